From an optimization exercise on the open Yosys and OpenROAD flow, aimed at small area, a short achievable clock period and few clock cycles; shortcuts taken in it are not production practice. At most, simulation tests tie the RTL to the original design; equivalence was not proved. Order is by start time. A run may have started before the one above it ended, and the first run may already hold edits. Not every run is shown, and edits may drop behaviour that the tests do not exercise. No functional check of the RTL was part of runs 10, 13, 14 and 17. Power is estimated from default activity; no workload was simulated.

`design/flow/run.sh`:
```
#!/bin/bash
# synth_recipe.tcl (not shown) runs the flow's synth.tcl, then flattens the netlist and writes it again
# the make line also repeats each setting of config.mk as NAME=value (left out here)
make -C /OpenROAD-flow-scripts/flow DESIGN_CONFIG=/design/flow/config.mk WORK_HOME=/design/flow/orfs CLKGATE_MAP_FILE= SYNTH_SCRIPT=/design/flow/synth_recipe.tcl finish
```
`design/flow/config.mk`:
```
export PLATFORM = sky130hd
export DESIGN_NAME = epb
export DESIGN_NICKNAME = epb
export VERILOG_FILES = /design/flow/design.v
export SDC_FILE = /design/flow/constraint.sdc
export NUM_CORES = 4
export LEC_CHECK = 0
export CAP_MARGIN = 20
export CORE_MARGIN = 2
export CORE_UTILIZATION = 40
export SLEW_MARGIN = 20
```
`design/flow/constraint.sdc`:
```
create_clock -name core_clock -period 8.0 [get_ports {clk}]
set_input_delay 1.6000 -clock core_clock [delete_from_list [all_inputs] [get_ports {clk}]]
set_output_delay 1.6000 -clock core_clock [all_outputs]
set_load 0.01 [all_outputs]
```
`design/flow/design.v`:
```
module epb (
    input  wire        clk,
    input  wire        rst,           
    input  wire        host_we,
    input  wire [4:0]  host_waddr,
    input  wire [31:0] host_wdata,
    input  wire [4:0]  host_raddr,
    output reg  [31:0] host_rdata,
    output wire        host_ready,    
    output wire        host_halted,   
    output reg         dev_req,
    output reg         dev_we,
    output reg  [11:0] dev_addr,
    output reg  [15:0] dev_wdata,
    input  wire        dev_ack,
    input  wire [15:0] dev_rdata
);
    localparam [11:0] E2P_CMD_OFF      = 12'h030;
    localparam [11:0] E2P_DATA_OFF     = 12'h034;
    localparam [11:0] MAC_CSR_CMD_OFF  = 12'h0A4;
    localparam [11:0] MAC_CSR_DATA_OFF = 12'h0A8;
    localparam [4:0] HA_REQ      = 5'd0;
    localparam [4:0] HA_ARG_VAL  = 5'd1;
    localparam [4:0] HA_ARG_MAC0 = 5'd2;
    localparam [4:0] HA_ARG_MAC1 = 5'd3;
    localparam [4:0] HA_STATUS   = 5'd4;
    localparam [4:0] HA_RES      = 5'd5;
    localparam [4:0] HA_LAST_CMD = 5'd6;
    localparam [3:0] OP_WRITE_REG = 4'h1;
    localparam [3:0] OP_READ_REG  = 4'h2;
    localparam [3:0] OP_READ_MAC  = 4'h3;
    localparam [3:0] OP_WAIT_IDLE = 4'h4;
    localparam [3:0] OP_SUBMIT    = 4'h5;
    localparam [3:0] OP_READ_CELL = 4'h6;
    localparam [3:0] OP_EN_WRITE  = 4'h7;
    localparam [3:0] OP_WR_CELL   = 4'h8;
    localparam [3:0] OP_DIS_WRITE = 4'h9;
    localparam [3:0] OP_DUMP      = 4'hA;
    localparam [3:0] OP_PROGRAM   = 4'hB;
    localparam [2:0] CMD_READ  = 3'd0;
    localparam [2:0] CMD_EWDS  = 3'd1;
    localparam [2:0] CMD_EWEN  = 3'd2;
    localparam [2:0] CMD_WRITE = 3'd3;
    localparam [2:0] OUT_OK      = 3'd1;
    localparam [2:0] OUT_TIMEOUT = 3'd2;
    localparam [2:0] OUT_BAD_OP  = 3'd3;
    localparam [2:0] OUT_BAD_ARG = 3'd4;
    localparam [2:0] S_IDLE      = 3'd0;
    localparam [2:0] S_SINGLE    = 3'd1;
    localparam [2:0] S_DUMP_PRE  = 3'd2;
    localparam [2:0] S_UNLOCK    = 3'd3;
    localparam [2:0] S_WRITE     = 3'd4;
    localparam [2:0] S_LOCK      = 3'd5;
    localparam [2:0] S_DUMP_POST = 3'd6;
    localparam [2:0] S_HALTED    = 3'd7;
    localparam [3:0] C_IDLE     = 4'd0;
    localparam [3:0] C_PREWAIT  = 4'd1;
    localparam [3:0] C_DATA     = 4'd2;
    localparam [3:0] C_ISSUE1   = 4'd3;
    localparam [3:0] C_ISSUE2   = 4'd4;
    localparam [3:0] C_BUSY     = 4'd5;
    localparam [3:0] C_CHECK    = 4'd6;
    localparam [3:0] C_COMPLETE = 4'd7;
    localparam [3:0] C_TIMEOUT  = 4'd8;
    localparam [3:0] C_XFER     = 4'd9;
    localparam [3:0] C_READ     = 4'd10;
    localparam [7:0] MAGIC = 8'hA5;
    reg [31:0] req_r;
    reg [31:0] arg_val;
    reg [7:0]  arg_mac [0:5];
    reg [31:0] res_r;
    reg [31:0] last_cmd;
    reg [7:0]  pre_img  [0:31];
    reg [7:0]  post_img [0:31];
    reg        halted;
    reg [2:0]  outcome;
    reg [3:0]  opst;
    reg [2:0]  seqst;
    reg [3:0]  cmdst;
    reg [4:0]  cell_r;
    reg        half;
    reg        to_r;
    reg [3:0]  cur_op;
    reg [11:0] cur_off;
    reg        cur_idx;
    reg [2:0]  cur_cmd;
    reg [7:0]  cur_addr;
    reg [7:0]  cur_data;
    reg [31:0] cur_val;
    reg [7:0]  cur_mac [0:5];
    reg [15:0] latch_lo;
    reg        xph;         
    wire ready = (seqst == S_IDLE);
    wire running = (seqst != S_IDLE) && (seqst != S_HALTED);
    assign host_ready  = ready;
    assign host_halted = halted;
    wire [31:0] status = {5'd0, to_r, half, cell_r, cmdst, 1'b0, seqst, opst,
                          3'd0, outcome, halted, ready};
    integer k;
    always @(*) begin
        host_rdata = 32'd0;
        case (host_raddr)
            HA_REQ:      host_rdata = req_r;
            HA_ARG_VAL:  host_rdata = arg_val;
            HA_ARG_MAC0: host_rdata = {arg_mac[3], arg_mac[2], arg_mac[1], arg_mac[0]};
            HA_ARG_MAC1: host_rdata = {16'd0, arg_mac[5], arg_mac[4]};
            HA_STATUS:   host_rdata = status;
            HA_RES:      host_rdata = res_r;
            HA_LAST_CMD: host_rdata = last_cmd;
            default: begin
                if (host_raddr[4:3] == 2'b01)
                    host_rdata = {pre_img[{host_raddr[2:0], 2'd3}], pre_img[{host_raddr[2:0], 2'd2}],
                                  pre_img[{host_raddr[2:0], 2'd1}], pre_img[{host_raddr[2:0], 2'd0}]};
                else if (host_raddr[4:3] == 2'b10)
                    host_rdata = {post_img[{host_raddr[2:0], 2'd3}], post_img[{host_raddr[2:0], 2'd2}],
                                  post_img[{host_raddr[2:0], 2'd1}], post_img[{host_raddr[2:0], 2'd0}]};
            end
        endcase
    end
    wire        req_wr = host_we && (host_waddr == HA_REQ);
    wire [31:0] q      = host_wdata;
    wire [3:0]  q_op   = q[31:28];
    reg [31:0] q_mask;
    always @(*) begin
        case (q_op)
            OP_WRITE_REG, OP_READ_REG: q_mask = 32'hF000FFFF;
            OP_READ_MAC:               q_mask = 32'hFFFEFFFF;
            OP_SUBMIT:                 q_mask = 32'hFFF800FF;
            OP_READ_CELL:              q_mask = 32'hFFFF00FF;
            OP_WR_CELL:                q_mask = 32'hFFFF0000;
            default:                   q_mask = 32'hFFFFFFFF;
        endcase
    end
    wire q_bad_op  = (q_op == 4'h0) || (q_op >= 4'hC);
    wire q_bad_rsv = ((q & q_mask) != {q_op, 28'd0});
    reg  q_bad_rng;
    always @(*) begin
        case (q_op)
            OP_WRITE_REG, OP_READ_REG: q_bad_rng = q[16] || (q[27:16] > 12'hFFC);
            OP_READ_CELL:              q_bad_rng = (q[15:8] > 8'd31);
            OP_WR_CELL:                q_bad_rng = (q[15:8] > 8'd6);
            default:                   q_bad_rng = 1'b0;
        endcase
    end
    reg        nx_we;
    reg [11:0] nx_addr;
    reg [15:0] nx_wdata;
    always @(*) begin
        nx_we    = 1'b0;
        nx_addr  = E2P_CMD_OFF;
        nx_wdata = 16'd0;
        case (cmdst)
            C_XFER: begin
                if (cur_op == OP_WRITE_REG) begin
                    nx_we    = 1'b1;
                    nx_addr  = cur_off;
                    nx_wdata = half ? cur_val[31:16] : cur_val[15:0];
                end else if (cur_op == OP_READ_REG) begin
                    nx_addr  = cur_off;
                end else if (!xph) begin
                    nx_we    = 1'b1;
                    nx_addr  = MAC_CSR_CMD_OFF;
                    nx_wdata = half ? 16'hC000 : {15'd0, cur_idx};
                end else begin
                    nx_addr  = MAC_CSR_DATA_OFF;
                end
            end
            C_DATA: begin
                nx_we    = 1'b1;
                nx_addr  = E2P_DATA_OFF;
                nx_wdata = half ? 16'd0 : {8'd0, cur_data};
            end
            C_ISSUE1: begin
                nx_we    = 1'b1;
                nx_wdata = half ? {1'b0, cur_cmd, 12'd0} : {8'd0, cur_addr};
            end
            C_ISSUE2: begin
                nx_we    = 1'b1;
                nx_wdata = half ? {1'b1, cur_cmd, 12'd0} : {8'd0, cur_addr};
            end
            C_READ: begin
                nx_addr  = E2P_DATA_OFF;
            end
            default: ;  
        endcase
        if (half)
            nx_addr = nx_addr + 12'd2;
    end
    wire        xfer_done = dev_req && dev_ack;
    wire [31:0] rd_word   = {dev_rdata, latch_lo};    
    wire        rd_busy   = dev_rdata[15];
    task finish_ok;
        begin
            outcome <= OUT_OK;
            opst    <= 4'd0;
            cell_r    <= 5'd0;
            half    <= 1'b0;
            seqst   <= S_IDLE;
            cmdst   <= C_COMPLETE;
        end
    endtask
    task finish_reject(input [2:0] c);
        begin
            outcome <= c;
            opst    <= 4'd0;
            cell_r    <= 5'd0;
            half    <= 1'b0;
            seqst   <= S_IDLE;
            cmdst   <= C_IDLE;
        end
    endtask
    task start_cell_op(input [2:0] cmd, input [4:0] a);
        begin
            cell_r     <= a;
            cur_cmd  <= cmd;
            cur_addr <= {3'd0, a};
            cmdst    <= C_PREWAIT;
        end
    endtask
    task cell_op_end(input [7:0] b);
        begin
            case (seqst)
                S_SINGLE: begin
                    if (cur_op == OP_READ_CELL)
                        res_r <= {24'd0, b};
                    else
                        res_r <= 32'd0;
                    finish_ok;
                end
                S_DUMP_PRE: begin
                    pre_img[cell_r] <= b;
                    if (cell_r != 5'd31) begin
                        start_cell_op(CMD_READ, cell_r + 5'd1);
                    end else if (cur_op == OP_DUMP) begin
                        res_r <= 32'd0;
                        finish_ok;
                    end else begin
                        seqst <= S_UNLOCK;
                        start_cell_op(CMD_EWEN, 5'd0);
                    end
                end
                S_UNLOCK: begin
                    seqst    <= S_WRITE;
                    cur_data <= MAGIC;
                    start_cell_op(CMD_WRITE, 5'd0);
                end
                S_WRITE: begin
                    if (cell_r != 5'd6) begin
                        cur_data <= cur_mac[cell_r[2:0]];
                        start_cell_op(CMD_WRITE, cell_r + 5'd1);
                    end else begin
                        seqst <= S_LOCK;
                        start_cell_op(CMD_EWDS, 5'd0);
                    end
                end
                S_LOCK: begin
                    seqst <= S_DUMP_POST;
                    start_cell_op(CMD_READ, 5'd0);
                end
                S_DUMP_POST: begin
                    post_img[cell_r] <= b;
                    if (cell_r != 5'd31) begin
                        start_cell_op(CMD_READ, cell_r + 5'd1);
                    end else begin
                        res_r <= 32'd0;
                        finish_ok;
                    end
                end
                default: ;
            endcase
        end
    endtask
    always @(posedge clk) begin
        if (rst) begin
            req_r    <= 32'd0;
            arg_val  <= 32'd0;
            res_r    <= 32'd0;
            last_cmd <= 32'd0;
            for (k = 0; k < 6; k = k + 1) begin
                arg_mac[k] <= 8'd0;
                cur_mac[k] <= 8'd0;
            end
            for (k = 0; k < 32; k = k + 1) begin
                pre_img[k]  <= 8'd0;
                post_img[k] <= 8'd0;
            end
            halted    <= 1'b0;
            outcome   <= 3'd0;
            opst      <= 4'd0;
            seqst     <= S_IDLE;
            cmdst     <= C_IDLE;
            cell_r      <= 5'd0;
            half      <= 1'b0;
            to_r      <= 1'b0;
            cur_op    <= 4'd0;
            cur_off   <= 12'd0;
            cur_idx   <= 1'b0;
            cur_cmd   <= 3'd0;
            cur_addr  <= 8'd0;
            cur_data  <= 8'd0;
            cur_val   <= 32'd0;
            latch_lo  <= 16'd0;
            xph       <= 1'b0;
            dev_req   <= 1'b0;
            dev_we    <= 1'b0;
            dev_addr  <= 12'd0;
            dev_wdata <= 16'd0;
        end else begin
            if (host_we) begin
                case (host_waddr)
                    HA_ARG_VAL:  arg_val <= host_wdata;
                    HA_ARG_MAC0: begin
                        arg_mac[0] <= host_wdata[7:0];
                        arg_mac[1] <= host_wdata[15:8];
                        arg_mac[2] <= host_wdata[23:16];
                        arg_mac[3] <= host_wdata[31:24];
                    end
                    HA_ARG_MAC1: begin
                        arg_mac[4] <= host_wdata[7:0];
                        arg_mac[5] <= host_wdata[15:8];
                    end
                    default: ;
                endcase
            end
            if (req_wr && ready) begin
                req_r  <= q;
                cur_op <= q_op;
                opst   <= q_op;
                if (q_bad_op) begin
                    finish_reject(OUT_BAD_OP);
                end else if (q_bad_rsv || q_bad_rng) begin
                    finish_reject(OUT_BAD_ARG);
                end else begin
                    cur_val <= arg_val;
                    for (k = 0; k < 6; k = k + 1)
                        cur_mac[k] <= arg_mac[k];
                    half <= 1'b0;
                    xph  <= 1'b0;
                    case (q_op)
                        OP_WRITE_REG, OP_READ_REG: begin
                            cur_off <= q[27:16];
                            seqst   <= S_SINGLE;
                            cmdst   <= C_XFER;
                        end
                        OP_READ_MAC: begin
                            cur_idx <= q[16];
                            seqst   <= S_SINGLE;
                            cmdst   <= C_XFER;
                        end
                        OP_WAIT_IDLE: begin
                            seqst <= S_SINGLE;
                            cell_r  <= 5'd0;
                            cmdst <= C_BUSY;
                        end
                        OP_SUBMIT: begin
                            cur_cmd  <= q[18:16];
                            cur_addr <= q[15:8];
                            seqst    <= S_SINGLE;
                            cell_r     <= 5'd0;
                            cmdst    <= C_ISSUE1;
                        end
                        OP_READ_CELL: begin
                            seqst <= S_SINGLE;
                            start_cell_op(CMD_READ, q[12:8]);
                        end
                        OP_EN_WRITE: begin
                            seqst <= S_SINGLE;
                            start_cell_op(CMD_EWEN, 5'd0);
                        end
                        OP_WR_CELL: begin
                            seqst    <= S_SINGLE;
                            cur_data <= q[7:0];
                            start_cell_op(CMD_WRITE, q[12:8]);
                        end
                        OP_DIS_WRITE: begin
                            seqst <= S_SINGLE;
                            start_cell_op(CMD_EWDS, 5'd0);
                        end
                        OP_DUMP, OP_PROGRAM: begin
                            seqst <= S_DUMP_PRE;
                            start_cell_op(CMD_READ, 5'd0);
                        end
                        default: ;
                    endcase
                end
            end
            if (running && !dev_req) begin
                dev_req   <= 1'b1;
                dev_we    <= nx_we;
                dev_addr  <= nx_addr;
                dev_wdata <= nx_wdata;
            end
            if (running && xfer_done) begin
                dev_req <= 1'b0;
                if (!half) begin
                    half <= 1'b1;
                    if (!dev_we)
                        latch_lo <= dev_rdata;
                end else begin
                    half <= 1'b0;
                    case (cmdst)
                        C_XFER: begin
                            if (cur_op == OP_WRITE_REG) begin
                                res_r <= 32'd0;
                                finish_ok;
                            end else if (cur_op == OP_READ_REG) begin
                                res_r <= rd_word;
                                finish_ok;
                            end else if (!xph) begin
                                xph <= 1'b1;
                            end else begin
                                res_r <= rd_word;
                                finish_ok;
                            end
                        end
                        C_PREWAIT: begin
                            last_cmd <= rd_word;
                            if (!rd_busy)
                                cmdst <= (cur_cmd == CMD_WRITE) ? C_DATA : C_ISSUE1;
                        end
                        C_DATA:   cmdst <= C_ISSUE1;
                        C_ISSUE1: cmdst <= C_ISSUE2;
                        C_ISSUE2: begin
                            if (cur_op == OP_SUBMIT) begin
                                res_r <= 32'd0;
                                finish_ok;
                            end else begin
                                cmdst <= C_BUSY;
                            end
                        end
                        C_BUSY: begin
                            last_cmd <= rd_word;
                            if (!rd_busy) begin
                                if (cur_op == OP_WAIT_IDLE) begin
                                    res_r <= rd_word;
                                    finish_ok;
                                end else if (cur_cmd == CMD_READ) begin
                                    cmdst <= C_READ;
                                end else if (cur_cmd == CMD_EWEN) begin
                                    cmdst <= C_CHECK;
                                end else begin
                                    cell_op_end(8'd0);
                                end
                            end
                        end
                        C_READ: begin
                            cell_op_end(latch_lo[7:0]);
                        end
                        C_CHECK: begin
                            last_cmd <= rd_word;
                            to_r     <= latch_lo[9];
                            if (latch_lo[9]) begin
                                res_r   <= rd_word;
                                outcome <= OUT_TIMEOUT;
                                opst    <= 4'd0;
                                cell_r    <= 5'd0;
                                seqst   <= S_HALTED;
                                cmdst   <= C_TIMEOUT;
                                halted  <= 1'b1;
                            end else if (cur_op == OP_EN_WRITE) begin
                                res_r <= rd_word;
                                finish_ok;
                            end else begin
                                cell_op_end(8'd0);
                            end
                        end
                        default: ;
                    endcase
                end
            end
        end
    end
endmodule
```
==> results of run 1 <==
worst max path at each step:
stage | end
after floorplan | host_rdata[28]
after global placement | host_rdata[17]
after detailed placement | host_rdata[17]
after CTS | host_rdata[17]
after global routing | host_rdata[17]
final | host_rdata[17]
worst max-delay path, delay by kind of cell:
| kind | cells | cell delay, ns |
|---|---|---|
| AND/OR/NAND/NOR | 2 | 0.32 |
| AO/OA/AOI/OAI | 4 | 1.61 |
| buffers and inverters | 3 | 1.60 |
power by group through the flow:
stage                     Clock [mW]  Combinational (mW)  Sequential (mW)
after floorplan                    0               0.332             4.97
after detailed placement           0               0.584             5.00
final                           4.32               0.592             4.91
after global routing            4.53               0.618             4.91
after global placement             0               0.582             5.00
after CTS                       4.37               0.586             4.90
state kept, by name (all words and copies together) (netlist names), 12 cells and up:
signal,flops
pre_img,256
req_r,28
cur_val,32
dev_wdata,16
latch_lo,16
last_cmd,32
cur_mac,48
post_img,256
cur_off,12
arg_val,32
res_r,32
dev_addr,12
arg_mac,48
stage by stage:
step                      area, um2  setup WS [ns]  utilization  total power [mW]
after global routing          44700           1.11        0.460              10.1
after floorplan               39200           2.72            -              5.31
final                         44700           1.25        0.460              9.82
after CTS                     44700           1.26        0.460              9.86
after detailed placement      41600           1.27        0.429              5.58
after global placement        41600           1.32        0.429              5.58
cell usage after synthesis, drive strengths merged (5+ instances only):
| cell | instances | share of area |
|---|---|---|
| and3 | 18 | 0.0029 |
| mux4 | 128 | 0.073 |
| nor2 | 681 | 0.065 |
| nor3b | 6 | 0.0011 |
| mux2i | 83 | 0.021 |
| xor2 | 9 | 0.0020 |
| and2 | 23 | 0.0037 |
| edfxtp | 512 | 0.39 |
| a222oi | 20 | 0.0051 |
| a221oi | 31 | 0.0069 |
| nor4bb | 5 | 0.0013 |
| a211oi | 14 | 0.0027 |
| nand2b | 55 | 0.0088 |
| a22o | 20 | 0.0045 |
| ha | 8 | 0.0026 |
| dfxtp | 357 | 0.18 |
| o211ai | 13 | 0.0025 |
| nor4b | 7 | 0.0016 |
| or2 | 10 | 0.0016 |
| buf | 50 | 0.0054 |
| o21bai | 30 | 0.0057 |
| a21o | 6 | 0.0011 |
| o31ai | 6 | 0.0011 |
| a41oi | 10 | 0.0022 |
| a21oi | 336 | 0.043 |
| nor2b | 18 | 0.0029 |
| o21a | 6 | 0.0011 |
| clkbuf | 262 | 0.025 |
| inv | 15 | 0.0014 |
| o21ai | 77 | 0.0098 |
| a22oi | 93 | 0.018 |
| nand2 | 620 | 0.059 |
| or3 | 13 | 0.0021 |
| nand3 | 73 | 0.0093 |
| a31oi | 25 | 0.0040 |
| o32ai | 6 | 0.0013 |
| o22ai | 34 | 0.0054 |
| nand4 | 9 | 0.0016 |
| nor4 | 11 | 0.0021 |
| nor3 | 33 | 0.0043 |
layout make-up:
class                      instances  area [um2]
fill                            9042       52300
sequential                       869       22500
multi-input combinational       2589       15500
clock buffer                     122        2600
timing repair buffer             211        1930
tap                             1276        1600
clock inverter                    44         409
inverter                          15        56.3
antenna                            3        7.51
metal layers:
metal  global-route usage  vias to the layer above  part of all wire
met1                0.354                    15200              0.39
met2                0.406                     1758              0.44
li1                     -                    13600                 -
met5                    0                        -          0.000096
met3               0.0524                      364             0.097
met4                0.143                        2             0.064
kinds of logic after synthesis:
logic type               share of synthesized area
AND/OR/NAND/NOR                              0.172
flip-flops                                   0.574
AO/OA/AOI/OAI                                0.121
buffers and inverters                       0.0319
multiplexers                                0.0955
XOR/XNOR                                   0.00290
adder cells (fa/ha/maj)                    0.00255
==> impl_metrics.py, run 1 <==
metrics = {
    "final_layout": {
        "final_common_cell": "nor2_1",
        "layout-drive-gt1-share": 0.103,
        "final_cells": 5129,
        "fin_nets": 3848,
        "area_growth_pct": 13.8,
        "layout_common_cells": "nor2_1 (674), nand2_1 (620), edfxtp_1 (512)",
    },
    "die": {
        "dieWidth_um": 317,
        "io_pins": 126,
        "die_y_um": 317,
        "die_area_um2": 101000,
        "rows": 114,
        "coreArea_um2": 97000,
        "start_util": 0.405,
    },
    "clock_tree": {
        "cts_made_buffers": 92,
        "ctsHoldBuffers": 0,
        "postCtsSetupRepairBufs": 0,
        "cts_htree_levels": 3,
        "cts_tree": "built",
        "clk_pin_slew_ns": 0.06,
        "insertion_delay_ns": 0.68,
        "cts_root_buffer": "clkbuf_16",
        "post_cts_resize_count": 0,
        "clock_path_buffers": 3,
        "cts_sinks": 869,
    },
    "power": {
        "p_per_area_nw_per_um2": 220,
        "p_leak_nw": 13.7,
        "switching_power_mw": 2.25,
        "p_seq_frac": 0.500,
        "p_sw_frac": 0.229,
        "internal_power_mw": 7.57,
        "combPwrFrac": 0.060,
        "vdd_ir_drop_max_v": 0.000192,
        "clockPowerShare": 0.440,
    },
    "worst_hold_path": {
        "hold_path_depth": 2,
        "hold-path-endpoint": "cur_mac[1][6]$_SDFFE_PP0P_",
        "min_path_type": "flip-flop to flip-flop",
        "min_from": "cur_mac[1][6]$_SDFFE_PP0P_",
    },
    "placed_design": {
        "place_inst": 4960,
        "place_congestion": 0.962,
        "hpwl_um": 91700,
        "io_buffers": 125,
    },
    "sta": {
        "maxSlewHeadroom": 0.221,
        "tightest_slew_ns": 1.16,
        "period_needed_ns": 6.75,
        "slew_viol_final": 0,
        "finalSetupViolations": 0,
        "hold_slack_ns": 0.447,
        "tns_ns": 0,
        "rsz0062_at_grt": "no",
        "finClkSkew_ns": 0.0424,
        "report.final.hold_viol_count": 0,
        "max_freq_mhz": 148,
        "post-route-period-util": 0.844,
    },
    "global_route": {
        "grt_pass1_wl_um": 196000,
        "grt-ovfl-total": 0,
        "antenna_found_initial": 5,
        "grt_pass1_vias": 28800,
        "grt_max_degree": 215,
        "grtUsageTotal": 0.265,
    },
    "critical_path": {
        "cp_max_fo": 32,
        "critPathLaunchType": "input pin",
        "slowest_delay_ns": 0.69,
        "crit_required_ns": 6.40,
        "rr_worst_depth": 8,
        "startpoint": "host_raddr[4]",
        "ff2ff_setup_slack_ns": 3.50,
        "cpMostUsedCell": "clkdlybuf4s50_1",
        "regToRegEndpoint": "post_img[28][3]$_SDFFCE_PN0P_",
        "critPathKind": "input pin to output pin",
        "r2r_start": "cmdst[2]$_SDFF_PP0_",
        "crit_chain": "clkdlybuf4s50_1, or3_1, nor3_2, buf_4, a22o_1, a221o_1, a221oi_1, o21ai_0, clkdlybuf4s50_1",
        "slowest_stage": "clkdlybuf4s50_1",
        "arrival_ns": 5.15,
        "endpoint_kind": "output pin",
    },
    "route": {
        "firstDrtPassIters": 6,
        "avgRoutedWirePerCell_um": 26.3,
        "drt_wl_total_um": 135000,
        "ant_nets": 0,
        "drt_iter0_markers": 4325,
        "route.detailed.drc": 0,
        "vias_per_cell": 6.02,
        "num_vias": 30900,
    },
    "run": {
        "drv_cap": 0,
    },
    "synth": {
        "synth.avg_cell_area_um2": 10.4,
        "synth_enable_flop_cells": 512,
        "ys_warn_count": 3,
        "ys.flop_type": "edfxtp_1",
        "ys_seq_area_frac": 0.574,
        "ys_seq_elements": 869,
        "syn_inst": 3785,
        "async_reset_ff_frac": 0,
        "synthDistinctLibCells": 72,
        "synthesis.area_um2": 39200,
    },
    "run_status": {
        "outcome": "finished clean",
    },
}
Testbench counts, summed over its fixed seeds: cycles 32,760.
==> run 2: changes to the inputs <==
==> design/flow/design.v (replaced) <==
module epb (
    input  wire        clk,
    input  wire        rst,           
    input  wire        host_we,
    input  wire [4:0]  host_waddr,
    input  wire [31:0] host_wdata,
    input  wire [4:0]  host_raddr,
    output reg  [31:0] host_rdata,
    output wire        host_ready,    
    output wire        host_halted,   
    output wire        dev_req,
    output reg         dev_we,
    output wire [11:0] dev_addr,
    output reg  [15:0] dev_wdata,
    input  wire        dev_ack,
    input  wire [15:0] dev_rdata
);
    localparam [3:0] OP_WRITE_REG = 4'h1;
    localparam [3:0] OP_READ_REG  = 4'h2;
    localparam [3:0] OP_READ_MAC  = 4'h3;
    localparam [3:0] OP_WAIT_IDLE = 4'h4;
    localparam [3:0] OP_SUBMIT    = 4'h5;
    localparam [3:0] OP_READ_CELL = 4'h6;
    localparam [3:0] OP_EN_WRITE  = 4'h7;
    localparam [3:0] OP_WR_CELL   = 4'h8;
    localparam [3:0] OP_DIS_WRITE = 4'h9;
    localparam [3:0] OP_DUMP      = 4'hA;
    localparam [3:0] OP_PROGRAM   = 4'hB;
    localparam [2:0] CMD_READ  = 3'd0;
    localparam [2:0] CMD_EWDS  = 3'd1;
    localparam [2:0] CMD_EWEN  = 3'd2;
    localparam [2:0] CMD_WRITE = 3'd3;
    localparam [2:0] OUT_OK      = 3'd1;
    localparam [2:0] OUT_TIMEOUT = 3'd2;
    localparam [2:0] OUT_BAD_OP  = 3'd3;
    localparam [2:0] OUT_BAD_ARG = 3'd4;
    localparam [2:0] S_SINGLE    = 3'd0;
    localparam [2:0] S_DUMP_PRE  = 3'd1;
    localparam [2:0] S_UNLOCK    = 3'd2;
    localparam [2:0] S_WRITE     = 3'd3;
    localparam [2:0] S_LOCK      = 3'd4;
    localparam [2:0] S_DUMP_POST = 3'd5;
    localparam [3:0] P_XFER    = 4'd0;    
    localparam [3:0] P_MACCMD  = 4'd1;    
    localparam [3:0] P_MACDATA = 4'd2;    
    localparam [3:0] P_PREWAIT = 4'd3;    
    localparam [3:0] P_DATA    = 4'd4;    
    localparam [3:0] P_ISSUE1  = 4'd5;    
    localparam [3:0] P_ISSUE2  = 4'd6;    
    localparam [3:0] P_BUSY    = 4'd7;    
    localparam [3:0] P_READ    = 4'd8;    
    localparam [3:0] P_CHECK   = 4'd9;    
    localparam [7:0] MAGIC = 8'hA5;
    reg [31:0]  req_r;
    reg [31:0]  arg_val;
    reg [47:0]  arg_mac;
    reg [31:0]  res_r;
    reg [31:0]  last_cmd;
    reg [255:0] pre_img;
    reg [255:0] post_img;
    reg         pre_v, post_v;
    reg         run;
    reg         halted;
    reg [2:0]   outcome;
    reg [2:0]   seq;
    reg [3:0]   ph;
    reg         half;
    reg [4:0]   cell_r;
    wire ready = !run && !halted;
    assign host_ready  = ready;
    assign host_halted = halted;
    assign dev_req     = run;
    wire [3:0] op = req_r[31:28];
    wire       ok = (outcome == OUT_OK) && !halted;
    wire [31:0] status = {5'd0, halted, 1'b0, 5'd0,
                          halted, ok, ok, ok, 1'b0,
                          halted, halted, halted, 4'd0,
                          3'd0, outcome, halted, ready};
    always @(*) begin
        host_rdata = 32'd0;
        case (host_raddr)
            5'd0:  host_rdata = req_r;
            5'd1:  host_rdata = arg_val;
            5'd2:  host_rdata = arg_mac[31:0];
            5'd3:  host_rdata = {16'd0, arg_mac[47:32]};
            5'd4:  host_rdata = status;
            5'd5:  host_rdata = res_r;
            5'd6:  host_rdata = last_cmd;
            5'd8:  host_rdata = pre_v  ? pre_img[ 31:  0] : 32'd0;
            5'd9:  host_rdata = pre_v  ? pre_img[ 63: 32] : 32'd0;
            5'd10: host_rdata = pre_v  ? pre_img[ 95: 64] : 32'd0;
            5'd11: host_rdata = pre_v  ? pre_img[127: 96] : 32'd0;
            5'd12: host_rdata = pre_v  ? pre_img[159:128] : 32'd0;
            5'd13: host_rdata = pre_v  ? pre_img[191:160] : 32'd0;
            5'd14: host_rdata = pre_v  ? pre_img[223:192] : 32'd0;
            5'd15: host_rdata = pre_v  ? pre_img[255:224] : 32'd0;
            5'd16: host_rdata = post_v ? post_img[ 31:  0] : 32'd0;
            5'd17: host_rdata = post_v ? post_img[ 63: 32] : 32'd0;
            5'd18: host_rdata = post_v ? post_img[ 95: 64] : 32'd0;
            5'd19: host_rdata = post_v ? post_img[127: 96] : 32'd0;
            5'd20: host_rdata = post_v ? post_img[159:128] : 32'd0;
            5'd21: host_rdata = post_v ? post_img[191:160] : 32'd0;
            5'd22: host_rdata = post_v ? post_img[223:192] : 32'd0;
            5'd23: host_rdata = post_v ? post_img[255:224] : 32'd0;
            default: host_rdata = 32'd0;
        endcase
    end
    wire        req_wr = host_we && (host_waddr == 5'd0);
    wire [31:0] q      = host_wdata;
    wire [3:0]  q_op   = q[31:28];
    reg [31:0] q_mask;
    always @(*) begin
        case (q_op)
            OP_WRITE_REG, OP_READ_REG: q_mask = 32'hF000FFFF;
            OP_READ_MAC:               q_mask = 32'hFFFEFFFF;
            OP_SUBMIT:                 q_mask = 32'hFFF800FF;
            OP_READ_CELL:              q_mask = 32'hFFFF00FF;
            OP_WR_CELL:                q_mask = 32'hFFFF0000;
            default:                   q_mask = 32'hFFFFFFFF;
        endcase
    end
    wire q_bad_op  = (q_op == 4'h0) || (q_op >= 4'hC);
    wire q_bad_rsv = ((q & q_mask) != {q_op, 28'd0});
    reg  q_bad_rng;
    always @(*) begin
        case (q_op)
            OP_WRITE_REG, OP_READ_REG: q_bad_rng = q[16] || (q[27:16] > 12'hFFC);
            OP_READ_CELL:              q_bad_rng = (q[15:8] > 8'd31);
            OP_WR_CELL:                q_bad_rng = (q[15:8] > 8'd6);
            default:                   q_bad_rng = 1'b0;
        endcase
    end
    reg [2:0] cmd;
    always @(*) begin
        case (seq)
            S_DUMP_PRE, S_DUMP_POST: cmd = CMD_READ;
            S_UNLOCK:                cmd = CMD_EWEN;
            S_WRITE:                 cmd = CMD_WRITE;
            S_LOCK:                  cmd = CMD_EWDS;
            default: begin
                case (op)
                    OP_SUBMIT:    cmd = req_r[18:16];
                    OP_EN_WRITE:  cmd = CMD_EWEN;
                    OP_WR_CELL:   cmd = CMD_WRITE;
                    OP_DIS_WRITE: cmd = CMD_EWDS;
                    default:      cmd = CMD_READ;
                endcase
            end
        endcase
    end
    wire [7:0] cmd_addr = (seq == S_SINGLE && op == OP_SUBMIT) ? req_r[15:8] : {3'd0, cell_r};
    reg [7:0] wr_byte;
    always @(*) begin
        if (seq == S_SINGLE)
            wr_byte = req_r[7:0];
        else begin
            case (cell_r[2:0])
                3'd1:    wr_byte = res_r[7:0];
                3'd2:    wr_byte = res_r[15:8];
                3'd3:    wr_byte = res_r[23:16];
                3'd4:    wr_byte = res_r[31:24];
                3'd5:    wr_byte = req_r[7:0];
                3'd6:    wr_byte = req_r[15:8];
                default: wr_byte = MAGIC;
            endcase
        end
    end
    reg [10:0] base;    
    always @(*) begin
        case (ph)
            P_XFER:            base = req_r[27:17];
            P_MACCMD:          base = 11'h052;    
            P_MACDATA:         base = 11'h054;    
            P_DATA, P_READ:    base = 11'h01A;    
            default:           base = 11'h018;    
        endcase
    end
    assign dev_addr = {base + {10'd0, half}, 1'b0};
    always @(*) begin
        dev_we    = 1'b0;
        dev_wdata = half ? {1'b0, cmd, 12'd0} : {8'd0, cmd_addr};
        case (ph)
            P_XFER: begin
                dev_we    = (op == OP_WRITE_REG);
                dev_wdata = half ? res_r[31:16] : res_r[15:0];
            end
            P_MACCMD: begin
                dev_we    = 1'b1;
                dev_wdata = half ? 16'hC000 : {15'd0, req_r[16]};
            end
            P_DATA: begin
                dev_we    = 1'b1;
                dev_wdata = half ? 16'd0 : {8'd0, wr_byte};
            end
            P_ISSUE1: begin
                dev_we    = 1'b1;
            end
            P_ISSUE2: begin
                dev_we    = 1'b1;
                dev_wdata = half ? {1'b1, cmd, 12'd0} : {8'd0, cmd_addr};
            end
            default: ;
        endcase
    end
    wire xfer   = run && dev_ack;
    wire rd_bsy = dev_rdata[15];
    wire is_wait = (seq == S_SINGLE) && (op == OP_WAIT_IDLE);
    wire cop_end = xfer && half && (
                       (ph == P_READ) ||
                       (ph == P_BUSY && !rd_bsy && !is_wait && cmd != CMD_READ && cmd != CMD_EWEN) ||
                       (ph == P_CHECK && !last_cmd[9] && seq != S_SINGLE));
    always @(posedge clk) begin
        if (rst) begin
            req_r    <= 32'd0;
            arg_val  <= 32'd0;
            arg_mac  <= 48'd0;
            res_r    <= 32'd0;
            last_cmd <= 32'd0;
            pre_v    <= 1'b0;
            post_v   <= 1'b0;
            run      <= 1'b0;
            halted   <= 1'b0;
            outcome  <= 3'd0;
            half     <= 1'b0;
        end else begin
            if (host_we) begin
                case (host_waddr)
                    5'd1: arg_val <= host_wdata;
                    5'd2: arg_mac[31:0] <= host_wdata;
                    5'd3: arg_mac[47:32] <= host_wdata[15:0];
                    default: ;
                endcase
            end
            if (req_wr && ready) begin
                req_r <= q;
                if (q_bad_op) begin
                    outcome <= OUT_BAD_OP;
                end else if (q_bad_rsv || q_bad_rng) begin
                    outcome <= OUT_BAD_ARG;
                end else begin
                    run  <= 1'b1;
                    half <= 1'b0;
                    cell_r <= q[12:8];
                    seq  <= S_SINGLE;
                    case (q_op)
                        OP_WRITE_REG: begin
                            res_r <= arg_val;
                            ph    <= P_XFER;
                        end
                        OP_READ_REG:  ph <= P_XFER;
                        OP_READ_MAC:  ph <= P_MACCMD;
                        OP_WAIT_IDLE: ph <= P_BUSY;
                        OP_SUBMIT:    ph <= P_ISSUE1;
                        OP_DUMP: begin
                            seq <= S_DUMP_PRE;
                            ph  <= P_PREWAIT;
                        end
                        OP_PROGRAM: begin
                            seq   <= S_DUMP_PRE;
                            ph    <= P_PREWAIT;
                            res_r <= arg_mac[31:0];
                            req_r[15:0] <= arg_mac[47:32];
                        end
                        default:      ph <= P_PREWAIT;
                    endcase
                end
            end
            if (xfer) begin
                half <= !half;
                if (!half) begin
                    case (ph)
                        P_XFER, P_MACDATA: res_r[15:0] <= dev_rdata;
                        P_PREWAIT, P_BUSY, P_CHECK: last_cmd[15:0] <= dev_rdata;
                        P_READ: begin
                            if (seq == S_SINGLE)
                                res_r <= {24'd0, dev_rdata[7:0]};
                            if (seq == S_DUMP_PRE)
                                pre_img <= {dev_rdata[7:0], pre_img[255:8]};
                            if (seq == S_DUMP_POST)
                                post_img <= {dev_rdata[7:0], post_img[255:8]};
                        end
                        default: ;
                    endcase
                end else begin
                    case (ph)
                        P_XFER: begin
                            if (op == OP_WRITE_REG)
                                res_r <= 32'd0;
                            else
                                res_r[31:16] <= dev_rdata;
                                run <= 1'b0;
                                outcome <= OUT_OK;
                        end
                        P_MACCMD: ph <= P_MACDATA;
                        P_MACDATA: begin
                            res_r[31:16] <= dev_rdata;
                            run <= 1'b0;
                            outcome <= OUT_OK;
                        end
                        P_PREWAIT: begin
                            last_cmd[31:16] <= dev_rdata;
                            if (!rd_bsy)
                                ph <= (cmd == CMD_WRITE) ? P_DATA : P_ISSUE1;
                        end
                        P_DATA:   ph <= P_ISSUE1;
                        P_ISSUE1: ph <= P_ISSUE2;
                        P_ISSUE2: begin
                            if (seq == S_SINGLE && op == OP_SUBMIT) begin
                                res_r <= 32'd0;
                                run <= 1'b0;
                                outcome <= OUT_OK;
                            end else begin
                                ph <= P_BUSY;
                            end
                        end
                        P_BUSY: begin
                            last_cmd[31:16] <= dev_rdata;
                            if (!rd_bsy) begin
                                if (seq == S_SINGLE && op == OP_WAIT_IDLE) begin
                                    res_r <= {dev_rdata, last_cmd[15:0]};
                                    run <= 1'b0;
                                    outcome <= OUT_OK;
                                end else if (cmd == CMD_READ) begin
                                    ph <= P_READ;
                                end else if (cmd == CMD_EWEN) begin
                                    ph <= P_CHECK;
                                end
                            end
                        end
                        P_READ: ;
                        default: begin  
                            last_cmd[31:16] <= dev_rdata;
                            if (last_cmd[9]) begin
                                res_r       <= {dev_rdata, last_cmd[15:0]};
                                req_r[15:0] <= 16'd0;
                                outcome     <= OUT_TIMEOUT;
                                halted      <= 1'b1;
                                run         <= 1'b0;
                            end else if (seq == S_SINGLE) begin
                                res_r <= {dev_rdata, last_cmd[15:0]};
                                run <= 1'b0;
                                outcome <= OUT_OK;
                            end
                        end
                    endcase
                end
            end
            if (cop_end) begin
                ph <= P_PREWAIT;
                case (seq)
                    S_SINGLE: begin
                        if (op != OP_READ_CELL)
                            res_r <= 32'd0;
                        run     <= 1'b0;
                        outcome <= OUT_OK;
                    end
                    S_DUMP_PRE: begin
                        cell_r <= cell_r + 5'd1;
                        if (cell_r == 5'd31) begin
                            pre_v <= 1'b1;
                            if (op == OP_DUMP) begin
                                res_r   <= 32'd0;
                                run     <= 1'b0;
                                outcome <= OUT_OK;
                            end else begin
                                seq <= S_UNLOCK;
                            end
                        end
                    end
                    S_UNLOCK: seq <= S_WRITE;
                    S_WRITE: begin
                        if (cell_r != 5'd6) begin
                            cell_r <= cell_r + 5'd1;
                        end else begin
                            cell_r <= 5'd0;
                            seq  <= S_LOCK;
                        end
                    end
                    S_LOCK: seq <= S_DUMP_POST;
                    default: begin  
                        cell_r <= cell_r + 5'd1;
                        if (cell_r == 5'd31) begin
                            post_v      <= 1'b1;
                            res_r       <= 32'd0;
                            req_r[15:0] <= 16'd0;
                            run         <= 1'b0;
                            outcome     <= OUT_OK;
                        end
                    end
                endcase
            end
        end
    end
endmodule
==> impl_metrics.py, run 2 <==
metrics = {
    "clock_tree": {
        "clock_path_buffers": 3,
        "cts_htree_levels": 3,
        "insertion_delay_ns": 0.63,
        "clk_pin_slew_ns": 0.06,
        "postCtsSetupRepairBufs": 0,
        "cts_tree": "built",
        "cts_root_buffer": "clkbuf_16",
        "post_cts_resize_count": 0,
        "cts_sinks": 708,
        "ctsHoldBuffers": 0,
        "cts_made_buffers": 77,
    },
    "synth": {
        "async_reset_ff_frac": 0,
        "synthMuxAreaShare": 0.0206,
        "syn_inst": 2434,
        "synth-simple-area-share": 0.104,
        "synth_comb_area_leader": "compound AO/OA/AOI/OAI gates",
        "yosys.area_share.adder": 0.00369,
        "ys_top_cells_by_area": "edfxtp_1 (53%), dfxtp_1 (12%), a22oi_1 (6.6%)",
        "ys.flop_type": "edfxtp_1",
        "ys_seq_area_frac": 0.651,
        "ys_warn_count": 1,
        "synth_common_cells": "edfxtp_1 (524), a22oi_1 (261), nand2_1 (231)",
        "synth_top_cell_by_area": "edfxtp_1",
        "synth_top_area_share": 0.528,
        "ys_seq_elements": 708,
        "synth.most_common_cell": "edfxtp_1",
        "synthesis.area_um2": 29800,
        "synth_enable_flop_cells": 524,
        "synth.avg_cell_area_um2": 12.3,
        "synthDistinctLibCells": 83,
        "synth-compound-area-share": 0.185,
        "synthXorXnorAreaFrac": 0.00352,
    },
    "die": {
        "die_area_um2": 76800,
        "io_pins": 126,
        "dieWidth_um": 277,
        "die_y_um": 277,
        "coreArea_um2": 74100,
        "rows": 100,
        "start_util": 0.403,
    },
    "route": {
        "firstDrtPassIters": 7,
        "drt_wl_total_um": 102000,
        "ant_nets": 0,
        "drt_iter0_markers": 3527,
        "vias_per_cell": 6.49,
        "avgRoutedWirePerCell_um": 28.8,
        "num_vias": 23000,
        "route.detailed.drc": 0,
    },
    "sta": {
        "rsz0062_at_grt": "no",
        "period_needed_ns": 6.81,
        "slew_viol_final": 0,
        "finalSetupViolations": 0,
        "report.final.hold_viol_count": 0,
        "max_freq_mhz": 147,
        "tightest_slew_ns": 1.13,
        "post-route-period-util": 0.851,
        "finClkSkew_ns": 0.0276,
        "hold_slack_ns": 0.440,
        "maxSlewHeadroom": 0.246,
    },
    "global_route": {
        "grt_pass1_wl_um": 148000,
        "antenna_found_initial": 3,
        "grt_max_degree": 163,
        "grt-ovfl-total": 0,
        "grtUsageTotal": 0.258,
        "grt_pass1_vias": 22200,
    },
    "placed_design": {
        "io_buffers": 124,
        "place_congestion": 0.982,
        "postPlaceCellArea_um2": 32100,
        "hpwl_um": 68700,
    },
    "final_layout": {
        "final_cell_area_um2": 34700,
        "area_growth_pct": 16.3,
        "layout_common_cells": "edfxtp_1 (524), a22oi_1 (261), nand2_1 (231)",
        "fin_nets": 2585,
        "largestRegisters": "post_img (256), pre_img (256), arg_mac (48)",
        "layout-drive-gt1-share": 0.0881,
        "n_antenna_cell": 0,
        "final_common_cell": "edfxtp_1",
    },
    "power": {
        "combPwrFrac": 0.038,
        "internal_power_mw": 6.04,
        "p_per_area_nw_per_um2": 224,
        "vdd_ir_drop_max_v": 0.000178,
        "p_leak_nw": 10.9,
        "p_sw_frac": 0.225,
        "switching_power_mw": 1.75,
        "p_seq_frac": 0.503,
        "clockPowerShare": 0.459,
    },
    "critical_path": {
        "arrival_ns": 5.21,
        "endpoint_kind": "output pin",
        "cp_max_fo": 20,
        "rr_worst_depth": 7,
        "critPathKind": "input pin to output pin",
        "critPathLaunchType": "input pin",
        "crit_required_ns": 6.40,
    },
    "run_status": {
        "outcome": "finished clean",
    },
    "run": {
        "drv_cap": 0,
    },
    "worst_hold_path": {
        "hold_path_depth": 0,
        "min_path_type": "flip-flop to flip-flop",
    },
}
==> run 2: layer usage <==
metal / vias up / wire (um) / global-route usage
li1: 9755 / - / -
met3: 284 / 11000 / 0.0571
met1: 11400 / 41300 / 0.356
met5: - / 13 / 0
met4: 2 / 5230 / 0.130
met2: 1542 / 44500 / 0.383
==> run 2: power groups by stage <==
stage	logic [mW]	clock network (mW)	registers [mW]
final	0.294	3.58	3.91
after detailed placement	0.285	0	3.99
after floorplan	0.147	0	3.98
after CTS	0.286	3.63	3.91
after global placement	0.283	0	3.99
after global routing	0.307	3.77	3.91
==> run 2: per-stage QoR <==
| step | power (mW) | TNS (ns) | setup slack, ns | util | instances |
|---|---|---|---|---|---|
| floorplan | 4.13 | -750.63 | -1.47 | - | 2434 |
| global placement | 4.27 | 0 | 1.35 | 0.433 | 3403 |
| detailed placement | 4.28 | 0 | 1.25 | 0.434 | 3404 |
| CTS | 7.83 | 0 | 1.22 | 0.468 | 3544 |
| global route | 7.99 | 0 | 1.07 | 0.468 | 3545 |
| finish | 7.78 | 0 | 1.19 | 0.468 | 3545 |
==> run 2: worst max-delay path: stages <==
cell and delay, ns:
clkdlybuf4s50_1 0.61, or3b_2 0.61, nor2_2 0.55, buf_4 0.41
a221oi_1 0.14, nand3_1 0.24, a22oi_1 0.22, nand4_1 0.23
clkdlybuf4s50_1 0.57
==> run 2: final timing paths <==
path                                 from                       to  slack (ns)
setup / recovery            host_raddr[2]           host_rdata[12]        1.19
hold reg to reg   post_img[243]$_DFFE_PP_  post_img[235]$_DFFE_PP_        0.44
hold / removal    post_img[243]$_DFFE_PP_  post_img[235]$_DFFE_PP_        0.44
setup reg to reg         seq[0]$_DFFE_PN_      res_r[1]$_SDFF_PP0_        4.12
==> run 2: kinds of logic (layout without fill, tap and decap cells) <==
| family | Yosys count | count (layout) |
|---|---|---|
| buffers and inverters | 232 | 374 |
| DFF | 708 | 708 |
| and+or+nand+nor | 667 | 667 |
| muxes | 61 | 61 |
| xor gates and xnor gates | 12 | 12 |
| other | 1 | 1 |
| AOI/OAI and AO/OA | 744 | 744 |
| adders and majority gates | 9 | 9 |
==> run 2: area by class of cell <==
| cell class | count | area [um2] |
|---|---|---|
| clock inverters | 46 | 544 |
| inverters | 47 | 176 |
| well taps | 969 | 1210 |
| multi-input cells | 1494 | 9560 |
| repair buffers | 187 | 1760 |
| clock buffers | 94 | 2000 |
| flip-flops and latches | 708 | 19400 |
| fillers | 6610 | 39400 |
Testbench counts for the RTL of run 2, summed over its fixed seeds: cycles 21,343.
==> run 3: changes to the inputs <==
--- a/design/flow/config.mk
+++ b/design/flow/config.mk
@@ -9,3 +9,4 @@
 export CORE_MARGIN = 2
-export CORE_UTILIZATION = 40
+export CORE_UTILIZATION = 60
+export SETUP_SLACK_MARGIN = 3
 export SLEW_MARGIN = 20
==> impl_metrics.py, run 3 <==
metrics = {
    "power": {
        "switching_power_mw": 1.73,
        "clockPowerShare": 0.439,
        "vdd_ir_drop_max_v": 0.000178,
        "p_sw_frac": 0.226,
        "internal_power_mw": 5.91,
        "p_per_area_nw_per_um2": 209,
        "p_seq_frac": 0.512,
        "combPwrFrac": 0.049,
        "power.total_mw": 7.63,
        "p_leak_nw": 12.2,
    },
    "synth": {
        "synth_enable_flop_cells": 524,
        "synth_top_cell_by_area": "edfxtp_1",
        "synth_top_area_share": 0.528,
        "synth.most_common_cell": "edfxtp_1",
        "ys_top_cells_by_area": "edfxtp_1 (53%), dfxtp_1 (12%), a22oi_1 (6.6%)",
        "syn_inst": 2434,
        "ys_warn_count": 1,
        "synthesis.area_um2": 29800,
        "synthDistinctLibCells": 83,
        "ys_seq_area_frac": 0.651,
        "synth.avg_cell_area_um2": 12.3,
        "ys_seq_elements": 708,
        "async_reset_ff_frac": 0,
        "synth_common_cells": "edfxtp_1 (524), a22oi_1 (261), nand2_1 (231)",
        "ys.flop_type": "edfxtp_1",
    },
    "worst_hold_path": {
        "min_path_type": "flip-flop to flip-flop",
        "min_from": "post_img[105]$_DFFE_PP_",
        "hold-path-endpoint": "post_img[97]$_DFFE_PP_",
        "hold_path_depth": 0,
    },
    "sta": {
        "finalSetupViolations": 0,
        "tightest_slew_ns": 1.16,
        "hold_slack_ns": 0.444,
        "slew_viol_final": 0,
        "finClkSkew_ns": 0.0230,
        "max_freq_mhz": 184,
        "post-route-period-util": 0.679,
        "report.final.hold_viol_count": 0,
        "tns_ns": 0,
        "period_needed_ns": 5.43,
        "rsz0062_at_grt": "yes",
        "maxSlewHeadroom": 0.223,
    },
    "critical_path": {
        "r2r_start": "run$_SDFF_PP0_",
        "arrival_ns": 3.83,
        "critPathKind": "input pin to output pin",
        "path_depth": 11,
        "regToRegEndpoint": "res_r[11]$_SDFF_PP0_",
        "path_delay_family": "compound AO/OA/AOI/OAI gates",
        "slowest_delay_ns": 0.47,
        "critical_path_buf_inv_count": 4,
        "ff2ff_setup_slack_ns": 4.23,
        "rr_worst_depth": 7,
        "cp_max_fo": 7,
        "crit_required_ns": 6.40,
        "endpoint_kind": "output pin",
        "critPathLaunchType": "input pin",
        "crit_chain": "buf_12, nand3b_1, buf_6, nor2_4, buf_12, a22o_1, a221oi_2, nand3_2, a22oi_2, nand4_1, buf_2",
        "cpMostUsedCell": "buf_12",
        "slowest_stage": "a22oi_2",
    },
    "global_route": {
        "grt_pass1_wl_um": 154000,
        "antenna_found_initial": 3,
        "grt_pass1_vias": 22900,
        "grt_max_degree": 193,
        "grt-ovfl-total": 0,
        "grtUsageTotal": 0.414,
    },
    "final_layout": {
        "seq_area_um2": 19400,
        "layout-drive-gt1-share": 0.192,
        "layout_common_cells": "edfxtp_1 (524), nand2_1 (226), a22oi_1 (226)",
        "final.fill_count": 3138,
        "final_core_util": 0.745,
        "final_common_cell": "edfxtp_1",
        "largestRegisters": "post_img (256), pre_img (256), arg_mac (48)",
        "fin_nets": 2686,
        "multi_input_area_um2": 10700,
        "area_growth_pct": 22.5,
    },
    "clock_tree": {
        "cts_htree_levels": 3,
        "cts_tree": "built",
        "insertion_delay_ns": 0.63,
        "clk_pin_slew_ns": 0.06,
        "ctsHoldBuffers": 0,
        "cts_root_buffer": "clkbuf_16",
        "clock_path_buffers": 3,
        "cts_sinks": 708,
        "cts_made_buffers": 72,
    },
    "placed_design": {
        "place_congestion": 1.00,
        "io_buffers": 124,
        "hpwl_um": 66500,
    },
    "route": {
        "avgRoutedWirePerCell_um": 34.2,
        "drt_wl_total_um": 114000,
        "firstDrtPassIters": 8,
        "num_vias": 24800,
        "drt_iter0_markers": 4923,
        "ant_nets": 0,
        "route.detailed.drc": 0,
        "vias_per_cell": 7.43,
    },
    "run": {
        "drv_cap": 0,
    },
    "die": {
        "coreArea_um2": 49100,
        "dieWidth_um": 227,
        "rows": 81,
        "die_y_um": 227,
        "start_util": 0.608,
        "die_area_um2": 51500,
        "io_pins": 126,
    },
    "run_status": {
        "outcome": "finished clean",
    },
}
[run 3: cell types whose count changed in the layout (fill, tap and decap cells not counted), sizes merged, moves of 10 or more]
cell / previous run / this run
clkbuf: 95 / 111
dlymetal6s2s: 0 / 10
buf: 63 / 195
clkinv: 34 / 22
clkdlybuf4s50: 123 / 76
[run 3: repair_timing]
action,CTS,global route
pin swaps,136,96
setup endpoints to repair,62,45
gates resized for setup,367,68
cloned,15,4
setup buffers,66,30
[run 3: area by class of cell]
cell class                      instances  share of cell area
Clock buffer                          107              0.0576
Timing Repair Buffer                  292              0.0857
Clock inverter                         23             0.00534
Sequential cell                       708               0.532
Antenna cell                            1           0.0000685
Multi-Input combinational cell       1495               0.292
Inverter                               47             0.00517
Tap cell                              664              0.0227
[run 3: cell families after synthesis]
| family | Yosys count | synth area share |
|---|---|---|
| xor gates and xnor gates | 12 | 0.00352 |
| other | 1 | 0.000126 |
| buffers and inverters | 232 | 0.0317 |
| muxes | 61 | 0.0206 |
| and+or+nand+nor | 667 | 0.104 |
| DFF | 708 | 0.651 |
| adders and majority gates | 9 | 0.00369 |
| AOI/OAI and AO/OA | 744 | 0.185 |
[run 3: how the worst max path moves through the flow]
| stage | slack [ns] | start | endpoint |
|---|---|---|---|
| after global placement | 1.43 | host_raddr[2] | host_rdata[18] |
| after CTS | 2.81 | host_raddr[4] | host_rdata[4] |
| after detailed placement | 1.32 | host_raddr[2] | host_rdata[18] |
| after floorplan | 1.65 | rst | post_img[0]$_DFFE_PP_ |
| after global routing | 2.57 | host_raddr[4] | host_rdata[21] |
| final | 2.57 | host_raddr[4] | host_rdata[4] |
[run 3: power groups by stage]
stage,clock [mW],combinational (mW),sequential [mW]
after floorplan,0,0.149,3.98
after global placement,0,0.274,3.99
after detailed placement,0,0.276,3.99
after CTS,3.30,0.335,3.91
after global routing,3.49,0.385,3.91
final,3.35,0.375,3.91
[run 3: per-layer routing]
layer	wire, um	global-route usage	vias up	part of all wire
met5	38	0	-	0.00033
met2	51000	0.631	2262	0.45
met1	40000	0.545	12100	0.35
met4	7720	0.230	6	0.068
li1	-	-	9971	-
met3	15300	0.107	459	0.13
[run 3: metrics by stage]
stage | setup WS, ns | cells | area, um2
after floorplan | 1.65 | 2434 | 29900
after global placement | 1.43 | 3091 | 31700
after detailed placement | 1.32 | 3091 | 31700
after CTS | 2.81 | 3302 | 35900
after global routing | 2.57 | 3336 | 36500
final | 2.57 | 3337 | 36500
[run 3: worst register-to-register path, stage by stage, from the launching register on]
cell	delay, ns
dfxtp_1	0.49
nor4_1	1.01
and4b_1	0.47
nand4_2	0.31
buf_4	0.39
o22ai_1	0.39
a21oi_1	0.13
a2111oi_1	0.44
==> run 4: changes to the inputs <==
--- a/design/flow/config.mk
+++ b/design/flow/config.mk
@@ -9,4 +9,4 @@
 export CORE_MARGIN = 2
-export CORE_UTILIZATION = 60
-export SETUP_SLACK_MARGIN = 3
+export CORE_UTILIZATION = 40
+export SETUP_SLACK_MARGIN = 4
 export SLEW_MARGIN = 20
==> impl_metrics.py, run 4 <==
metrics = {
    "critical_path": {
        "endpoint_kind": "output pin",
        "critPathLaunchType": "input pin",
        "crit_end": "host_rdata[5]",
        "startpoint": "host_raddr[3]",
        "regToRegEndpoint": "req_r[7]$_SDFF_PP0_",
        "arrival_ns": 3.84,
        "critPathKind": "input pin to output pin",
        "cp_max_fo": 6,
        "r2r_start": "seq[0]$_DFFE_PN_",
        "crit_required_ns": 6.40,
        "ff2ff_setup_slack_ns": 4.86,
        "rr_worst_depth": 8,
    },
    "final_layout": {
        "final_cell_area_um2": 38500,
        "layout-drive-gt1-share": 0.271,
        "area_growth_pct": 29.1,
        "fin_nets": 2786,
        "final_common_cell": "edfxtp_1",
        "layout_common_cells": "edfxtp_1 (524), nand2_1 (223), a22oi_1 (195)",
        "final_cells": 3744,
        "largestRegisters": "post_img (256), pre_img (256), arg_mac (48)",
        "n_antenna_cell": 0,
    },
    "synth": {
        "synth_comb_area_leader": "compound AO/OA/AOI/OAI gates",
        "ys_warn_count": 1,
        "ys_seq_area_frac": 0.651,
        "synth_enable_flop_cells": 524,
        "synth_top_cell_by_area": "edfxtp_1",
        "synth-compound-area-share": 0.185,
        "synthMuxAreaShare": 0.0206,
        "synthDistinctLibCells": 83,
        "ys.flop_type": "edfxtp_1",
        "async_reset_ff_frac": 0,
        "yosys.area_share.adder": 0.00369,
        "synth.most_common_cell": "edfxtp_1",
        "synth_top_area_share": 0.528,
        "synthesis.area_um2": 29800,
        "synth-simple-area-share": 0.104,
        "ys_seq_elements": 708,
        "synth.avg_cell_area_um2": 12.3,
        "synth_common_cells": "edfxtp_1 (524), a22oi_1 (261), nand2_1 (231)",
        "synthXorXnorAreaFrac": 0.00352,
        "ys_top_cells_by_area": "edfxtp_1 (53%), dfxtp_1 (12%), a22oi_1 (6.6%)",
        "syn_inst": 2434,
    },
    "sta": {
        "hold_slack_ns": 0.441,
        "tns_ns": 0,
        "slew_viol_final": 0,
        "setup_ws_ns": 2.56,
        "tightest_slew_ns": 1.00,
        "max_freq_mhz": 184,
        "finalSetupViolations": 0,
        "report.final.hold_viol_count": 0,
        "post-route-period-util": 0.680,
        "finClkSkew_ns": 0.0222,
        "period_needed_ns": 5.44,
        "rsz0062_at_grt": "yes",
        "maxSlewHeadroom": 0.331,
    },
    "clock_tree": {
        "cts_tree": "built",
        "ctsHoldBuffers": 0,
        "cts_made_buffers": 74,
        "cts_root_buffer": "clkbuf_16",
        "cts_htree_levels": 3,
        "clk_pin_slew_ns": 0.06,
        "insertion_delay_ns": 0.62,
        "clock_path_buffers": 3,
        "cts_sinks": 708,
    },
    "die": {
        "coreArea_um2": 74100,
        "dieWidth_um": 277,
        "io_pins": 126,
        "rows": 100,
        "die_y_um": 277,
        "die_area_um2": 76800,
        "start_util": 0.403,
    },
    "global_route": {
        "grt_pass1_vias": 23000,
        "grt_pass1_wl_um": 157000,
        "grt_max_degree": 187,
        "antenna_found_initial": 4,
        "grt-ovfl-total": 0,
        "grtUsageTotal": 0.274,
    },
    "power": {
        "vdd_ir_drop_max_v": 0.000128,
        "p_per_area_nw_per_um2": 202,
        "p_leak_nw": 12.8,
    },
    "route": {
        "route.detailed.drc": 0,
        "wl_met3_um": 10200,
        "wl_met2_um": 50500,
        "avgRoutedWirePerCell_um": 29.4,
        "highest-signal-layer": "met5",
        "wl_met1_um": 43200,
        "drt_iter0_markers": 3531,
        "num_vias": 24200,
        "drt_wl_total_um": 110000,
        "firstDrtPassIters": 9,
        "vias_per_cell": 6.45,
        "ant_nets": 0,
    },
    "placed_design": {
        "postPlaceCellArea_um2": 32500,
        "place_congestion": 0.968,
        "place_ws_ns": 1.13,
        "place_inst": 3407,
        "hpwl_um": 69900,
        "io_buffers": 124,
    },
    "run": {
        "drv_cap": 0,
    },
    "worst_hold_path": {
        "min_path_type": "flip-flop to flip-flop",
    },
    "run_status": {
        "outcome": "finished clean",
    },
}
[run 4: cells by family (layout without fill, tap and decap cells)]
| family | Yosys count | in the layout |
|---|---|---|
| multiplexers | 61 | 61 |
| other | 1 | 1 |
| buffers and inverters | 232 | 569 |
| XOR/XNOR | 12 | 12 |
| adder cells (fa/ha/maj) | 9 | 9 |
| flip-flops | 708 | 708 |
| AND/OR/NAND/NOR | 667 | 671 |
| AO/OA/AOI/OAI | 744 | 744 |
[run 4: power breakdown]
group	leakage (nW)	internal, mW	switching, mW	total [mW]
Clock	1.17	1.98	1.47	3.46
Combinational	5.47	0.164	0.249	0.413
Sequential	6.20	3.90	0.0108	3.91
[run 4: how the worst min path moves through the flow]
stage / start / end / cells after the start
floorplan: post_img[108]$_DFFE_PP_ / post_img[100]$_DFFE_PP_ / 0
global placement: pre_img[212]$_DFFE_PP_ / pre_img[204]$_DFFE_PP_ / 0
detailed placement: pre_img[159]$_DFFE_PP_ / pre_img[151]$_DFFE_PP_ / 0
CTS: post_img[54]$_DFFE_PP_ / post_img[46]$_DFFE_PP_ / 0
global route: post_img[54]$_DFFE_PP_ / post_img[46]$_DFFE_PP_ / 0
finish: pre_img[142]$_DFFE_PP_ / pre_img[134]$_DFFE_PP_ / 0
[run 4: metrics by stage]
stage / power [mW] / utilization
final: 7.78 / 0.520
after floorplan: 4.15 / -
after detailed placement: 4.28 / 0.438
after CTS: 7.77 / 0.505
after global placement: 4.28 / 0.438
after global routing: 7.97 / 0.520
[run 4: repair_timing]
item | CTS | global route
pin swaps | 187 | 141
endpoints found under the setup margin | 287 | 512
gates resized for setup | 576 | 115
setup buffers | 124 | 64
gates cloned | 10 | 4
[run 4: routing by layer]
| layer | global-route usage | vias to the layer above |
|---|---|---|
| met5 | 0 | - |
| met4 | 0.131 | 4 |
| met3 | 0.0523 | 312 |
| met2 | 0.430 | 1554 |
| met1 | 0.366 | 12100 |
| li1 | - | 10200 |
[run 4: area by class of cell]
| class | count | area (um2) |
|---|---|---|
| fill | 6224 | 35600 |
| inverter | 47 | 190 |
| clock buffer | 101 | 2070 |
| multi-input combinational | 1498 | 11400 |
| clock inverter | 34 | 328 |
| timing repair buffer | 387 | 3860 |
| tap | 969 | 1210 |
| sequential | 708 | 19400 |
[run 4: critical path, cell delays in order]
cell and delay, ns:
buf_12 0.10, nand3b_1 0.13, buf_6 0.14, nor2_4 0.06, buf_8 0.14, a22o_1 0.19, a221oi_2 0.23, nand3_1 0.14
a22oi_2 0.38, nand4_1 0.42, buf_2 0.29
==> run 5: changes to the inputs <==
--- a/design/flow/design.v
+++ b/design/flow/design.v
@@ -78,30 +78,30 @@
                           3'd0, outcome, halted, ready};
+    wire [4:0] ra = host_raddr;
+    wire [7:0] lo_sel;
+    genvar gi;
+    generate
+        for (gi = 0; gi < 8; gi = gi + 1) begin : g_lo
+            assign lo_sel[gi] = (ra[2:0] == gi);
+        end
+    endgenerate
+    wire grp_reg  = (ra[4:3] == 2'd0);
+    wire grp_pre  = (ra[4:3] == 2'd1) && pre_v;
+    wire grp_post = (ra[4:3] == 2'd2) && post_v;
+    reg [31:0] rd_reg, rd_pre, rd_post;
+    integer w;
     always @(*) begin
-        host_rdata = 32'd0;
-        case (host_raddr)
-            5'd0:  host_rdata = req_r;
-            5'd1:  host_rdata = arg_val;
-            5'd2:  host_rdata = arg_mac[31:0];
-            5'd3:  host_rdata = {16'd0, arg_mac[47:32]};
-            5'd4:  host_rdata = status;
-            5'd5:  host_rdata = res_r;
-            5'd6:  host_rdata = last_cmd;
-            5'd8:  host_rdata = pre_v  ? pre_img[ 31:  0] : 32'd0;
-            5'd9:  host_rdata = pre_v  ? pre_img[ 63: 32] : 32'd0;
-            5'd10: host_rdata = pre_v  ? pre_img[ 95: 64] : 32'd0;
-            5'd11: host_rdata = pre_v  ? pre_img[127: 96] : 32'd0;
-            5'd12: host_rdata = pre_v  ? pre_img[159:128] : 32'd0;
-            5'd13: host_rdata = pre_v  ? pre_img[191:160] : 32'd0;
-            5'd14: host_rdata = pre_v  ? pre_img[223:192] : 32'd0;
-            5'd15: host_rdata = pre_v  ? pre_img[255:224] : 32'd0;
-            5'd16: host_rdata = post_v ? post_img[ 31:  0] : 32'd0;
-            5'd17: host_rdata = post_v ? post_img[ 63: 32] : 32'd0;
-            5'd18: host_rdata = post_v ? post_img[ 95: 64] : 32'd0;
-            5'd19: host_rdata = post_v ? post_img[127: 96] : 32'd0;
-            5'd20: host_rdata = post_v ? post_img[159:128] : 32'd0;
-            5'd21: host_rdata = post_v ? post_img[191:160] : 32'd0;
-            5'd22: host_rdata = post_v ? post_img[223:192] : 32'd0;
-            5'd23: host_rdata = post_v ? post_img[255:224] : 32'd0;
-            default: host_rdata = 32'd0;
-        endcase
+        rd_reg = ({32{lo_sel[0]}} & req_r)
+               | ({32{lo_sel[1]}} & arg_val)
+               | ({32{lo_sel[2]}} & arg_mac[31:0])
+               | ({32{lo_sel[3]}} & {16'd0, arg_mac[47:32]})
+               | ({32{lo_sel[4]}} & status)
+               | ({32{lo_sel[5]}} & res_r)
+               | ({32{lo_sel[6]}} & last_cmd);
+        rd_pre  = 32'd0;
+        rd_post = 32'd0;
+        for (w = 0; w < 8; w = w + 1) begin
+            rd_pre  = rd_pre  | ({32{lo_sel[w]}} & pre_img[w*32 +: 32]);
+            rd_post = rd_post | ({32{lo_sel[w]}} & post_img[w*32 +: 32]);
+        end
+        host_rdata = ({32{grp_reg}} & rd_reg) | ({32{grp_pre}} & rd_pre) | ({32{grp_post}} & rd_post);
     end
--- a/design/flow/config.mk
+++ b/design/flow/config.mk
@@ -9,4 +9,4 @@
 export CORE_MARGIN = 2
-export CORE_UTILIZATION = 40
-export SETUP_SLACK_MARGIN = 4
+export CORE_UTILIZATION = 60
+export SETUP_SLACK_MARGIN = 5
 export SLEW_MARGIN = 20
==> impl_metrics.py, run 5 <==
metrics = {
    "power": {
        "p_sw_frac": 0.242,
        "p_leak_nw": 13.9,
        "switching_power_mw": 1.96,
        "p_seq_frac": 0.482,
        "vdd_ir_drop_max_v": 0.000158,
        "clockPowerShare": 0.442,
        "p_per_area_nw_per_um2": 198,
        "internal_power_mw": 6.15,
        "combPwrFrac": 0.075,
    },
    "clock_tree": {
        "insertion_delay_ns": 0.65,
        "cts_htree_levels": 3,
        "clock_path_buffers": 3,
        "ctsHoldBuffers": 0,
        "cts_root_buffer": "clkbuf_16",
        "cts_sinks": 708,
        "cts_tree": "built",
        "clk_pin_slew_ns": 0.06,
        "cts_made_buffers": 74,
    },
    "synth": {
        "synthesis.area_um2": 30200,
        "ys.flop_type": "edfxtp_1",
        "async_reset_ff_frac": 0,
        "ys_seq_elements": 708,
        "synth_enable_flop_cells": 524,
        "synth_top_cell_by_area": "edfxtp_1",
        "syn_inst": 2478,
        "ys_warn_count": 1,
        "synth.avg_cell_area_um2": 12.2,
        "synth_common_cells": "edfxtp_1 (524), nand2_1 (267), a22oi_1 (246)",
        "synth_top_area_share": 0.521,
        "synth.most_common_cell": "edfxtp_1",
        "ys_top_cells_by_area": "edfxtp_1 (52%), dfxtp_1 (12%), a22oi_1 (6.1%)",
        "ys_seq_area_frac": 0.643,
        "synthDistinctLibCells": 74,
    },
    "global_route": {
        "grt_pass1_wl_um": 171000,
        "grt-ovfl-total": 0,
        "grt_max_degree": 75,
        "antenna_found_initial": 2,
        "grtUsageTotal": 0.450,
        "grt_pass1_vias": 24800,
    },
    "critical_path": {
        "arrival_ns": 3.75,
        "ff2ff_setup_slack_ns": 4.68,
        "slowest_delay_ns": 0.41,
        "slowest_stage": "a221oi_4",
        "regToRegEndpoint": "res_r[3]$_SDFF_PP0_",
        "crit_required_ns": 6.40,
        "rr_worst_depth": 10,
        "endpoint_kind": "output pin",
        "crit_chain": "buf_16, buf_6, and3_4, buf_6, buf_4, a22o_1, a221oi_4, a31oi_2, a21oi_4, o21ai_2, buf_2",
        "cp_max_fo": 7,
        "critPathLaunchType": "input pin",
        "critPathKind": "input pin to output pin",
        "r2r_start": "seq[0]$_DFFE_PN_",
        "cpMostUsedCell": "buf_6",
    },
    "final_layout": {
        "layout_common_cells": "edfxtp_1 (524), nand2_1 (244), buf_4 (193)",
        "final_common_cell": "edfxtp_1",
        "final_cells": 3598,
        "area_growth_pct": 35.7,
        "fin_nets": 2937,
        "largestRegisters": "post_img (256), pre_img (256), arg_mac (48)",
        "n_antenna_cell": 0,
        "layout-drive-gt1-share": 0.349,
    },
    "sta": {
        "finClkSkew_ns": 0.0330,
        "period_needed_ns": 5.35,
        "report.final.hold_viol_count": 0,
        "setup_ws_ns": 2.65,
        "maxSlewHeadroom": 0.265,
        "post-route-period-util": 0.669,
        "max_freq_mhz": 187,
        "slew_viol_final": 0,
        "tightest_slew_ns": 1.10,
        "finalSetupViolations": 0,
        "rsz0062_at_grt": "yes",
    },
    "route": {
        "avgRoutedWirePerCell_um": 35.4,
        "vias_per_cell": 7.53,
        "num_vias": 27100,
        "firstDrtPassIters": 9,
        "drt_iter0_markers": 4747,
        "route.detailed.drc": 0,
        "ant_nets": 0,
        "drt_wl_total_um": 128000,
    },
    "placed_design": {
        "io_buffers": 124,
        "place_ws_ns": 1.53,
        "place_inst": 3147,
        "hpwl_um": 66500,
        "place_congestion": 0.995,
    },
    "die": {
        "die_y_um": 228,
        "die_area_um2": 52100,
        "start_util": 0.605,
        "dieWidth_um": 228,
        "rows": 82,
        "coreArea_um2": 49900,
        "io_pins": 126,
    },
    "worst_hold_path": {
        "hold_path_depth": 0,
        "min_path_type": "flip-flop to flip-flop",
        "min_from": "post_img[217]$_DFFE_PP_",
        "hold-path-endpoint": "post_img[209]$_DFFE_PP_",
    },
    "run_status": {
        "outcome": "finished clean",
    },
    "run": {
        "drv_cap": 0,
    },
}
==> run 5: worst max-delay path by stage <==
stage	end	start
after floorplan	post_img[0]$_DFFE_PP_	dev_ack
after global placement	host_rdata[3]	host_raddr[2]
after detailed placement	host_rdata[3]	host_raddr[2]
after CTS	host_rdata[20]	host_raddr[1]
after global routing	host_rdata[21]	host_raddr[0]
final	host_rdata[21]	host_raddr[0]
==> run 5: worst max-delay path, delay by kind of cell <==
kind	cells	cell delay (ns)
simple gates	1	0.20
buf+inv	5	0.66
compound gates	5	1.27
==> run 5: logic make-up after synthesis <==
logic type	after synthesis	share of synthesized area
mux	135	0.0474
compound gates	802	0.185
xor+xnor	9	0.00261
flops	708	0.643
other cells	1	0.000124
simple gates	609	0.0919
buf+inv	206	0.0263
fa+ha+maj	8	0.00332
==> run 5: cell type report <==
| class | count | area (um2) |
|---|---|---|
| Inverter | 16 | 73.8 |
| Sequential cell | 708 | 19400 |
| Timing Repair Buffer | 494 | 5560 |
| Clock inverter | 44 | 484 |
| Fill cell | 2522 | 8900 |
| Tap cell | 672 | 841 |
| Multi-Input combinational cell | 1573 | 12600 |
| Clock buffer | 91 | 1970 |
==> run 5: per-stage QoR <==
stage                     instance area (um2)  total power [mW]   TNS, ns  utilization  hold WS (ns)
final                                   41000              8.11         0        0.822         0.443
after global routing                    41000              8.23         0        0.822         0.455
after CTS                               39100              7.93         0        0.785         0.438
after detailed placement                32300              4.35         0        0.647         0.433
after global placement                  32300              4.34         0        0.647         0.428
after floorplan                         30500              4.19  -1316.03            -         0.420
==> run 5: timing repair <==
item,CTS,global route
resized for setup,869,279
pin swaps,181,151
setup buffers,194,75
cloned,39,8
setup endpoints to repair,734,428
==> run 5: power by group through the flow <==
| stage | Clock (mW) | Sequential [mW] | Combinational [mW] |
|---|---|---|---|
| 2_1_floorplan | 0 | 3.98 | 0.205 |
| 3_3_place_gp | 0 | 4.00 | 0.349 |
| 3_5_place_dp | 0 | 4.00 | 0.352 |
| 4_1_cts | 3.50 | 3.91 | 0.518 |
| 5_1_grt | 3.70 | 3.91 | 0.620 |
| 6_report | 3.59 | 3.91 | 0.611 |
==> run 5: routing by layer <==
| metal | up-vias | wire (um) | GRT usage |
|---|---|---|---|
| met5 | - | 13 | 0 |
| met4 | 2 | 12100 | 0.297 |
| met3 | 746 | 17300 | 0.114 |
| met2 | 2773 | 56900 | 0.697 |
| met1 | 13000 | 41100 | 0.565 |
| li1 | 10500 | - | - |
Testbench counts for the RTL of run 5, summed over its fixed seeds: cycles 21,343.
==> run 6: changes to the inputs <==
--- a/design/flow/config.mk
+++ b/design/flow/config.mk
@@ -10,3 +10,3 @@
 export CORE_UTILIZATION = 60
-export SETUP_SLACK_MARGIN = 5
+export SETUP_SLACK_MARGIN = 3
 export SLEW_MARGIN = 20
==> impl_metrics.py, run 6 <==
metrics = {
    "critical_path": {
        "path_delay_family": "buffers and inverters",
        "crit_chain": "buf_12, buf_12, nor2b_4, buf_8, nor2b_4, buf_12, buf_12, a22o_1, a221oi_2, a31oi_1, or3_1, buf_2",
        "arrival_ns": 3.70,
        "endpoint_kind": "output pin",
        "slowest_stage": "or3_1",
        "critPathLaunchType": "input pin",
        "cp_max_fo": 8,
        "critPathKind": "input pin to output pin",
        "critical_path_buf_inv_count": 6,
        "crit_required_ns": 6.40,
        "slowest_delay_ns": 0.38,
        "cpMostUsedCell": "buf_12",
    },
    "synth": {
        "synth_enable_flop_cells": 524,
        "ys.flop_type": "edfxtp_1",
        "synth-simple-area-share": 0.0919,
        "synth.most_common_cell": "edfxtp_1",
        "synth_comb_area_leader": "compound AO/OA/AOI/OAI gates",
        "ys_seq_area_frac": 0.643,
        "synthMuxAreaShare": 0.0474,
        "yosys.area_share.adder": 0.00332,
        "synthXorXnorAreaFrac": 0.00261,
        "synth.avg_cell_area_um2": 12.2,
        "synth_top_area_share": 0.521,
        "syn_inst": 2478,
        "ys_warn_count": 1,
        "synth_top_cell_by_area": "edfxtp_1",
        "ys_top_cells_by_area": "edfxtp_1 (52%), dfxtp_1 (12%), a22oi_1 (6.1%)",
        "async_reset_ff_frac": 0,
        "ys_seq_elements": 708,
        "synthesis.area_um2": 30200,
        "synth_common_cells": "edfxtp_1 (524), nand2_1 (267), a22oi_1 (246)",
        "synth-compound-area-share": 0.185,
        "synthDistinctLibCells": 74,
    },
    "final_layout": {
        "layout-drive-gt1-share": 0.200,
        "final.fill_count": 3266,
        "n_antenna_cell": 0,
        "fin_nets": 2739,
        "largestRegisters": "post_img (256), pre_img (256), arg_mac (48)",
        "final_cells": 3395,
        "final_common_cell": "edfxtp_1",
        "area_growth_pct": 22.7,
        "layout_common_cells": "edfxtp_1 (524), nand2_1 (264), a22oi_1 (209)",
    },
    "clock_tree": {
        "cts_htree_levels": 3,
        "insertion_delay_ns": 0.65,
        "cts_made_buffers": 73,
        "clock_path_buffers": 3,
        "clk_pin_slew_ns": 0.06,
        "cts_tree": "built",
        "cts_sinks": 708,
        "ctsHoldBuffers": 0,
        "cts_root_buffer": "clkbuf_16",
    },
    "sta": {
        "period_needed_ns": 5.30,
        "rsz0062_at_grt": "yes",
        "maxSlewHeadroom": 0.247,
        "max_freq_mhz": 189,
        "tightest_slew_ns": 1.13,
        "slew_viol_final": 0,
        "post-route-period-util": 0.663,
        "report.final.hold_viol_count": 0,
        "finClkSkew_ns": 0.0303,
        "setup_ws_ns": 2.70,
        "finalSetupViolations": 0,
    },
    "worst_hold_path": {
        "min_path_type": "flip-flop to flip-flop",
    },
    "power": {
        "p_sw_frac": 0.232,
        "clockPowerShare": 0.442,
        "combPwrFrac": 0.064,
        "p_leak_nw": 12.2,
        "p_seq_frac": 0.494,
        "vdd_ir_drop_max_v": 0.000172,
        "p_per_area_nw_per_um2": 213,
        "switching_power_mw": 1.84,
        "internal_power_mw": 6.07,
    },
    "die": {
        "start_util": 0.605,
        "io_pins": 126,
        "dieWidth_um": 228,
        "die_y_um": 228,
        "coreArea_um2": 49900,
        "rows": 82,
        "die_area_um2": 52100,
    },
    "global_route": {
        "use_met3": 0.102,
        "busiest_layer": "met2",
        "grtUsageTotal": 0.413,
        "grt_use_met1": 0.533,
        "grt-ovfl-total": 0,
        "antenna_found_initial": 2,
        "grt_max_degree": 193,
        "grt_pass1_wl_um": 158000,
        "grt_pass1_vias": 23400,
        "grt_use_met2": 0.635,
    },
    "placed_design": {
        "place_congestion": 0.971,
        "hpwl_um": 64500,
        "io_buffers": 124,
        "place_inst": 3137,
        "place_ws_ns": 1.60,
    },
    "run": {
        "drv_cap": 0,
    },
    "run_status": {
        "outcome": "finished clean",
    },
    "route": {
        "drt_iter0_markers": 3885,
        "firstDrtPassIters": 7,
        "vias_per_cell": 7.26,
        "num_vias": 24600,
        "avgRoutedWirePerCell_um": 32.6,
        "drt_wl_total_um": 111000,
        "route.detailed.drc": 0,
        "ant_nets": 0,
    },
}
[run 6: per-stage QoR]
| stage | hold slack, ns | util | total power, mW | setup TNS [ns] | cell area (um2) |
|---|---|---|---|---|---|
| floorplan | 0.420 | - | 4.18 | -1316.03 | 30200 |
| global placement | 0.430 | 0.643 | 4.34 | 0 | 32100 |
| detailed placement | 0.433 | 0.643 | 4.34 | 0 | 32100 |
| CTS | 0.431 | 0.733 | 7.85 | 0 | 36500 |
| global route | 0.455 | 0.743 | 8.06 | 0 | 37000 |
| finish | 0.437 | 0.743 | 7.91 | 0 | 37000 |
[run 6: power by group through the flow]
stage | Combinational, mW | Sequential (mW) | Clock [mW]
after global routing | 0.517 | 3.91 | 3.64
after global placement | 0.342 | 4.00 | 0
after floorplan | 0.194 | 3.98 | 0
final | 0.504 | 3.91 | 3.49
after detailed placement | 0.346 | 4.00 | 0
after CTS | 0.463 | 3.91 | 3.47
[run 6: logic make-up after synthesis]
family / count (synthesis)
compound gates: 802
flops: 708
simple gates: 609
buf+inv: 206
mux: 135
xor+xnor: 9
fa+ha+maj: 8
other cells: 1
[run 6: layout make-up]
type                            count  area [um2]  share of cell area
Clock buffer                       92        1990              0.0537
Clock inverter                     37         417              0.0112
Inverter                           16        60.1             0.00162
Multi-Input combinational cell   1574       11200               0.302
Sequential cell                   708       19400               0.524
Tap cell                          672         841              0.0227
Timing Repair Buffer              296        3140              0.0848
[run 6: final timing paths]
check | from | endpoint | slack (ns) | depth (start not counted)
max | host_raddr[1] | host_rdata[13] | 2.70 | 12
min | post_img[226]$_DFFE_PP_ | post_img[218]$_DFFE_PP_ | 0.44 | 0
max reg2reg | half$_SDFFE_PP0P_ | res_r[5]$_SDFF_PP0_ | 4.39 | 7
min reg2reg | post_img[226]$_DFFE_PP_ | post_img[218]$_DFFE_PP_ | 0.44 | 0
[run 6: per-layer routing]
layer | up-vias | routed length, um
li1 | 10100 | -
met1 | 12100 | 39300
met2 | 2039 | 50100
met3 | 444 | 13300
met4 | 4 | 8090
met5 | - | 34
[run 6: what timing repair did]
action | CTS | global route
resized for setup | 360 | 68
endpoints found under the setup margin | 63 | 46
cloned | 27 | 1
pin swaps | 81 | 52
setup buffers | 80 | 21
==> run 7: changes to the inputs <==
--- a/design/flow/config.mk
+++ b/design/flow/config.mk
@@ -10,3 +10,3 @@
 export CORE_UTILIZATION = 60
-export SETUP_SLACK_MARGIN = 3
+export SETUP_SLACK_MARGIN = 2.7
 export SLEW_MARGIN = 20
==> impl_metrics.py, run 7 <==
metrics = {
    "final_layout": {
        "layout_common_cells": "edfxtp_1 (524), nand2_1 (266), a22oi_1 (239)",
        "layout-drive-gt1-share": 0.149,
        "n_antenna_cell": 0,
        "final_common_cell": "edfxtp_1",
        "fin_nets": 2681,
        "largestRegisters": "post_img (256), pre_img (256), arg_mac (48)",
        "final_cell_area_um2": 35900,
        "area_growth_pct": 18.9,
    },
    "sta": {
        "period_needed_ns": 5.43,
        "finalSetupViolations": 0,
        "hold_slack_ns": 0.434,
        "rsz0062_at_grt": "yes",
        "setup_ws_ns": 2.57,
        "tns_ns": 0,
        "max_freq_mhz": 184,
        "tightest_slew_ns": 1.11,
        "finClkSkew_ns": 0.0279,
        "post-route-period-util": 0.679,
        "maxSlewHeadroom": 0.257,
        "slew_viol_final": 0,
        "report.final.hold_viol_count": 0,
    },
    "synth": {
        "syn_inst": 2478,
        "synth_common_cells": "edfxtp_1 (524), nand2_1 (267), a22oi_1 (246)",
        "synth_enable_flop_cells": 524,
        "ys_seq_area_frac": 0.643,
        "ys.flop_type": "edfxtp_1",
        "ys_seq_elements": 708,
        "synth.avg_cell_area_um2": 12.2,
        "async_reset_ff_frac": 0,
        "synth_top_cell_by_area": "edfxtp_1",
        "synth-compound-area-share": 0.185,
        "ys_warn_count": 1,
        "synth.most_common_cell": "edfxtp_1",
        "synth_top_area_share": 0.521,
        "synth-simple-area-share": 0.0919,
        "yosys.area_share.adder": 0.00332,
        "synthMuxAreaShare": 0.0474,
        "synthesis.area_um2": 30200,
        "synthXorXnorAreaFrac": 0.00261,
        "ys_top_cells_by_area": "edfxtp_1 (52%), dfxtp_1 (12%), a22oi_1 (6.1%)",
        "synthDistinctLibCells": 74,
        "synth_comb_area_leader": "compound AO/OA/AOI/OAI gates",
    },
    "global_route": {
        "grt_pass1_wl_um": 150000,
        "grt-ovfl-total": 0,
        "antenna_found_initial": 3,
        "grt_max_degree": 193,
        "grt_pass1_vias": 22700,
        "grtUsageTotal": 0.390,
    },
    "power": {
        "power.total_mw": 7.78,
        "p_leak_nw": 11.8,
        "p_per_area_nw_per_um2": 217,
        "vdd_ir_drop_max_v": 0.000171,
    },
    "clock_tree": {
        "insertion_delay_ns": 0.64,
        "cts_root_buffer": "clkbuf_16",
        "cts_sinks": 708,
        "cts_htree_levels": 3,
        "clk_pin_slew_ns": 0.06,
        "clock_path_buffers": 3,
        "cts_made_buffers": 74,
        "cts_tree": "built",
    },
    "worst_hold_path": {
        "min_path_type": "flip-flop to flip-flop",
        "hold_path_depth": 0,
    },
    "critical_path": {
        "slowest_delay_ns": 0.50,
        "cp_max_fo": 38,
        "critPathLaunchType": "input pin",
        "arrival_ns": 3.83,
        "slowest_stage": "clkdlybuf4s50_1",
        "rr_worst_depth": 5,
        "endpoint_kind": "output pin",
        "crit_required_ns": 6.40,
        "crit_chain": "buf_12, buf_6, mux2_2, a21oi_1, o22ai_1, a221o_1, clkdlybuf4s50_1",
        "critPathKind": "input pin to output pin",
    },
    "placed_design": {
        "place_congestion": 0.983,
        "place_ws_ns": 1.31,
        "postPlaceCellArea_um2": 32100,
        "io_buffers": 124,
        "hpwl_um": 64200,
    },
    "route": {
        "vias_per_cell": 7.16,
        "num_vias": 23900,
        "drt_wl_total_um": 104000,
        "firstDrtPassIters": 8,
        "avgRoutedWirePerCell_um": 31.2,
        "route.detailed.drc": 0,
        "drt_iter0_markers": 3692,
        "ant_nets": 0,
    },
    "die": {
        "die_area_um2": 52100,
        "io_pins": 126,
        "start_util": 0.605,
        "dieWidth_um": 228,
        "rows": 82,
        "die_y_um": 228,
        "coreArea_um2": 49900,
    },
    "run": {
        "drv_cap": 0,
    },
    "run_status": {
        "outcome": "finished clean",
    },
}
==> run 7: cell counts after synthesis <==
No cell type changed its count.
==> run 7: cell families (layout without fill, tap and decap cells) <==
| logic type | after synthesis | count (layout) |
|---|---|---|
| adders and majority gates | 8 | 8 |
| buffers and inverters | 206 | 391 |
| and+or+nand+nor | 609 | 617 |
| muxes | 135 | 135 |
| DFF | 708 | 708 |
| AOI/OAI and AO/OA | 802 | 802 |
| xor gates and xnor gates | 9 | 9 |
| other | 1 | 1 |
==> run 7: metal layers <==
layer,routed length [um],share of wire,global-route usage
met5,37,0.00036,0
met4,6320,0.061,0.214
met3,12500,0.12,0.0850
met2,47000,0.45,0.598
met1,38300,0.37,0.520
==> run 7: where the power goes <==
| group | internal (mW) | total, mW | leakage (nW) | switching (mW) |
|---|---|---|---|---|
| Combinational | 0.160 | 0.435 | 4.38 | 0.275 |
| Clock | 1.96 | 3.43 | 1.17 | 1.47 |
| Sequential | 3.90 | 3.91 | 6.20 | 0.0142 |
| Total | 6.02 | 7.78 | 11.8 | 1.76 |
==> run 7: cell type report <==
class,instances,area [um2]
Inverter,16,60.1
Multi-Input combinational cell,1572,10600
Clock buffer,99,2040
Tap cell,672,841
Fill cell,3459,14000
Clock inverter,37,347
Timing Repair Buffer,239,2530
Sequential cell,708,19400
==> run 7: path summary, 6_finish.rpt <==
check,slack [ns],end,from
min,0.43,pre_img[129]$_DFFE_PP_,pre_img[137]$_DFFE_PP_
max,2.57,host_rdata[26],host_raddr[2]
max reg2reg,4.38,pre_img[162]$_DFFE_PP_,run$_SDFF_PP0_
min reg2reg,0.43,pre_img[129]$_DFFE_PP_,pre_img[137]$_DFFE_PP_
==> run 7: timing repair <==
| item | CTS | global route |
|---|---|---|
| gates cloned | 13 | 3 |
| setup endpoints to repair | 39 | 38 |
| setup buffers | 43 | 10 |
| pin swaps | 23 | 25 |
| hold endpoints to repair | 0 | 0 |
| resized for setup | 145 | 69 |
| hold buffers | 0 | 0 |
==> run 7: per-stage QoR <==
| stage | utilization | instances |
|---|---|---|
| global route | 0.719 | 3343 |
| global placement | 0.644 | 3138 |
| detailed placement | 0.644 | 3138 |
| floorplan | - | 2478 |
| CTS | 0.712 | 3330 |
| finish | 0.719 | 3343 |
==> run 7: worst max-delay path: cells and delay by family <==
family                 cells  cell delay [ns]
multiplexers               1             0.37
AO/OA/AOI/OAI              3             0.75
buffers and inverters      3             1.05
==> run 8: changes to the inputs <==
--- a/design/flow/config.mk
+++ b/design/flow/config.mk
@@ -10,3 +10,5 @@
 export CORE_UTILIZATION = 60
-export SETUP_SLACK_MARGIN = 2.7
+export CTS_CLUSTER_DIAMETER = 100
+export CTS_CLUSTER_SIZE = 24
+export SETUP_SLACK_MARGIN = 3
 export SLEW_MARGIN = 20
==> impl_metrics.py, run 8 <==
metrics = {
    "final_layout": {
        "final_common_cell": "edfxtp_1",
        "layout_common_cells": "edfxtp_1 (524), nand2_1 (264), a22oi_1 (215)",
        "layout-drive-gt1-share": 0.174,
        "n_antenna_cell": 0,
        "seq_area_um2": 19400,
        "area_growth_pct": 17.5,
        "final_cell_area_um2": 35500,
        "final.fill_count": 3487,
        "multi_input_area_um2": 11100,
        "fin_nets": 2693,
        "largestRegisters": "post_img (256), pre_img (256), arg_mac (48)",
    },
    "power": {
        "p_leak_nw": 11.4,
        "p_sw_frac": 0.234,
        "power.total_mw": 6.43,
        "switching_power_mw": 1.50,
        "clockPowerShare": 0.317,
        "vdd_ir_drop_max_v": 0.000162,
        "internal_power_mw": 4.93,
        "p_per_area_nw_per_um2": 181,
        "p_seq_frac": 0.607,
        "combPwrFrac": 0.076,
    },
    "route": {
        "avgRoutedWirePerCell_um": 32.0,
        "drt_wl_total_um": 106000,
        "route.detailed.drc": 0,
        "firstDrtPassIters": 6,
        "num_vias": 24000,
        "vias_per_cell": 7.26,
        "ant_nets": 0,
        "drt_iter0_markers": 3546,
    },
    "critical_path": {
        "slowest_delay_ns": 0.38,
        "slowest_stage": "a221o_1",
        "endpoint_kind": "output pin",
        "crit_required_ns": 6.40,
        "critPathKind": "input pin to output pin",
        "arrival_ns": 3.75,
        "critical_path_buf_inv_count": 7,
        "crit_chain": "buf_12, buf_12, nor2b_4, buf_8, nor2b_4, buf_12, buf_12, buf_16, a22o_1, a221oi_2, nand3_1, a221o_1, buf_2",
        "critPathLaunchType": "input pin",
        "path_delay_family": "buffers and inverters",
        "cpMostUsedCell": "buf_12",
        "cp_max_fo": 7,
    },
    "synth": {
        "synth-simple-area-share": 0.0919,
        "synth_top_cell_by_area": "edfxtp_1",
        "synth_comb_area_leader": "compound AO/OA/AOI/OAI gates",
        "ys_warn_count": 1,
        "ys_top_cells_by_area": "edfxtp_1 (52%), dfxtp_1 (12%), a22oi_1 (6.1%)",
        "synth_enable_flop_cells": 524,
        "synth-compound-area-share": 0.185,
        "async_reset_ff_frac": 0,
        "synthDistinctLibCells": 74,
        "ys_seq_elements": 708,
        "yosys.area_share.adder": 0.00332,
        "ys.flop_type": "edfxtp_1",
        "synth_top_area_share": 0.521,
        "synth.avg_cell_area_um2": 12.2,
        "synth_common_cells": "edfxtp_1 (524), nand2_1 (267), a22oi_1 (246)",
        "synthMuxAreaShare": 0.0474,
        "synth.most_common_cell": "edfxtp_1",
        "syn_inst": 2478,
        "synthXorXnorAreaFrac": 0.00261,
        "ys_seq_area_frac": 0.643,
        "synthesis.area_um2": 30200,
    },
    "die": {
        "start_util": 0.605,
        "dieWidth_um": 228,
        "rows": 82,
        "die_y_um": 228,
        "io_pins": 126,
        "die_area_um2": 52100,
        "coreArea_um2": 49900,
    },
    "global_route": {
        "use_met3": 0.0780,
        "grt_max_degree": 193,
        "grtUsageTotal": 0.397,
        "grt-ovfl-total": 0,
        "grt_pass1_vias": 22700,
        "grt_pass1_wl_um": 152000,
        "grt_use_met1": 0.524,
        "antenna_found_initial": 1,
        "grt_use_met2": 0.610,
        "busiest_layer": "met2",
    },
    "placed_design": {
        "postPlaceCellArea_um2": 32100,
        "hpwl_um": 64500,
        "io_buffers": 124,
        "place_congestion": 0.971,
    },
    "clock_tree": {
        "cts_root_buffer": "clkbuf_16",
        "cts_htree_levels": 2,
        "cts_tree": "built",
        "clk_pin_slew_ns": 0.09,
        "cts_sinks": 708,
        "clock_path_buffers": 3,
        "cts_made_buffers": 36,
        "ctsHoldBuffers": 0,
        "insertion_delay_ns": 0.62,
    },
    "run_status": {
        "outcome": "finished clean",
    },
    "worst_hold_path": {
        "min_path_type": "flip-flop to flip-flop",
    },
    "sta": {
        "tightest_slew_ns": 1.10,
        "maxSlewHeadroom": 0.265,
        "post-route-period-util": 0.669,
        "max_freq_mhz": 187,
        "finalSetupViolations": 0,
        "slew_viol_final": 0,
        "finClkSkew_ns": 0.0379,
        "period_needed_ns": 5.35,
        "report.final.hold_viol_count": 0,
        "rsz0062_at_grt": "yes",
    },
    "run": {
        "drv_cap": 0,
    },
}
==> run 8: through the flow <==
step           setup WS (ns)  hold WS [ns]  utilization  std cells  setup TNS (ns)
6_report                2.65         0.455        0.711       3306               0
5_1_grt                 2.64         0.464        0.711       3306               0
4_1_cts                 2.79         0.451        0.703       3291               0
3_5_place_dp            1.60         0.433        0.643       3137               0
3_3_place_gp            1.64         0.430        0.643       3137               0
2_1_floorplan          -2.57         0.420            -       2478        -1316.03
==> run 8: worst paths after layout <==
path,startpoint,to,slack [ns],cells after the start
worst min-delay path,post_img[147]$_DFFE_PP_,post_img[139]$_DFFE_PP_,0.45,0
worst max register to register,half$_SDFFE_PP0P_,res_r[5]$_SDFF_PP0_,4.28,7
worst min register to register,post_img[147]$_DFFE_PP_,post_img[139]$_DFFE_PP_,0.45,0
worst max-delay path,host_raddr[1],host_rdata[8],2.65,13
==> run 8: power groups by stage <==
stage | clock network, mW | logic [mW] | registers (mW)
global placement | 0 | 0.342 | 4.00
floorplan | 0 | 0.194 | 3.98
detailed placement | 0 | 0.346 | 4.00
finish | 2.04 | 0.489 | 3.90
global route | 2.15 | 0.504 | 3.91
CTS | 2.03 | 0.457 | 3.90
==> run 8: logic make-up (layout without fill, tap and decap cells) <==
kind of cell	count (synthesis)	after routing
other	1	1
AO/OA/AOI/OAI	802	802
AND/OR/NAND/NOR	609	617
multiplexers	135	135
adder cells (fa/ha/maj)	8	8
XOR/XNOR	9	9
flip-flops	708	708
buffers and inverters	206	354
==> run 8: layer usage <==
layer	part of all wire	wire length [um]
met1	0.36	38300
met2	0.45	47600
met3	0.11	12000
met4	0.075	7900
met5	0	0
==> run 8: timing repair <==
action	4_1_cts	5_1_grt
setup buffers	82	15
pin swaps	77	39
endpoints found under the setup margin	65	50
endpoints found under the hold margin	0	0
cloned	23	0
gates resized for setup	352	57
==> run 8: layout make-up <==
| class | count | area share |
|---|---|---|
| inverters | 16 | 0.00169 |
| repair buffers | 289 | 0.0860 |
| well taps | 672 | 0.0237 |
| clock buffers | 44 | 0.0263 |
| flip-flops and latches | 708 | 0.548 |
| clock inverters | 5 | 0.00194 |
| multi-input cells | 1572 | 0.313 |
==> run 9: changes to the inputs <==
==> design/flow/flow/run.sh (new file) <==
#!/bin/bash
# Standard layout, with the ports buffered by buf_2 cells instead of the
# smallest-footprint buffer that buffer_ports picks by default.
set -euo pipefail
export BUFFER_PORTS_ARGS="-buffer_cell sky130_fd_sc_hd__buf_2"
bash standard.sh > standard_flow.log 2>&1
==> design/flow/standard.sh (new file) <==
#!/bin/bash
# synth_recipe.tcl (not shown) runs the flow's synth.tcl, then flattens the netlist and writes it again
# the make line also repeats each setting of config.mk as NAME=value (left out here)
make -C /OpenROAD-flow-scripts/flow DESIGN_CONFIG=/design/flow/config.mk WORK_HOME=/design/flow/orfs CLKGATE_MAP_FILE= SYNTH_SCRIPT=/design/flow/synth_recipe.tcl "${@:-finish}"
removed: design/flow/run.sh
==> impl_metrics.py, run 9 <==
metrics = {
    "synth": {
        "ys_warn_count": 1,
        "ys_seq_elements": 708,
        "ys_seq_area_frac": 0.643,
        "synthesis.area_um2": 30200,
        "async_reset_ff_frac": 0,
        "ys.flop_type": "edfxtp_1",
        "synth.avg_cell_area_um2": 12.2,
        "synth_top_cell_by_area": "edfxtp_1",
        "syn_inst": 2478,
        "ys_top_cells_by_area": "edfxtp_1 (52%), dfxtp_1 (12%), a22oi_1 (6.1%)",
        "synth_top_area_share": 0.521,
        "synth.most_common_cell": "edfxtp_1",
        "synth_enable_flop_cells": 524,
        "synth_common_cells": "edfxtp_1 (524), nand2_1 (267), a22oi_1 (246)",
        "synthDistinctLibCells": 74,
    },
    "critical_path": {
        "slowest_delay_ns": 0.26,
        "arrival_ns": 3.65,
        "crit_required_ns": 6.40,
        "critPathKind": "input pin to output pin",
        "crit_chain": "buf_16, nor2b_4, buf_12, nor2b_4, buf_6, buf_8, buf_4, a22o_1, a221oi_2, a31oi_1, a21oi_2, o21ai_2, buf_2",
        "slowest_stage": "a21oi_2",
        "critPathLaunchType": "input pin",
        "critical_path_buf_inv_count": 6,
        "cp_max_fo": 6,
        "cpMostUsedCell": "nor2b_4",
        "endpoint_kind": "output pin",
        "path_delay_family": "compound AO/OA/AOI/OAI gates",
    },
    "global_route": {
        "grt_pass1_wl_um": 148000,
        "grtUsageTotal": 0.383,
        "grt-ovfl-total": 0,
        "grt_pass1_vias": 22300,
        "antenna_found_initial": 2,
        "grt_max_degree": 194,
    },
    "placed_design": {
        "io_buffers": 124,
        "place_congestion": 0.982,
        "hpwl_um": 64200,
        "place_ws_ns": 1.67,
    },
    "power": {
        "vdd_ir_drop_max_v": 0.000146,
        "switching_power_mw": 1.46,
        "p_sw_frac": 0.231,
        "p_leak_nw": 11.4,
        "p_seq_frac": 0.617,
        "combPwrFrac": 0.071,
        "p_per_area_nw_per_um2": 183,
        "internal_power_mw": 4.88,
        "clockPowerShare": 0.312,
    },
    "final_layout": {
        "area_growth_pct": 14.7,
        "final_common_cell": "edfxtp_1",
        "largestRegisters": "post_img (256), pre_img (256), arg_mac (48)",
        "fin_nets": 2683,
        "layout-drive-gt1-share": 0.194,
        "final_core_util": 0.694,
        "layout_common_cells": "edfxtp_1 (524), nand2_1 (264), a22oi_1 (232)",
    },
    "sta": {
        "period_needed_ns": 5.25,
        "max_freq_mhz": 191,
        "finClkSkew_ns": 0.0213,
        "post-route-period-util": 0.656,
        "tightest_slew_ns": 1.18,
        "tns_ns": 0,
        "slew_viol_final": 0,
        "setup_ws_ns": 2.75,
        "maxSlewHeadroom": 0.214,
        "finalSetupViolations": 0,
        "rsz0062_at_grt": "yes",
        "report.final.hold_viol_count": 0,
    },
    "die": {
        "die_y_um": 228,
        "die_area_um2": 52100,
        "rows": 82,
        "start_util": 0.605,
        "coreArea_um2": 49900,
        "io_pins": 126,
        "dieWidth_um": 228,
    },
    "run_status": {
        "outcome": "finished clean",
    },
    "route": {
        "firstDrtPassIters": 8,
        "ant_nets": 0,
        "drt_iter0_markers": 3428,
        "num_vias": 23800,
        "drt_wl_total_um": 104000,
        "avgRoutedWirePerCell_um": 31.6,
        "vias_per_cell": 7.21,
        "route.detailed.drc": 0,
    },
    "worst_hold_path": {
        "min_path_type": "flip-flop to flip-flop",
    },
    "clock_tree": {
        "ctsHoldBuffers": 0,
        "insertion_delay_ns": 0.61,
        "clock_path_buffers": 3,
        "cts_tree": "built",
        "clk_pin_slew_ns": 0.09,
        "cts_htree_levels": 2,
        "cts_made_buffers": 35,
        "cts_root_buffer": "clkbuf_16",
        "cts_sinks": 708,
    },
    "run": {
        "drv_cap": 0,
    },
}
[run 9: layer usage]
metal  GRT usage  share of wire  vias to the layer above
met1       0.517           0.37                    11700
met4       0.213          0.066                        2
met2       0.588           0.45                     1775
met5           0        0.00012                        -
li1            -              -                     9914
met3      0.0773           0.12                      359
[run 9: power groups by stage]
| stage | sequential (mW) | combinational, mW | clock [mW] |
|---|---|---|---|
| floorplan | 3.98 | 0.194 | 0 |
| global placement | 4.00 | 0.317 | 0 |
| detailed placement | 4.00 | 0.321 | 0 |
| CTS | 3.91 | 0.401 | 1.99 |
| global route | 3.91 | 0.464 | 2.11 |
| finish | 3.91 | 0.450 | 1.98 |
[run 9: through the flow]
| step | cells | hold WS, ns | instance area [um2] | power (mW) |
|---|---|---|---|---|
| finish | 3296 | 0.444 | 34600 | 6.34 |
| global route | 3296 | 0.445 | 34600 | 6.49 |
| CTS | 3254 | 0.443 | 33800 | 6.30 |
| detailed placement | 3133 | 0.432 | 31400 | 4.32 |
| global placement | 3133 | 0.429 | 31400 | 4.31 |
| floorplan | 2478 | 0.420 | 30200 | 4.18 |
[run 9: repair_timing]
item	CTS	global route
setup buffers	57	37
resized for setup	161	74
cloned	17	4
setup endpoints to repair	38	42
pin swaps	35	45
endpoints found under the hold margin	0	0
[run 9: path summary, 6_finish.rpt]
| check | from | endpoint | slack [ns] | depth (start not counted) |
|---|---|---|---|---|
| worst max-delay path | host_raddr[0] | host_rdata[9] | 2.75 | 13 |
| worst min-delay path | post_img[16]$_DFFE_PP_ | post_img[8]$_DFFE_PP_ | 0.44 | 0 |
| worst max register to register | run$_SDFF_PP0_ | post_img[162]$_DFFE_PP_ | 4.19 | 6 |
| worst min register to register | post_img[16]$_DFFE_PP_ | post_img[8]$_DFFE_PP_ | 0.44 | 0 |
[run 9: logic make-up after synthesis]
logic type	count (synthesis)	synth area share
flops	708	0.643
compound gates	802	0.185
buf+inv	206	0.0263
mux	135	0.0474
other cells	1	0.000124
fa+ha+maj	8	0.00332
simple gates	609	0.0919
xor+xnor	9	0.00261
[run 9: layout make-up]
class | count | area, um2
repair buffers | 280 | 2500
inverters | 16 | 60.1
diodes | 1 | 2.50
multi-input cells | 1572 | 10800
clock inverters | 4 | 46.3
fillers | 3599 | 15300
well taps | 672 | 841
flip-flops and latches | 708 | 19400
clock buffers | 43 | 906
==> run 10: changes to the inputs <==
--- a/design/flow/design.v
+++ b/design/flow/design.v
@@ -11,5 +11,5 @@
     output wire        dev_req,
-    output reg         dev_we,
+    output wire        dev_we,
     output wire [11:0] dev_addr,
-    output reg  [15:0] dev_wdata,
+    output wire [15:0] dev_wdata,
     input  wire        dev_ack,
@@ -78,31 +78,9 @@
                           3'd0, outcome, halted, ready};
-    wire [4:0] ra = host_raddr;
-    wire [7:0] lo_sel;
-    genvar gi;
-    generate
-        for (gi = 0; gi < 8; gi = gi + 1) begin : g_lo
-            assign lo_sel[gi] = (ra[2:0] == gi);
-        end
-    endgenerate
-    wire grp_reg  = (ra[4:3] == 2'd0);
-    wire grp_pre  = (ra[4:3] == 2'd1) && pre_v;
-    wire grp_post = (ra[4:3] == 2'd2) && post_v;
-    reg [31:0] rd_reg, rd_pre, rd_post;
-    integer w;
-    always @(*) begin
-        rd_reg = ({32{lo_sel[0]}} & req_r)
-               | ({32{lo_sel[1]}} & arg_val)
-               | ({32{lo_sel[2]}} & arg_mac[31:0])
-               | ({32{lo_sel[3]}} & {16'd0, arg_mac[47:32]})
-               | ({32{lo_sel[4]}} & status)
-               | ({32{lo_sel[5]}} & res_r)
-               | ({32{lo_sel[6]}} & last_cmd);
-        rd_pre  = 32'd0;
-        rd_post = 32'd0;
-        for (w = 0; w < 8; w = w + 1) begin
-            rd_pre  = rd_pre  | ({32{lo_sel[w]}} & pre_img[w*32 +: 32]);
-            rd_post = rd_post | ({32{lo_sel[w]}} & post_img[w*32 +: 32]);
-        end
-        host_rdata = ({32{grp_reg}} & rd_reg) | ({32{grp_pre}} & rd_pre) | ({32{grp_post}} & rd_post);
-    end
+    wire [22:0] rd_sel;
+    epb_rdec u_rdec (.ra(host_raddr), .pre_v(pre_v), .post_v(post_v), .sel(rd_sel));
+    wire [31:0] rd_y;
+    epb_rmux u_rmux (.sel(rd_sel),
+                     .words({post_img, pre_img, last_cmd, res_r, status, {16'd0, arg_mac[47:32]}, arg_mac[31:0], arg_val, req_r}),
+                     .y(rd_y));
+    always @(*) host_rdata = rd_y;
     wire        req_wr = host_we && (host_waddr == 5'd0);
@@ -132,74 +110,6 @@
     end
-    reg [2:0] cmd;
-    always @(*) begin
-        case (seq)
-            S_DUMP_PRE, S_DUMP_POST: cmd = CMD_READ;
-            S_UNLOCK:                cmd = CMD_EWEN;
-            S_WRITE:                 cmd = CMD_WRITE;
-            S_LOCK:                  cmd = CMD_EWDS;
-            default: begin
-                case (op)
-                    OP_SUBMIT:    cmd = req_r[18:16];
-                    OP_EN_WRITE:  cmd = CMD_EWEN;
-                    OP_WR_CELL:   cmd = CMD_WRITE;
-                    OP_DIS_WRITE: cmd = CMD_EWDS;
-                    default:      cmd = CMD_READ;
-                endcase
-            end
-        endcase
-    end
-    wire [7:0] cmd_addr = (seq == S_SINGLE && op == OP_SUBMIT) ? req_r[15:8] : {3'd0, cell_r};
-    reg [7:0] wr_byte;
-    always @(*) begin
-        if (seq == S_SINGLE)
-            wr_byte = req_r[7:0];
-        else begin
-            case (cell_r[2:0])
-                3'd1:    wr_byte = res_r[7:0];
-                3'd2:    wr_byte = res_r[15:8];
-                3'd3:    wr_byte = res_r[23:16];
-                3'd4:    wr_byte = res_r[31:24];
-                3'd5:    wr_byte = req_r[7:0];
-                3'd6:    wr_byte = req_r[15:8];
-                default: wr_byte = MAGIC;
-            endcase
-        end
-    end
-    reg [10:0] base;    
-    always @(*) begin
-        case (ph)
-            P_XFER:            base = req_r[27:17];
-            P_MACCMD:          base = 11'h052;    
-            P_MACDATA:         base = 11'h054;    
-            P_DATA, P_READ:    base = 11'h01A;    
-            default:           base = 11'h018;    
-        endcase
-    end
-    assign dev_addr = {base + {10'd0, half}, 1'b0};
-    always @(*) begin
-        dev_we    = 1'b0;
-        dev_wdata = half ? {1'b0, cmd, 12'd0} : {8'd0, cmd_addr};
-        case (ph)
-            P_XFER: begin
-                dev_we    = (op == OP_WRITE_REG);
-                dev_wdata = half ? res_r[31:16] : res_r[15:0];
-            end
-            P_MACCMD: begin
-                dev_we    = 1'b1;
-                dev_wdata = half ? 16'hC000 : {15'd0, req_r[16]};
-            end
-            P_DATA: begin
-                dev_we    = 1'b1;
-                dev_wdata = half ? 16'd0 : {8'd0, wr_byte};
-            end
-            P_ISSUE1: begin
-                dev_we    = 1'b1;
-            end
-            P_ISSUE2: begin
-                dev_we    = 1'b1;
-                dev_wdata = half ? {1'b1, cmd, 12'd0} : {8'd0, cmd_addr};
-            end
-            default: ;
-        endcase
-    end
+    wire [2:0] cmd;
+    epb_dport u_dport (
+        .ph(ph), .half(half), .seq(seq), .req_r(req_r), .cell_r(cell_r), .res_r(res_r),
+        .cmd(cmd), .dev_we(dev_we), .dev_addr(dev_addr), .dev_wdata(dev_wdata));
     wire xfer   = run && dev_ack;
@@ -393,2 +303,142 @@
     end
+endmodule
+module epb_rdec (
+    input  wire [4:0]  ra,
+    input  wire        pre_v,
+    input  wire        post_v,
+    output wire [22:0] sel
+);
+    genvar i;
+    generate
+        for (i = 0; i < 7; i = i + 1) begin : g_reg
+            assign sel[i] = (ra == i);
+        end
+        for (i = 0; i < 8; i = i + 1) begin : g_img
+            assign sel[7 + i]  = (ra == 8 + i) && pre_v;
+            assign sel[15 + i] = (ra == 16 + i) && post_v;
+        end
+    endgenerate
+endmodule
+module epb_rmux (
+    input  wire [22:0]  sel,
+    input  wire [735:0] words,
+    output reg  [31:0]  y
+);
+    integer w;
+    always @(*) begin
+        y = 32'd0;
+        for (w = 0; w < 23; w = w + 1)
+            y = y | ({32{sel[w]}} & words[w*32 +: 32]);
+    end
+endmodule
+module epb_dport (
+    input  wire [3:0]  ph,
+    input  wire        half,
+    input  wire [2:0]  seq,
+    input  wire [31:0] req_r,
+    input  wire [4:0]  cell_r,
+    input  wire [31:0] res_r,
+    output reg  [2:0]  cmd,
+    output reg         dev_we,
+    output wire [11:0] dev_addr,
+    output reg  [15:0] dev_wdata
+);
+    localparam [3:0] OP_WRITE_REG = 4'h1;
+    localparam [3:0] OP_SUBMIT    = 4'h5;
+    localparam [3:0] OP_EN_WRITE  = 4'h7;
+    localparam [3:0] OP_WR_CELL   = 4'h8;
+    localparam [3:0] OP_DIS_WRITE = 4'h9;
+    localparam [2:0] CMD_READ  = 3'd0;
+    localparam [2:0] CMD_EWDS  = 3'd1;
+    localparam [2:0] CMD_EWEN  = 3'd2;
+    localparam [2:0] CMD_WRITE = 3'd3;
+    localparam [2:0] S_SINGLE    = 3'd0;
+    localparam [2:0] S_DUMP_PRE  = 3'd1;
+    localparam [2:0] S_UNLOCK    = 3'd2;
+    localparam [2:0] S_WRITE     = 3'd3;
+    localparam [2:0] S_LOCK      = 3'd4;
+    localparam [2:0] S_DUMP_POST = 3'd5;
+    localparam [3:0] P_XFER    = 4'd0;
+    localparam [3:0] P_MACCMD  = 4'd1;
+    localparam [3:0] P_MACDATA = 4'd2;
+    localparam [3:0] P_PREWAIT = 4'd3;
+    localparam [3:0] P_DATA    = 4'd4;
+    localparam [3:0] P_ISSUE1  = 4'd5;
+    localparam [3:0] P_ISSUE2  = 4'd6;
+    localparam [3:0] P_BUSY    = 4'd7;
+    localparam [3:0] P_READ    = 4'd8;
+    localparam [3:0] P_CHECK   = 4'd9;
+    localparam [7:0] MAGIC = 8'hA5;
+    wire [3:0] op = req_r[31:28];
+    always @(*) begin
+        case (seq)
+            S_DUMP_PRE, S_DUMP_POST: cmd = CMD_READ;
+            S_UNLOCK:                cmd = CMD_EWEN;
+            S_WRITE:                 cmd = CMD_WRITE;
+            S_LOCK:                  cmd = CMD_EWDS;
+            default: begin
+                case (op)
+                    OP_SUBMIT:    cmd = req_r[18:16];
+                    OP_EN_WRITE:  cmd = CMD_EWEN;
+                    OP_WR_CELL:   cmd = CMD_WRITE;
+                    OP_DIS_WRITE: cmd = CMD_EWDS;
+                    default:      cmd = CMD_READ;
+                endcase
+            end
+        endcase
+    end
+    wire [7:0] cmd_addr = (seq == S_SINGLE && op == OP_SUBMIT) ? req_r[15:8] : {3'd0, cell_r};
+    reg [7:0] wr_byte;
+    always @(*) begin
+        if (seq == S_SINGLE)
+            wr_byte = req_r[7:0];
+        else begin
+            case (cell_r[2:0])
+                3'd1:    wr_byte = res_r[7:0];
+                3'd2:    wr_byte = res_r[15:8];
+                3'd3:    wr_byte = res_r[23:16];
+                3'd4:    wr_byte = res_r[31:24];
+                3'd5:    wr_byte = req_r[7:0];
+                3'd6:    wr_byte = req_r[15:8];
+                default: wr_byte = MAGIC;
+            endcase
+        end
+    end
+    reg [10:0] base;    
+    always @(*) begin
+        case (ph)
+            P_XFER:            base = req_r[27:17];
+            P_MACCMD:          base = 11'h052;    
+            P_MACDATA:         base = 11'h054;    
+            P_DATA, P_READ:    base = 11'h01A;    
+            default:           base = 11'h018;    
+        endcase
+    end
+    assign dev_addr = {base + {10'd0, half}, 1'b0};
+    always @(*) begin
+        dev_we    = 1'b0;
+        dev_wdata = half ? {1'b0, cmd, 12'd0} : {8'd0, cmd_addr};
+        case (ph)
+            P_XFER: begin
+                dev_we    = (op == OP_WRITE_REG);
+                dev_wdata = half ? res_r[31:16] : res_r[15:0];
+            end
+            P_MACCMD: begin
+                dev_we    = 1'b1;
+                dev_wdata = half ? 16'hC000 : {15'd0, req_r[16]};
+            end
+            P_DATA: begin
+                dev_we    = 1'b1;
+                dev_wdata = half ? 16'd0 : {8'd0, wr_byte};
+            end
+            P_ISSUE1: begin
+                dev_we    = 1'b1;
+            end
+            P_ISSUE2: begin
+                dev_we    = 1'b1;
+                dev_wdata = half ? {1'b1, cmd, 12'd0} : {8'd0, cmd_addr};
+            end
+            default: ;
+        endcase
+    end
 endmodule
--- a/design/flow/config.mk
+++ b/design/flow/config.mk
@@ -14 +14,2 @@
 export SLEW_MARGIN = 20
+export SYNTH_HIERARCHICAL = 1
==> impl_metrics.py, run 10 <==
metrics = {
    "clock_tree": {
        "clock_path_buffers": 3,
        "cts_root_buffer": "clkbuf_16",
        "cts_tree": "built",
        "cts_htree_levels": 2,
        "cts_made_buffers": 35,
        "clk_pin_slew_ns": 0.10,
        "ctsHoldBuffers": 0,
        "cts_sinks": 708,
        "insertion_delay_ns": 0.62,
    },
    "global_route": {
        "antenna_found_initial": 3,
        "grt-ovfl-total": 0,
        "grt_max_degree": 144,
        "grtUsageTotal": 0.419,
        "grt_pass1_wl_um": 159000,
        "grt_pass1_vias": 22900,
    },
    "placed_design": {
        "postPlaceCellArea_um2": 31900,
        "place_congestion": 1.01,
        "place_ws_ns": 2.45,
        "io_buffers": 124,
        "hpwl_um": 74900,
    },
    "die": {
        "io_pins": 126,
        "rows": 82,
        "die_area_um2": 52400,
        "die_y_um": 229,
        "start_util": 0.607,
        "dieWidth_um": 229,
        "coreArea_um2": 50100,
    },
    "sta": {
        "max_freq_mhz": 195,
        "setup_ws_ns": 2.87,
        "finalSetupViolations": 0,
        "hold_slack_ns": 0.450,
        "tns_ns": 0,
        "rsz0062_at_grt": "yes",
        "finClkSkew_ns": 0.0319,
        "tightest_slew_ns": 1.24,
        "period_needed_ns": 5.13,
        "slew_viol_final": 0,
        "post-route-period-util": 0.641,
        "report.final.hold_viol_count": 0,
        "maxSlewHeadroom": 0.170,
    },
    "final_layout": {
        "fin_nets": 2664,
        "multi_input_area_um2": 10600,
        "seq_area_um2": 19400,
        "largestRegisters": "post_img (256), pre_img (256), arg_mac (48)",
        "final_cell_area_um2": 34300,
        "final_common_cell": "edfxtp_1",
        "layout-drive-gt1-share": 0.154,
        "layout_common_cells": "edfxtp_1 (524), a22oi_1 (277), nand2_1 (219)",
        "final.fill_count": 3659,
        "area_growth_pct": 12.8,
    },
    "critical_path": {
        "arrival_ns": 3.53,
        "cp_max_fo": 24,
        "regToRegEndpoint": "res_r[31]$_SDFF_PP0_",
        "endpoint_kind": "output pin",
        "r2r_start": "halted$_SDFFE_PP0P_",
        "crit_required_ns": 6.40,
        "critPathLaunchType": "input pin",
        "ff2ff_setup_slack_ns": 3.74,
        "critPathKind": "input pin to output pin",
        "rr_worst_depth": 7,
    },
    "synth": {
        "synthDistinctLibCells": 89,
        "synth.avg_cell_area_um2": 12.4,
        "ys_seq_elements": 708,
        "synth_top_area_share": 0.518,
        "synthesis.area_um2": 30400,
        "ys.flop_type": "edfxtp_1",
        "synth_enable_flop_cells": 524,
        "synth_top_cell_by_area": "edfxtp_1",
        "ys_warn_count": 9,
        "synth_common_cells": "edfxtp_1 (524), a22oi_1 (284), nand2_1 (223)",
        "syn_inst": 2454,
        "synth.most_common_cell": "edfxtp_1",
        "ys_seq_area_frac": 0.639,
        "async_reset_ff_frac": 0,
        "ys_top_cells_by_area": "edfxtp_1 (52%), dfxtp_1 (12%), a22oi_1 (7.0%)",
    },
    "route": {
        "num_vias": 24900,
        "firstDrtPassIters": 7,
        "ant_nets": 0,
        "drt_wl_total_um": 117000,
        "drt_iter0_markers": 4691,
        "avgRoutedWirePerCell_um": 35.4,
        "vias_per_cell": 7.56,
        "route.detailed.drc": 0,
    },
    "worst_hold_path": {
        "min_path_type": "flip-flop to flip-flop",
        "hold-path-endpoint": "pre_img[228]$_DFFE_PP_",
        "hold_path_depth": 0,
        "min_from": "pre_img[236]$_DFFE_PP_",
    },
    "run_status": {
        "outcome": "finished clean",
    },
    "power": {
        "p_leak_nw": 11.1,
        "p_per_area_nw_per_um2": 183,
        "vdd_ir_drop_max_v": 0.000167,
        "power.total_mw": 6.28,
    },
    "run": {
        "drv_cap": 0,
    },
}
-- run 10: changes by cell type after synthesis, sizes merged, moves of 22 or more --
cell / delta
a31oi: -39
a21oi: -44
o41ai: +24
clkbuf: -28
mux2: -34
a22oi: +38
nand2: -43
o21ai: -37
buf: +22
nand3: +54
-- run 10: power breakdown --
group | switching (mW) | internal (mW) | total (mW)
logic | 0.184 | 0.0763 | 0.261
clock network | 1.19 | 0.917 | 2.11
registers | 0.0186 | 3.90 | 3.91
-- run 10: layout make-up --
type / count / share of cell area
sequential: 708 / 0.567
timing repair buffer: 254 / 0.0653
inverter: 18 / 0.00197
clock buffer: 60 / 0.0295
tap: 672 / 0.0245
clock inverter: 4 / 0.00179
multi-input combinational: 1580 / 0.310
antenna: 3 / 0.000219
-- run 10: metal layers --
metal / share of wire / wire [um] / up-vias / track usage
li1: - / - / 10000 / -
met1: 0.35 / 40800 / 12100 / 0.564
met2: 0.43 / 50400 / 2353 / 0.630
met3: 0.14 / 16900 / 488 / 0.0965
met4: 0.075 / 8710 / 2 / 0.237
met5: 0.00011 / 13 / - / 0
-- run 10: metrics by stage --
step / util / cells
final: 0.684 / 3299
after detailed placement: 0.636 / 3156
after floorplan: - / 2488
after global placement: 0.635 / 3152
after global routing: 0.684 / 3296
after CTS: 0.669 / 3253
-- run 10: critical path, cell delays in order --
cell	delay, ns
buf_6	0.11
nand4b_1	0.20
buf_6	0.16
nor2_4	0.08
buf_8	0.22
a222oi_1	0.50
nand3_1	0.13
or3_1	0.36
buf_2	0.16
-- run 10: cells by family after synthesis --
group,count (synthesis),share of synthesized area
AND/OR/NAND/NOR,694,0.114
multiplexers,80,0.0271
flip-flops,708,0.639
AO/OA/AOI/OAI,752,0.185
adder cells (fa/ha/maj),6,0.00243
XOR/XNOR,10,0.00288
buffers and inverters,202,0.0290
other,2,0.000247
-- run 10: how the worst max path moves through the flow --
stage             startpoint                   end  slack, ns  depth (start not counted)
6_report       host_raddr[0]        host_rdata[23]       2.87                          9
5_1_grt        host_raddr[1]        host_rdata[31]       2.88                         10
4_1_cts        host_raddr[4]         host_rdata[7]       2.99                          9
3_5_place_dp   host_raddr[0]        host_rdata[12]       2.45                          9
3_3_place_gp   host_raddr[4]         host_rdata[8]       2.11                          6
2_1_floorplan        dev_ack  pre_img[0]$_DFFE_PP_       1.49                          6
-- run 10: Yosys stat by module (local to each module, per instance) --
module	cell area, um2	cells
epb	24800	1640
epb_rdec	168	34
epb_rmux	3880	549
epb_dport	1540	231
-- run 10: timing repair --
| action | 4_1_cts | 5_1_grt |
|---|---|---|
| pin swaps | 25 | 44 |
| cloned | 2 | 6 |
| setup buffers | 31 | 37 |
| gates resized for setup | 44 | 72 |
| endpoints found under the hold margin | 0 | 0 |
| endpoints found under the setup margin | 32 | 31 |
==> run 11: changes to the inputs <==
--- a/design/flow/design.v
+++ b/design/flow/design.v
@@ -11,5 +11,5 @@
     output wire        dev_req,
-    output wire        dev_we,
+    output reg         dev_we,
     output wire [11:0] dev_addr,
-    output wire [15:0] dev_wdata,
+    output reg  [15:0] dev_wdata,
     input  wire        dev_ack,
@@ -110,6 +110,74 @@
     end
-    wire [2:0] cmd;
-    epb_dport u_dport (
-        .ph(ph), .half(half), .seq(seq), .req_r(req_r), .cell_r(cell_r), .res_r(res_r),
-        .cmd(cmd), .dev_we(dev_we), .dev_addr(dev_addr), .dev_wdata(dev_wdata));
+    reg [2:0] cmd;
+    always @(*) begin
+        case (seq)
+            S_DUMP_PRE, S_DUMP_POST: cmd = CMD_READ;
+            S_UNLOCK:                cmd = CMD_EWEN;
+            S_WRITE:                 cmd = CMD_WRITE;
+            S_LOCK:                  cmd = CMD_EWDS;
+            default: begin
+                case (op)
+                    OP_SUBMIT:    cmd = req_r[18:16];
+                    OP_EN_WRITE:  cmd = CMD_EWEN;
+                    OP_WR_CELL:   cmd = CMD_WRITE;
+                    OP_DIS_WRITE: cmd = CMD_EWDS;
+                    default:      cmd = CMD_READ;
+                endcase
+            end
+        endcase
+    end
+    wire [7:0] cmd_addr = (seq == S_SINGLE && op == OP_SUBMIT) ? req_r[15:8] : {3'd0, cell_r};
+    reg [7:0] wr_byte;
+    always @(*) begin
+        if (seq == S_SINGLE)
+            wr_byte = req_r[7:0];
+        else begin
+            case (cell_r[2:0])
+                3'd1:    wr_byte = res_r[7:0];
+                3'd2:    wr_byte = res_r[15:8];
+                3'd3:    wr_byte = res_r[23:16];
+                3'd4:    wr_byte = res_r[31:24];
+                3'd5:    wr_byte = req_r[7:0];
+                3'd6:    wr_byte = req_r[15:8];
+                default: wr_byte = MAGIC;
+            endcase
+        end
+    end
+    reg [10:0] base;    
+    always @(*) begin
+        case (ph)
+            P_XFER:            base = req_r[27:17];
+            P_MACCMD:          base = 11'h052;    
+            P_MACDATA:         base = 11'h054;    
+            P_DATA, P_READ:    base = 11'h01A;    
+            default:           base = 11'h018;    
+        endcase
+    end
+    assign dev_addr = {base + {10'd0, half}, 1'b0};
+    always @(*) begin
+        dev_we    = 1'b0;
+        dev_wdata = half ? {1'b0, cmd, 12'd0} : {8'd0, cmd_addr};
+        case (ph)
+            P_XFER: begin
+                dev_we    = (op == OP_WRITE_REG);
+                dev_wdata = half ? res_r[31:16] : res_r[15:0];
+            end
+            P_MACCMD: begin
+                dev_we    = 1'b1;
+                dev_wdata = half ? 16'hC000 : {15'd0, req_r[16]};
+            end
+            P_DATA: begin
+                dev_we    = 1'b1;
+                dev_wdata = half ? 16'd0 : {8'd0, wr_byte};
+            end
+            P_ISSUE1: begin
+                dev_we    = 1'b1;
+            end
+            P_ISSUE2: begin
+                dev_we    = 1'b1;
+                dev_wdata = half ? {1'b1, cmd, 12'd0} : {8'd0, cmd_addr};
+            end
+            default: ;
+        endcase
+    end
     wire xfer   = run && dev_ack;
@@ -332,113 +400,2 @@
     end
-endmodule
-module epb_dport (
-    input  wire [3:0]  ph,
-    input  wire        half,
-    input  wire [2:0]  seq,
-    input  wire [31:0] req_r,
-    input  wire [4:0]  cell_r,
-    input  wire [31:0] res_r,
-    output reg  [2:0]  cmd,
-    output reg         dev_we,
-    output wire [11:0] dev_addr,
-    output reg  [15:0] dev_wdata
-);
-    localparam [3:0] OP_WRITE_REG = 4'h1;
-    localparam [3:0] OP_SUBMIT    = 4'h5;
-    localparam [3:0] OP_EN_WRITE  = 4'h7;
-    localparam [3:0] OP_WR_CELL   = 4'h8;
-    localparam [3:0] OP_DIS_WRITE = 4'h9;
-    localparam [2:0] CMD_READ  = 3'd0;
-    localparam [2:0] CMD_EWDS  = 3'd1;
-    localparam [2:0] CMD_EWEN  = 3'd2;
-    localparam [2:0] CMD_WRITE = 3'd3;
-    localparam [2:0] S_SINGLE    = 3'd0;
-    localparam [2:0] S_DUMP_PRE  = 3'd1;
-    localparam [2:0] S_UNLOCK    = 3'd2;
-    localparam [2:0] S_WRITE     = 3'd3;
-    localparam [2:0] S_LOCK      = 3'd4;
-    localparam [2:0] S_DUMP_POST = 3'd5;
-    localparam [3:0] P_XFER    = 4'd0;
-    localparam [3:0] P_MACCMD  = 4'd1;
-    localparam [3:0] P_MACDATA = 4'd2;
-    localparam [3:0] P_PREWAIT = 4'd3;
-    localparam [3:0] P_DATA    = 4'd4;
-    localparam [3:0] P_ISSUE1  = 4'd5;
-    localparam [3:0] P_ISSUE2  = 4'd6;
-    localparam [3:0] P_BUSY    = 4'd7;
-    localparam [3:0] P_READ    = 4'd8;
-    localparam [3:0] P_CHECK   = 4'd9;
-    localparam [7:0] MAGIC = 8'hA5;
-    wire [3:0] op = req_r[31:28];
-    always @(*) begin
-        case (seq)
-            S_DUMP_PRE, S_DUMP_POST: cmd = CMD_READ;
-            S_UNLOCK:                cmd = CMD_EWEN;
-            S_WRITE:                 cmd = CMD_WRITE;
-            S_LOCK:                  cmd = CMD_EWDS;
-            default: begin
-                case (op)
-                    OP_SUBMIT:    cmd = req_r[18:16];
-                    OP_EN_WRITE:  cmd = CMD_EWEN;
-                    OP_WR_CELL:   cmd = CMD_WRITE;
-                    OP_DIS_WRITE: cmd = CMD_EWDS;
-                    default:      cmd = CMD_READ;
-                endcase
-            end
-        endcase
-    end
-    wire [7:0] cmd_addr = (seq == S_SINGLE && op == OP_SUBMIT) ? req_r[15:8] : {3'd0, cell_r};
-    reg [7:0] wr_byte;
-    always @(*) begin
-        if (seq == S_SINGLE)
-            wr_byte = req_r[7:0];
-        else begin
-            case (cell_r[2:0])
-                3'd1:    wr_byte = res_r[7:0];
-                3'd2:    wr_byte = res_r[15:8];
-                3'd3:    wr_byte = res_r[23:16];
-                3'd4:    wr_byte = res_r[31:24];
-                3'd5:    wr_byte = req_r[7:0];
-                3'd6:    wr_byte = req_r[15:8];
-                default: wr_byte = MAGIC;
-            endcase
-        end
-    end
-    reg [10:0] base;    
-    always @(*) begin
-        case (ph)
-            P_XFER:            base = req_r[27:17];
-            P_MACCMD:          base = 11'h052;    
-            P_MACDATA:         base = 11'h054;    
-            P_DATA, P_READ:    base = 11'h01A;    
-            default:           base = 11'h018;    
-        endcase
-    end
-    assign dev_addr = {base + {10'd0, half}, 1'b0};
-    always @(*) begin
-        dev_we    = 1'b0;
-        dev_wdata = half ? {1'b0, cmd, 12'd0} : {8'd0, cmd_addr};
-        case (ph)
-            P_XFER: begin
-                dev_we    = (op == OP_WRITE_REG);
-                dev_wdata = half ? res_r[31:16] : res_r[15:0];
-            end
-            P_MACCMD: begin
-                dev_we    = 1'b1;
-                dev_wdata = half ? 16'hC000 : {15'd0, req_r[16]};
-            end
-            P_DATA: begin
-                dev_we    = 1'b1;
-                dev_wdata = half ? 16'd0 : {8'd0, wr_byte};
-            end
-            P_ISSUE1: begin
-                dev_we    = 1'b1;
-            end
-            P_ISSUE2: begin
-                dev_we    = 1'b1;
-                dev_wdata = half ? {1'b1, cmd, 12'd0} : {8'd0, cmd_addr};
-            end
-            default: ;
-        endcase
-    end
 endmodule
==> impl_metrics.py, run 11 <==
metrics = {
    "clock_tree": {
        "cts_htree_levels": 2,
        "clock_path_buffers": 3,
        "cts_made_buffers": 35,
        "cts_root_buffer": "clkbuf_16",
        "insertion_delay_ns": 0.61,
        "cts_tree": "built",
        "clk_pin_slew_ns": 0.10,
        "cts_sinks": 708,
        "ctsHoldBuffers": 0,
    },
    "route": {
        "route.detailed.drc": 0,
        "drt_iter0_markers": 4357,
        "vias_per_cell": 7.46,
        "firstDrtPassIters": 10,
        "drt_wl_total_um": 111000,
        "avgRoutedWirePerCell_um": 34.3,
        "ant_nets": 0,
        "num_vias": 24200,
    },
    "die": {
        "rows": 81,
        "die_y_um": 227,
        "io_pins": 126,
        "coreArea_um2": 49100,
        "dieWidth_um": 227,
        "start_util": 0.608,
        "die_area_um2": 51500,
    },
    "synth": {
        "synthesis.area_um2": 29800,
        "ys.flop_type": "edfxtp_1",
        "synth.most_common_cell": "edfxtp_1",
        "synth.avg_cell_area_um2": 12.3,
        "synth_top_cell_by_area": "edfxtp_1",
        "ys_top_cells_by_area": "edfxtp_1 (53%), dfxtp_1 (12%), a22oi_1 (7.4%)",
        "async_reset_ff_frac": 0,
        "ys_warn_count": 8,
        "synthDistinctLibCells": 81,
        "syn_inst": 2415,
        "ys_seq_area_frac": 0.651,
        "ys_seq_elements": 708,
        "synth_enable_flop_cells": 524,
        "synth_top_area_share": 0.528,
        "synth_common_cells": "edfxtp_1 (524), a22oi_1 (293), nand2_1 (260)",
    },
    "global_route": {
        "grt_pass1_vias": 22300,
        "grt-ovfl-total": 0,
        "antenna_found_initial": 7,
        "grtUsageTotal": 0.428,
        "grt_pass1_wl_um": 156000,
        "grt_max_degree": 138,
    },
    "sta": {
        "finalSetupViolations": 0,
        "max_freq_mhz": 199,
        "slew_viol_final": 0,
        "tightest_slew_ns": 1.22,
        "post-route-period-util": 0.628,
        "period_needed_ns": 5.03,
        "hold_slack_ns": 0.453,
        "rsz0062_at_grt": "yes",
        "maxSlewHeadroom": 0.181,
        "finClkSkew_ns": 0.0262,
        "report.final.hold_viol_count": 0,
    },
    "critical_path": {
        "crit_chain": "buf_4, or3b_4, nor2_2, clkbuf_8, a22oi_1, nand4_1, nor2_1, nand4_1, buf_2",
        "cp_max_fo": 32,
        "slowest_delay_ns": 0.45,
        "endpoint_kind": "output pin",
        "cpMostUsedCell": "nand4_1",
        "critPathKind": "input pin to output pin",
        "arrival_ns": 3.43,
        "critPathLaunchType": "input pin",
        "slowest_stage": "or3b_4",
        "crit_required_ns": 6.40,
    },
    "final_layout": {
        "final.fill_count": 3603,
        "area_growth_pct": 12.1,
        "fin_nets": 2611,
        "layout_common_cells": "edfxtp_1 (524), a22oi_1 (291), nand2_1 (259)",
        "final_common_cell": "edfxtp_1",
        "final_cells": 3236,
        "largestRegisters": "post_img (256), pre_img (256), arg_mac (48)",
        "layout-drive-gt1-share": 0.146,
    },
    "power": {
        "vdd_ir_drop_max_v": 0.000150,
        "p_per_area_nw_per_um2": 186,
        "power.total_mw": 6.22,
        "p_leak_nw": 11.0,
    },
    "placed_design": {
        "place_inst": 3110,
        "place_congestion": 1.03,
        "io_buffers": 124,
        "hpwl_um": 71900,
    },
    "run": {
        "drv_cap": 0,
    },
    "worst_hold_path": {
        "min_path_type": "flip-flop to flip-flop",
    },
    "run_status": {
        "outcome": "finished clean",
    },
}
## run 11: cell families after synthesis
family	Yosys count	share of synthesized area
AO/OA/AOI/OAI	752	0.184
flip-flops	708	0.651
AND/OR/NAND/NOR	683	0.110
buffers and inverters	198	0.0298
multiplexers	55	0.0186
XOR/XNOR	10	0.00294
adder cells (fa/ha/maj)	8	0.00336
other	1	0.000126
## run 11: repair_timing
action | in CTS | in global routing
endpoints found under the setup margin | 47 | 44
resized for setup | 63 | 48
cloned | 7 | 0
pin swaps | 31 | 27
setup buffers | 49 | 2
## run 11: final timing paths
path	cells past startpoint	endpoint	slack (ns)	start
worst max-delay path	9	host_rdata[6]	2.97	host_raddr[4]
worst min-delay path	0	post_img[138]$_DFFE_PP_	0.45	post_img[146]$_DFFE_PP_
worst min register to register	0	post_img[138]$_DFFE_PP_	0.45	post_img[146]$_DFFE_PP_
worst max register to register	7	res_r[29]$_SDFF_PP0_	4.02	req_r[31]$_SDFFE_PP0P_
## run 11: layout make-up
| cell class | instances | area (um2) | area share |
|---|---|---|---|
| inverters | 17 | 71.3 | 0.00213 |
| repair buffers | 230 | 1920 | 0.0574 |
| well taps | 664 | 831 | 0.0249 |
| multi-input cells | 1549 | 10100 | 0.304 |
| clock buffers | 60 | 991 | 0.0296 |
| flip-flops and latches | 708 | 19400 | 0.581 |
| diodes | 4 | 10.0 | 0.000299 |
| clock inverters | 4 | 40.0 | 0.00120 |
## run 11: worst max-delay path, delay by kind of cell
| family | cells | cell delay, ns |
|---|---|---|
| simple gates | 5 | 0.93 |
| buf+inv | 3 | 0.67 |
| compound gates | 1 | 0.19 |
## run 11: metal layers
| metal | wire (um) | GRT usage |
|---|---|---|
| met5 | 23 | 0 |
| met4 | 6790 | 0.228 |
| met3 | 16800 | 0.125 |
| met2 | 47800 | 0.626 |
| met1 | 39600 | 0.581 |
## run 11: power breakdown
group / internal, mW / switching (mW)
sequential: 3.89 / 0.0138
clock: 0.866 / 1.19
combinational: 0.0702 / 0.178
total: 4.83 / 1.38
## run 11: per-stage QoR
| stage | cell area (um2) | setup TNS, ns | setup slack, ns | util |
|---|---|---|---|---|
| after CTS | 33200 | 0 | 2.99 | 0.677 |
| after floorplan | 30000 | -324.04 | -0.646 | - |
| final | 33400 | 0 | 2.97 | 0.681 |
| after global placement | 31200 | 0 | 2.38 | 0.637 |
| after global routing | 33400 | 0 | 2.95 | 0.681 |
| after detailed placement | 31300 | 0 | 2.49 | 0.638 |
## run 11: per-module statistics from Yosys (local to each module, per instance)
module / flops+latches / cells inside / times used
epb: 708 / 1832 / 1
epb_rmux: 0 / 549 / 1
epb_rdec: 0 / 34 / 1
Testbench counts for the RTL of run 11, summed over its fixed seeds: cycles 21,343.
==> run 12: changes to the inputs <==
--- a/design/flow/config.mk
+++ b/design/flow/config.mk
@@ -9,6 +9,6 @@
 export CORE_MARGIN = 2
-export CORE_UTILIZATION = 60
+export CORE_UTILIZATION = 66
 export CTS_CLUSTER_DIAMETER = 100
 export CTS_CLUSTER_SIZE = 24
-export SETUP_SLACK_MARGIN = 3
+export SETUP_SLACK_MARGIN = 3.2
 export SLEW_MARGIN = 20
==> impl_metrics.py, run 12 <==
metrics = {
    "critical_path": {
        "critPathLaunchType": "input pin",
        "cpMostUsedCell": "buf_6",
        "cp_max_fo": 11,
        "slowest_stage": "or3b_4",
        "rr_worst_depth": 7,
        "crit_chain": "buf_8, buf_6, or3b_4, nor2_4, buf_6, a22oi_1, nand4_1, buf_2",
        "endpoint_kind": "output pin",
        "crit_required_ns": 6.40,
        "critPathKind": "input pin to output pin",
        "slowest_delay_ns": 0.42,
        "arrival_ns": 3.52,
    },
    "die": {
        "coreArea_um2": 44400,
        "start_util": 0.672,
        "die_area_um2": 46900,
        "die_y_um": 217,
        "io_pins": 126,
        "dieWidth_um": 217,
        "rows": 77,
    },
    "sta": {
        "rsz0062_at_grt": "yes",
        "post-route-period-util": 0.640,
        "tns_ns": 0,
        "setup_ws_ns": 2.88,
        "slew_viol_final": 0,
        "tightest_slew_ns": 1.30,
        "report.final.hold_viol_count": 0,
        "max_freq_mhz": 195,
        "finalSetupViolations": 0,
        "finClkSkew_ns": 0.0235,
        "period_needed_ns": 5.12,
        "maxSlewHeadroom": 0.132,
    },
    "synth": {
        "async_reset_ff_frac": 0,
        "synthesis.area_um2": 29800,
        "syn_inst": 2415,
        "ys_seq_area_frac": 0.651,
        "synth.most_common_cell": "edfxtp_1",
        "synth.avg_cell_area_um2": 12.3,
        "ys_seq_elements": 708,
        "synth_top_area_share": 0.528,
        "ys.flop_type": "edfxtp_1",
        "ys_top_cells_by_area": "edfxtp_1 (53%), dfxtp_1 (12%), a22oi_1 (7.4%)",
        "synth_common_cells": "edfxtp_1 (524), a22oi_1 (293), nand2_1 (260)",
        "synth_enable_flop_cells": 524,
        "ys_warn_count": 8,
        "synth_top_cell_by_area": "edfxtp_1",
        "synthDistinctLibCells": 81,
    },
    "run": {
        "drv_cap": 0,
    },
    "clock_tree": {
        "ctsHoldBuffers": 0,
        "cts_made_buffers": 35,
        "clock_path_buffers": 3,
        "cts_htree_levels": 2,
        "insertion_delay_ns": 0.60,
        "cts_sinks": 708,
        "cts_root_buffer": "clkbuf_16",
        "clk_pin_slew_ns": 0.10,
        "cts_tree": "built",
    },
    "global_route": {
        "grt-ovfl-total": 0,
        "grt_pass1_vias": 23200,
        "grt_max_degree": 147,
        "grtUsageTotal": 0.472,
        "antenna_found_initial": 5,
        "grt_pass1_wl_um": 159000,
    },
    "power": {
        "p_sw_frac": 0.222,
        "internal_power_mw": 4.86,
        "p_leak_nw": 11.3,
        "power.total_mw": 6.24,
        "p_seq_frac": 0.626,
        "clockPowerShare": 0.332,
        "combPwrFrac": 0.042,
        "vdd_ir_drop_max_v": 0.000212,
        "switching_power_mw": 1.38,
        "p_per_area_nw_per_um2": 182,
    },
    "final_layout": {
        "largestRegisters": "post_img (256), pre_img (256), arg_mac (48)",
        "fin_nets": 2657,
        "final_common_cell": "edfxtp_1",
        "final.fill_count": 2718,
        "layout_common_cells": "edfxtp_1 (524), a22oi_1 (266), nand2_1 (259)",
        "layout-drive-gt1-share": 0.174,
        "area_growth_pct": 14.8,
    },
    "route": {
        "route.detailed.drc": 0,
        "avgRoutedWirePerCell_um": 36.0,
        "num_vias": 25300,
        "drt_iter0_markers": 5551,
        "firstDrtPassIters": 10,
        "drt_wl_total_um": 116000,
        "ant_nets": 0,
        "vias_per_cell": 7.88,
    },
    "placed_design": {
        "hpwl_um": 69500,
        "io_buffers": 124,
        "place_congestion": 1.05,
        "place_ws_ns": 2.28,
    },
    "run_status": {
        "outcome": "finished clean",
    },
    "worst_hold_path": {
        "hold_path_depth": 0,
        "min_path_type": "flip-flop to flip-flop",
    },
}
## run 12: cell counts after synthesis
No cell type changed its count.
## run 12: power groups by stage
stage / Combinational [mW] / Sequential, mW / Clock, mW
5_1_grt: 0.267 / 3.91 / 2.16
6_report: 0.261 / 3.91 / 2.07
2_1_floorplan: 0.117 / 3.98 / 0
3_5_place_dp: 0.203 / 4.00 / 0
3_3_place_gp: 0.201 / 4.00 / 0
4_1_cts: 0.232 / 3.91 / 2.03
## run 12: final timing paths
path	slack [ns]	from	to
max	2.88	host_raddr[3]	host_rdata[15]
min reg2reg	0.44	post_img[178]$_DFFE_PP_	post_img[170]$_DFFE_PP_
max reg2reg	3.80	req_r[31]$_SDFFE_PP0P_	req_r[0]$_SDFF_PP0_
min	0.44	post_img[178]$_DFFE_PP_	post_img[170]$_DFFE_PP_
## run 12: Yosys stat by module (local to each module, per instance)
| module | cells | copies in the design |
|---|---|---|
| epb | 1832 | 1 |
| epb_rmux | 549 | 1 |
| epb_rdec | 34 | 1 |
## run 12: worst max-delay path, delay by kind of cell
family / cells / cell delay [ns]
buf+inv: 4 / 0.62
simple gates: 3 / 0.99
compound gates: 1 / 0.28
## run 12: repair_timing
| item | CTS | global route |
|---|---|---|
| setup buffers | 70 | 19 |
| resized for setup | 156 | 49 |
| gates cloned | 11 | 4 |
| pin swaps | 87 | 67 |
| endpoints found under the setup margin | 47 | 44 |
## run 12: cell families after synthesis
family / share of synthesized area
DFF: 0.651
adders and majority gates: 0.00336
buffers and inverters: 0.0298
other: 0.000126
xor gates and xnor gates: 0.00294
muxes: 0.0186
and+or+nand+nor: 0.110
AOI/OAI and AO/OA: 0.184
## run 12: per-stage QoR
stage                util  area (um2)  instances  hold slack (ns)
CTS                 0.760       33700       3182            0.446
floorplan               -       30000       2450            0.425
global placement    0.700       31100       3037            0.429
global route        0.771       34200       3206            0.452
finish              0.771       34200       3209            0.444
detailed placement  0.701       31100       3038            0.434
## run 12: final cells by class
class / count / area, um2 / share of cell area
Multi-Input combinational cell: 1546 / 10300 / 0.301
Clock buffer: 60 / 1010 / 0.0296
Timing Repair Buffer: 279 / 2620 / 0.0766
Clock inverter: 3 / 37.5 / 0.00110
Tap cell: 592 / 741 / 0.0216
Sequential cell: 708 / 19400 / 0.567
Antenna cell: 4 / 10.0 / 0.000292
Inverter: 17 / 71.3 / 0.00208
## run 12: metal layers
layer / vias to the layer above / track usage / part of all wire
met3: 648 / 0.167 / 0.18
met5: - / 0 / 0.00087
met4: 8 / 0.291 / 0.082
met2: 2812 / 0.678 / 0.42
li1: 9813 / - / -
met1: 12000 / 0.617 / 0.32
==> run 13: changes to the inputs <==
--- a/design/flow/design.v
+++ b/design/flow/design.v
@@ -11,5 +11,5 @@
     output wire        dev_req,
-    output reg         dev_we,
+    output wire        dev_we,
     output wire [11:0] dev_addr,
-    output reg  [15:0] dev_wdata,
+    output wire [15:0] dev_wdata,
     input  wire        dev_ack,
@@ -80,6 +80,7 @@
     epb_rdec u_rdec (.ra(host_raddr), .pre_v(pre_v), .post_v(post_v), .sel(rd_sel));
+    wire [31:0] rd_extra = ({32{rd_sel[3]}} & {16'd0, arg_mac[47:32]}) | ({32{rd_sel[4]}} & status);
     wire [31:0] rd_y;
-    epb_rmux u_rmux (.sel(rd_sel),
-                     .words({post_img, pre_img, last_cmd, res_r, status, {16'd0, arg_mac[47:32]}, arg_mac[31:0], arg_val, req_r}),
-                     .y(rd_y));
+    epb_rmux u_rmux (.sel({rd_sel[22:5], rd_sel[2:0]}),
+                     .words({post_img, pre_img, last_cmd, res_r, arg_mac[31:0], arg_val, req_r}),
+                     .extra(rd_extra), .y(rd_y));
     always @(*) host_rdata = rd_y;
@@ -110,74 +111,6 @@
     end
-    reg [2:0] cmd;
-    always @(*) begin
-        case (seq)
-            S_DUMP_PRE, S_DUMP_POST: cmd = CMD_READ;
-            S_UNLOCK:                cmd = CMD_EWEN;
-            S_WRITE:                 cmd = CMD_WRITE;
-            S_LOCK:                  cmd = CMD_EWDS;
-            default: begin
-                case (op)
-                    OP_SUBMIT:    cmd = req_r[18:16];
-                    OP_EN_WRITE:  cmd = CMD_EWEN;
-                    OP_WR_CELL:   cmd = CMD_WRITE;
-                    OP_DIS_WRITE: cmd = CMD_EWDS;
-                    default:      cmd = CMD_READ;
-                endcase
-            end
-        endcase
-    end
-    wire [7:0] cmd_addr = (seq == S_SINGLE && op == OP_SUBMIT) ? req_r[15:8] : {3'd0, cell_r};
-    reg [7:0] wr_byte;
-    always @(*) begin
-        if (seq == S_SINGLE)
-            wr_byte = req_r[7:0];
-        else begin
-            case (cell_r[2:0])
-                3'd1:    wr_byte = res_r[7:0];
-                3'd2:    wr_byte = res_r[15:8];
-                3'd3:    wr_byte = res_r[23:16];
-                3'd4:    wr_byte = res_r[31:24];
-                3'd5:    wr_byte = req_r[7:0];
-                3'd6:    wr_byte = req_r[15:8];
-                default: wr_byte = MAGIC;
-            endcase
-        end
-    end
-    reg [10:0] base;    
-    always @(*) begin
-        case (ph)
-            P_XFER:            base = req_r[27:17];
-            P_MACCMD:          base = 11'h052;    
-            P_MACDATA:         base = 11'h054;    
-            P_DATA, P_READ:    base = 11'h01A;    
-            default:           base = 11'h018;    
-        endcase
-    end
-    assign dev_addr = {base + {10'd0, half}, 1'b0};
-    always @(*) begin
-        dev_we    = 1'b0;
-        dev_wdata = half ? {1'b0, cmd, 12'd0} : {8'd0, cmd_addr};
-        case (ph)
-            P_XFER: begin
-                dev_we    = (op == OP_WRITE_REG);
-                dev_wdata = half ? res_r[31:16] : res_r[15:0];
-            end
-            P_MACCMD: begin
-                dev_we    = 1'b1;
-                dev_wdata = half ? 16'hC000 : {15'd0, req_r[16]};
-            end
-            P_DATA: begin
-                dev_we    = 1'b1;
-                dev_wdata = half ? 16'd0 : {8'd0, wr_byte};
-            end
-            P_ISSUE1: begin
-                dev_we    = 1'b1;
-            end
-            P_ISSUE2: begin
-                dev_we    = 1'b1;
-                dev_wdata = half ? {1'b1, cmd, 12'd0} : {8'd0, cmd_addr};
-            end
-            default: ;
-        endcase
-    end
+    wire [2:0] cmd;
+    epb_dport u_dport (
+        .ph(ph), .half(half), .seq(seq), .req_r(req_r), .cell_r(cell_r), .res_r(res_r),
+        .cmd(cmd), .dev_we(dev_we), .dev_addr(dev_addr), .dev_wdata(dev_wdata));
     wire xfer   = run && dev_ack;
@@ -390,4 +323,5 @@
 module epb_rmux (
-    input  wire [22:0]  sel,
-    input  wire [735:0] words,
+    input  wire [20:0]  sel,
+    input  wire [671:0] words,
+    input  wire [31:0]  extra,
     output reg  [31:0]  y
@@ -396,6 +330,117 @@
     always @(*) begin
-        y = 32'd0;
-        for (w = 0; w < 23; w = w + 1)
+        y = extra;
+        for (w = 0; w < 21; w = w + 1)
             y = y | ({32{sel[w]}} & words[w*32 +: 32]);
     end
+endmodule
+module epb_dport (
+    input  wire [3:0]  ph,
+    input  wire        half,
+    input  wire [2:0]  seq,
+    input  wire [31:0] req_r,
+    input  wire [4:0]  cell_r,
+    input  wire [31:0] res_r,
+    output reg  [2:0]  cmd,
+    output reg         dev_we,
+    output wire [11:0] dev_addr,
+    output reg  [15:0] dev_wdata
+);
+    localparam [3:0] OP_WRITE_REG = 4'h1;
+    localparam [3:0] OP_SUBMIT    = 4'h5;
+    localparam [3:0] OP_EN_WRITE  = 4'h7;
+    localparam [3:0] OP_WR_CELL   = 4'h8;
+    localparam [3:0] OP_DIS_WRITE = 4'h9;
+    localparam [2:0] CMD_READ  = 3'd0;
+    localparam [2:0] CMD_EWDS  = 3'd1;
+    localparam [2:0] CMD_EWEN  = 3'd2;
+    localparam [2:0] CMD_WRITE = 3'd3;
+    localparam [2:0] S_SINGLE    = 3'd0;
+    localparam [2:0] S_DUMP_PRE  = 3'd1;
+    localparam [2:0] S_UNLOCK    = 3'd2;
+    localparam [2:0] S_WRITE     = 3'd3;
+    localparam [2:0] S_LOCK      = 3'd4;
+    localparam [2:0] S_DUMP_POST = 3'd5;
+    localparam [3:0] P_XFER    = 4'd0;
+    localparam [3:0] P_MACCMD  = 4'd1;
+    localparam [3:0] P_MACDATA = 4'd2;
+    localparam [3:0] P_PREWAIT = 4'd3;
+    localparam [3:0] P_DATA    = 4'd4;
+    localparam [3:0] P_ISSUE1  = 4'd5;
+    localparam [3:0] P_ISSUE2  = 4'd6;
+    localparam [3:0] P_BUSY    = 4'd7;
+    localparam [3:0] P_READ    = 4'd8;
+    localparam [3:0] P_CHECK   = 4'd9;
+    localparam [7:0] MAGIC = 8'hA5;
+    wire [3:0] op = req_r[31:28];
+    always @(*) begin
+        case (seq)
+            S_DUMP_PRE, S_DUMP_POST: cmd = CMD_READ;
+            S_UNLOCK:                cmd = CMD_EWEN;
+            S_WRITE:                 cmd = CMD_WRITE;
+            S_LOCK:                  cmd = CMD_EWDS;
+            default: begin
+                case (op)
+                    OP_SUBMIT:    cmd = req_r[18:16];
+                    OP_EN_WRITE:  cmd = CMD_EWEN;
+                    OP_WR_CELL:   cmd = CMD_WRITE;
+                    OP_DIS_WRITE: cmd = CMD_EWDS;
+                    default:      cmd = CMD_READ;
+                endcase
+            end
+        endcase
+    end
+    wire [7:0] cmd_addr = (seq == S_SINGLE && op == OP_SUBMIT) ? req_r[15:8] : {3'd0, cell_r};
+    reg [7:0] wr_byte;
+    always @(*) begin
+        if (seq == S_SINGLE)
+            wr_byte = req_r[7:0];
+        else begin
+            case (cell_r[2:0])
+                3'd1:    wr_byte = res_r[7:0];
+                3'd2:    wr_byte = res_r[15:8];
+                3'd3:    wr_byte = res_r[23:16];
+                3'd4:    wr_byte = res_r[31:24];
+                3'd5:    wr_byte = req_r[7:0];
+                3'd6:    wr_byte = req_r[15:8];
+                default: wr_byte = MAGIC;
+            endcase
+        end
+    end
+    reg [10:0] base;    
+    always @(*) begin
+        case (ph)
+            P_XFER:            base = req_r[27:17];
+            P_MACCMD:          base = 11'h052;    
+            P_MACDATA:         base = 11'h054;    
+            P_DATA, P_READ:    base = 11'h01A;    
+            default:           base = 11'h018;    
+        endcase
+    end
+    assign dev_addr = {base + {10'd0, half}, 1'b0};
+    always @(*) begin
+        dev_we    = 1'b0;
+        dev_wdata = half ? {1'b0, cmd, 12'd0} : {8'd0, cmd_addr};
+        case (ph)
+            P_XFER: begin
+                dev_we    = (op == OP_WRITE_REG);
+                dev_wdata = half ? res_r[31:16] : res_r[15:0];
+            end
+            P_MACCMD: begin
+                dev_we    = 1'b1;
+                dev_wdata = half ? 16'hC000 : {15'd0, req_r[16]};
+            end
+            P_DATA: begin
+                dev_we    = 1'b1;
+                dev_wdata = half ? 16'd0 : {8'd0, wr_byte};
+            end
+            P_ISSUE1: begin
+                dev_we    = 1'b1;
+            end
+            P_ISSUE2: begin
+                dev_we    = 1'b1;
+                dev_wdata = half ? {1'b1, cmd, 12'd0} : {8'd0, cmd_addr};
+            end
+            default: ;
+        endcase
+    end
 endmodule
--- a/design/flow/config.mk
+++ b/design/flow/config.mk
@@ -9,6 +9,6 @@
 export CORE_MARGIN = 2
-export CORE_UTILIZATION = 66
+export CORE_UTILIZATION = 60
 export CTS_CLUSTER_DIAMETER = 100
 export CTS_CLUSTER_SIZE = 24
-export SETUP_SLACK_MARGIN = 3.2
+export SETUP_SLACK_MARGIN = 3
 export SLEW_MARGIN = 20
==> impl_metrics.py, run 13 <==
metrics = {
    "sta": {
        "rsz0062_at_grt": "yes",
        "tns_ns": 0,
        "post-route-period-util": 0.655,
        "report.final.hold_viol_count": 0,
        "tightest_slew_ns": 1.23,
        "max_freq_mhz": 191,
        "maxSlewHeadroom": 0.174,
        "slew_viol_final": 0,
        "period_needed_ns": 5.24,
        "finalSetupViolations": 0,
        "finClkSkew_ns": 0.0322,
    },
    "final_layout": {
        "final_cell_area_um2": 34300,
        "fin_nets": 2577,
        "layout_common_cells": "edfxtp_1 (524), nand2_1 (249), dfxtp_1 (183)",
        "area_growth_pct": 14.1,
        "largestRegisters": "post_img (256), pre_img (256), arg_mac (48)",
        "final_cells": 3217,
        "layout-drive-gt1-share": 0.180,
        "final_common_cell": "edfxtp_1",
    },
    "global_route": {
        "grt_pass1_wl_um": 164000,
        "grtUsageTotal": 0.442,
        "grt_pass1_vias": 21800,
        "grt-ovfl-total": 0,
        "antenna_found_initial": 11,
        "grt_max_degree": 194,
    },
    "power": {
        "vdd_ir_drop_max_v": 0.000164,
        "p_leak_nw": 10.9,
        "power.total_mw": 6.29,
        "p_per_area_nw_per_um2": 183,
    },
    "die": {
        "coreArea_um2": 49900,
        "dieWidth_um": 228,
        "die_y_um": 228,
        "start_util": 0.603,
        "io_pins": 126,
        "rows": 82,
        "die_area_um2": 51900,
    },
    "route": {
        "firstDrtPassIters": 9,
        "drt_wl_total_um": 117000,
        "route.detailed.drc": 0,
        "vias_per_cell": 7.51,
        "drt_iter0_markers": 4262,
        "num_vias": 24200,
        "avgRoutedWirePerCell_um": 36.4,
        "ant_nets": 0,
    },
    "placed_design": {
        "place_inst": 3087,
        "hpwl_um": 80200,
        "io_buffers": 124,
        "place_congestion": 0.998,
        "postPlaceCellArea_um2": 31300,
    },
    "synth": {
        "ys.flop_type": "edfxtp_1",
        "synthesis.area_um2": 30100,
        "synth_top_area_share": 0.523,
        "syn_inst": 2396,
        "ys_warn_count": 9,
        "ys_seq_area_frac": 0.646,
        "ys_top_cells_by_area": "edfxtp_1 (52%), dfxtp_1 (12%), a22o_1 (4.5%)",
        "synthDistinctLibCells": 87,
        "ys_seq_elements": 708,
        "synth_top_cell_by_area": "edfxtp_1",
        "synth.most_common_cell": "edfxtp_1",
        "synth.avg_cell_area_um2": 12.6,
        "async_reset_ff_frac": 0,
        "synth_common_cells": "edfxtp_1 (524), nand2_1 (252), dfxtp_1 (184)",
        "synth_enable_flop_cells": 524,
    },
    "clock_tree": {
        "clk_pin_slew_ns": 0.10,
        "cts_sinks": 708,
        "ctsHoldBuffers": 0,
        "cts_root_buffer": "clkbuf_16",
        "cts_htree_levels": 2,
        "cts_tree": "built",
        "cts_made_buffers": 36,
        "clock_path_buffers": 3,
        "insertion_delay_ns": 0.61,
    },
    "critical_path": {
        "critPathKind": "input pin to output pin",
        "path_delay_family": "simple AND/OR/NAND/NOR gates",
        "slowest_delay_ns": 0.29,
        "critical_path_buf_inv_count": 4,
        "cp_max_fo": 7,
        "endpoint_kind": "output pin",
        "arrival_ns": 3.64,
        "crit_chain": "buf_8, nand4b_1, buf_6, nor2_4, buf_12, a22o_1, a221oi_2, and4_1, nand4_1, buf_4",
        "critPathLaunchType": "input pin",
        "crit_required_ns": 6.40,
        "slowest_stage": "a221oi_2",
    },
    "run": {
        "drv_cap": 0,
    },
    "run_status": {
        "outcome": "finished clean",
    },
    "worst_hold_path": {
        "min_path_type": "flip-flop to flip-flop",
    },
}
## run 13: changes by cell type after synthesis, moves of 33 or more
cell / delta
and4_1: +33
nand3_1: -57
a222oi_1: -36
a22oi_1: -202
a21oi_1: +44
a221oi_1: +102
a22o_1: +92
## run 13: logic make-up (layout without fill, tap and decap cells)
kind of cell,count (synthesis),after routing,share of synthesized area
buffers and inverters,182,313,0.0303
adder cells (fa/ha/maj),5,5,0.00208
multiplexers,77,77,0.0257
AO/OA/AOI/OAI,756,756,0.186
AND/OR/NAND/NOR,663,664,0.109
flip-flops,708,708,0.646
XOR/XNOR,3,3,0.000874
other,2,19,0.000250
## run 13: final timing paths
check / end / slack (ns) / cells after the start / startpoint
worst max-delay path: host_rdata[29] / 2.76 / 10 / host_raddr[4]
worst min-delay path: pre_img[152]$_DFFE_PP_ / 0.44 / 0 / pre_img[160]$_DFFE_PP_
worst max register to register: req_r[2]$_SDFF_PP0_ / 3.29 / 10 / req_r[28]$_SDFFE_PP0P_
worst min register to register: pre_img[152]$_DFFE_PP_ / 0.44 / 0 / pre_img[160]$_DFFE_PP_
## run 13: per-stage QoR
step                      setup WS [ns]  utilization  hold WS [ns]
after floorplan                    1.60            -         0.426
after global placement             2.04        0.627         0.428
after detailed placement           2.06        0.627         0.433
after CTS                          2.87        0.682         0.442
after global routing               2.81        0.688         0.464
final                              2.76        0.688         0.442
## run 13: power breakdown
group | internal, mW | switching, mW
Clock | 0.909 | 1.21
Sequential | 3.89 | 0.0196
Combinational | 0.0706 | 0.181
Total | 4.87 | 1.41
## run 13: cell type report
cell class                 instances  area (um2)
tap                              672         841
clock inverter                     7        65.1
clock buffer                      59        1030
multi-input combinational       1517       10900
timing repair buffer             229        1920
sequential                       708       19400
inverter                          18        67.6
fill                            3552       15600
antenna                            7        17.5
## run 13: worst register-to-register path, cell delays in order (launching register included)
cell,delay [ns]
dfxtp_1,0.91
nand4b_1,0.30
a221oi_1,0.30
a21oi_1,0.11
o21ai_0,0.63
or2_2,0.26
a32oi_4,0.13
or2b_2,0.40
nor3_1,0.50
or3_1,0.91
a211oi_1,0.11
## run 13: metal layers
metal,global-route usage,share of wire,wire [um],vias up
li1,-,-,-,9690
met1,0.652,0.38,44500,12100
met2,0.621,0.41,48500,2082
met3,0.129,0.16,18400,291
met4,0.169,0.049,5720,10
met5,0,0.00051,60,-
## run 13: timing repair
item                       in CTS  in global routing
cloned                          6                  0
pin swaps                      39                 21
setup endpoints to repair      36                 38
setup buffers                  44                  6
gates resized for setup       191                 42
## run 13: per-module statistics from Yosys, one instance, submodules excluded
| module | flops+latches | cell area [um2] |
|---|---|---|
| epb | 708 | 24500 |
| epb_dport | 0 | 1570 |
| epb_rdec | 0 | 168 |
| epb_rmux | 0 | 3800 |
==> run 14: changes to the inputs <==
--- a/design/flow/config.mk
+++ b/design/flow/config.mk
@@ -15 +15,2 @@
 export SYNTH_HIERARCHICAL = 1
+export TNS_END_PERCENT = 30
==> impl_metrics.py, run 14 <==
metrics = {
    "run_status": {
        "outcome": "finished clean",
    },
    "die": {
        "io_pins": 126,
        "die_area_um2": 51900,
        "rows": 82,
        "die_y_um": 228,
        "coreArea_um2": 49900,
        "start_util": 0.603,
        "dieWidth_um": 228,
    },
    "synth": {
        "synthDistinctLibCells": 87,
        "ys.flop_type": "edfxtp_1",
        "synth_common_cells": "edfxtp_1 (524), nand2_1 (252), dfxtp_1 (184)",
        "ys_warn_count": 9,
        "ys_seq_area_frac": 0.646,
        "synth_top_cell_by_area": "edfxtp_1",
        "synth.most_common_cell": "edfxtp_1",
        "ys_top_cells_by_area": "edfxtp_1 (52%), dfxtp_1 (12%), a22o_1 (4.5%)",
        "synth_enable_flop_cells": 524,
        "ys_seq_elements": 708,
        "synth.avg_cell_area_um2": 12.6,
        "synth_top_area_share": 0.523,
        "async_reset_ff_frac": 0,
        "syn_inst": 2396,
        "synthesis.area_um2": 30100,
    },
    "power": {
        "switching_power_mw": 1.39,
        "p_per_area_nw_per_um2": 185,
        "p_leak_nw": 10.7,
        "p_sw_frac": 0.223,
        "combPwrFrac": 0.039,
        "internal_power_mw": 4.87,
        "clockPowerShare": 0.336,
        "vdd_ir_drop_max_v": 0.000171,
        "p_seq_frac": 0.625,
    },
    "sta": {
        "report.final.hold_viol_count": 0,
        "max_freq_mhz": 191,
        "maxSlewHeadroom": 0.178,
        "finClkSkew_ns": 0.0267,
        "period_needed_ns": 5.25,
        "tns_ns": 0,
        "finalSetupViolations": 0,
        "post-route-period-util": 0.656,
        "hold_slack_ns": 0.447,
        "slew_viol_final": 0,
        "tightest_slew_ns": 1.21,
        "rsz0062_at_grt": "yes",
    },
    "route": {
        "vias_per_cell": 7.45,
        "avgRoutedWirePerCell_um": 36.0,
        "num_vias": 23900,
        "route.detailed.drc": 0,
        "firstDrtPassIters": 9,
        "ant_nets": 0,
        "drt_wl_total_um": 116000,
        "drt_iter0_markers": 4212,
    },
    "clock_tree": {
        "ctsHoldBuffers": 0,
        "insertion_delay_ns": 0.60,
        "cts_sinks": 708,
        "cts_root_buffer": "clkbuf_16",
        "cts_made_buffers": 36,
        "cts_tree": "built",
        "cts_htree_levels": 2,
        "clock_path_buffers": 3,
        "clk_pin_slew_ns": 0.10,
    },
    "final_layout": {
        "final.fill_count": 3649,
        "final_core_util": 0.677,
        "layout-drive-gt1-share": 0.165,
        "largestRegisters": "post_img (256), pre_img (256), arg_mac (48)",
        "area_growth_pct": 12.3,
        "fin_nets": 2566,
        "layout_common_cells": "edfxtp_1 (524), nand2_1 (249), dfxtp_1 (183)",
        "final_common_cell": "edfxtp_1",
    },
    "critical_path": {
        "cp_max_fo": 7,
        "critPathLaunchType": "input pin",
        "arrival_ns": 3.65,
        "critPathKind": "input pin to output pin",
        "crit_required_ns": 6.40,
        "endpoint_kind": "output pin",
    },
    "global_route": {
        "grtUsageTotal": 0.435,
        "grt_max_degree": 194,
        "antenna_found_initial": 6,
        "grt-ovfl-total": 0,
        "grt_pass1_wl_um": 161000,
        "grt_pass1_vias": 21500,
    },
    "placed_design": {
        "hpwl_um": 80200,
        "io_buffers": 124,
        "place_congestion": 0.998,
    },
    "worst_hold_path": {
        "min_path_type": "flip-flop to flip-flop",
    },
    "run": {
        "drv_cap": 0,
    },
}
[run 14: cell types whose count changed in the layout (fill, tap and decap cells not counted), moves of 2 or more]
cell and change:
a221oi_1 +22, a221oi_2 -17, a221oi_4 -5, a22o_1 +7
a22o_4 -8, and4_2 +2, and4_4 -2, buf_12 -6
buf_16 -2, buf_2 +8, buf_4 -7, buf_6 -3
[run 14: per-stage QoR]
step | cells | instance area, um2 | power (mW) | worst slack, ns
detailed placement | 3087 | 31300 | 4.21 | 2.06
global route | 3201 | 33800 | 6.39 | 2.75
floorplan | 2406 | 30200 | 4.10 | 1.60
finish | 3206 | 33800 | 6.27 | 2.75
CTS | 3191 | 33500 | 6.25 | 2.87
global placement | 3087 | 31300 | 4.21 | 2.04
[run 14: path summary, 6_finish.rpt]
check / startpoint / end / slack, ns / depth (start not counted)
worst min-delay path: pre_img[160]$_DFFE_PP_ / pre_img[152]$_DFFE_PP_ / 0.45 / 0
worst min register to register: pre_img[160]$_DFFE_PP_ / pre_img[152]$_DFFE_PP_ / 0.45 / 0
worst max register to register: req_r[28]$_SDFFE_PP0P_ / req_r[0]$_SDFF_PP0_ / 3.42 / 10
worst max-delay path: host_raddr[1] / host_rdata[29] / 2.75 / 9
[run 14: routing by layer]
metal	up-vias	track usage	routed length [um]
li1	9668	-	-
met1	11900	0.649	43900
met2	2040	0.608	48100
met3	269	0.121	18300
met4	2	0.162	5180
met5	-	0	13
[run 14: power by group through the flow]
stage / Combinational, mW / Sequential, mW / Clock [mW]
finish: 0.245 / 3.91 / 2.11
detailed placement: 0.217 / 4.00 / 0
global placement: 0.213 / 4.00 / 0
CTS: 0.231 / 3.91 / 2.11
global route: 0.251 / 3.92 / 2.22
floorplan: 0.111 / 3.99 / 0
[run 14: repair_timing]
action / in CTS / in global routing
setup buffers: 35 / 6
gates cloned: 3 / 1
resized for setup: 137 / 33
pin swaps: 28 / 12
setup endpoints to repair: 36 / 38
[run 14: cell families (layout without fill, tap and decap cells)]
| family | Yosys count | in the layout | share of synthesized area |
|---|---|---|---|
| xor+xnor | 3 | 3 | 0.000874 |
| simple gates | 663 | 664 | 0.109 |
| fa+ha+maj | 5 | 5 | 0.00208 |
| other cells | 2 | 19 | 0.000250 |
| flops | 708 | 708 | 0.646 |
| mux | 77 | 77 | 0.0257 |
| buf+inv | 182 | 302 | 0.0303 |
| compound gates | 756 | 756 | 0.186 |
[run 14: worst max-delay path: stages]
cell and delay [ns]:
buf_6 0.12, or2_4 0.24, nor2_4 0.13, buf_12 0.18, a22o_1 0.22, a221oi_2 0.30
and4_1 0.29, nand4_1 0.27, buf_4 0.27
[run 14: area by class of cell]
type	instances	area (um2)	area share
Clock inverter	7	65.1	0.00193
Multi-Input combinational cell	1517	10700	0.316
Clock buffer	59	1030	0.0305
Sequential cell	708	19400	0.575
Timing Repair Buffer	218	1680	0.0497
Inverter	18	67.6	0.00200
Antenna cell	7	17.5	0.000519
Tap cell	672	841	0.0249
[run 14: Yosys stat by module, one instance, submodules excluded]
module | copies in the design | cells inside | area [um2] | flip-flops and latches
epb | 1 | 1641 | 24500 | 708
epb_dport | 1 | 242 | 1570 | 0
epb_rdec | 1 | 34 | 168 | 0
epb_rmux | 1 | 479 | 3800 | 0
==> run 15: changes to the inputs <==
==> design/flow/design.v: back to that of run 11 <==
==> impl_metrics.py, run 15 <==
metrics = {
    "critical_path": {
        "slowest_delay_ns": 0.39,
        "slowest_stage": "or3_1",
        "startpoint": "host_raddr[4]",
        "r2r_start": "req_r[31]$_SDFFE_PP0P_",
        "cp_max_fo": 32,
        "critical_path_buf_inv_count": 3,
        "endpoint_kind": "output pin",
        "ff2ff_setup_slack_ns": 3.63,
        "crit_end": "host_rdata[19]",
        "regToRegEndpoint": "res_r[0]$_SDFF_PP0_",
        "path_delay_family": "simple AND/OR/NAND/NOR gates",
        "crit_required_ns": 6.40,
        "rr_worst_depth": 7,
        "critPathLaunchType": "input pin",
        "arrival_ns": 3.50,
        "crit_chain": "buf_4, nand4b_1, nor2_2, buf_6, a22o_1, a221oi_1, nand3_1, or3_1, buf_2",
        "path_depth": 9,
        "critPathKind": "input pin to output pin",
    },
    "synth": {
        "synth.avg_cell_area_um2": 12.3,
        "async_reset_ff_frac": 0,
        "synth_common_cells": "edfxtp_1 (524), a22oi_1 (293), nand2_1 (260)",
        "synth_top_cell_by_area": "edfxtp_1",
        "ys_warn_count": 8,
        "ys_seq_elements": 708,
        "synth_enable_flop_cells": 524,
        "ys.flop_type": "edfxtp_1",
        "synthesis.area_um2": 29800,
        "ys_seq_area_frac": 0.651,
        "synth.most_common_cell": "edfxtp_1",
        "syn_inst": 2415,
        "synthDistinctLibCells": 81,
        "ys_top_cells_by_area": "edfxtp_1 (53%), dfxtp_1 (12%), a22oi_1 (7.4%)",
        "synth_top_area_share": 0.528,
    },
    "sta": {
        "setup_ws_ns": 2.90,
        "finClkSkew_ns": 0.0196,
        "tightest_slew_ns": 1.20,
        "rsz0062_at_grt": "yes",
        "period_needed_ns": 5.10,
        "finalSetupViolations": 0,
        "tns_ns": 0,
        "slew_viol_final": 0,
        "maxSlewHeadroom": 0.197,
        "hold_slack_ns": 0.449,
        "post-route-period-util": 0.637,
        "report.final.hold_viol_count": 0,
        "max_freq_mhz": 196,
    },
    "final_layout": {
        "final_cell_area_um2": 33500,
        "area_growth_pct": 12.5,
        "layout-drive-gt1-share": 0.148,
        "final_common_cell": "edfxtp_1",
        "layout_common_cells": "edfxtp_1 (524), a22oi_1 (290), nand2_1 (258)",
        "largestRegisters": "post_img (256), pre_img (256), arg_mac (48)",
        "n_antenna_cell": 0,
        "final_cells": 3250,
        "fin_nets": 2629,
        "final_core_util": 0.684,
    },
    "route": {
        "firstDrtPassIters": 10,
        "avgRoutedWirePerCell_um": 34.5,
        "num_vias": 24100,
        "route.detailed.drc": 0,
        "vias_per_cell": 7.42,
        "drt_iter0_markers": 4407,
        "ant_nets": 0,
        "drt_wl_total_um": 112000,
    },
    "placed_design": {
        "hpwl_um": 72000,
        "place_inst": 3110,
        "place_congestion": 1.03,
        "postPlaceCellArea_um2": 31300,
        "io_buffers": 124,
        "place_ws_ns": 2.38,
    },
    "worst_hold_path": {
        "min_from": "post_img[170]$_DFFE_PP_",
        "min_path_type": "flip-flop to flip-flop",
    },
    "die": {
        "start_util": 0.608,
        "rows": 81,
        "die_area_um2": 51500,
        "dieWidth_um": 227,
        "die_y_um": 227,
        "coreArea_um2": 49100,
        "io_pins": 126,
    },
    "clock_tree": {
        "clk_pin_slew_ns": 0.10,
        "cts_made_buffers": 35,
        "insertion_delay_ns": 0.61,
        "cts_tree": "built",
        "cts_htree_levels": 2,
        "cts_root_buffer": "clkbuf_16",
        "clock_path_buffers": 3,
        "cts_sinks": 708,
        "ctsHoldBuffers": 0,
    },
    "run_status": {
        "outcome": "finished clean",
    },
    "global_route": {
        "grtUsageTotal": 0.429,
        "grt-ovfl-total": 0,
        "grt_pass1_wl_um": 157000,
        "grt_max_degree": 172,
        "grt_pass1_vias": 22700,
        "antenna_found_initial": 6,
    },
    "run": {
        "drv_cap": 0,
    },
    "power": {
        "power.total_mw": 6.25,
        "p_per_area_nw_per_um2": 186,
        "p_leak_nw": 11.1,
        "vdd_ir_drop_max_v": 0.000145,
    },
}
==> run 15: changes by cell type in the layout (fill, tap and decap cells not counted), sizes merged, moves of 13 or more <==
cell	before	now
and4	34	1
nor3	32	19
a22o	156	61
a221oi	132	33
buf	216	246
a222oi	10	46
o21ai	68	55
a22oi	91	293
nand3b	16	3
a21oi	180	135
nand3	18	75
or3	9	30
conb	12	36
mux2i	74	52
==> run 15: timing repair <==
| action | 4_1_cts | 5_1_grt |
|---|---|---|
| endpoints found under the hold margin | 0 | 0 |
| setup buffers | 53 | 16 |
| cloned | 5 | 2 |
| resized for setup | 48 | 51 |
| endpoints found under the setup margin | 49 | 43 |
| pin swaps | 25 | 16 |
==> run 15: worst min path at each step <==
stage | depth (start not counted) | end
finish | 0 | post_img[162]$_DFFE_PP_
CTS | 0 | post_img[60]$_DFFE_PP_
floorplan | 0 | post_img[86]$_DFFE_PP_
detailed placement | 0 | pre_img[196]$_DFFE_PP_
global placement | 0 | post_img[197]$_DFFE_PP_
global route | 0 | pre_img[102]$_DFFE_PP_
==> run 15: layer usage <==
layer | GRT usage | part of all wire
met5 | 0 | 0.00068
met4 | 0.228 | 0.064
met3 | 0.131 | 0.15
met2 | 0.622 | 0.43
met1 | 0.582 | 0.36
==> run 15: cell type report <==
| class | count | area, um2 |
|---|---|---|
| clock buffer | 61 | 1020 |
| fill | 3613 | 15500 |
| sequential | 708 | 19400 |
| timing repair buffer | 248 | 2080 |
| tap | 664 | 831 |
| multi-input combinational | 1549 | 10100 |
| clock inverter | 3 | 36.3 |
| inverter | 17 | 71.3 |
==> run 15: logic make-up after synthesis <==
| logic type | Yosys count | synth area share |
|---|---|---|
| fa+ha+maj | 8 | 0.00336 |
| compound gates | 752 | 0.184 |
| buf+inv | 198 | 0.0298 |
| other cells | 1 | 0.000126 |
| mux | 55 | 0.0186 |
| simple gates | 683 | 0.110 |
| xor+xnor | 10 | 0.00294 |
| flops | 708 | 0.651 |
==> run 15: report_power, final <==
group | internal (mW) | leakage [nW] | total (mW) | switching (mW)
Sequential | 3.90 | 6.20 | 3.91 | 0.0155
Clock | 0.888 | 0.504 | 2.08 | 1.20
Combinational | 0.0739 | 4.35 | 0.256 | 0.182
Total | 4.86 | 11.1 | 6.25 | 1.39
==> run 15: Yosys stat by module, one instance, submodules excluded <==
module    cells  cell area [um2]  copies in the design  flip-flops and latches
epb        1832            25800                     1                     708
epb_rdec     34              168                     1                       0
epb_rmux    549             3880                     1                       0
Testbench counts for the RTL of run 15, summed over its fixed seeds: cycles 21,343.
==> run 16: changes to the inputs <==
--- a/design/flow/config.mk
+++ b/design/flow/config.mk
@@ -15,2 +15,2 @@
 export SYNTH_HIERARCHICAL = 1
-export TNS_END_PERCENT = 30
+export TNS_END_PERCENT = 10
==> impl_metrics.py, run 16 <==
metrics = {
    "clock_tree": {
        "cts_htree_levels": 2,
        "insertion_delay_ns": 0.62,
        "cts_sinks": 708,
        "cts_made_buffers": 35,
        "clk_pin_slew_ns": 0.10,
        "ctsHoldBuffers": 0,
        "cts_tree": "built",
        "clock_path_buffers": 3,
        "cts_root_buffer": "clkbuf_16",
    },
    "global_route": {
        "grt-ovfl-total": 0,
        "grt_pass1_wl_um": 157000,
        "antenna_found_initial": 5,
        "grtUsageTotal": 0.427,
        "grt_pass1_vias": 22600,
        "grt_max_degree": 172,
    },
    "power": {
        "combPwrFrac": 0.041,
        "internal_power_mw": 4.86,
        "clockPowerShare": 0.333,
        "switching_power_mw": 1.39,
        "p_sw_frac": 0.223,
        "vdd_ir_drop_max_v": 0.000145,
        "p_seq_frac": 0.626,
        "p_per_area_nw_per_um2": 186,
        "p_leak_nw": 11.1,
    },
    "worst_hold_path": {
        "hold-path-endpoint": "post_img[236]$_DFFE_PP_",
        "hold_path_depth": 0,
        "min_from": "post_img[244]$_DFFE_PP_",
        "min_path_type": "flip-flop to flip-flop",
    },
    "die": {
        "io_pins": 126,
        "die_area_um2": 51500,
        "start_util": 0.608,
        "rows": 81,
        "coreArea_um2": 49100,
        "die_y_um": 227,
        "dieWidth_um": 227,
    },
    "final_layout": {
        "final_common_cell": "edfxtp_1",
        "final.fill_count": 3620,
        "final_cells": 3255,
        "largestRegisters": "post_img (256), pre_img (256), arg_mac (48)",
        "layout-drive-gt1-share": 0.149,
        "fin_nets": 2632,
        "layout_common_cells": "edfxtp_1 (524), a22oi_1 (292), nand2_1 (258)",
        "area_growth_pct": 12.5,
    },
    "critical_path": {
        "ff2ff_setup_slack_ns": 3.59,
        "arrival_ns": 3.75,
        "regToRegEndpoint": "res_r[3]$_SDFF_PP0_",
        "critPathLaunchType": "input pin",
        "path_delay_family": "simple AND/OR/NAND/NOR gates",
        "endpoint_kind": "output pin",
        "r2r_start": "req_r[31]$_SDFFE_PP0P_",
        "critPathKind": "input pin to output pin",
        "rr_worst_depth": 7,
        "slowest_stage": "or3_1",
        "cpMostUsedCell": "buf_4",
        "slowest_delay_ns": 0.43,
        "crit_chain": "buf_4, nand4b_1, buf_4, nor2_2, buf_12, a22o_1, a221oi_1, nand3_1, or3_1, buf_2",
        "crit_required_ns": 6.40,
        "critical_path_buf_inv_count": 4,
        "cp_max_fo": 32,
    },
    "sta": {
        "period_needed_ns": 5.35,
        "tightest_slew_ns": 1.25,
        "post-route-period-util": 0.668,
        "max_freq_mhz": 187,
        "finalSetupViolations": 0,
        "report.final.hold_viol_count": 0,
        "setup_ws_ns": 2.65,
        "slew_viol_final": 0,
        "finClkSkew_ns": 0.0185,
        "rsz0062_at_grt": "yes",
        "maxSlewHeadroom": 0.168,
    },
    "placed_design": {
        "place_inst": 3110,
        "io_buffers": 124,
        "place_congestion": 1.03,
        "place_ws_ns": 2.38,
        "hpwl_um": 72000,
    },
    "route": {
        "firstDrtPassIters": 7,
        "drt_iter0_markers": 4346,
        "avgRoutedWirePerCell_um": 34.6,
        "ant_nets": 0,
        "num_vias": 24200,
        "drt_wl_total_um": 113000,
        "vias_per_cell": 7.43,
        "route.detailed.drc": 0,
    },
    "synth": {
        "synthesis.area_um2": 29800,
        "ys_seq_area_frac": 0.651,
        "synth_top_area_share": 0.528,
        "async_reset_ff_frac": 0,
        "syn_inst": 2415,
        "synth_top_cell_by_area": "edfxtp_1",
        "synth.most_common_cell": "edfxtp_1",
        "ys_seq_elements": 708,
        "synth.avg_cell_area_um2": 12.3,
        "ys_warn_count": 8,
        "ys_top_cells_by_area": "edfxtp_1 (53%), dfxtp_1 (12%), a22oi_1 (7.4%)",
        "synth_enable_flop_cells": 524,
        "synth_common_cells": "edfxtp_1 (524), a22oi_1 (293), nand2_1 (260)",
        "synthDistinctLibCells": 81,
        "ys.flop_type": "edfxtp_1",
    },
    "run": {
        "drv_cap": 0,
    },
    "run_status": {
        "outcome": "finished clean",
    },
}
-- run 16: cell counts after synthesis --
No cell type changed its count.
-- run 16: layout make-up --
cell class	instances	area (um2)	area share
flip-flops and latches	708	19400	0.579
repair buffers	251	2100	0.0625
clock inverters	3	36.3	0.00108
clock buffers	61	1020	0.0303
multi-input cells	1549	10100	0.301
well taps	664	831	0.0248
inverters	17	71.3	0.00212
diodes	2	5.00	0.000149
-- run 16: what timing repair did --
item | in CTS | in global routing
gates cloned | 5 | 3
setup buffers | 43 | 28
endpoints found under the setup margin | 49 | 44
pin swaps | 18 | 17
resized for setup | 41 | 51
-- run 16: routing by layer --
layer,up-vias,part of all wire,GRT usage
met2,2146,0.43,0.623
met3,410,0.15,0.126
li1,9752,-,-
met1,11900,0.36,0.585
met4,4,0.065,0.217
met5,-,0.00025,0
-- run 16: Yosys stat by module (local to each module, per instance) --
| module | cells | area [um2] | flops+latches | copies in the design |
|---|---|---|---|---|
| epb | 1832 | 25800 | 708 | 1 |
| epb_rdec | 34 | 168 | 0 | 1 |
| epb_rmux | 549 | 3880 | 0 | 1 |
-- run 16: cell families (layout without fill, tap and decap cells) --
| family | count (synthesis) | in the layout | share of synthesized area |
|---|---|---|---|
| XOR/XNOR | 10 | 10 | 0.00294 |
| other | 1 | 38 | 0.000126 |
| adder cells (fa/ha/maj) | 8 | 8 | 0.00336 |
| flip-flops | 708 | 708 | 0.651 |
| AO/OA/AOI/OAI | 752 | 752 | 0.184 |
| AND/OR/NAND/NOR | 683 | 688 | 0.110 |
| multiplexers | 55 | 55 | 0.0186 |
| buffers and inverters | 198 | 332 | 0.0298 |
-- run 16: worst max path at each step --
| stage | start | end | slack (ns) | cells after the start |
|---|---|---|---|---|
| 6_report | host_raddr[4] | host_rdata[1] | 2.65 | 10 |
| 5_1_grt | host_raddr[4] | host_rdata[1] | 2.64 | 10 |
| 4_1_cts | cell_r[0]$_DFFE_PN_ | dev_wdata[7] | 2.87 | 10 |
| 3_5_place_dp | host_raddr[0] | host_rdata[15] | 2.38 | 8 |
| 3_3_place_gp | host_raddr[4] | host_rdata[15] | 2.42 | 6 |
| 2_1_floorplan | dev_ack | post_img[0]$_DFFE_PP_ | -0.65 | 4 |
-- run 16: power by group through the flow --
stage	registers, mW	clock network, mW	logic [mW]
3_3_place_gp	4.00	0	0.212
3_5_place_dp	4.00	0	0.215
4_1_cts	3.91	2.07	0.230
5_1_grt	3.91	2.19	0.262
6_report	3.91	2.08	0.255
2_1_floorplan	3.98	0	0.117
-- run 16: metrics by stage --
step | cell area (um2) | utilization | power (mW) | hold WS [ns] | setup TNS (ns)
finish | 33600 | 0.684 | 6.25 | 0.446 | 0
global route | 33600 | 0.684 | 6.36 | 0.461 | 0
CTS | 33100 | 0.674 | 6.21 | 0.447 | 0
detailed placement | 31300 | 0.637 | 4.21 | 0.434 | 0
global placement | 31200 | 0.636 | 4.21 | 0.428 | 0
floorplan | 30000 | - | 4.10 | 0.425 | -324.04
==> run 17: changes to the inputs <==
--- a/design/flow/design.v
+++ b/design/flow/design.v
@@ -78,9 +78,19 @@
                           3'd0, outcome, halted, ready};
-    wire [22:0] rd_sel;
-    epb_rdec u_rdec (.ra(host_raddr), .pre_v(pre_v), .post_v(post_v), .sel(rd_sel));
-    wire [31:0] rd_y;
-    epb_rmux u_rmux (.sel(rd_sel),
-                     .words({post_img, pre_img, last_cmd, res_r, status, {16'd0, arg_mac[47:32]}, arg_mac[31:0], arg_val, req_r}),
-                     .y(rd_y));
-    always @(*) host_rdata = rd_y;
+    wire [735:0] rd_words = {post_img, pre_img, last_cmd, res_r, status,
+                             {16'd0, arg_mac[47:32]}, arg_mac[31:0], arg_val, req_r};
+    genvar hw;
+    generate
+        for (hw = 0; hw < 2; hw = hw + 1) begin : g_half
+            wire [22:0]  sel;
+            wire [15:0]  y;
+            wire [367:0] hwords;
+            genvar wi;
+            for (wi = 0; wi < 23; wi = wi + 1) begin : g_w
+                assign hwords[wi*16 +: 16] = rd_words[wi*32 + hw*16 +: 16];
+            end
+            epb_rdec u_dec (.ra(host_raddr), .pre_v(pre_v), .post_v(post_v), .sel(sel));
+            epb_rmux u_mux (.sel(sel), .words(hwords), .y(y));
+            always @(*) host_rdata[hw*16 +: 16] = y;
+        end
+    endgenerate
     wire        req_wr = host_we && (host_waddr == 5'd0);
@@ -391,4 +401,4 @@
     input  wire [22:0]  sel,
-    input  wire [735:0] words,
-    output reg  [31:0]  y
+    input  wire [367:0] words,
+    output reg  [15:0]  y
 );
@@ -396,5 +406,5 @@
     always @(*) begin
-        y = 32'd0;
+        y = 16'd0;
         for (w = 0; w < 23; w = w + 1)
-            y = y | ({32{sel[w]}} & words[w*32 +: 32]);
+            y = y | ({16{sel[w]}} & words[w*16 +: 16]);
     end
--- a/design/flow/config.mk
+++ b/design/flow/config.mk
@@ -15,2 +15 @@
 export SYNTH_HIERARCHICAL = 1
-export TNS_END_PERCENT = 10
==> impl_metrics.py, run 17 <==
metrics = {
    "sta": {
        "tightest_slew_ns": 1.18,
        "rsz0062_at_grt": "yes",
        "period_needed_ns": 5.14,
        "report.final.hold_viol_count": 0,
        "post-route-period-util": 0.642,
        "finalSetupViolations": 0,
        "slew_viol_final": 0,
        "maxSlewHeadroom": 0.209,
        "finClkSkew_ns": 0.0237,
        "max_freq_mhz": 195,
    },
    "power": {
        "p_leak_nw": 11.0,
        "p_per_area_nw_per_um2": 187,
        "power.total_mw": 6.30,
        "vdd_ir_drop_max_v": 0.000221,
    },
    "clock_tree": {
        "ctsHoldBuffers": 0,
        "cts_htree_levels": 2,
        "cts_made_buffers": 36,
        "cts_tree": "built",
        "clock_path_buffers": 3,
        "insertion_delay_ns": 0.61,
        "clk_pin_slew_ns": 0.10,
        "cts_root_buffer": "clkbuf_16",
        "cts_sinks": 708,
    },
    "final_layout": {
        "final_cell_area_um2": 33700,
        "fin_nets": 2654,
        "final_common_cell": "edfxtp_1",
        "final_cells": 3288,
        "layout_common_cells": "edfxtp_1 (524), a22oi_1 (289), nand2_1 (259)",
        "largestRegisters": "post_img (256), pre_img (256), arg_mac (48)",
        "area_growth_pct": 11.8,
        "final.fill_count": 3710,
        "layout-drive-gt1-share": 0.153,
    },
    "global_route": {
        "grt_pass1_vias": 22900,
        "grt_max_degree": 152,
        "antenna_found_initial": 8,
        "grt_pass1_wl_um": 167000,
        "grt-ovfl-total": 0,
        "grtUsageTotal": 0.455,
    },
    "route": {
        "drt_iter0_markers": 5283,
        "drt_wl_total_um": 121000,
        "route.detailed.drc": 0,
        "vias_per_cell": 7.57,
        "ant_nets": 0,
        "num_vias": 24900,
        "avgRoutedWirePerCell_um": 36.8,
        "firstDrtPassIters": 12,
    },
    "placed_design": {
        "place_inst": 3169,
        "io_buffers": 124,
        "postPlaceCellArea_um2": 31600,
        "hpwl_um": 79600,
        "place_congestion": 1.09,
    },
    "critical_path": {
        "critPathKind": "flip-flop to output pin",
        "r2r_start": "req_r[29]$_SDFFE_PP0P_",
        "endpoint_kind": "output pin",
        "crit_required_ns": 6.40,
        "regToRegEndpoint": "req_r[14]$_SDFF_PP0_",
        "rr_worst_depth": 7,
        "ff2ff_setup_slack_ns": 4.02,
        "arrival_ns": 3.54,
        "cp_max_fo": 13,
        "critPathLaunchType": "flip-flop",
    },
    "synth": {
        "synth.avg_cell_area_um2": 12.2,
        "synth.most_common_cell": "edfxtp_1",
        "ys.flop_type": "edfxtp_1",
        "synth_top_area_share": 0.522,
        "syn_inst": 2464,
        "ys_seq_area_frac": 0.645,
        "synthesis.area_um2": 30100,
        "ys_top_cells_by_area": "edfxtp_1 (52%), dfxtp_1 (12%), a22oi_1 (7.3%)",
        "synth_enable_flop_cells": 524,
        "async_reset_ff_frac": 0,
        "ys_warn_count": 8,
        "synth_top_cell_by_area": "edfxtp_1",
        "synthDistinctLibCells": 81,
        "ys_seq_elements": 708,
        "synth_common_cells": "edfxtp_1 (524), a22oi_1 (293), nand2_1 (261)",
    },
    "worst_hold_path": {
        "hold-path-endpoint": "pre_img[106]$_DFFE_PP_",
        "min_from": "pre_img[114]$_DFFE_PP_",
        "min_path_type": "flip-flop to flip-flop",
        "hold_path_depth": 0,
    },
    "die": {
        "rows": 82,
        "die_area_um2": 52000,
        "start_util": 0.604,
        "coreArea_um2": 49900,
        "die_y_um": 228,
        "io_pins": 126,
        "dieWidth_um": 228,
    },
    "run_status": {
        "outcome": "finished clean",
    },
    "run": {
        "drv_cap": 0,
    },
}
-- run 17: cell type report --
cell class / instances / area, um2 / share of cell area
inverters: 17 / 71.3 / 0.00212
multi-input cells: 1577 / 10300 / 0.306
flip-flops and latches: 708 / 19400 / 0.577
diodes: 6 / 15.0 / 0.000446
well taps: 672 / 841 / 0.0250
clock inverters: 3 / 62.6 / 0.00186
repair buffers: 244 / 1910 / 0.0566
clock buffers: 61 / 1040 / 0.0308
-- run 17: power by group --
group          switching (mW)  internal, mW  leakage [nW]  total (mW)
clock                    1.19         0.939         0.524        2.13
sequential             0.0131          3.89          6.20        3.91
combinational           0.194        0.0724          4.31       0.266
-- run 17: timing repair --
action	CTS	global route
hold endpoints to repair	0	0
setup buffers	42	7
pin swaps	21	28
setup endpoints to repair	45	38
resized for setup	66	43
-- run 17: per-stage QoR --
stage / util / worst slack (ns) / setup TNS, ns / hold slack [ns]
2_1_floorplan: - / -0.646 / -324.04 / 0.425
3_3_place_gp: 0.633 / 2.28 / 0 / 0.429
3_5_place_dp: 0.633 / 2.57 / 0 / 0.433
4_1_cts: 0.670 / 2.99 / 0 / 0.445
5_1_grt: 0.675 / 2.90 / 0 / 0.455
6_report: 0.675 / 2.86 / 0 / 0.454
-- run 17: kinds of logic after synthesis --
logic type	synth area share
compound gates	0.183
simple gates	0.114
flops	0.645
buf+inv	0.0336
mux	0.0184
xor+xnor	0.00291
fa+ha+maj	0.00332
other cells	0.000124
-- run 17: worst max path at each step --
| stage | from | to | depth (start not counted) |
|---|---|---|---|
| after detailed placement | host_raddr[4] | host_rdata[1] | 9 |
| after CTS | host_raddr[0] | host_rdata[5] | 9 |
| after floorplan | dev_ack | post_img[0]$_DFFE_PP_ | 4 |
| after global routing | cell_r[0]$_DFFE_PN_ | dev_wdata[7] | 10 |
| after global placement | host_raddr[4] | host_rdata[5] | 8 |
| final | cell_r[0]$_DFFE_PN_ | dev_wdata[4] | 9 |
-- run 17: metal layers --
layer / up-vias / global-route usage / share of wire
met1: 12000 / 0.629 / 0.35
li1: 9848 / - / -
met3: 473 / 0.175 / 0.18
met2: 2527 / 0.614 / 0.40
met5: - / 0 / 0.00028
met4: 4 / 0.257 / 0.065
-- run 17: worst max-delay path: stages (launching register included) --
cell and delay (ns):
edfxtp_1 0.48, inv_1 0.18, ha_2 0.42, nor2b_2 0.51, a222oi_1 0.15, a21oi_1 0.18, a21o_1 0.10, a222oi_1 0.08
o21ai_0 0.57, buf_2 0.26
-- run 17: modules after synthesis (local to each module, per instance) --
module    times used  flops+latches
epb_rmux           2              0
epb                1            708
epb_rdec           2              0
==> run 18: changes to the inputs <==
--- a/design/flow/design.v
+++ b/design/flow/design.v
@@ -78,19 +78,9 @@
                           3'd0, outcome, halted, ready};
-    wire [735:0] rd_words = {post_img, pre_img, last_cmd, res_r, status,
-                             {16'd0, arg_mac[47:32]}, arg_mac[31:0], arg_val, req_r};
-    genvar hw;
-    generate
-        for (hw = 0; hw < 2; hw = hw + 1) begin : g_half
-            wire [22:0]  sel;
-            wire [15:0]  y;
-            wire [367:0] hwords;
-            genvar wi;
-            for (wi = 0; wi < 23; wi = wi + 1) begin : g_w
-                assign hwords[wi*16 +: 16] = rd_words[wi*32 + hw*16 +: 16];
-            end
-            epb_rdec u_dec (.ra(host_raddr), .pre_v(pre_v), .post_v(post_v), .sel(sel));
-            epb_rmux u_mux (.sel(sel), .words(hwords), .y(y));
-            always @(*) host_rdata[hw*16 +: 16] = y;
-        end
-    endgenerate
+    wire [22:0] rd_sel;
+    epb_rdec u_rdec (.ra(host_raddr), .pre_v(pre_v), .post_v(post_v), .sel(rd_sel));
+    wire [31:0] rd_y;
+    epb_rmux u_rmux (.sel(rd_sel),
+                     .words({post_img, pre_img, last_cmd, res_r, status, {16'd0, arg_mac[47:32]}, arg_mac[31:0], arg_val, req_r}),
+                     .y(rd_y));
+    always @(*) host_rdata = rd_y;
     wire        req_wr = host_we && (host_waddr == 5'd0);
@@ -401,4 +391,4 @@
     input  wire [22:0]  sel,
-    input  wire [367:0] words,
-    output reg  [15:0]  y
+    input  wire [735:0] words,
+    output reg  [31:0]  y
 );
@@ -406,5 +396,5 @@
     always @(*) begin
-        y = 16'd0;
+        y = 32'd0;
         for (w = 0; w < 23; w = w + 1)
-            y = y | ({16{sel[w]}} & words[w*16 +: 16]);
+            y = y | ({32{sel[w]}} & words[w*32 +: 32]);
     end
--- a/design/flow/config.mk
+++ b/design/flow/config.mk
@@ -9,3 +9,3 @@
 export CORE_MARGIN = 2
-export CORE_UTILIZATION = 60
+export CORE_UTILIZATION = 55
 export CTS_CLUSTER_DIAMETER = 100
==> impl_metrics.py, run 18 <==
metrics = {
    "run_status": {
        "outcome": "finished clean",
    },
    "final_layout": {
        "final_core_util": 0.628,
        "layout-drive-gt1-share": 0.157,
        "final_cells": 3288,
        "largestRegisters": "post_img (256), pre_img (256), arg_mac (48)",
        "fin_nets": 2632,
        "final_cell_area_um2": 33700,
        "final_common_cell": "edfxtp_1",
        "layout_common_cells": "edfxtp_1 (524), a22oi_1 (283), nand2_1 (258)",
        "area_growth_pct": 13.1,
    },
    "synth": {
        "ys_seq_elements": 708,
        "syn_inst": 2415,
        "synth_common_cells": "edfxtp_1 (524), a22oi_1 (293), nand2_1 (260)",
        "ys_seq_area_frac": 0.651,
        "ys_top_cells_by_area": "edfxtp_1 (53%), dfxtp_1 (12%), a22oi_1 (7.4%)",
        "ys.flop_type": "edfxtp_1",
        "synth_top_cell_by_area": "edfxtp_1",
        "synth_top_area_share": 0.528,
        "async_reset_ff_frac": 0,
        "synth.most_common_cell": "edfxtp_1",
        "ys_warn_count": 8,
        "synthDistinctLibCells": 81,
        "synth.avg_cell_area_um2": 12.3,
        "synthesis.area_um2": 29800,
        "synth_enable_flop_cells": 524,
    },
    "sta": {
        "post-route-period-util": 0.637,
        "maxSlewHeadroom": 0.216,
        "rsz0062_at_grt": "yes",
        "setup_ws_ns": 2.90,
        "finalSetupViolations": 0,
        "period_needed_ns": 5.10,
        "finClkSkew_ns": 0.0289,
        "max_freq_mhz": 196,
        "tightest_slew_ns": 1.18,
        "tns_ns": 0,
        "slew_viol_final": 0,
        "report.final.hold_viol_count": 0,
        "hold_slack_ns": 0.441,
    },
    "global_route": {
        "antenna_found_initial": 8,
        "grt_max_degree": 168,
        "grt_pass1_wl_um": 160000,
        "grtUsageTotal": 0.397,
        "grt_pass1_vias": 22000,
        "grt-ovfl-total": 0,
    },
    "die": {
        "start_util": 0.555,
        "die_y_um": 237,
        "die_area_um2": 56100,
        "dieWidth_um": 237,
        "rows": 85,
        "io_pins": 126,
        "coreArea_um2": 53700,
    },
    "run": {
        "drv_cap": 0,
    },
    "clock_tree": {
        "insertion_delay_ns": 0.59,
        "cts_sinks": 708,
        "clk_pin_slew_ns": 0.09,
        "cts_made_buffers": 36,
        "clock_path_buffers": 3,
        "cts_htree_levels": 2,
        "ctsHoldBuffers": 0,
        "cts_root_buffer": "clkbuf_16",
        "cts_tree": "built",
    },
    "critical_path": {
        "critPathKind": "input pin to output pin",
        "endpoint_kind": "output pin",
        "cp_max_fo": 32,
        "arrival_ns": 3.50,
        "critPathLaunchType": "input pin",
        "crit_required_ns": 6.40,
    },
    "route": {
        "drt_iter0_markers": 4148,
        "num_vias": 23800,
        "vias_per_cell": 7.25,
        "ant_nets": 0,
        "route.detailed.drc": 0,
        "avgRoutedWirePerCell_um": 34.9,
        "firstDrtPassIters": 6,
        "drt_wl_total_um": 115000,
    },
    "placed_design": {
        "place_inst": 3143,
        "io_buffers": 124,
        "place_congestion": 1.01,
        "place_ws_ns": 2.30,
        "postPlaceCellArea_um2": 31300,
        "hpwl_um": 73600,
    },
    "power": {
        "p_leak_nw": 11.1,
        "vdd_ir_drop_max_v": 0.000231,
        "p_per_area_nw_per_um2": 187,
        "power.total_mw": 6.30,
    },
    "worst_hold_path": {
        "min_path_type": "flip-flop to flip-flop",
    },
}
## run 18: worst paths after layout
check | start | to | depth (start not counted) | slack [ns]
max | host_raddr[4] | host_rdata[9] | 11 | 2.90
min | post_img[155]$_DFFE_PP_ | post_img[147]$_DFFE_PP_ | 0 | 0.44
max reg2reg | req_r[30]$_SDFFE_PP0P_ | res_r[7]$_SDFF_PP0_ | 7 | 4.23
min reg2reg | post_img[155]$_DFFE_PP_ | post_img[147]$_DFFE_PP_ | 0 | 0.44
## run 18: power by group
group	internal, mW	switching [mW]
Sequential	3.90	0.0150
Combinational	0.0720	0.179
Clock	0.915	1.22
Total	4.88	1.41
## run 18: per-layer routing
layer	part of all wire	track usage	routed length [um]
met1	0.38	0.565	43700
met2	0.43	0.577	49600
met3	0.14	0.0987	15500
met4	0.051	0.182	5910
met5	0.00024	0	27
## run 18: area by class of cell
| type | count | area (um2) |
|---|---|---|
| inverter | 17 | 71.3 |
| sequential | 708 | 19400 |
| multi-input combinational | 1549 | 10200 |
| timing repair buffer | 250 | 2050 |
| clock buffer | 62 | 1040 |
| antenna | 2 | 5.00 |
| tap | 696 | 871 |
| fill | 4145 | 20000 |
| clock inverter | 4 | 58.8 |
## run 18: cells by family (layout without fill, tap and decap cells)
| logic type | count (synthesis) | after routing | share of synthesized area |
|---|---|---|---|
| compound gates | 752 | 752 | 0.184 |
| buf+inv | 198 | 333 | 0.0298 |
| fa+ha+maj | 8 | 8 | 0.00336 |
| flops | 708 | 708 | 0.651 |
| xor+xnor | 10 | 10 | 0.00294 |
| other cells | 1 | 38 | 0.000126 |
| simple gates | 683 | 688 | 0.110 |
| mux | 55 | 55 | 0.0186 |
## run 18: what timing repair did
item	in CTS	in global routing
pin swaps	39	35
cloned	6	3
setup endpoints to repair	46	35
hold endpoints to repair	0	0
resized for setup	60	48
setup buffers	55	12
## run 18: worst max-delay path, cell delays in order
cell	delay (ns)
buf_8	0.11
nand4b_1	0.26
buf_6	0.22
buf_4	0.13
nor2_2	0.12
buf_6	0.38
a22oi_1	0.18
nand3_1	0.16
nor2_1	0.06
nand4_1	0.11
buf_2	0.15
## run 18: per-module statistics from Yosys, one instance, submodules excluded
module    flip-flops and latches  cells inside  area (um2)
epb_rdec                       0            34         168
epb                          708          1832       25800
epb_rmux                       0           549        3880
Testbench counts for the RTL of run 18, summed over its fixed seeds: cycles 21,343.

[what the ideal ports hide]
In the flow no input, the clock included, has a driving cell. The finished layouts below were timed again as built, in two steps.
Step 1: set_driving_cell puts a clkbuf_16 on clk and a buf_2 on each other input, an assumption about the parent block.
Step 2 times the ports against the registers' clock, not the clock port: input delays grow and output delays shrink by t, the midpoint of the rising clock arrivals with the driver on.
a / b / c = ideal ports / drivers / drivers and shift; a / b = the first two.
run	t (ns)	setup WS [ns]	hold slack, ns
run 1	0.734	1.250 / 1.146 / 1.146	0.447 / 0.447 / 0.447
run 2	0.683	1.195 / 1.161 / 1.161	0.440 / 0.440 / 0.440
run 3	0.686	2.571 / 2.496 / 2.407	0.444 / 0.444 / 0.444
run 4	0.681	2.559 / 2.468 / 2.468	0.441 / 0.441 / 0.441
run 5	0.705	2.648 / 2.533 / 2.533	0.443 / 0.443 / 0.443
run 6	0.695	2.696 / 2.650 / 2.267	0.437 / 0.437 / 0.437
run 7	0.687	2.570 / 2.508 / 2.503	0.434 / 0.434 / 0.434
run 8	0.667	2.647 / 2.601 / 2.504	0.455 / 0.455 / 0.455
run 9	0.659	2.753 / 2.687 / 2.547	0.444 / 0.444 / 0.444
run 10	0.665	2.873 / 2.817 / 2.519	0.450 / 0.450 / 0.450
run 11	0.662	2.974 / 2.939 / 2.800	0.453 / 0.453 / 0.453
run 12	0.651	2.876 / 2.822 / 2.822	0.444 / 0.444 / 0.444
run 13	0.655	2.763 / 2.695 / 2.695	0.442 / 0.442 / 0.442
run 14	0.653	2.754 / 2.691 / 2.691	0.447 / 0.447 / 0.447
run 15	0.663	2.900 / 2.872 / 2.823	0.449 / 0.449 / 0.449
run 16	0.665	2.654 / 2.628 / 2.628	0.446 / 0.446 / 0.446
run 17	0.659	2.862 / 2.802 / 2.743	0.454 / 0.454 / 0.454
run 18	0.652	2.901 / 2.855 / 2.787	0.441 / 0.441 / 0.441
After both steps setup and hold are still met in every run listed. The setup slack of run 6, which loses most, moves by -0.046 ns with the drivers and by -0.429 ns with both steps.
